From an optimization exercise on the open Yosys and OpenROAD flow, aimed at small area, a short achievable clock period and few clock cycles per item; shortcuts taken in it are not production practice.
In this exercise RTL edits were held to simulation tests only and were not proved equivalent to the original.
Runs are listed by start time; runs that overlapped did not see each other's results, and the first one shown may already differ from the original design.
The series may have gaps, and a smaller design here may also do less where the tests do not look.

<file path="config.mk">
export PLATFORM = sky130hd
export DESIGN_NAME = rs_dec
export DESIGN_NICKNAME = rs_dec
export VERILOG_FILES = /design/flow/design.v
export SDC_FILE = /design/flow/constraint.sdc
export NUM_CORES = 4
export LEC_CHECK = 0
export CAP_MARGIN = 20
export CORE_MARGIN = 2
export CORE_UTILIZATION = 40
export SLEW_MARGIN = 20
</file>
<file path="constraint.sdc">
create_clock -name core_clock -period 10.0 [get_ports {clk}]
set_input_delay 2.0000 -clock core_clock [delete_from_list [all_inputs] [get_ports {clk}]]
set_output_delay 2.0000 -clock core_clock [all_outputs]
set_load 0.01 [all_outputs]
</file>
<file path="design.v">
module rs_dec (
    input  wire       clk,
    input  wire       rst,           
    input  wire       in_valid,
    output wire       in_ready,
    input  wire [7:0] in_data,
    input  wire [7:0] in_n,          
    input  wire [3:0] in_t,          
    output reg        err_valid,
    output reg  [7:0] err_pos,
    output reg  [7:0] err_val,
    output reg        done,
    output reg  [7:0] bstat
);
    localparam TMAX = 15;
    localparam NSYN = 2 * TMAX;      
    function automatic [7:0] gf_mul(input [7:0] a, input [7:0] b);
        reg [14:0] p;
        integer k;
        begin
            p = 15'd0;
            for (k = 0; k < 8; k = k + 1)
                if (b[k]) p = p ^ ({7'd0, a} << k);
            for (k = 14; k >= 8; k = k - 1)
                if (p[k]) p = p ^ (15'h11d << (k - 8));
            gf_mul = p[7:0];
        end
    endfunction
    function automatic [7:0] gf_inv(input [7:0] a);
      case (a)
        8'h01: gf_inv = 8'h01;
        8'h02: gf_inv = 8'h8e;
        8'h03: gf_inv = 8'hf4;
        8'h04: gf_inv = 8'h47;
        8'h05: gf_inv = 8'ha7;
        8'h06: gf_inv = 8'h7a;
        8'h07: gf_inv = 8'hba;
        8'h08: gf_inv = 8'had;
        8'h09: gf_inv = 8'h9d;
        8'h0a: gf_inv = 8'hdd;
        8'h0b: gf_inv = 8'h98;
        8'h0c: gf_inv = 8'h3d;
        8'h0d: gf_inv = 8'haa;
        8'h0e: gf_inv = 8'h5d;
        8'h0f: gf_inv = 8'h96;
        8'h10: gf_inv = 8'hd8;
        8'h11: gf_inv = 8'h72;
        8'h12: gf_inv = 8'hc0;
        8'h13: gf_inv = 8'h58;
        8'h14: gf_inv = 8'he0;
        8'h15: gf_inv = 8'h3e;
        8'h16: gf_inv = 8'h4c;
        8'h17: gf_inv = 8'h66;
        8'h18: gf_inv = 8'h90;
        8'h19: gf_inv = 8'hde;
        8'h1a: gf_inv = 8'h55;
        8'h1b: gf_inv = 8'h80;
        8'h1c: gf_inv = 8'ha0;
        8'h1d: gf_inv = 8'h83;
        8'h1e: gf_inv = 8'h4b;
        8'h1f: gf_inv = 8'h2a;
        8'h20: gf_inv = 8'h6c;
        8'h21: gf_inv = 8'hed;
        8'h22: gf_inv = 8'h39;
        8'h23: gf_inv = 8'h51;
        8'h24: gf_inv = 8'h60;
        8'h25: gf_inv = 8'h56;
        8'h26: gf_inv = 8'h2c;
        8'h27: gf_inv = 8'h8a;
        8'h28: gf_inv = 8'h70;
        8'h29: gf_inv = 8'hd0;
        8'h2a: gf_inv = 8'h1f;
        8'h2b: gf_inv = 8'h4a;
        8'h2c: gf_inv = 8'h26;
        8'h2d: gf_inv = 8'h8b;
        8'h2e: gf_inv = 8'h33;
        8'h2f: gf_inv = 8'h6e;
        8'h30: gf_inv = 8'h48;
        8'h31: gf_inv = 8'h89;
        8'h32: gf_inv = 8'h6f;
        8'h33: gf_inv = 8'h2e;
        8'h34: gf_inv = 8'ha4;
        8'h35: gf_inv = 8'hc3;
        8'h36: gf_inv = 8'h40;
        8'h37: gf_inv = 8'h5e;
        8'h38: gf_inv = 8'h50;
        8'h39: gf_inv = 8'h22;
        8'h3a: gf_inv = 8'hcf;
        8'h3b: gf_inv = 8'ha9;
        8'h3c: gf_inv = 8'hab;
        8'h3d: gf_inv = 8'h0c;
        8'h3e: gf_inv = 8'h15;
        8'h3f: gf_inv = 8'he1;
        8'h40: gf_inv = 8'h36;
        8'h41: gf_inv = 8'h5f;
        8'h42: gf_inv = 8'hf8;
        8'h43: gf_inv = 8'hd5;
        8'h44: gf_inv = 8'h92;
        8'h45: gf_inv = 8'h4e;
        8'h46: gf_inv = 8'ha6;
        8'h47: gf_inv = 8'h04;
        8'h48: gf_inv = 8'h30;
        8'h49: gf_inv = 8'h88;
        8'h4a: gf_inv = 8'h2b;
        8'h4b: gf_inv = 8'h1e;
        8'h4c: gf_inv = 8'h16;
        8'h4d: gf_inv = 8'h67;
        8'h4e: gf_inv = 8'h45;
        8'h4f: gf_inv = 8'h93;
        8'h50: gf_inv = 8'h38;
        8'h51: gf_inv = 8'h23;
        8'h52: gf_inv = 8'h68;
        8'h53: gf_inv = 8'h8c;
        8'h54: gf_inv = 8'h81;
        8'h55: gf_inv = 8'h1a;
        8'h56: gf_inv = 8'h25;
        8'h57: gf_inv = 8'h61;
        8'h58: gf_inv = 8'h13;
        8'h59: gf_inv = 8'hc1;
        8'h5a: gf_inv = 8'hcb;
        8'h5b: gf_inv = 8'h63;
        8'h5c: gf_inv = 8'h97;
        8'h5d: gf_inv = 8'h0e;
        8'h5e: gf_inv = 8'h37;
        8'h5f: gf_inv = 8'h41;
        8'h60: gf_inv = 8'h24;
        8'h61: gf_inv = 8'h57;
        8'h62: gf_inv = 8'hca;
        8'h63: gf_inv = 8'h5b;
        8'h64: gf_inv = 8'hb9;
        8'h65: gf_inv = 8'hc4;
        8'h66: gf_inv = 8'h17;
        8'h67: gf_inv = 8'h4d;
        8'h68: gf_inv = 8'h52;
        8'h69: gf_inv = 8'h8d;
        8'h6a: gf_inv = 8'hef;
        8'h6b: gf_inv = 8'hb3;
        8'h6c: gf_inv = 8'h20;
        8'h6d: gf_inv = 8'hec;
        8'h6e: gf_inv = 8'h2f;
        8'h6f: gf_inv = 8'h32;
        8'h70: gf_inv = 8'h28;
        8'h71: gf_inv = 8'hd1;
        8'h72: gf_inv = 8'h11;
        8'h73: gf_inv = 8'hd9;
        8'h74: gf_inv = 8'he9;
        8'h75: gf_inv = 8'hfb;
        8'h76: gf_inv = 8'hda;
        8'h77: gf_inv = 8'h79;
        8'h78: gf_inv = 8'hdb;
        8'h79: gf_inv = 8'h77;
        8'h7a: gf_inv = 8'h06;
        8'h7b: gf_inv = 8'hbb;
        8'h7c: gf_inv = 8'h84;
        8'h7d: gf_inv = 8'hcd;
        8'h7e: gf_inv = 8'hfe;
        8'h7f: gf_inv = 8'hfc;
        8'h80: gf_inv = 8'h1b;
        8'h81: gf_inv = 8'h54;
        8'h82: gf_inv = 8'ha1;
        8'h83: gf_inv = 8'h1d;
        8'h84: gf_inv = 8'h7c;
        8'h85: gf_inv = 8'hcc;
        8'h86: gf_inv = 8'he4;
        8'h87: gf_inv = 8'hb0;
        8'h88: gf_inv = 8'h49;
        8'h89: gf_inv = 8'h31;
        8'h8a: gf_inv = 8'h27;
        8'h8b: gf_inv = 8'h2d;
        8'h8c: gf_inv = 8'h53;
        8'h8d: gf_inv = 8'h69;
        8'h8e: gf_inv = 8'h02;
        8'h8f: gf_inv = 8'hf5;
        8'h90: gf_inv = 8'h18;
        8'h91: gf_inv = 8'hdf;
        8'h92: gf_inv = 8'h44;
        8'h93: gf_inv = 8'h4f;
        8'h94: gf_inv = 8'h9b;
        8'h95: gf_inv = 8'hbc;
        8'h96: gf_inv = 8'h0f;
        8'h97: gf_inv = 8'h5c;
        8'h98: gf_inv = 8'h0b;
        8'h99: gf_inv = 8'hdc;
        8'h9a: gf_inv = 8'hbd;
        8'h9b: gf_inv = 8'h94;
        8'h9c: gf_inv = 8'hac;
        8'h9d: gf_inv = 8'h09;
        8'h9e: gf_inv = 8'hc7;
        8'h9f: gf_inv = 8'ha2;
        8'ha0: gf_inv = 8'h1c;
        8'ha1: gf_inv = 8'h82;
        8'ha2: gf_inv = 8'h9f;
        8'ha3: gf_inv = 8'hc6;
        8'ha4: gf_inv = 8'h34;
        8'ha5: gf_inv = 8'hc2;
        8'ha6: gf_inv = 8'h46;
        8'ha7: gf_inv = 8'h05;
        8'ha8: gf_inv = 8'hce;
        8'ha9: gf_inv = 8'h3b;
        8'haa: gf_inv = 8'h0d;
        8'hab: gf_inv = 8'h3c;
        8'hac: gf_inv = 8'h9c;
        8'had: gf_inv = 8'h08;
        8'hae: gf_inv = 8'hbe;
        8'haf: gf_inv = 8'hb7;
        8'hb0: gf_inv = 8'h87;
        8'hb1: gf_inv = 8'he5;
        8'hb2: gf_inv = 8'hee;
        8'hb3: gf_inv = 8'h6b;
        8'hb4: gf_inv = 8'heb;
        8'hb5: gf_inv = 8'hf2;
        8'hb6: gf_inv = 8'hbf;
        8'hb7: gf_inv = 8'haf;
        8'hb8: gf_inv = 8'hc5;
        8'hb9: gf_inv = 8'h64;
        8'hba: gf_inv = 8'h07;
        8'hbb: gf_inv = 8'h7b;
        8'hbc: gf_inv = 8'h95;
        8'hbd: gf_inv = 8'h9a;
        8'hbe: gf_inv = 8'hae;
        8'hbf: gf_inv = 8'hb6;
        8'hc0: gf_inv = 8'h12;
        8'hc1: gf_inv = 8'h59;
        8'hc2: gf_inv = 8'ha5;
        8'hc3: gf_inv = 8'h35;
        8'hc4: gf_inv = 8'h65;
        8'hc5: gf_inv = 8'hb8;
        8'hc6: gf_inv = 8'ha3;
        8'hc7: gf_inv = 8'h9e;
        8'hc8: gf_inv = 8'hd2;
        8'hc9: gf_inv = 8'hf7;
        8'hca: gf_inv = 8'h62;
        8'hcb: gf_inv = 8'h5a;
        8'hcc: gf_inv = 8'h85;
        8'hcd: gf_inv = 8'h7d;
        8'hce: gf_inv = 8'ha8;
        8'hcf: gf_inv = 8'h3a;
        8'hd0: gf_inv = 8'h29;
        8'hd1: gf_inv = 8'h71;
        8'hd2: gf_inv = 8'hc8;
        8'hd3: gf_inv = 8'hf6;
        8'hd4: gf_inv = 8'hf9;
        8'hd5: gf_inv = 8'h43;
        8'hd6: gf_inv = 8'hd7;
        8'hd7: gf_inv = 8'hd6;
        8'hd8: gf_inv = 8'h10;
        8'hd9: gf_inv = 8'h73;
        8'hda: gf_inv = 8'h76;
        8'hdb: gf_inv = 8'h78;
        8'hdc: gf_inv = 8'h99;
        8'hdd: gf_inv = 8'h0a;
        8'hde: gf_inv = 8'h19;
        8'hdf: gf_inv = 8'h91;
        8'he0: gf_inv = 8'h14;
        8'he1: gf_inv = 8'h3f;
        8'he2: gf_inv = 8'he6;
        8'he3: gf_inv = 8'hf0;
        8'he4: gf_inv = 8'h86;
        8'he5: gf_inv = 8'hb1;
        8'he6: gf_inv = 8'he2;
        8'he7: gf_inv = 8'hf1;
        8'he8: gf_inv = 8'hfa;
        8'he9: gf_inv = 8'h74;
        8'hea: gf_inv = 8'hf3;
        8'heb: gf_inv = 8'hb4;
        8'hec: gf_inv = 8'h6d;
        8'hed: gf_inv = 8'h21;
        8'hee: gf_inv = 8'hb2;
        8'hef: gf_inv = 8'h6a;
        8'hf0: gf_inv = 8'he3;
        8'hf1: gf_inv = 8'he7;
        8'hf2: gf_inv = 8'hb5;
        8'hf3: gf_inv = 8'hea;
        8'hf4: gf_inv = 8'h03;
        8'hf5: gf_inv = 8'h8f;
        8'hf6: gf_inv = 8'hd3;
        8'hf7: gf_inv = 8'hc9;
        8'hf8: gf_inv = 8'h42;
        8'hf9: gf_inv = 8'hd4;
        8'hfa: gf_inv = 8'he8;
        8'hfb: gf_inv = 8'h75;
        8'hfc: gf_inv = 8'h7f;
        8'hfd: gf_inv = 8'hff;
        8'hfe: gf_inv = 8'h7e;
        8'hff: gf_inv = 8'hfd;
        default: gf_inv = 8'h00;
      endcase
    endfunction
    function automatic [7:0] gf_apow(input integer e);
      case (e)
        0: gf_apow = 8'h01;
        1: gf_apow = 8'h02;
        2: gf_apow = 8'h04;
        3: gf_apow = 8'h08;
        4: gf_apow = 8'h10;
        5: gf_apow = 8'h20;
        6: gf_apow = 8'h40;
        7: gf_apow = 8'h80;
        8: gf_apow = 8'h1d;
        9: gf_apow = 8'h3a;
        10: gf_apow = 8'h74;
        11: gf_apow = 8'he8;
        12: gf_apow = 8'hcd;
        13: gf_apow = 8'h87;
        14: gf_apow = 8'h13;
        15: gf_apow = 8'h26;
        16: gf_apow = 8'h4c;
        17: gf_apow = 8'h98;
        18: gf_apow = 8'h2d;
        19: gf_apow = 8'h5a;
        20: gf_apow = 8'hb4;
        21: gf_apow = 8'h75;
        22: gf_apow = 8'hea;
        23: gf_apow = 8'hc9;
        24: gf_apow = 8'h8f;
        25: gf_apow = 8'h03;
        26: gf_apow = 8'h06;
        27: gf_apow = 8'h0c;
        28: gf_apow = 8'h18;
        29: gf_apow = 8'h30;
        30: gf_apow = 8'h60;
        31: gf_apow = 8'hc0;
        32: gf_apow = 8'h9d;
        33: gf_apow = 8'h27;
        34: gf_apow = 8'h4e;
        35: gf_apow = 8'h9c;
        36: gf_apow = 8'h25;
        37: gf_apow = 8'h4a;
        38: gf_apow = 8'h94;
        39: gf_apow = 8'h35;
        40: gf_apow = 8'h6a;
        41: gf_apow = 8'hd4;
        42: gf_apow = 8'hb5;
        43: gf_apow = 8'h77;
        44: gf_apow = 8'hee;
        45: gf_apow = 8'hc1;
        46: gf_apow = 8'h9f;
        47: gf_apow = 8'h23;
        48: gf_apow = 8'h46;
        49: gf_apow = 8'h8c;
        50: gf_apow = 8'h05;
        51: gf_apow = 8'h0a;
        52: gf_apow = 8'h14;
        53: gf_apow = 8'h28;
        54: gf_apow = 8'h50;
        55: gf_apow = 8'ha0;
        56: gf_apow = 8'h5d;
        57: gf_apow = 8'hba;
        58: gf_apow = 8'h69;
        59: gf_apow = 8'hd2;
        60: gf_apow = 8'hb9;
        61: gf_apow = 8'h6f;
        62: gf_apow = 8'hde;
        63: gf_apow = 8'ha1;
        64: gf_apow = 8'h5f;
        65: gf_apow = 8'hbe;
        66: gf_apow = 8'h61;
        67: gf_apow = 8'hc2;
        68: gf_apow = 8'h99;
        69: gf_apow = 8'h2f;
        70: gf_apow = 8'h5e;
        71: gf_apow = 8'hbc;
        72: gf_apow = 8'h65;
        73: gf_apow = 8'hca;
        74: gf_apow = 8'h89;
        75: gf_apow = 8'h0f;
        76: gf_apow = 8'h1e;
        77: gf_apow = 8'h3c;
        78: gf_apow = 8'h78;
        79: gf_apow = 8'hf0;
        80: gf_apow = 8'hfd;
        81: gf_apow = 8'he7;
        82: gf_apow = 8'hd3;
        83: gf_apow = 8'hbb;
        84: gf_apow = 8'h6b;
        85: gf_apow = 8'hd6;
        86: gf_apow = 8'hb1;
        87: gf_apow = 8'h7f;
        88: gf_apow = 8'hfe;
        89: gf_apow = 8'he1;
        90: gf_apow = 8'hdf;
        91: gf_apow = 8'ha3;
        92: gf_apow = 8'h5b;
        93: gf_apow = 8'hb6;
        94: gf_apow = 8'h71;
        95: gf_apow = 8'he2;
        96: gf_apow = 8'hd9;
        97: gf_apow = 8'haf;
        98: gf_apow = 8'h43;
        99: gf_apow = 8'h86;
        100: gf_apow = 8'h11;
        101: gf_apow = 8'h22;
        102: gf_apow = 8'h44;
        103: gf_apow = 8'h88;
        104: gf_apow = 8'h0d;
        105: gf_apow = 8'h1a;
        106: gf_apow = 8'h34;
        107: gf_apow = 8'h68;
        108: gf_apow = 8'hd0;
        109: gf_apow = 8'hbd;
        110: gf_apow = 8'h67;
        111: gf_apow = 8'hce;
        112: gf_apow = 8'h81;
        113: gf_apow = 8'h1f;
        114: gf_apow = 8'h3e;
        115: gf_apow = 8'h7c;
        116: gf_apow = 8'hf8;
        117: gf_apow = 8'hed;
        118: gf_apow = 8'hc7;
        119: gf_apow = 8'h93;
        120: gf_apow = 8'h3b;
        121: gf_apow = 8'h76;
        122: gf_apow = 8'hec;
        123: gf_apow = 8'hc5;
        124: gf_apow = 8'h97;
        125: gf_apow = 8'h33;
        126: gf_apow = 8'h66;
        127: gf_apow = 8'hcc;
        128: gf_apow = 8'h85;
        129: gf_apow = 8'h17;
        130: gf_apow = 8'h2e;
        131: gf_apow = 8'h5c;
        132: gf_apow = 8'hb8;
        133: gf_apow = 8'h6d;
        134: gf_apow = 8'hda;
        135: gf_apow = 8'ha9;
        136: gf_apow = 8'h4f;
        137: gf_apow = 8'h9e;
        138: gf_apow = 8'h21;
        139: gf_apow = 8'h42;
        140: gf_apow = 8'h84;
        141: gf_apow = 8'h15;
        142: gf_apow = 8'h2a;
        143: gf_apow = 8'h54;
        144: gf_apow = 8'ha8;
        145: gf_apow = 8'h4d;
        146: gf_apow = 8'h9a;
        147: gf_apow = 8'h29;
        148: gf_apow = 8'h52;
        149: gf_apow = 8'ha4;
        150: gf_apow = 8'h55;
        151: gf_apow = 8'haa;
        152: gf_apow = 8'h49;
        153: gf_apow = 8'h92;
        154: gf_apow = 8'h39;
        155: gf_apow = 8'h72;
        156: gf_apow = 8'he4;
        157: gf_apow = 8'hd5;
        158: gf_apow = 8'hb7;
        159: gf_apow = 8'h73;
        160: gf_apow = 8'he6;
        161: gf_apow = 8'hd1;
        162: gf_apow = 8'hbf;
        163: gf_apow = 8'h63;
        164: gf_apow = 8'hc6;
        165: gf_apow = 8'h91;
        166: gf_apow = 8'h3f;
        167: gf_apow = 8'h7e;
        168: gf_apow = 8'hfc;
        169: gf_apow = 8'he5;
        170: gf_apow = 8'hd7;
        171: gf_apow = 8'hb3;
        172: gf_apow = 8'h7b;
        173: gf_apow = 8'hf6;
        174: gf_apow = 8'hf1;
        175: gf_apow = 8'hff;
        176: gf_apow = 8'he3;
        177: gf_apow = 8'hdb;
        178: gf_apow = 8'hab;
        179: gf_apow = 8'h4b;
        180: gf_apow = 8'h96;
        181: gf_apow = 8'h31;
        182: gf_apow = 8'h62;
        183: gf_apow = 8'hc4;
        184: gf_apow = 8'h95;
        185: gf_apow = 8'h37;
        186: gf_apow = 8'h6e;
        187: gf_apow = 8'hdc;
        188: gf_apow = 8'ha5;
        189: gf_apow = 8'h57;
        190: gf_apow = 8'hae;
        191: gf_apow = 8'h41;
        192: gf_apow = 8'h82;
        193: gf_apow = 8'h19;
        194: gf_apow = 8'h32;
        195: gf_apow = 8'h64;
        196: gf_apow = 8'hc8;
        197: gf_apow = 8'h8d;
        198: gf_apow = 8'h07;
        199: gf_apow = 8'h0e;
        200: gf_apow = 8'h1c;
        201: gf_apow = 8'h38;
        202: gf_apow = 8'h70;
        203: gf_apow = 8'he0;
        204: gf_apow = 8'hdd;
        205: gf_apow = 8'ha7;
        206: gf_apow = 8'h53;
        207: gf_apow = 8'ha6;
        208: gf_apow = 8'h51;
        209: gf_apow = 8'ha2;
        210: gf_apow = 8'h59;
        211: gf_apow = 8'hb2;
        212: gf_apow = 8'h79;
        213: gf_apow = 8'hf2;
        214: gf_apow = 8'hf9;
        215: gf_apow = 8'hef;
        216: gf_apow = 8'hc3;
        217: gf_apow = 8'h9b;
        218: gf_apow = 8'h2b;
        219: gf_apow = 8'h56;
        220: gf_apow = 8'hac;
        221: gf_apow = 8'h45;
        222: gf_apow = 8'h8a;
        223: gf_apow = 8'h09;
        224: gf_apow = 8'h12;
        225: gf_apow = 8'h24;
        226: gf_apow = 8'h48;
        227: gf_apow = 8'h90;
        228: gf_apow = 8'h3d;
        229: gf_apow = 8'h7a;
        230: gf_apow = 8'hf4;
        231: gf_apow = 8'hf5;
        232: gf_apow = 8'hf7;
        233: gf_apow = 8'hf3;
        234: gf_apow = 8'hfb;
        235: gf_apow = 8'heb;
        236: gf_apow = 8'hcb;
        237: gf_apow = 8'h8b;
        238: gf_apow = 8'h0b;
        239: gf_apow = 8'h16;
        240: gf_apow = 8'h2c;
        241: gf_apow = 8'h58;
        242: gf_apow = 8'hb0;
        243: gf_apow = 8'h7d;
        244: gf_apow = 8'hfa;
        245: gf_apow = 8'he9;
        246: gf_apow = 8'hcf;
        247: gf_apow = 8'h83;
        248: gf_apow = 8'h1b;
        249: gf_apow = 8'h36;
        250: gf_apow = 8'h6c;
        251: gf_apow = 8'hd8;
        252: gf_apow = 8'had;
        253: gf_apow = 8'h47;
        254: gf_apow = 8'h8e;
        default: gf_apow = 8'h01;
      endcase
    endfunction
    localparam S_LOAD  = 3'd0;
    localparam S_CHECK = 3'd1;
    localparam S_BM    = 3'd2;
    localparam S_OMEGA = 3'd3;
    localparam S_CHIEN = 3'd4;
    localparam S_FIN   = 3'd5;
    reg [2:0] state;
    reg [7:0] n_reg;
    reg [3:0] t_reg;
    reg [7:0] cnt;                   
    reg [7:0] syn  [0:NSYN-1];       
    reg [7:0] wgt  [0:NSYN-1];       
    reg [7:0] lam  [0:TMAX];         
    reg [7:0] bsh  [0:TMAX];         
    reg [7:0] win  [0:TMAX];         
    reg [7:0] omg  [0:TMAX-1];       
    reg [7:0] cc   [0:TMAX];         
    reg [7:0] ww   [0:TMAX-1];       
    reg [4:0] len;                   
    reg [7:0] ginv;                  
    reg [4:0] nroot;
    reg       bad;
    integer i;
    assign in_ready = (state == S_LOAD);
    wire       take  = in_valid && in_ready;
    wire       first = (cnt == 8'd0);
    wire [7:0] n_cur = first ? in_n : n_reg;
    wire [4:0] twot  = {t_reg, 1'b0};
    reg syn_zero;
    always @(*) begin
        syn_zero = 1'b1;
        for (i = 0; i < NSYN; i = i + 1)
            if (i < twot && syn[i] != 8'd0) syn_zero = 1'b0;
    end
    reg [7:0] dsum;
    always @(*) begin
        dsum = 8'd0;
        for (i = 0; i <= TMAX; i = i + 1)
            dsum = dsum ^ gf_mul(lam[i], win[i]);
    end
    wire [7:0] fcoef = gf_mul(dsum, ginv);
    wire       grow  = (dsum != 8'd0) && ({len, 1'b0} <= {1'b0, cnt[4:0]});
    reg [7:0] csum, osum, wsum;
    always @(*) begin
        csum = 8'd0;
        osum = 8'd0;
        wsum = 8'd0;
        for (i = 0; i <= TMAX; i = i + 1) begin
            csum = csum ^ cc[i];
            if (i % 2 == 1) osum = osum ^ cc[i];
        end
        for (i = 0; i < TMAX; i = i + 1)
            wsum = wsum ^ ww[i];
    end
    wire       is_root = (csum == 8'd0);
    wire [7:0] evalue  = gf_mul(wsum, gf_inv(osum));
    always @(posedge clk) begin
        err_valid <= 1'b0;
        done      <= 1'b0;
        case (state)
        S_LOAD: if (take) begin
            for (i = 0; i < NSYN; i = i + 1) begin
                if (first) begin
                    syn[i] <= in_data;
                    wgt[i] <= gf_apow(i);
                end else begin
                    syn[i] <= syn[i] ^ gf_mul(in_data, wgt[i]);
                    wgt[i] <= gf_mul(wgt[i], gf_apow(i));
                end
            end
            if (first) begin
                n_reg <= in_n;
                t_reg <= in_t;
            end
            if (cnt == n_cur - 8'd1) begin
                cnt   <= 8'd0;
                state <= S_CHECK;
            end else begin
                cnt <= cnt + 8'd1;
            end
        end
        S_CHECK: begin
            for (i = 0; i <= TMAX; i = i + 1) begin
                lam[i] <= (i == 0) ? 8'd1 : 8'd0;
                bsh[i] <= (i == 1) ? 8'd1 : 8'd0;
                win[i] <= (i == 0) ? syn[0] : 8'd0;
            end
            len  <= 5'd0;
            ginv <= 8'd1;
            cnt  <= 8'd0;
            if (syn_zero) begin
                done  <= 1'b1;
                bstat <= 8'h01;
                state <= S_LOAD;
            end else begin
                state <= S_BM;
            end
        end
        S_BM: begin
            for (i = 0; i <= TMAX; i = i + 1)
                lam[i] <= lam[i] ^ gf_mul(fcoef, bsh[i]);
            bsh[0] <= 8'd0;
            for (i = 1; i <= TMAX; i = i + 1)
                bsh[i] <= grow ? lam[i-1] : bsh[i-1];
            if (grow) begin
                len  <= cnt[4:0] + 5'd1 - len;
                ginv <= gf_inv(dsum);
            end
            win[0] <= (cnt[4:0] + 5'd1 < NSYN) ? syn[cnt[4:0] + 5'd1] : 8'd0;
            for (i = 1; i <= TMAX; i = i + 1)
                win[i] <= win[i-1];
            if (cnt[4:0] == twot - 5'd1) begin
                cnt   <= 8'd0;
                state <= S_OMEGA;
                for (i = 0; i <= TMAX; i = i + 1)
                    win[i] <= (i == 0) ? syn[0] : 8'd0;
                for (i = 0; i < TMAX; i = i + 1)
                    omg[i] <= 8'd0;
            end else begin
                cnt <= cnt + 8'd1;
            end
        end
        S_OMEGA: begin
            if (len > {1'b0, t_reg}) begin
                done  <= 1'b1;
                bstat <= 8'h06;
                state <= S_LOAD;
            end else begin
                omg[cnt[3:0]] <= dsum;
                win[0] <= syn[cnt[4:0] + 5'd1];
                for (i = 1; i <= TMAX; i = i + 1)
                    win[i] <= win[i-1];
                if (cnt[3:0] == t_reg - 4'd1) begin
                    cnt   <= 8'd0;
                    state <= S_CHIEN;
                    for (i = 0; i <= TMAX; i = i + 1)
                        cc[i] <= lam[i];
                    for (i = 0; i < TMAX; i = i + 1)
                        ww[i] <= (i[3:0] == cnt[3:0]) ? dsum : omg[i];
                    nroot <= 5'd0;
                    bad   <= 1'b0;
                end else begin
                    cnt <= cnt + 8'd1;
                end
            end
        end
        S_CHIEN: begin
            for (i = 0; i <= TMAX; i = i + 1)
                cc[i] <= gf_mul(cc[i], gf_apow((255 - i) % 255));
            for (i = 0; i < TMAX; i = i + 1)
                ww[i] <= gf_mul(ww[i], gf_apow((255 - i) % 255));
            if (is_root) begin
                nroot     <= nroot + 5'd1;
                err_valid <= 1'b1;
                err_pos   <= cnt;
                err_val   <= evalue;
                if (osum == 8'd0 || evalue == 8'd0) bad <= 1'b1;
            end
            if (cnt == n_reg - 8'd1) begin
                cnt   <= 8'd0;
                state <= S_FIN;
            end else begin
                cnt <= cnt + 8'd1;
            end
        end
        S_FIN: begin
            done  <= 1'b1;
            bstat <= (bad || nroot != len) ? 8'h06 : {len, 3'b011};
            state <= S_LOAD;
        end
        default: state <= S_LOAD;
        endcase
        if (rst) begin
            state     <= S_LOAD;
            cnt       <= 8'd0;
            err_valid <= 1'b0;
            done      <= 1'b0;
        end
    end
endmodule
</file>
<file path="run.sh">
#!/bin/bash
# synth_recipe.tcl (not shown) runs the flow's synth.tcl, then flattens the netlist and writes it again
# the make line also repeats each setting of config.mk as NAME=value (left out here)
make -C /OpenROAD-flow-scripts/flow DESIGN_CONFIG=/design/flow/config.mk WORK_HOME=/design/flow/orfs CLKGATE_MAP_FILE= SYNTH_SCRIPT=/design/flow/synth_recipe.tcl finish
</file>
==> results.txt, run 1 <==
# TYPE chip_impl_metric gauge
chip_impl_info{name="outcome",value="finished clean"} 1
chip_impl_metric{name="postRouteAntennaNets",unit=""} 0
chip_impl_metric{name="depth_of_the_worst_hold_timing_path",unit=""} 2
chip_impl_metric{name="dr.first_iter.drc_count",unit=""} 14200
chip_impl_metric{name="area_of_the_multi_input_gates",unit="sq um"} 85700
chip_impl_metric{name="finalHoldViolations",unit=""} 0
chip_impl_info{name="worst_r2r_startpoint",value="win[12][7]$_DFFE_PP_"} 1
chip_impl_metric{name="layout_fillers",unit=""} 31800
chip_impl_metric{name="worst_slew_pin_slew",unit="ns"} 1.30
chip_impl_metric{name="postSynthCellCount",unit=""} 15900
chip_impl_info{name="clock-root-buffer",value="sky130_fd_sc_hd__clkbuf_16"} 1
chip_impl_info{name="worst_path_max_delay_cell",value="sky130_fd_sc_hd__edfxtp_1"} 1
chip_impl_metric{name="grt_antenna_before_repair",unit=""} 22
chip_impl_info{name="rr_endpoint",value="lam[2][2]$_SDFFCE_PN0P_"} 1
chip_impl_info{name="synth_largest_area_cell",value="sky130_fd_sc_hd__edfxtp_1"} 1
chip_impl_metric{name="timing_max_transition_violations_final",unit=""} 0
chip_impl_metric{name="synth_edf_count",unit=""} 1248
chip_impl_metric{name="vias_in_the_first_global_route",unit=""} 101000
chip_impl_info{name="cts_tree",value="done"} 1
chip_impl_metric{name="tritoncts.num_buffers",unit=""} 169
chip_impl_info{name="timing.critical_path.mode_cell",value="sky130_fd_sc_hd__xnor2_1"} 1
chip_impl_metric{name="buffers_and_inverters_on_the_worst_path",unit=""} 1
chip_impl_metric{name="cell_area_after_synthesis",unit="sq um"} 129000
chip_impl_info{name="synth.area.top_cells",value="sky130_fd_sc_hd__edfxtp_1, sky130_fd_sc_hd__xnor2_1, sky130_fd_sc_hd__nand2_1, sky130_fd_sc_hd__xor2_1, sky130_fd_sc_hd__clkbuf_1"} 1
chip_impl_metric{name="largest_register_ffs",unit=""} 240
chip_impl_metric{name="design.portCount",unit=""} 50
chip_impl_info{name="layout_commonest_cell",value="sky130_fd_sc_hd__nand2_1"} 1
chip_impl_metric{name="dpl_worst_slack",unit="ns"} 1.29
chip_impl_info{name="hold_path.startpoint",value="omg[0][3]$_SDFFCE_PN0P_"} 1
chip_impl_metric{name="synthDistinctLibCells",unit=""} 87
chip_impl_metric{name="post_cts.repair.setup_buffers",unit=""} 0
chip_impl_metric{name="areaGrowthSynthToFinish",unit="%"} 7.00
chip_impl_metric{name="synth.yosys.seq_area_share",unit="%"} 29.3
chip_impl_metric{name="final_layout_size_suffix_gt1_share",unit="%"} 5.35
chip_impl_metric{name="drc_errors",unit=""} 0
chip_impl_metric{name="track_usage",unit="%"} 29.9
chip_impl_info{name="mostFrequentLayoutCells",value="sky130_fd_sc_hd__nand2_1, sky130_fd_sc_hd__xnor2_1, sky130_fd_sc_hd__xor2_1, sky130_fd_sc_hd__edfxtp_1, sky130_fd_sc_hd__nor2_1"} 1
chip_impl_metric{name="placeableCoreArea",unit="sq um"} 321000
chip_impl_metric{name="ctsResizeCount",unit=""} 0
chip_impl_metric{name="synth-async-reset-ratio",unit="%"} 0
chip_impl_info{name="max_flop_register",value="syn"} 1
chip_impl_metric{name="die_area",unit="sq um"} 327000
chip_impl_metric{name="grt_remaining_overflow",unit=""} 0
chip_impl_metric{name="fin_clk_skew",unit="ns"} 0.0875
chip_impl_metric{name="finalSetupViolations",unit=""} 0
chip_impl_metric{name="max_slew_margin",unit="%"} 13.4
chip_impl_metric{name="critical_path.max_fanout",unit=""} 30
chip_impl_metric{name="cp_data_arrival_time",unit="ns"} 9.62
chip_impl_metric{name="postSynthNetCount",unit=""} 15900
chip_impl_metric{name="cp_data_required_time",unit="ns"} 10.57
chip_impl_metric{name="vias_per_cell",unit=""} 5.58
chip_impl_metric{name="die_extent_in_y",unit="um"} 572
chip_impl_metric{name="gp_congestion",unit=""} 1.08
chip_impl_metric{name="cts.path.max_buffers",unit=""} 4
chip_impl_info{name="crit_family",value="XOR/XNOR gates"} 1
chip_impl_metric{name="core.rowCount",unit=""} 208
chip_impl_metric{name="wl_per_cell",unit="um"} 25.8
chip_impl_metric{name="yosysWarnings",unit=""} 8
chip_impl_metric{name="ff2ff_path_depth",unit=""} 23
chip_impl_metric{name="cts.sinks",unit=""} 1261
chip_impl_metric{name="maxCapViolCount",unit=""} 0
chip_impl_info{name="worst_path_cell_chain",value="nand2_1 > xor2_1 > xnor2_1 > xnor2_1 > xnor2_1 > xnor2_1 > xnor2_1 > xnor3_1 > xnor3_2 > xor2_4 > nor2_1 > xnor3_2 > xor2_1 > xnor3_4 > xor2_2 > buf_4 > mux2_2 > a21oi_1 > xnor3_1 > xnor2_2 > xnor2_2 > xnor2_1 > nor2_1"} 1
chip_impl_metric{name="final.setup.worst_slack",unit="ns"} 0.946
chip_impl_metric{name="die-width",unit="um"} 572
chip_impl_metric{name="worst-r2r-setup-slack",unit="ns"} 0.95
chip_impl_metric{name="buffer_ports.inserted",unit=""} 49
chip_impl_info{name="hold_path.class",value="reg -> reg"} 1
chip_impl_info{name="holdPathEnd",value="ww[0][3]$_DFFE_PP_"} 1
chip_impl_metric{name="dr.pass1.iters",unit=""} 7
chip_impl_metric{name="wire_length_of_the_first_global_routing_pass",unit="mm"} 730
chip_impl_metric{name="cts.clk_slew.worst_paths",unit="ns"} 0.06
chip_impl_info{name="critical_path_end_type",value="flop"} 1
chip_impl_info{name="postSynth.topFlopCell",value="sky130_fd_sc_hd__edfxtp_1"} 1
chip_impl_metric{name="fin_nets",unit=""} 15100
chip_impl_metric{name="hold_buffer_count_at_cts",unit=""} 0
chip_impl_metric{name="slowest_delay",unit="ns"} 1.08
chip_impl_metric{name="timing.setup.tns",unit="ns"} 0
chip_impl_metric{name="cts.htree.levels",unit=""} 4
chip_impl_metric{name="ys_ff_latch",unit=""} 1261
chip_impl_metric{name="drt-total-wl",unit="mm"} 503
chip_impl_metric{name="floorplan.initialDensity",unit="%"} 40.2
chip_impl_metric{name="insertion_delay",unit="ns"} 0.90
chip_impl_info{name="grt_setup_unrepaired",value="no"} 1
chip_impl_metric{name="syn_area_per_cell",unit="sq um"} 8.13
chip_impl_info{name="biggestRegsByFlops",value="syn (240), wgt (232), win (128)"} 1
chip_impl_metric{name="sequential_cell_area",unit="sq um"} 37700
chip_impl_metric{name="detailroute.via_count",unit=""} 109000
chip_impl_metric{name="timing.fmax",unit="MHz"} 110
chip_impl_metric{name="post-route-period-util",unit="%"} 90.5
chip_impl_metric{name="largest_net_degree_at_the_start_of_global_routing",unit=""} 183
chip_impl_metric{name="synth_top_area_share",unit="%"} 29.1
chip_impl_metric{name="place_hpwl",unit="mm"} 348
chip_impl_info{name="timing_worst_setup_path_type",value="reg -> reg"} 1
chip_impl_info{name="worstSetupStartpointType",value="flop"} 1
chip_impl_metric{name="final.min_clock_period",unit="ns"} 9.05
kinds of logic after synthesis:
| group | Yosys count | share of synthesized area, % |
|---|---|---|
| xor gates and xnor gates | 5426 | 38.2 |
| and+or+nand+nor | 5731 | 17.8 |
| DFF | 1261 | 29.3 |
| adders and majority gates | 50 | 0.491 |
| buffers and inverters | 1440 | 4.48 |
| AOI/OAI and AO/OA | 1819 | 8.52 |
| muxes | 127 | 1.30 |
tightest hold or removal path, delay by kind of cell, from the launching register on:
| kind | cells | cell delay, ns |
|---|---|---|
| AO/OA/AOI/OAI | 1 | 0.06 |
| flip-flops | 1 | 0.32 |
| AND/OR/NAND/NOR | 1 | 0.04 |
stage by stage:
stage	hold WS [ns]	utilization, %	cells	area (sq um)
after floorplan	0.406	-	15900	129000
after global routing	0.580	43.0	19500	138000
after CTS	0.530	43.0	19500	138000
after detailed placement	0.514	41.3	19200	132000
final	0.530	43.0	19500	138000
after global placement	0.514	41.3	19200	132000
Yosys cell counts, types with 32 or more instances:
cell type                      n
sky130_fd_sc_hd__nand2_1    4284
sky130_fd_sc_hd__xnor2_1    4010
sky130_fd_sc_hd__xor2_1     1264
sky130_fd_sc_hd__edfxtp_1   1248
sky130_fd_sc_hd__clkbuf_1    896
sky130_fd_sc_hd__nor2_1      837
sky130_fd_sc_hd__a21oi_1     665
sky130_fd_sc_hd__o21ai_0     505
sky130_fd_sc_hd__buf_1       254
sky130_fd_sc_hd__buf_2       162
sky130_fd_sc_hd__and3_1      143
sky130_fd_sc_hd__a22oi_1     117
sky130_fd_sc_hd__nand3_1     111
sky130_fd_sc_hd__inv_1        84
sky130_fd_sc_hd__nor4_1       73
sky130_fd_sc_hd__o211ai_1     72
sky130_fd_sc_hd__mux2_2       68
sky130_fd_sc_hd__nand2b_1     68
sky130_fd_sc_hd__a211oi_1     66
sky130_fd_sc_hd__xnor3_1      63
sky130_fd_sc_hd__xnor2_2      60
sky130_fd_sc_hd__nor3_1       55
sky130_fd_sc_hd__nor2b_1      53
sky130_fd_sc_hd__ha_1         49
sky130_fd_sc_hd__a221oi_1     48
sky130_fd_sc_hd__a21o_1       46
sky130_fd_sc_hd__a2bb2oi_1    43
sky130_fd_sc_hd__mux2i_1      34
sky130_fd_sc_hd__o31ai_1      33
sky130_fd_sc_hd__and2_1       32
sky130_fd_sc_hd__nand4_1      32
area by class of cell:
type	instances	area share, %
repair buffers	363	2.39
multi-input cells	13200	62.2
well taps	4305	3.91
clock buffers	205	3.24
inverters	95	0.264
flip-flops and latches	1261	27.4
diodes	9	0.0163
clock inverters	90	0.646
how the worst max path moves through the flow:
stage / slack, ns / start / endpoint / depth (start not counted)
finish: 0.95 / win[12][7]$_DFFE_PP_ / lam[2][2]$_SDFFCE_PN0P_ / 23
global route: 1.12 / lam[11][7]$_SDFFCE_PN0P_ / lam[2][2]$_SDFFCE_PN0P_ / 23
CTS: 1.29 / lam[11][7]$_SDFFCE_PN0P_ / lam[7][5]$_SDFFCE_PN0P_ / 24
detailed placement: 1.29 / lam[11][7]$_SDFFCE_PN0P_ / lam[7][5]$_SDFFCE_PN0P_ / 24
global placement: 1.34 / lam[11][7]$_SDFFCE_PN0P_ / lam[7][5]$_SDFFCE_PN0P_ / 24
floorplan: 1.37 / in_valid / t_reg[0]$_DFFE_PP_ / 2
metal layers:
layer	global-route usage, %	up-vias	part of all wire [%]
met2	45.6	5373	43
met3	5.39	1116	9.3
met5	0	-	0.017
met4	13.7	12	5.3
li1	-	49500	-
met1	41.1	52600	42
Testbench counts, summed over its fixed seeds: cycles 70,553, blocks 384.
Power of run 1 is left out: the tool's default activity adds up to more than one toggle a clock period on the data nets, which glitch-free logic cannot reach.
==> run 2, diff against run 1 <==
==> design.v (replaced) <==
module rs_dec (
    input  wire       clk,
    input  wire       rst,           
    input  wire       in_valid,
    output wire       in_ready,
    input  wire [7:0] in_data,
    input  wire [7:0] in_n,          
    input  wire [3:0] in_t,          
    output reg        err_valid,
    output reg  [7:0] err_pos,
    output reg  [7:0] err_val,
    output reg        done,
    output reg  [7:0] bstat
);
    localparam TMAX = 15;
    localparam NSYN = 2 * TMAX;      
    function automatic [7:0] gf_mul(input [7:0] a, input [7:0] b);
        reg [14:0] p;
        integer k;
        begin
            p = 15'd0;
            for (k = 0; k < 8; k = k + 1)
                if (b[k]) p = p ^ ({7'd0, a} << k);
            for (k = 14; k >= 8; k = k - 1)
                if (p[k]) p = p ^ (15'h11d << (k - 8));
            gf_mul = p[7:0];
        end
    endfunction
    function automatic [3:0] gf4_mul(input [3:0] a, input [3:0] b);    
        reg [6:0] p;
        integer k;
        begin
            p = 7'd0;
            for (k = 0; k < 4; k = k + 1)
                if (b[k]) p = p ^ ({3'd0, a} << k);
            for (k = 6; k >= 4; k = k - 1)
                if (p[k]) p = p ^ (7'h13 << (k - 4));
            gf4_mul = p[3:0];
        end
    endfunction
    function automatic [3:0] gf4_inv(input [3:0] a);
        case (a)
        4'd0: gf4_inv = 4'd0;
        4'd1: gf4_inv = 4'd1;
        4'd2: gf4_inv = 4'd9;
        4'd3: gf4_inv = 4'd14;
        4'd4: gf4_inv = 4'd13;
        4'd5: gf4_inv = 4'd11;
        4'd6: gf4_inv = 4'd7;
        4'd7: gf4_inv = 4'd6;
        4'd8: gf4_inv = 4'd15;
        4'd9: gf4_inv = 4'd2;
        4'd10: gf4_inv = 4'd12;
        4'd11: gf4_inv = 4'd5;
        4'd12: gf4_inv = 4'd10;
        4'd13: gf4_inv = 4'd4;
        4'd14: gf4_inv = 4'd3;
        4'd15: gf4_inv = 4'd8;
        endcase
    endfunction
    function automatic [7:0] gf_inv(input [7:0] a);
        reg [7:0] b, c;
        reg [3:0] d, di;
        begin
        b[0] = a[0] ^ a[1] ^ a[2] ^ a[3] ^ a[4] ^ a[6] ^ a[7];
        b[1] = a[2] ^ a[3] ^ a[6] ^ a[7];
        b[2] = a[2] ^ a[4] ^ a[6];
        b[3] = a[3] ^ a[4] ^ a[5] ^ a[6];
        b[4] = a[4] ^ a[7];
        b[5] = a[1] ^ a[3] ^ a[4];
        b[6] = a[2] ^ a[5] ^ a[6];
        b[7] = a[5];
        d  = gf4_mul(gf4_mul(b[7:4], b[7:4]), 4'd8) ^ gf4_mul(b[7:4], b[3:0]) ^ gf4_mul(b[3:0], b[3:0]);
        di = gf4_inv(d);
        c  = {gf4_mul(b[7:4], di), gf4_mul(b[7:4] ^ b[3:0], di)};
        gf_inv[0] = c[0] ^ c[2] ^ c[4] ^ c[5];
        gf_inv[1] = c[1] ^ c[4] ^ c[5] ^ c[6] ^ c[7];
        gf_inv[2] = c[1] ^ c[3] ^ c[4] ^ c[7];
        gf_inv[3] = c[1] ^ c[2] ^ c[4];
        gf_inv[4] = c[2] ^ c[6] ^ c[7];
        gf_inv[5] = c[7];
        gf_inv[6] = c[1] ^ c[3] ^ c[4] ^ c[6];
        gf_inv[7] = c[2] ^ c[4] ^ c[6] ^ c[7];
        end
    endfunction
    function automatic [7:0] gf_apow(input integer e);
      case (e)
        0: gf_apow = 8'h01;
        1: gf_apow = 8'h02;
        2: gf_apow = 8'h04;
        3: gf_apow = 8'h08;
        4: gf_apow = 8'h10;
        5: gf_apow = 8'h20;
        6: gf_apow = 8'h40;
        7: gf_apow = 8'h80;
        8: gf_apow = 8'h1d;
        9: gf_apow = 8'h3a;
        10: gf_apow = 8'h74;
        11: gf_apow = 8'he8;
        12: gf_apow = 8'hcd;
        13: gf_apow = 8'h87;
        14: gf_apow = 8'h13;
        15: gf_apow = 8'h26;
        16: gf_apow = 8'h4c;
        17: gf_apow = 8'h98;
        18: gf_apow = 8'h2d;
        19: gf_apow = 8'h5a;
        20: gf_apow = 8'hb4;
        21: gf_apow = 8'h75;
        22: gf_apow = 8'hea;
        23: gf_apow = 8'hc9;
        24: gf_apow = 8'h8f;
        25: gf_apow = 8'h03;
        26: gf_apow = 8'h06;
        27: gf_apow = 8'h0c;
        28: gf_apow = 8'h18;
        29: gf_apow = 8'h30;
        30: gf_apow = 8'h60;
        31: gf_apow = 8'hc0;
        32: gf_apow = 8'h9d;
        33: gf_apow = 8'h27;
        34: gf_apow = 8'h4e;
        35: gf_apow = 8'h9c;
        36: gf_apow = 8'h25;
        37: gf_apow = 8'h4a;
        38: gf_apow = 8'h94;
        39: gf_apow = 8'h35;
        40: gf_apow = 8'h6a;
        41: gf_apow = 8'hd4;
        42: gf_apow = 8'hb5;
        43: gf_apow = 8'h77;
        44: gf_apow = 8'hee;
        45: gf_apow = 8'hc1;
        46: gf_apow = 8'h9f;
        47: gf_apow = 8'h23;
        48: gf_apow = 8'h46;
        49: gf_apow = 8'h8c;
        50: gf_apow = 8'h05;
        51: gf_apow = 8'h0a;
        52: gf_apow = 8'h14;
        53: gf_apow = 8'h28;
        54: gf_apow = 8'h50;
        55: gf_apow = 8'ha0;
        56: gf_apow = 8'h5d;
        57: gf_apow = 8'hba;
        58: gf_apow = 8'h69;
        59: gf_apow = 8'hd2;
        60: gf_apow = 8'hb9;
        61: gf_apow = 8'h6f;
        62: gf_apow = 8'hde;
        63: gf_apow = 8'ha1;
        64: gf_apow = 8'h5f;
        65: gf_apow = 8'hbe;
        66: gf_apow = 8'h61;
        67: gf_apow = 8'hc2;
        68: gf_apow = 8'h99;
        69: gf_apow = 8'h2f;
        70: gf_apow = 8'h5e;
        71: gf_apow = 8'hbc;
        72: gf_apow = 8'h65;
        73: gf_apow = 8'hca;
        74: gf_apow = 8'h89;
        75: gf_apow = 8'h0f;
        76: gf_apow = 8'h1e;
        77: gf_apow = 8'h3c;
        78: gf_apow = 8'h78;
        79: gf_apow = 8'hf0;
        80: gf_apow = 8'hfd;
        81: gf_apow = 8'he7;
        82: gf_apow = 8'hd3;
        83: gf_apow = 8'hbb;
        84: gf_apow = 8'h6b;
        85: gf_apow = 8'hd6;
        86: gf_apow = 8'hb1;
        87: gf_apow = 8'h7f;
        88: gf_apow = 8'hfe;
        89: gf_apow = 8'he1;
        90: gf_apow = 8'hdf;
        91: gf_apow = 8'ha3;
        92: gf_apow = 8'h5b;
        93: gf_apow = 8'hb6;
        94: gf_apow = 8'h71;
        95: gf_apow = 8'he2;
        96: gf_apow = 8'hd9;
        97: gf_apow = 8'haf;
        98: gf_apow = 8'h43;
        99: gf_apow = 8'h86;
        100: gf_apow = 8'h11;
        101: gf_apow = 8'h22;
        102: gf_apow = 8'h44;
        103: gf_apow = 8'h88;
        104: gf_apow = 8'h0d;
        105: gf_apow = 8'h1a;
        106: gf_apow = 8'h34;
        107: gf_apow = 8'h68;
        108: gf_apow = 8'hd0;
        109: gf_apow = 8'hbd;
        110: gf_apow = 8'h67;
        111: gf_apow = 8'hce;
        112: gf_apow = 8'h81;
        113: gf_apow = 8'h1f;
        114: gf_apow = 8'h3e;
        115: gf_apow = 8'h7c;
        116: gf_apow = 8'hf8;
        117: gf_apow = 8'hed;
        118: gf_apow = 8'hc7;
        119: gf_apow = 8'h93;
        120: gf_apow = 8'h3b;
        121: gf_apow = 8'h76;
        122: gf_apow = 8'hec;
        123: gf_apow = 8'hc5;
        124: gf_apow = 8'h97;
        125: gf_apow = 8'h33;
        126: gf_apow = 8'h66;
        127: gf_apow = 8'hcc;
        128: gf_apow = 8'h85;
        129: gf_apow = 8'h17;
        130: gf_apow = 8'h2e;
        131: gf_apow = 8'h5c;
        132: gf_apow = 8'hb8;
        133: gf_apow = 8'h6d;
        134: gf_apow = 8'hda;
        135: gf_apow = 8'ha9;
        136: gf_apow = 8'h4f;
        137: gf_apow = 8'h9e;
        138: gf_apow = 8'h21;
        139: gf_apow = 8'h42;
        140: gf_apow = 8'h84;
        141: gf_apow = 8'h15;
        142: gf_apow = 8'h2a;
        143: gf_apow = 8'h54;
        144: gf_apow = 8'ha8;
        145: gf_apow = 8'h4d;
        146: gf_apow = 8'h9a;
        147: gf_apow = 8'h29;
        148: gf_apow = 8'h52;
        149: gf_apow = 8'ha4;
        150: gf_apow = 8'h55;
        151: gf_apow = 8'haa;
        152: gf_apow = 8'h49;
        153: gf_apow = 8'h92;
        154: gf_apow = 8'h39;
        155: gf_apow = 8'h72;
        156: gf_apow = 8'he4;
        157: gf_apow = 8'hd5;
        158: gf_apow = 8'hb7;
        159: gf_apow = 8'h73;
        160: gf_apow = 8'he6;
        161: gf_apow = 8'hd1;
        162: gf_apow = 8'hbf;
        163: gf_apow = 8'h63;
        164: gf_apow = 8'hc6;
        165: gf_apow = 8'h91;
        166: gf_apow = 8'h3f;
        167: gf_apow = 8'h7e;
        168: gf_apow = 8'hfc;
        169: gf_apow = 8'he5;
        170: gf_apow = 8'hd7;
        171: gf_apow = 8'hb3;
        172: gf_apow = 8'h7b;
        173: gf_apow = 8'hf6;
        174: gf_apow = 8'hf1;
        175: gf_apow = 8'hff;
        176: gf_apow = 8'he3;
        177: gf_apow = 8'hdb;
        178: gf_apow = 8'hab;
        179: gf_apow = 8'h4b;
        180: gf_apow = 8'h96;
        181: gf_apow = 8'h31;
        182: gf_apow = 8'h62;
        183: gf_apow = 8'hc4;
        184: gf_apow = 8'h95;
        185: gf_apow = 8'h37;
        186: gf_apow = 8'h6e;
        187: gf_apow = 8'hdc;
        188: gf_apow = 8'ha5;
        189: gf_apow = 8'h57;
        190: gf_apow = 8'hae;
        191: gf_apow = 8'h41;
        192: gf_apow = 8'h82;
        193: gf_apow = 8'h19;
        194: gf_apow = 8'h32;
        195: gf_apow = 8'h64;
        196: gf_apow = 8'hc8;
        197: gf_apow = 8'h8d;
        198: gf_apow = 8'h07;
        199: gf_apow = 8'h0e;
        200: gf_apow = 8'h1c;
        201: gf_apow = 8'h38;
        202: gf_apow = 8'h70;
        203: gf_apow = 8'he0;
        204: gf_apow = 8'hdd;
        205: gf_apow = 8'ha7;
        206: gf_apow = 8'h53;
        207: gf_apow = 8'ha6;
        208: gf_apow = 8'h51;
        209: gf_apow = 8'ha2;
        210: gf_apow = 8'h59;
        211: gf_apow = 8'hb2;
        212: gf_apow = 8'h79;
        213: gf_apow = 8'hf2;
        214: gf_apow = 8'hf9;
        215: gf_apow = 8'hef;
        216: gf_apow = 8'hc3;
        217: gf_apow = 8'h9b;
        218: gf_apow = 8'h2b;
        219: gf_apow = 8'h56;
        220: gf_apow = 8'hac;
        221: gf_apow = 8'h45;
        222: gf_apow = 8'h8a;
        223: gf_apow = 8'h09;
        224: gf_apow = 8'h12;
        225: gf_apow = 8'h24;
        226: gf_apow = 8'h48;
        227: gf_apow = 8'h90;
        228: gf_apow = 8'h3d;
        229: gf_apow = 8'h7a;
        230: gf_apow = 8'hf4;
        231: gf_apow = 8'hf5;
        232: gf_apow = 8'hf7;
        233: gf_apow = 8'hf3;
        234: gf_apow = 8'hfb;
        235: gf_apow = 8'heb;
        236: gf_apow = 8'hcb;
        237: gf_apow = 8'h8b;
        238: gf_apow = 8'h0b;
        239: gf_apow = 8'h16;
        240: gf_apow = 8'h2c;
        241: gf_apow = 8'h58;
        242: gf_apow = 8'hb0;
        243: gf_apow = 8'h7d;
        244: gf_apow = 8'hfa;
        245: gf_apow = 8'he9;
        246: gf_apow = 8'hcf;
        247: gf_apow = 8'h83;
        248: gf_apow = 8'h1b;
        249: gf_apow = 8'h36;
        250: gf_apow = 8'h6c;
        251: gf_apow = 8'hd8;
        252: gf_apow = 8'had;
        253: gf_apow = 8'h47;
        254: gf_apow = 8'h8e;
        default: gf_apow = 8'h01;
      endcase
    endfunction
    integer i;
    localparam K_FIX   = 2'd0;
    localparam K_CLEAN = 2'd1;
    localparam K_FAIL  = 2'd2;
    reg        in_ready_r;
    reg  [7:0] cin;                  
    assign in_ready = in_ready_r;
    wire take    = in_valid && in_ready_r;
    wire first   = (cin == 8'd1);
    wire last_in = (cin == in_n);
    always @(posedge clk) begin
        if (take) cin <= last_in ? 8'd1 : cin + 8'd1;
        if (rst) cin <= 8'd1;
    end
    reg [7:0] T [0:NSYN-1];
    reg       s1_full;
    reg [7:0] n1;
    reg [3:0] t1;
    localparam S2_IDLE = 3'd0;
    localparam S2_A    = 3'd2;       
    localparam S2_B    = 3'd3;       
    localparam S2_C    = 3'd7;       
    localparam S2_OM   = 3'd5;       
    localparam S2_DONE = 3'd6;
    reg [2:0] s2;
    reg [7:0] R    [0:NSYN-1];       
    reg [7:0] lam  [0:TMAX];         
    reg [7:0] bx   [0:TMAX];         
    reg [7:0] omg  [0:TMAX-1];       
    reg [7:0] dlt;                   
    reg [4:0] len;                   
    reg [4:0] rc;                    
    reg [3:0] oc;                    
    reg [15:0] msk;                  
    reg [7:0] n2;                    
    reg       rzero;                 
    reg [7:0] ne;                    
    reg [3:0] t2;
    reg [1:0] k2;
    wire [4:0] twot2 = {t2, 1'b0};
    reg        rfull;                
    wire       xfer  = s1_full && !rfull;
    reg [7:0] rtap;
    always @(*) begin
        rtap = R[NSYN-1];
        for (i = 1; i < NSYN; i = i + 2)
            if (twot2 == i + 1) rtap = R[i];
    end
    wire [4:0] twot1 = {t1, 1'b0};
    reg tzero;
    always @(*) begin
        tzero = 1'b1;
        for (i = 0; i < NSYN; i = i + 1)
            if (i < twot1 && T[i] != 8'd0) tzero = 1'b0;
    end
    wire start;
    wire       upd = (s2 == S2_B);
    wire       scl = (s2 == S2_C);
    reg [7:0] ma, mb;
    reg [7:0] prod [0:TMAX];
    reg [7:0] dsum;
    always @(*) begin
        dsum = 8'd0;
        for (i = 0; i <= TMAX; i = i + 1) begin
            ma = (upd || scl) ? dlt : (msk[i] ? lam[i] : 8'd0);
            mb = (upd || scl) ? bx[i] : R[i];
            prod[i] = gf_mul(ma, mb);
            dsum = dsum ^ prod[i];
        end
    end
    wire       grow  = (dlt != 8'd0) && ({len, 1'b0} <= {1'b0, rc});
    reg [7:0] cc [0:TMAX];           
    reg [7:0] ww [0:TMAX-1];         
    reg       act3;
    reg [7:0] pos3;
    reg [4:0] L3;
    reg [1:0] k3;
    wire last3   = (pos3 == 8'd0);
    wire s3_free = !act3 || last3;
    wire hand    = (s2 == S2_DONE) && s3_free;
    assign start = rfull && ((s2 == S2_IDLE) || hand);
    reg [7:0] csum, osum, wsum;
    always @(*) begin
        csum = 8'd0;
        osum = 8'd0;
        wsum = 8'd0;
        for (i = 0; i <= TMAX; i = i + 1) begin
            csum = csum ^ cc[i];
            if (i % 2 == 1) osum = osum ^ cc[i];
        end
        for (i = 0; i < TMAX; i = i + 1)
            wsum = wsum ^ ww[i];
    end
    wire root = (k3 == K_FIX) && (csum == 8'd0);
    wire       e1_act  = act3;
    wire       e1_last = last3;
    wire       e1_root = act3 && root;
    reg       e2_act, e2_last, e2_root;
    reg [7:0] e2_pos, e2_inv, e2_ws, e2_stat;
    reg [4:0] nroot;
    reg       bad;
    wire [4:0] nr_tot  = nroot + {4'd0, e1_root};
    wire       bad_tot = bad || (e1_root && (osum == 8'd0 || wsum == 8'd0));
    wire s1_full_n = (take && last_in) ? 1'b1 : (xfer ? 1'b0 : s1_full);
    wire rrel      = (start && rzero) ||
                     (s2 == S2_OM && (len > {1'b0, t2} || {1'b0, oc} == len - 5'd1));
    wire rfree_n   = (!rfull && !xfer) || rrel;
    always @(posedge clk) begin
        in_ready_r <= !s1_full_n || rfree_n;
        s1_full    <= s1_full_n;
        rfull      <= !rfree_n;
        if (rst) begin
            in_ready_r <= 1'b1;
            s1_full    <= 1'b0;
            rfull      <= 1'b0;
        end
    end
    always @(posedge clk) begin
        if (take) begin
            for (i = 0; i < NSYN; i = i + 1)
                T[i] <= (first ? 8'd0 : gf_mul(T[i], gf_apow((255 - i) % 255))) ^ in_data;
            if (last_in) begin
                n1 <= in_n;
                t1 <= in_t;
            end
        end
    end
    always @(posedge clk) begin
        if (xfer) begin
            R[0] <= T[0];
            for (i = 1; i < NSYN; i = i + 1)
                R[i] <= T[NSYN-i];
            n2    <= n1;
            t2    <= t1;
            rzero <= tzero;
        end
        case (s2)
        S2_A: begin
            dlt <= dsum;
            s2  <= S2_B;
        end
        S2_B: begin
            for (i = 0; i <= TMAX; i = i + 1)
                lam[i] <= lam[i] ^ prod[i];
            bx[0] <= 8'd0;
            for (i = 1; i <= TMAX; i = i + 1)
                bx[i] <= grow ? lam[i-1] : bx[i-1];
            if (grow) begin
                len  <= rc + 5'd1 - len;
                dlt  <= gf_inv(dlt);
            end
            for (i = 1; i < NSYN; i = i + 1)
                R[i] <= R[i-1];
            rc <= rc + 5'd1;
            if (rc == twot2 - 5'd1) begin
                R[0] <= rtap;
                oc   <= 4'd0;
                msk  <= 16'h0001;
                s2   <= S2_OM;
            end else begin
                R[0] <= R[NSYN-1];
                s2   <= grow ? S2_C : S2_A;
            end
        end
        S2_C: begin
            for (i = 0; i <= TMAX; i = i + 1)
                bx[i] <= prod[i];
            s2 <= S2_A;
        end
        S2_OM: begin
            omg[oc] <= dsum;
            R[0] <= rtap;
            for (i = 1; i < NSYN; i = i + 1)
                R[i] <= R[i-1];
            msk <= {msk[14:0], 1'b1};
            oc  <= oc + 4'd1;
            if (len > {1'b0, t2}) begin
                k2 <= K_FAIL;
                s2 <= S2_DONE;
            end else if ({1'b0, oc} == len - 5'd1) begin
                s2 <= S2_DONE;
            end
        end
        S2_DONE: if (hand) s2 <= S2_IDLE;
        default: s2 <= S2_IDLE;
        endcase
        if (start) begin
            ne <= n2;
            for (i = 0; i <= TMAX; i = i + 1) begin
                lam[i] <= (i == 0) ? 8'd1 : 8'd0;
                bx[i]  <= (i == 1) ? 8'd1 : 8'd0;
            end
            for (i = 0; i < TMAX; i = i + 1)
                omg[i] <= 8'd0;
            len <= 5'd0;
            rc  <= 5'd0;
            msk <= 16'hffff;
            if (rzero) begin
                k2 <= K_CLEAN;
                s2 <= S2_DONE;
            end else begin
                k2 <= K_FIX;
                s2 <= S2_A;
            end
        end
        if (rst) s2 <= S2_IDLE;
    end
    always @(posedge clk) begin
        for (i = 0; i <= TMAX; i = i + 1)
            cc[i] <= gf_mul(cc[i], gf_apow(i));
        for (i = 0; i < TMAX; i = i + 1)
            ww[i] <= gf_mul(ww[i], gf_apow(i));
        pos3 <= pos3 - 8'd1;
        if (last3) act3 <= 1'b0;
        if (hand) begin
            for (i = 0; i <= TMAX; i = i + 1)
                cc[i] <= lam[i];
            for (i = 0; i < TMAX; i = i + 1)
                ww[i] <= omg[i];
            pos3 <= (k2 == K_FIX) ? ne - 8'd1 : 8'd0;
            L3   <= len;
            k3   <= k2;
            act3 <= 1'b1;
        end
        if (rst) act3 <= 1'b0;
    end
    always @(posedge clk) begin
        if (e1_act) begin
            nroot <= e1_last ? 5'd0 : nr_tot;
            bad   <= e1_last ? 1'b0 : bad_tot;
        end
        e2_act  <= e1_act;
        e2_last <= e1_last;
        e2_root <= e1_root;
        e2_pos  <= pos3;
        e2_inv  <= gf_inv(osum);
        e2_ws   <= wsum;
        e2_stat <= (k3 == K_CLEAN) ? 8'h01 :
                   (k3 == K_FAIL || bad_tot || nr_tot != L3) ? 8'h06 :
                   {L3, 3'b011};
        err_valid <= e2_act && e2_root;
        err_pos   <= e2_pos;
        err_val   <= gf_mul(e2_inv, e2_ws);
        done      <= e2_act && e2_last;
        bstat     <= e2_stat;
        if (rst) begin
            e2_act    <= 1'b0;
            nroot     <= 5'd0;
            bad       <= 1'b0;
            err_valid <= 1'b0;
            done      <= 1'b0;
        end
    end
endmodule
--- a/config.mk
+++ b/config.mk
@@ -8,4 +8,5 @@
 export CAP_MARGIN = 20
 export CORE_MARGIN = 2
 export CORE_UTILIZATION = 40
+export SETUP_SLACK_MARGIN = 5
 export SLEW_MARGIN = 20
==> results.txt, run 2 <==
# TYPE chip_impl_metric gauge
chip_impl_metric{name="buffer_ports.inserted",unit=""} 49
chip_impl_metric{name="gp_congestion",unit=""} 0.975
chip_impl_metric{name="cell_area_after_synthesis",unit="sq um"} 86500
chip_impl_metric{name="insertion_delay",unit="ns"} 0.84
chip_impl_metric{name="cp_data_arrival_time",unit="ns"} 5.94
chip_impl_metric{name="drc_errors",unit=""} 0
chip_impl_info{name="layout_commonest_cell",value="sky130_fd_sc_hd__xnor2_1"} 1
chip_impl_metric{name="critical_path.max_fanout",unit=""} 4
chip_impl_metric{name="detailroute.via_count",unit=""} 69600
chip_impl_info{name="hold_path.startpoint",value="e2_stat[2]$_SDFF_PP0_"} 1
chip_impl_metric{name="cp_data_required_time",unit="ns"} 10.55
chip_impl_metric{name="timing.setup.tns",unit="ns"} 0
chip_impl_metric{name="yosys-mux-area-fraction",unit="%"} 6.64
chip_impl_info{name="grt_setup_unrepaired",value="yes"} 1
chip_impl_metric{name="synth_compound_area_share",unit="%"} 8.57
chip_impl_metric{name="fin_nets",unit=""} 10000
chip_impl_metric{name="cts.sinks",unit=""} 1273
chip_impl_metric{name="ys_ff_latch",unit=""} 1273
chip_impl_metric{name="wl_per_cell",unit="um"} 22.6
chip_impl_metric{name="postSynthCellCount",unit=""} 9704
chip_impl_info{name="startpoint",value="dlt[3]$_DFFE_PP_"} 1
chip_impl_metric{name="finalHoldViolations",unit=""} 0
chip_impl_metric{name="wire_length_of_the_first_global_routing_pass",unit="mm"} 424
chip_impl_metric{name="cts.clk_slew.worst_paths",unit="ns"} 0.06
chip_impl_metric{name="adder_cell_fraction_of_synth_area",unit="%"} 2.00
chip_impl_info{name="worst_r2r_startpoint",value="dlt[3]$_DFFE_PP_"} 1
chip_impl_metric{name="die_area",unit="sq um"} 220000
chip_impl_info{name="worstSetupStartpointType",value="flop"} 1
chip_impl_info{name="timing_worst_setup_path_type",value="reg -> reg"} 1
chip_impl_info{name="synth.area.top_cells",value="sky130_fd_sc_hd__xnor2_1, sky130_fd_sc_hd__edfxtp_1, sky130_fd_sc_hd__dfxtp_1, sky130_fd_sc_hd__nor2_1, sky130_fd_sc_hd__xor2_1"} 1
chip_impl_metric{name="worst_slew_pin_slew",unit="ns"} 1.16
chip_impl_metric{name="max_slew_margin",unit="%"} 22.6
chip_impl_metric{name="synth.yosys.seq_area_share",unit="%"} 35.9
chip_impl_metric{name="synth-async-reset-ratio",unit="%"} 0
chip_impl_metric{name="ff2ff_path_depth",unit=""} 25
chip_impl_metric{name="track_usage",unit="%"} 25.2
chip_impl_metric{name="cts.htree.levels",unit=""} 4
chip_impl_metric{name="slowest_delay",unit="ns"} 0.43
chip_impl_info{name="holdPathEnd",value="bstat[2]$_DFF_P_"} 1
chip_impl_metric{name="vias_per_cell",unit=""} 5.42
chip_impl_metric{name="die_extent_in_y",unit="um"} 469
chip_impl_metric{name="synth_top_area_share",unit="%"} 22.3
chip_impl_metric{name="tritoncts.num_buffers",unit=""} 147
chip_impl_info{name="cts_tree",value="done"} 1
chip_impl_metric{name="finalSetupViolations",unit=""} 0
chip_impl_metric{name="grt_remaining_overflow",unit=""} 0
chip_impl_info{name="postSynth.topFlopCell",value="sky130_fd_sc_hd__dfxtp_1"} 1
chip_impl_metric{name="grt_antenna_before_repair",unit=""} 8
chip_impl_metric{name="maxCapViolCount",unit=""} 0
chip_impl_info{name="synthTopCellsByCount",value="sky130_fd_sc_hd__xnor2_1, sky130_fd_sc_hd__nor2_1, sky130_fd_sc_hd__nand2_1"} 1
chip_impl_metric{name="final.min_clock_period",unit="ns"} 5.39
chip_impl_metric{name="die-width",unit="um"} 469
chip_impl_metric{name="placeableCoreArea",unit="sq um"} 215000
chip_impl_metric{name="postRouteAntennaNets",unit=""} 0
chip_impl_metric{name="yosysWarnings",unit=""} 8
chip_impl_metric{name="dr.first_iter.drc_count",unit=""} 6906
chip_impl_info{name="timing.critical_path.mode_cell",value="sky130_fd_sc_hd__xnor2_2"} 1
chip_impl_metric{name="layout.core_utilization",unit="%"} 48.0
chip_impl_metric{name="post_synth_and_or_nand_nor_area_fraction",unit="%"} 13.3
chip_impl_metric{name="largest_net_degree_at_the_start_of_global_routing",unit=""} 196
chip_impl_metric{name="syn_area_per_cell",unit="sq um"} 8.92
chip_impl_metric{name="fin_clk_skew",unit="ns"} 0.0643
chip_impl_metric{name="synthDistinctLibCells",unit=""} 87
chip_impl_metric{name="design.portCount",unit=""} 50
chip_impl_info{name="synth_most_common_cell",value="sky130_fd_sc_hd__xnor2_1"} 1
chip_impl_info{name="mostFrequentLayoutCells",value="sky130_fd_sc_hd__xnor2_1, sky130_fd_sc_hd__nor2_1, sky130_fd_sc_hd__nand2_1, sky130_fd_sc_hd__dfxtp_1, sky130_fd_sc_hd__xor2_1"} 1
chip_impl_info{name="critical_path_end_type",value="flop"} 1
chip_impl_metric{name="cts.path.max_buffers",unit=""} 3
chip_impl_metric{name="hold_buffer_count_at_cts",unit=""} 0
chip_impl_info{name="biggestRegsByFlops",value="R (240), T (240)"} 1
chip_impl_metric{name="depth_of_the_worst_hold_timing_path",unit=""} 0
chip_impl_metric{name="timing.fmax",unit="MHz"} 185
chip_impl_metric{name="core.rowCount",unit=""} 170
chip_impl_info{name="worst_path_max_delay_cell",value="sky130_fd_sc_hd__edfxtp_1"} 1
chip_impl_metric{name="place_hpwl",unit="mm"} 197
chip_impl_metric{name="synth_xor_area_share",unit="%"} 30.3
chip_impl_metric{name="dr.pass1.iters",unit=""} 6
chip_impl_metric{name="postSynthNetCount",unit=""} 9862
chip_impl_metric{name="drt-total-wl",unit="mm"} 290
chip_impl_info{name="synth_largest_area_cell",value="sky130_fd_sc_hd__xnor2_1"} 1
chip_impl_metric{name="timing_max_transition_violations_final",unit=""} 0
chip_impl_info{name="rr_endpoint",value="dlt[6]$_DFFE_PP_"} 1
chip_impl_info{name="outcome",value="finished clean"} 1
chip_impl_metric{name="areaGrowthSynthToFinish",unit="%"} 19.2
chip_impl_info{name="hold_path.class",value="reg -> reg"} 1
chip_impl_metric{name="final_layout_size_suffix_gt1_share",unit="%"} 16.8
chip_impl_info{name="clock-root-buffer",value="sky130_fd_sc_hd__clkbuf_16"} 1
chip_impl_metric{name="post-route-period-util",unit="%"} 53.9
chip_impl_metric{name="vias_in_the_first_global_route",unit=""} 65800
chip_impl_info{name="dominant_combinational_cell_family_by_area_after_synthesis",value="XOR/XNOR gates"} 1
chip_impl_metric{name="worst-r2r-setup-slack",unit="ns"} 4.61
chip_impl_metric{name="synth_edf_count",unit=""} 562
chip_impl_metric{name="floorplan.initialDensity",unit="%"} 40.3
## run 2: routing by layer
metal	routed length, um	global-route usage, %	part of all wire, %
met2	130000	39.5	45
met5	27	0	0.0093
met1	122000	33.8	42
met4	15400	10.8	5.3
met3	23300	4.57	8.0
## run 2: cells by family after synthesis
kind of cell / Yosys count
XOR/XNOR: 2939
AND/OR/NAND/NOR: 2839
AO/OA/AOI/OAI: 1277
flip-flops: 1273
buffers and inverters: 709
multiplexers: 529
adder cells (fa/ha/maj): 138
## run 2: stage by stage
| step | instances | worst slack [ns] | cell area, sq um | hold slack [ns] |
|---|---|---|---|---|
| 4_1_cts | 12600 | 4.67 | 98800 | 0.327 |
| 3_5_place_dp | 12200 | 3.14 | 89700 | 0.312 |
| 5_1_grt | 12800 | 4.44 | 103000 | 0.329 |
| 6_report | 12800 | 4.61 | 103000 | 0.324 |
| 3_3_place_gp | 12200 | 3.37 | 89700 | 0.313 |
| 2_1_floorplan | 9704 | 4.86 | 86800 | 0.310 |
## run 2: repair_timing
item | 4_1_cts | 5_1_grt
cloned | 8 | 7
resized for setup | 515 | 339
setup endpoints to repair | 230 | 143
pin swaps | 48 | 136
endpoints found under the hold margin | 0 | 0
setup buffers | 97 | 248
## run 2: critical path: cells and delay by family, from the launching register on
| family | cells | cell delay [ns] |
|---|---|---|
| xor gates and xnor gates | 13 | 2.69 |
| and+or+nand+nor | 3 | 0.33 |
| muxes | 2 | 0.54 |
| adders and majority gates | 3 | 0.69 |
| buffers and inverters | 3 | 0.35 |
| DFF | 1 | 0.43 |
| AOI/OAI and AO/OA | 1 | 0.06 |
## run 2: cell type report
| class | count | area [sq um] |
|---|---|---|
| antenna | 3 | 7.51 |
| clock buffer | 204 | 4220 |
| clock inverter | 67 | 852 |
| fill | 19900 | 112000 |
| inverter | 234 | 911 |
| multi-input combinational | 7729 | 57900 |
| sequential | 1273 | 31200 |
| tap | 2838 | 3550 |
| timing repair buffer | 493 | 4550 |
## run 2: worst max path at each step
stage / endpoint / slack, ns / cells past startpoint
finish: dlt[6]$_DFFE_PP_ / 4.61 / 25
global route: dlt[0]$_DFFE_PP_ / 4.44 / 26
CTS: dlt[2]$_DFFE_PP_ / 4.67 / 25
detailed placement: omg[12][3]$_SDFFE_PP0P_ / 3.14 / 19
global placement: omg[13][4]$_SDFFE_PP0P_ / 3.37 / 19
floorplan: dlt[2]$_DFFE_PP_ / 4.86 / 24
Testbench counts for the RTL of run 2, summed over its fixed seeds: cycles 38,253, blocks 384.
Power of run 2 is left out for the same reason.
==> run 3, diff against run 2 <==
--- a/design.v
+++ b/design.v
@@ -369,14 +369,13 @@
     localparam S2_DONE = 3'd6;
     reg [2:0] s2;
     reg [7:0] R    [0:NSYN-1];       
-    reg [7:0] lam  [0:TMAX];         
-    reg [7:0] bx   [0:TMAX];         
+    reg [7:0] lam  [1:TMAX];         
+    reg [7:0] bx   [1:TMAX];         
     reg [7:0] omg  [0:TMAX-1];       
     reg [7:0] dlt;                   
     reg [4:0] len;                   
     reg [4:0] rc;                    
     reg [3:0] oc;                    
-    reg [15:0] msk;                  
     reg [7:0] n2;                    
     reg       rzero;                 
     reg [7:0] ne;                    
@@ -402,19 +401,20 @@
     wire       upd = (s2 == S2_B);
     wire       scl = (s2 == S2_C);
     reg [7:0] ma, mb;
-    reg [7:0] prod [0:TMAX];
+    reg [7:0] prod [1:TMAX];
     reg [7:0] dsum;
     always @(*) begin
-        dsum = 8'd0;
-        for (i = 0; i <= TMAX; i = i + 1) begin
-            ma = (upd || scl) ? dlt : (msk[i] ? lam[i] : 8'd0);
+        dsum = R[0];                 
+        for (i = 1; i <= TMAX; i = i + 1) begin
+            ma = (upd || scl) ? dlt :
+                 ((s2 != S2_OM || i <= oc) ? lam[i] : 8'd0);
             mb = (upd || scl) ? bx[i] : R[i];
             prod[i] = gf_mul(ma, mb);
             dsum = dsum ^ prod[i];
         end
     end
     wire       grow  = (dlt != 8'd0) && ({len, 1'b0} <= {1'b0, rc});
-    reg [7:0] cc [0:TMAX];           
+    reg [7:0] cc [1:TMAX];           
     reg [7:0] ww [0:TMAX-1];         
     reg       act3;
     reg [7:0] pos3;
@@ -426,10 +426,10 @@
     assign start = rfull && ((s2 == S2_IDLE) || hand);
     reg [7:0] csum, osum, wsum;
     always @(*) begin
-        csum = 8'd0;
+        csum = 8'd1;
         osum = 8'd0;
         wsum = 8'd0;
-        for (i = 0; i <= TMAX; i = i + 1) begin
+        for (i = 1; i <= TMAX; i = i + 1) begin
             csum = csum ^ cc[i];
             if (i % 2 == 1) osum = osum ^ cc[i];
         end
@@ -485,10 +485,10 @@
             s2  <= S2_B;
         end
         S2_B: begin
-            for (i = 0; i <= TMAX; i = i + 1)
-                lam[i] <= lam[i] ^ prod[i];
-            bx[0] <= 8'd0;
             for (i = 1; i <= TMAX; i = i + 1)
+                lam[i] <= lam[i] ^ prod[i];
+            bx[1] <= grow ? 8'd1 : 8'd0;
+            for (i = 2; i <= TMAX; i = i + 1)
                 bx[i] <= grow ? lam[i-1] : bx[i-1];
             if (grow) begin
                 len  <= rc + 5'd1 - len;
@@ -500,7 +500,6 @@
             if (rc == twot2 - 5'd1) begin
                 R[0] <= rtap;
                 oc   <= 4'd0;
-                msk  <= 16'h0001;
                 s2   <= S2_OM;
             end else begin
                 R[0] <= R[NSYN-1];
@@ -508,7 +507,7 @@
             end
         end
         S2_C: begin
-            for (i = 0; i <= TMAX; i = i + 1)
+            for (i = 1; i <= TMAX; i = i + 1)
                 bx[i] <= prod[i];
             s2 <= S2_A;
         end
@@ -517,7 +516,6 @@
             R[0] <= rtap;
             for (i = 1; i < NSYN; i = i + 1)
                 R[i] <= R[i-1];
-            msk <= {msk[14:0], 1'b1};
             oc  <= oc + 4'd1;
             if (len > {1'b0, t2}) begin
                 k2 <= K_FAIL;
@@ -531,15 +529,14 @@
         endcase
         if (start) begin
             ne <= n2;
-            for (i = 0; i <= TMAX; i = i + 1) begin
-                lam[i] <= (i == 0) ? 8'd1 : 8'd0;
+            for (i = 1; i <= TMAX; i = i + 1) begin
+                lam[i] <= 8'd0;
                 bx[i]  <= (i == 1) ? 8'd1 : 8'd0;
             end
             for (i = 0; i < TMAX; i = i + 1)
                 omg[i] <= 8'd0;
             len <= 5'd0;
             rc  <= 5'd0;
-            msk <= 16'hffff;
             if (rzero) begin
                 k2 <= K_CLEAN;
                 s2 <= S2_DONE;
@@ -551,14 +548,14 @@
         if (rst) s2 <= S2_IDLE;
     end
     always @(posedge clk) begin
-        for (i = 0; i <= TMAX; i = i + 1)
+        for (i = 1; i <= TMAX; i = i + 1)
             cc[i] <= gf_mul(cc[i], gf_apow(i));
         for (i = 0; i < TMAX; i = i + 1)
             ww[i] <= gf_mul(ww[i], gf_apow(i));
         pos3 <= pos3 - 8'd1;
         if (last3) act3 <= 1'b0;
         if (hand) begin
-            for (i = 0; i <= TMAX; i = i + 1)
+            for (i = 1; i <= TMAX; i = i + 1)
                 cc[i] <= lam[i];
             for (i = 0; i < TMAX; i = i + 1)
                 ww[i] <= omg[i];
==> results.txt, run 3 <==
# TYPE chip_impl_metric gauge
chip_impl_metric{name="timing.setup.tns",unit="ns"} 0
chip_impl_metric{name="gp_congestion",unit=""} 1.01
chip_impl_metric{name="die_area",unit="sq um"} 220000
chip_impl_metric{name="detailroute.via_count",unit=""} 72600
chip_impl_info{name="mostFrequentLayoutCells",value="sky130_fd_sc_hd__xnor2_1, sky130_fd_sc_hd__nor2_1, sky130_fd_sc_hd__nand2_1, sky130_fd_sc_hd__dfxtp_1, sky130_fd_sc_hd__a21oi_1"} 1
chip_impl_metric{name="buffer_ports.inserted",unit=""} 49
chip_impl_metric{name="yosys-mux-area-fraction",unit="%"} 6.58
chip_impl_metric{name="cp_data_arrival_time",unit="ns"} 6.14
chip_impl_metric{name="drc_errors",unit=""} 0
chip_impl_metric{name="floorplan.initialDensity",unit="%"} 40.3
chip_impl_metric{name="layout_fillers",unit=""} 19300
chip_impl_info{name="synth_most_common_cell",value="sky130_fd_sc_hd__xnor2_1"} 1
chip_impl_metric{name="design.portCount",unit=""} 50
chip_impl_metric{name="buffers_and_inverters_on_the_worst_path",unit=""} 4
chip_impl_metric{name="finalHoldViolations",unit=""} 0
chip_impl_metric{name="grt_antenna_before_repair",unit=""} 3
chip_impl_metric{name="worst_slew_pin_slew",unit="ns"} 1.12
chip_impl_info{name="clock-root-buffer",value="sky130_fd_sc_hd__clkbuf_16"} 1
chip_impl_metric{name="postRouteAntennaNets",unit=""} 0
chip_impl_metric{name="die-width",unit="um"} 469
chip_impl_metric{name="fin_clk_skew",unit="ns"} 0.0443
chip_impl_metric{name="total_met3_wirelength_after_detailed_routing",unit="mm"} 29.9
chip_impl_info{name="critical_path_end_type",value="flop"} 1
chip_impl_metric{name="largest_net_degree_at_the_start_of_global_routing",unit=""} 155
chip_impl_metric{name="post_synth_and_or_nand_nor_area_fraction",unit="%"} 12.4
chip_impl_metric{name="grt_remaining_overflow",unit=""} 0
chip_impl_info{name="synth_largest_area_cell",value="sky130_fd_sc_hd__xnor2_1"} 1
chip_impl_info{name="worst_path_cell_chain",value="xnor2_4 > xnor2_2 > xor2_1 > buf_6 > inv_8 > ha_4 > xor3_2 > xnor3_2 > buf_6 > xnor2_4 > ha_4 > xor2_4 > xor2_4 > inv_2 > ha_1 > nand2_2 > o211ai_4 > o211ai_1 > xnor3_1 > xnor3_2 > xnor3_2 > xor2_1"} 1
chip_impl_metric{name="wire_length_of_the_first_global_routing_pass",unit="mm"} 457
chip_impl_info{name="worst_path_max_delay_cell",value="sky130_fd_sc_hd__xnor3_1"} 1
chip_impl_metric{name="cell_area_after_synthesis",unit="sq um"} 86600
chip_impl_metric{name="cp.depth",unit=""} 22
chip_impl_info{name="rr_endpoint",value="e2_inv[2]$_DFF_P_"} 1
chip_impl_metric{name="wl_met1",unit="mm"} 128
chip_impl_metric{name="vias_per_cell",unit=""} 5.62
chip_impl_metric{name="timing.fmax",unit="MHz"} 183
chip_impl_metric{name="wl_per_cell",unit="um"} 24.8
chip_impl_info{name="hold_path.class",value="reg -> reg"} 1
chip_impl_metric{name="die_extent_in_y",unit="um"} 469
chip_impl_metric{name="ff2ff_path_depth",unit=""} 22
chip_impl_metric{name="cts.clk_slew.worst_paths",unit="ns"} 0.06
chip_impl_info{name="synthTopCellsByCount",value="sky130_fd_sc_hd__xnor2_1, sky130_fd_sc_hd__nor2_1, sky130_fd_sc_hd__nand2_1"} 1
chip_impl_metric{name="cp_data_required_time",unit="ns"} 10.69
chip_impl_metric{name="post-route-period-util",unit="%"} 54.5
chip_impl_info{name="biggestRegsByFlops",value="R (240), T (240)"} 1
chip_impl_info{name="maxUsedRoutingLayer",value="met5"} 1
chip_impl_metric{name="synth-async-reset-ratio",unit="%"} 0
chip_impl_metric{name="insertion_delay",unit="ns"} 0.83
chip_impl_info{name="worst_r2r_startpoint",value="cc[1][1]$_DFF_P_"} 1
chip_impl_metric{name="core.rowCount",unit=""} 170
chip_impl_metric{name="dr.first_iter.drc_count",unit=""} 8256
chip_impl_metric{name="adder_cell_fraction_of_synth_area",unit="%"} 2.00
chip_impl_info{name="startpoint",value="cc[1][1]$_DFF_P_"} 1
chip_impl_metric{name="cts.htree.levels",unit=""} 4
chip_impl_info{name="cts_tree",value="done"} 1
chip_impl_info{name="worstSetupStartpointType",value="flop"} 1
chip_impl_metric{name="maxCapViolCount",unit=""} 0
chip_impl_metric{name="synth.yosys.seq_area_share",unit="%"} 34.9
chip_impl_metric{name="dr.pass1.iters",unit=""} 14
chip_impl_metric{name="synth_compound_area_share",unit="%"} 10.4
chip_impl_metric{name="critical_path.max_fanout",unit=""} 6
chip_impl_info{name="outcome",value="finished clean"} 1
chip_impl_metric{name="placeableCoreArea",unit="sq um"} 215000
chip_impl_info{name="dominant_combinational_cell_family_by_area_after_synthesis",value="XOR/XNOR gates"} 1
chip_impl_metric{name="finalSetupViolations",unit=""} 0
chip_impl_info{name="crit_family",value="XOR/XNOR gates"} 1
chip_impl_info{name="critPathCapture",value="e2_inv[2]$_DFF_P_"} 1
chip_impl_metric{name="cts.path.max_buffers",unit=""} 3
chip_impl_metric{name="track_usage",unit="%"} 27.2
chip_impl_metric{name="final.min_clock_period",unit="ns"} 5.45
chip_impl_metric{name="synth_top_area_share",unit="%"} 19.8
chip_impl_metric{name="ys_ff_latch",unit=""} 1234
chip_impl_info{name="grt_setup_unrepaired",value="yes"} 1
chip_impl_metric{name="hold_buffer_count_at_cts",unit=""} 0
chip_impl_metric{name="drt-total-wl",unit="mm"} 320
chip_impl_metric{name="fin_nets",unit=""} 10100
chip_impl_info{name="synth.area.top_cells",value="sky130_fd_sc_hd__xnor2_1, sky130_fd_sc_hd__edfxtp_1, sky130_fd_sc_hd__dfxtp_1, sky130_fd_sc_hd__nor2_1, sky130_fd_sc_hd__xor2_1"} 1
chip_impl_info{name="timing_worst_setup_path_type",value="reg -> reg"} 1
chip_impl_metric{name="yosysWarnings",unit=""} 8
chip_impl_metric{name="timing_max_transition_violations_final",unit=""} 0
chip_impl_metric{name="max_slew_margin",unit="%"} 25.0
chip_impl_info{name="postSynth.topFlopCell",value="sky130_fd_sc_hd__dfxtp_1"} 1
chip_impl_metric{name="worst-r2r-setup-slack",unit="ns"} 4.55
chip_impl_metric{name="slowest_delay",unit="ns"} 0.48
chip_impl_metric{name="postSynthNetCount",unit=""} 9681
chip_impl_info{name="timing.critical_path.mode_cell",value="sky130_fd_sc_hd__xnor3_2"} 1
chip_impl_metric{name="place_hpwl",unit="mm"} 213
chip_impl_metric{name="cts.sinks",unit=""} 1234
chip_impl_metric{name="synth_edf_count",unit=""} 554
chip_impl_metric{name="vias_in_the_first_global_route",unit=""} 68900
chip_impl_info{name="layout_commonest_cell",value="sky130_fd_sc_hd__xnor2_1"} 1
chip_impl_metric{name="synth_xor_area_share",unit="%"} 30.2
chip_impl_metric{name="tritoncts.num_buffers",unit=""} 143
chip_impl_metric{name="syn_area_per_cell",unit="sq um"} 9.09
chip_impl_metric{name="route.met2.wl",unit="mm"} 143
chip_impl_metric{name="areaGrowthSynthToFinish",unit="%"} 23.6
chip_impl_metric{name="synthDistinctLibCells",unit=""} 104
chip_impl_metric{name="postSynthCellCount",unit=""} 9522
chip_impl_metric{name="final_layout_size_suffix_gt1_share",unit="%"} 21.5
[run 3: cells by family (layout without fill, tap and decap cells)]
family | count (synthesis) | count (layout)
AOI/OAI and AO/OA | 1540 | 1543
xor gates and xnor gates | 2745 | 2746
adders and majority gates | 138 | 138
buffers and inverters | 726 | 1263
DFF | 1234 | 1234
muxes | 516 | 517
other | 0 | 2
and+or+nand+nor | 2623 | 2628
[run 3: metal layers]
metal | up-vias | global-route usage (%)
met2 | 3474 | 42.8
met3 | 950 | 5.80
met5 | - | 0
met1 | 35400 | 35.4
li1 | 32800 | -
met4 | 2 | 13.6
[run 3: cell type report]
cell class / count / area, sq um / share of cell area, %
multi-input combinational: 7572 / 59900 / 56.0
tap: 2838 / 3550 / 3.32
timing repair buffer: 764 / 7500 / 7.01
inverter: 237 / 972 / 0.908
sequential: 1234 / 30300 / 28.3
antenna: 2 / 5.00 / 0.00468
timing repair inverter: 1 / 8.76 / 0.00818
clock inverter: 74 / 801 / 0.748
clock buffer: 187 / 3980 / 3.72
[run 3: worst register-to-register path: stages, from the launching register on]
cell and delay, ns:
sky130_fd_sc_hd__dfxtp_4 0.37, sky130_fd_sc_hd__xnor2_4 0.34, sky130_fd_sc_hd__xnor2_2 0.19, sky130_fd_sc_hd__xor2_1 0.20, sky130_fd_sc_hd__buf_6 0.16, sky130_fd_sc_hd__inv_8 0.04
sky130_fd_sc_hd__ha_4 0.24, sky130_fd_sc_hd__xor3_2 0.28, sky130_fd_sc_hd__xnor3_2 0.29, sky130_fd_sc_hd__buf_6 0.15, sky130_fd_sc_hd__xnor2_4 0.20, sky130_fd_sc_hd__ha_4 0.19
sky130_fd_sc_hd__xor2_4 0.24, sky130_fd_sc_hd__xor2_4 0.27, sky130_fd_sc_hd__inv_2 0.11, sky130_fd_sc_hd__ha_1 0.21, sky130_fd_sc_hd__nand2_2 0.08, sky130_fd_sc_hd__o211ai_4 0.11
sky130_fd_sc_hd__o211ai_1 0.15, sky130_fd_sc_hd__xnor3_1 0.48, sky130_fd_sc_hd__xnor3_2 0.41, sky130_fd_sc_hd__xnor3_2 0.44, sky130_fd_sc_hd__xor2_1 0.17
[run 3: worst min-delay path by stage]
stage,startpoint,endpoint,depth (start not counted)
finish,e2_pos[4]$_DFF_P_,err_pos[4]$_DFF_P_,0
global route,e2_stat[4]$_SDFF_PP0_,bstat[4]$_DFF_P_,0
CTS,e2_pos[4]$_DFF_P_,err_pos[4]$_DFF_P_,0
global placement,e2_pos[2]$_DFF_P_,err_pos[2]$_DFF_P_,0
detailed placement,e2_pos[4]$_DFF_P_,err_pos[4]$_DFF_P_,0
floorplan,e2_stat[0]$_SDFF_PP1_,bstat[0]$_DFF_P_,0
[run 3: what timing repair did]
item	CTS	global route
cloned	19	16
setup endpoints to repair	260	141
gates resized for setup	733	515
pin swaps	175	243
setup buffers	309	245
[run 3: stage by stage]
stage               utilization, %  instance area (sq um)  std cells  setup slack (ns)  hold WS [ns]
floorplan                        -                  86800       9522              4.82         0.310
global placement              41.9                  89900      12100              2.68         0.312
detailed placement            41.9                  89900      12100              2.64         0.312
CTS                           47.4                 102000      12600              4.59         0.326
global route                  49.8                 107000      12900              4.40         0.330
finish                        49.8                 107000      12900              4.55         0.325
Testbench counts for the RTL of run 3, summed over its fixed seeds: cycles 38,253, blocks 384.
Power of run 3 is left out for the same reason.
==> run 4, diff against run 3 <==
--- a/config.mk
+++ b/config.mk
@@ -8,5 +8,6 @@
 export CAP_MARGIN = 20
 export CORE_MARGIN = 2
 export CORE_UTILIZATION = 40
+export CTS_BUF_LIST = sky130_fd_sc_hd__clkbuf_4 sky130_fd_sc_hd__clkbuf_8
 export SETUP_SLACK_MARGIN = 5
 export SLEW_MARGIN = 20
==> results.txt, run 4 <==
# TYPE chip_impl_metric gauge
chip_impl_metric{name="largest_net_degree_at_the_start_of_global_routing",unit=""} 155
chip_impl_metric{name="cts.sinks",unit=""} 1234
chip_impl_metric{name="fin_nets",unit=""} 10100
chip_impl_metric{name="postSynthNetCount",unit=""} 9681
chip_impl_info{name="synthTopCellsByCount",value="sky130_fd_sc_hd__xnor2_1, sky130_fd_sc_hd__nor2_1, sky130_fd_sc_hd__nand2_1"} 1
chip_impl_metric{name="critical_path.max_fanout",unit=""} 7
chip_impl_metric{name="layout_fillers",unit=""} 19600
chip_impl_metric{name="buffers_and_inverters_on_the_worst_path",unit=""} 4
chip_impl_info{name="critical_path_end_type",value="flop"} 1
chip_impl_metric{name="timing.setup.tns",unit="ns"} 0
chip_impl_metric{name="areaGrowthSynthToFinish",unit="%"} 22.0
chip_impl_metric{name="finalSetupViolations",unit=""} 0
chip_impl_metric{name="track_usage",unit="%"} 27.2
chip_impl_metric{name="synth_edf_count",unit=""} 554
chip_impl_metric{name="wl_per_cell",unit="um"} 24.6
chip_impl_metric{name="design.portCount",unit=""} 50
chip_impl_info{name="worst_path_cell_chain",value="xnor2_2 > xor2_4 > xor2_4 > buf_4 > xnor3_2 > buf_4 > xnor2_4 > ha_4 > xor2_4 > xor2_4 > buf_4 > ha_4 > inv_2 > mux2i_4 > mux2i_4 > nand2b_4 > xnor3_1 > xnor3_2 > xnor3_2 > xor2_1"} 1
chip_impl_metric{name="yosysWarnings",unit=""} 8
chip_impl_info{name="postSynth.topFlopCell",value="sky130_fd_sc_hd__dfxtp_1"} 1
chip_impl_metric{name="dr.pass1.iters",unit=""} 7
chip_impl_metric{name="max_slew_margin",unit="%"} 24.5
chip_impl_info{name="timing_worst_setup_path_type",value="reg -> reg"} 1
chip_impl_metric{name="postSynthCellCount",unit=""} 9522
chip_impl_metric{name="vias_per_cell",unit=""} 5.60
chip_impl_info{name="grt_setup_unrepaired",value="yes"} 1
chip_impl_metric{name="wire_length_of_the_first_global_routing_pass",unit="mm"} 457
chip_impl_metric{name="final_layout_size_suffix_gt1_share",unit="%"} 21.5
chip_impl_metric{name="core.rowCount",unit=""} 170
chip_impl_info{name="worst_path_max_delay_cell",value="sky130_fd_sc_hd__xnor3_2"} 1
chip_impl_metric{name="gp_congestion",unit=""} 1.01
chip_impl_info{name="layout_commonest_cell",value="sky130_fd_sc_hd__xnor2_1"} 1
chip_impl_metric{name="placeableCoreArea",unit="sq um"} 215000
chip_impl_metric{name="cts.clk_slew.worst_paths",unit="ns"} 0.06
chip_impl_metric{name="worst_slew_pin_slew",unit="ns"} 1.13
chip_impl_info{name="crit_family",value="XOR/XNOR gates"} 1
chip_impl_metric{name="post-route-period-util",unit="%"} 54.8
chip_impl_metric{name="drt-total-wl",unit="mm"} 319
chip_impl_metric{name="tritoncts.num_buffers",unit=""} 210
chip_impl_metric{name="dr.first_iter.drc_count",unit=""} 8381
chip_impl_metric{name="die-width",unit="um"} 469
chip_impl_metric{name="hold_buffer_count_at_cts",unit=""} 0
chip_impl_metric{name="postRouteAntennaNets",unit=""} 0
chip_impl_metric{name="cell_area_after_synthesis",unit="sq um"} 86600
chip_impl_info{name="synth_most_common_cell",value="sky130_fd_sc_hd__xnor2_1"} 1
chip_impl_metric{name="floorplan.initialDensity",unit="%"} 40.3
chip_impl_info{name="hold_path.class",value="reg -> reg"} 1
chip_impl_metric{name="grt_remaining_overflow",unit=""} 0
chip_impl_info{name="mostFrequentLayoutCells",value="sky130_fd_sc_hd__xnor2_1, sky130_fd_sc_hd__nor2_1, sky130_fd_sc_hd__nand2_1, sky130_fd_sc_hd__dfxtp_1, sky130_fd_sc_hd__a21oi_1"} 1
chip_impl_metric{name="place_hpwl",unit="mm"} 213
chip_impl_metric{name="syn_area_per_cell",unit="sq um"} 9.09
chip_impl_metric{name="timing_max_transition_violations_final",unit=""} 0
chip_impl_info{name="cts_tree",value="done"} 1
chip_impl_metric{name="timing.fmax",unit="MHz"} 182
chip_impl_metric{name="cp_data_required_time",unit="ns"} 10.88
chip_impl_metric{name="cts.path.max_buffers",unit=""} 3
chip_impl_metric{name="drc_errors",unit=""} 0
chip_impl_metric{name="buffer_ports.inserted",unit=""} 49
chip_impl_metric{name="cts.htree.levels",unit=""} 4
chip_impl_info{name="biggestRegsByFlops",value="R (240), T (240)"} 1
chip_impl_metric{name="cp_data_arrival_time",unit="ns"} 6.36
chip_impl_metric{name="final.min_clock_period",unit="ns"} 5.48
chip_impl_metric{name="insertion_delay",unit="ns"} 1.04
chip_impl_info{name="timing.critical_path.mode_cell",value="sky130_fd_sc_hd__xor2_4"} 1
chip_impl_metric{name="ys_ff_latch",unit=""} 1234
chip_impl_metric{name="detailroute.via_count",unit=""} 72700
chip_impl_metric{name="die_area",unit="sq um"} 220000
chip_impl_metric{name="die_extent_in_y",unit="um"} 469
chip_impl_metric{name="synth-async-reset-ratio",unit="%"} 0
chip_impl_metric{name="fin_clk_skew",unit="ns"} 0.0841
chip_impl_info{name="outcome",value="finished clean"} 1
chip_impl_metric{name="synth_top_area_share",unit="%"} 19.8
chip_impl_metric{name="vias_in_the_first_global_route",unit=""} 69200
chip_impl_metric{name="synthDistinctLibCells",unit=""} 104
chip_impl_metric{name="slowest_delay",unit="ns"} 0.47
chip_impl_info{name="clock-root-buffer",value="sky130_fd_sc_hd__clkbuf_8"} 1
chip_impl_metric{name="finalHoldViolations",unit=""} 0
chip_impl_metric{name="maxCapViolCount",unit=""} 0
chip_impl_info{name="synth_largest_area_cell",value="sky130_fd_sc_hd__xnor2_1"} 1
chip_impl_info{name="synth.area.top_cells",value="sky130_fd_sc_hd__xnor2_1, sky130_fd_sc_hd__edfxtp_1, sky130_fd_sc_hd__dfxtp_1, sky130_fd_sc_hd__nor2_1, sky130_fd_sc_hd__xor2_1"} 1
chip_impl_metric{name="grt_antenna_before_repair",unit=""} 7
chip_impl_metric{name="synth.yosys.seq_area_share",unit="%"} 34.9
chip_impl_info{name="worstSetupStartpointType",value="flop"} 1
==> run 4: cell counts after synthesis <==
Identical to the previous run, type by type.
==> run 4: final cells by class <==
type | instances | area (sq um) | share of cell area (%)
Sequential cell | 1234 | 30300 | 28.7
Antenna cell | 6 | 15.0 | 0.0142
Timing Repair Buffer | 714 | 6910 | 6.54
Tap cell | 2838 | 3550 | 3.36
Inverter | 237 | 970 | 0.918
Multi-Input combinational cell | 7568 | 59300 | 56.2
Timing Repair inverter | 1 | 8.76 | 0.00829
Clock buffer | 318 | 3900 | 3.69
Clock inverter | 70 | 638 | 0.604
==> run 4: worst register-to-register path, cell delays in order, from the launching register on <==
cell and delay (ns):
sky130_fd_sc_hd__dfxtp_2 0.41, sky130_fd_sc_hd__xnor2_2 0.40, sky130_fd_sc_hd__xor2_4 0.39, sky130_fd_sc_hd__xor2_4 0.23, sky130_fd_sc_hd__buf_4 0.19, sky130_fd_sc_hd__xnor3_2 0.47, sky130_fd_sc_hd__buf_4 0.18, sky130_fd_sc_hd__xnor2_4 0.19
sky130_fd_sc_hd__ha_4 0.18, sky130_fd_sc_hd__xor2_4 0.23, sky130_fd_sc_hd__xor2_4 0.22, sky130_fd_sc_hd__buf_4 0.16, sky130_fd_sc_hd__ha_4 0.21, sky130_fd_sc_hd__inv_2 0.06, sky130_fd_sc_hd__mux2i_4 0.08, sky130_fd_sc_hd__mux2i_4 0.24
sky130_fd_sc_hd__nand2b_4 0.18, sky130_fd_sc_hd__xnor3_1 0.27, sky130_fd_sc_hd__xnor3_2 0.41, sky130_fd_sc_hd__xnor3_2 0.43, sky130_fd_sc_hd__xor2_1 0.17
==> run 4: repair_timing <==
| action | in CTS | in global routing |
|---|---|---|
| setup buffers | 280 | 227 |
| cloned | 15 | 13 |
| gates resized for setup | 733 | 390 |
| pin swaps | 186 | 195 |
| setup endpoints to repair | 249 | 142 |
==> run 4: cell families after synthesis <==
kind of cell / Yosys count / synth area share (%)
buffers and inverters: 726 / 3.44
XOR/XNOR: 2745 / 30.2
AO/OA/AOI/OAI: 1540 / 10.4
multiplexers: 516 / 6.58
adder cells (fa/ha/maj): 138 / 2.00
flip-flops: 1234 / 34.9
AND/OR/NAND/NOR: 2623 / 12.4
==> run 4: final timing paths <==
kind	from	end	slack, ns	depth (start not counted)
worst max-delay path	cc[3][6]$_DFF_P_	e2_inv[2]$_DFF_P_	4.52	20
worst min-delay path	e2_stat[6]$_SDFF_PP0_	bstat[6]$_DFF_P_	0.32	0
worst max register to register	cc[3][6]$_DFF_P_	e2_inv[2]$_DFF_P_	4.52	20
worst min register to register	e2_stat[6]$_SDFF_PP0_	bstat[6]$_DFF_P_	0.32	0
==> run 4: through the flow <==
step | util (%) | area [sq um] | setup WS, ns | instances | hold WS, ns
finish | 49.2 | 106000 | 4.52 | 13000 | 0.323
global route | 49.2 | 106000 | 4.41 | 13000 | 0.331
CTS | 47.2 | 101000 | 4.56 | 12700 | 0.326
detailed placement | 41.9 | 89900 | 2.64 | 12100 | 0.312
global placement | 41.9 | 89900 | 2.68 | 12100 | 0.312
floorplan | - | 86800 | 4.82 | 9522 | 0.310
==> run 4: layer usage <==
metal	part of all wire [%]	routed length, um	track usage [%]	vias to the layer above
li1	-	-	-	32800
met1	40	128000	35.4	35500
met2	45	142000	42.6	3484
met3	9.3	29500	5.85	925
met4	6.1	19300	13.6	4
met5	0.0060	19	0	-
Power of run 4 is left out for the same reason.
==> run 5, diff against run 4 <==
--- a/design.v
+++ b/design.v
@@ -376,6 +376,8 @@
     reg [4:0] len;                   
     reg [4:0] rc;                    
     reg [3:0] oc;                    
+    reg [TMAX:1] msk;                
+    reg       opbc;                  
     reg [7:0] n2;                    
     reg       rzero;                 
     reg [7:0] ne;                    
@@ -398,17 +400,14 @@
             if (i < twot1 && T[i] != 8'd0) tzero = 1'b0;
     end
     wire start;
-    wire       upd = (s2 == S2_B);
-    wire       scl = (s2 == S2_C);
     reg [7:0] ma, mb;
     reg [7:0] prod [1:TMAX];
     reg [7:0] dsum;
     always @(*) begin
         dsum = R[0];                 
         for (i = 1; i <= TMAX; i = i + 1) begin
-            ma = (upd || scl) ? dlt :
-                 ((s2 != S2_OM || i <= oc) ? lam[i] : 8'd0);
-            mb = (upd || scl) ? bx[i] : R[i];
+            ma = opbc ? dlt : (msk[i] ? lam[i] : 8'd0);
+            mb = opbc ? bx[i] : R[i];
             prod[i] = gf_mul(ma, mb);
             dsum = dsum ^ prod[i];
         end
@@ -479,10 +478,12 @@
             t2    <= t1;
             rzero <= tzero;
         end
+        opbc <= 1'b0;
         case (s2)
         S2_A: begin
-            dlt <= dsum;
-            s2  <= S2_B;
+            dlt  <= dsum;
+            s2   <= S2_B;
+            opbc <= 1'b1;
         end
         S2_B: begin
             for (i = 1; i <= TMAX; i = i + 1)
@@ -500,10 +501,12 @@
             if (rc == twot2 - 5'd1) begin
                 R[0] <= rtap;
                 oc   <= 4'd0;
+                msk  <= {TMAX{1'b0}};
                 s2   <= S2_OM;
             end else begin
                 R[0] <= R[NSYN-1];
                 s2   <= grow ? S2_C : S2_A;
+                opbc <= grow;
             end
         end
         S2_C: begin
@@ -517,6 +520,7 @@
             for (i = 1; i < NSYN; i = i + 1)
                 R[i] <= R[i-1];
             oc  <= oc + 4'd1;
+            msk <= {msk[TMAX-1:1], 1'b1};
             if (len > {1'b0, t2}) begin
                 k2 <= K_FAIL;
                 s2 <= S2_DONE;
@@ -537,6 +541,7 @@
                 omg[i] <= 8'd0;
             len <= 5'd0;
             rc  <= 5'd0;
+            msk <= {TMAX{1'b1}};
             if (rzero) begin
                 k2 <= K_CLEAN;
                 s2 <= S2_DONE;
@@ -545,7 +550,10 @@
                 s2 <= S2_A;
             end
         end
-        if (rst) s2 <= S2_IDLE;
+        if (rst) begin
+            s2   <= S2_IDLE;
+            opbc <= 1'b0;
+        end
     end
     always @(posedge clk) begin
         for (i = 1; i <= TMAX; i = i + 1)
==> results.txt, run 5 <==
# TYPE chip_impl_metric gauge
chip_impl_metric{name="timing.fmax",unit="MHz"} 185
chip_impl_info{name="timing.critical_path.mode_cell",value="sky130_fd_sc_hd__xnor2_2"} 1
chip_impl_metric{name="final_layout_size_suffix_gt1_share",unit="%"} 16.8
chip_impl_metric{name="final.setup.worst_slack",unit="ns"} 4.59
chip_impl_metric{name="placedCellCount",unit=""} 12000
chip_impl_metric{name="cell_area_after_synthesis",unit="sq um"} 85200
chip_impl_metric{name="slowest_delay",unit="ns"} 0.47
chip_impl_metric{name="drc_errors",unit=""} 0
chip_impl_metric{name="tritoncts.num_buffers",unit=""} 217
chip_impl_metric{name="ff2ff_path_depth",unit=""} 18
chip_impl_metric{name="final.min_clock_period",unit="ns"} 5.41
chip_impl_metric{name="worst_slew_pin_slew",unit="ns"} 1.09
chip_impl_metric{name="yosysWarnings",unit=""} 8
chip_impl_metric{name="placeableCoreArea",unit="sq um"} 212000
chip_impl_metric{name="timing.setup.tns",unit="ns"} 0
chip_impl_metric{name="core.rowCount",unit=""} 169
chip_impl_metric{name="vias_per_cell",unit=""} 5.38
chip_impl_metric{name="largest_net_degree_at_the_start_of_global_routing",unit=""} 178
chip_impl_info{name="outcome",value="finished clean"} 1
chip_impl_info{name="startpoint",value="cc[13][3]$_DFF_P_"} 1
chip_impl_info{name="dominant_combinational_cell_family_by_area_after_synthesis",value="XOR/XNOR gates"} 1
chip_impl_metric{name="ys_ff_latch",unit=""} 1250
chip_impl_info{name="worst_r2r_startpoint",value="cc[13][3]$_DFF_P_"} 1
chip_impl_metric{name="dr.pass1.iters",unit=""} 6
chip_impl_info{name="synth.area.top_cells",value="sky130_fd_sc_hd__xnor2_1, sky130_fd_sc_hd__edfxtp_1, sky130_fd_sc_hd__dfxtp_1, sky130_fd_sc_hd__nor2_1, sky130_fd_sc_hd__xor2_1"} 1
chip_impl_metric{name="hold_buffer_count_at_cts",unit=""} 0
chip_impl_metric{name="syn_area_per_cell",unit="sq um"} 8.95
chip_impl_metric{name="die_extent_in_y",unit="um"} 465
chip_impl_metric{name="grt_remaining_overflow",unit=""} 0
chip_impl_metric{name="synth_top_area_share",unit="%"} 21.5
chip_impl_info{name="worst_path_max_delay_cell",value="sky130_fd_sc_hd__xnor3_2"} 1
chip_impl_metric{name="die_area",unit="sq um"} 217000
chip_impl_info{name="rr_endpoint",value="e2_inv[1]$_DFF_P_"} 1
chip_impl_metric{name="synth_edf_count",unit=""} 554
chip_impl_info{name="layout_commonest_cell",value="sky130_fd_sc_hd__xnor2_1"} 1
chip_impl_metric{name="fin_clk_skew",unit="ns"} 0.0721
chip_impl_metric{name="place_hpwl",unit="mm"} 194
chip_impl_metric{name="wl_per_cell",unit="um"} 22.2
chip_impl_metric{name="adder_cell_fraction_of_synth_area",unit="%"} 2.03
chip_impl_metric{name="track_usage",unit="%"} 24.9
chip_impl_info{name="biggestRegsByFlops",value="R (240), T (240)"} 1
chip_impl_metric{name="postRouteAntennaNets",unit=""} 0
chip_impl_metric{name="synth_compound_area_share",unit="%"} 8.34
chip_impl_metric{name="depth_of_the_worst_hold_timing_path",unit=""} 0
chip_impl_metric{name="die-width",unit="um"} 465
chip_impl_info{name="hold_path.startpoint",value="e2_pos[1]$_DFF_P_"} 1
chip_impl_info{name="worstSetupStartpointType",value="flop"} 1
chip_impl_metric{name="gp_congestion",unit=""} 0.960
chip_impl_metric{name="cts.clk_slew.worst_paths",unit="ns"} 0.07
chip_impl_metric{name="postSynthNetCount",unit=""} 9669
chip_impl_metric{name="cp_data_required_time",unit="ns"} 10.87
chip_impl_metric{name="cts.sinks",unit=""} 1250
chip_impl_metric{name="worst-r2r-setup-slack",unit="ns"} 4.59
chip_impl_metric{name="postSynthCellCount",unit=""} 9511
chip_impl_metric{name="critical_path.max_fanout",unit=""} 12
chip_impl_metric{name="floorplan.initialDensity",unit="%"} 40.2
chip_impl_metric{name="insertion_delay",unit="ns"} 1.02
chip_impl_info{name="holdPathEnd",value="err_pos[1]$_DFF_P_"} 1
chip_impl_info{name="synthTopCellsByCount",value="sky130_fd_sc_hd__xnor2_1, sky130_fd_sc_hd__nor2_1, sky130_fd_sc_hd__nand2_1"} 1
chip_impl_metric{name="finalHoldViolations",unit=""} 0
chip_impl_metric{name="cts.path.max_buffers",unit=""} 3
chip_impl_metric{name="post-route-period-util",unit="%"} 54.1
chip_impl_info{name="mostFrequentLayoutCells",value="sky130_fd_sc_hd__xnor2_1, sky130_fd_sc_hd__nor2_1, sky130_fd_sc_hd__nand2_1, sky130_fd_sc_hd__dfxtp_1, sky130_fd_sc_hd__xor2_1"} 1
chip_impl_metric{name="cts.htree.levels",unit=""} 4
chip_impl_info{name="hold_path.class",value="reg -> reg"} 1
chip_impl_metric{name="wire_length_of_the_first_global_routing_pass",unit="mm"} 415
chip_impl_info{name="clock-root-buffer",value="sky130_fd_sc_hd__clkbuf_8"} 1
chip_impl_info{name="timing_worst_setup_path_type",value="reg -> reg"} 1
chip_impl_metric{name="synth.yosys.seq_area_share",unit="%"} 35.9
chip_impl_metric{name="buffer_ports.inserted",unit=""} 49
chip_impl_info{name="synth_most_common_cell",value="sky130_fd_sc_hd__xnor2_1"} 1
chip_impl_metric{name="yosys-mux-area-fraction",unit="%"} 6.69
chip_impl_metric{name="detailroute.via_count",unit=""} 68000
chip_impl_metric{name="post_synth_and_or_nand_nor_area_fraction",unit="%"} 13.6
chip_impl_info{name="postSynth.topFlopCell",value="sky130_fd_sc_hd__dfxtp_1"} 1
chip_impl_metric{name="finish.cell_count_without_fillers",unit=""} 12700
chip_impl_info{name="worst_path_cell_chain",value="xnor2_4 > xnor2_4 > xor2_4 > buf_4 > buf_6 > xnor2_2 > xnor2_1 > ha_1 > xor2_1 > xnor2_2 > xnor3_2 > xnor3_2 > o221ai_4 > nand2_2 > xnor3_1 > xor3_2 > xnor2_2 > xnor3_1"} 1
chip_impl_metric{name="grt_antenna_before_repair",unit=""} 10
chip_impl_metric{name="maxCapViolCount",unit=""} 0
chip_impl_metric{name="synth_xor_area_share",unit="%"} 30.2
chip_impl_metric{name="vias_in_the_first_global_route",unit=""} 65400
chip_impl_metric{name="layout_fillers",unit=""} 19800
chip_impl_info{name="grt_setup_unrepaired",value="yes"} 1
chip_impl_metric{name="areaGrowthSynthToFinish",unit="%"} 17.4
chip_impl_metric{name="cp_data_arrival_time",unit="ns"} 6.29
chip_impl_metric{name="fin_nets",unit=""} 9801
chip_impl_metric{name="synthDistinctLibCells",unit=""} 91
chip_impl_metric{name="finalSetupViolations",unit=""} 0
chip_impl_metric{name="dpl_worst_slack",unit="ns"} 3.03
chip_impl_metric{name="dr.first_iter.drc_count",unit=""} 6846
chip_impl_info{name="synth_largest_area_cell",value="sky130_fd_sc_hd__xnor2_1"} 1
chip_impl_info{name="cts_tree",value="done"} 1
chip_impl_metric{name="timing_max_transition_violations_final",unit=""} 0
chip_impl_info{name="critical_path_end_type",value="flop"} 1
chip_impl_metric{name="drt-total-wl",unit="mm"} 280
chip_impl_metric{name="max_slew_margin",unit="%"} 25.5
chip_impl_metric{name="synth-async-reset-ratio",unit="%"} 0
chip_impl_metric{name="design.portCount",unit=""} 50
-- run 5: cell count changes in the layout (fill, tap and decap cells not counted), moves of 32 or more --
cell and delta:
sky130_fd_sc_hd__o211ai_1 -39, sky130_fd_sc_hd__buf_4 -277, sky130_fd_sc_hd__nor2_4 -42, sky130_fd_sc_hd__nand3_1 +33, sky130_fd_sc_hd__o21ai_0 -60, sky130_fd_sc_hd__xnor3_1 -36
sky130_fd_sc_hd__nor2_1 +286, sky130_fd_sc_hd__xor2_1 +41, sky130_fd_sc_hd__xnor2_1 +170, sky130_fd_sc_hd__nand2_1 -58, sky130_fd_sc_hd__xnor3_2 -35, sky130_fd_sc_hd__a21oi_4 -32
sky130_fd_sc_hd__a21oi_1 -69, sky130_fd_sc_hd__a211oi_1 -53
-- run 5: cell type report --
| class | instances | area, sq um | area share [%] |
|---|---|---|---|
| Multi-Input combinational cell | 7567 | 56500 | 56.5 |
| Sequential cell | 1250 | 30600 | 30.6 |
| Clock buffer | 327 | 4060 | 4.06 |
| Timing Repair Buffer | 371 | 3590 | 3.59 |
| Tap cell | 2821 | 3530 | 3.53 |
| Inverter | 236 | 925 | 0.925 |
| Clock inverter | 78 | 731 | 0.731 |
| Antenna cell | 3 | 7.51 | 0.00751 |
-- run 5: cells by family after synthesis --
| group | Yosys count |
|---|---|
| mux | 529 |
| buf+inv | 697 |
| compound gates | 1239 |
| fa+ha+maj | 138 |
| flops | 1250 |
| xor+xnor | 2824 |
| simple gates | 2834 |
-- run 5: layer usage --
layer / GRT usage, % / routed length, um / share of wire (%)
met1: 33.7 / 121000 / 43
met2: 39.5 / 127000 / 45
met3: 3.62 / 19500 / 6.9
met4: 10.5 / 12900 / 4.6
met5: 0 / 24 / 0.0086
-- run 5: worst max-delay path, delay by kind of cell, from the launching register on --
family	cells	cell delay, ns
adders and majority gates	1	0.24
buffers and inverters	2	0.34
DFF	1	0.37
and+or+nand+nor	1	0.13
AOI/OAI and AO/OA	1	0.30
xor gates and xnor gates	13	3.86
-- run 5: how the worst max path moves through the flow --
stage,endpoint,slack (ns),cells after the start
after floorplan,e2_inv[1]$_DFF_P_,4.77,23
after global placement,omg[12][5]$_SDFFE_PP0P_,3.15,16
after detailed placement,dlt[5]$_DFFE_PP_,3.03,14
after CTS,e2_inv[1]$_DFF_P_,4.63,21
after global routing,e2_inv[1]$_DFF_P_,4.50,18
final,e2_inv[1]$_DFF_P_,4.59,18
-- run 5: timing repair --
item / 4_1_cts / 5_1_grt
gates cloned: 4 / 8
hold endpoints to repair: 0 / 0
gates resized for setup: 505 / 254
setup buffers: 113 / 110
setup endpoints to repair: 213 / 206
pin swaps: 81 / 91
-- run 5: stage by stage --
stage                     utilization [%]  hold WS, ns  instance area (sq um)
after floorplan                         -        0.310                  85600
after global placement               41.8        0.312                  88700
after detailed placement             41.8        0.314                  88700
after CTS                            45.9        0.313                  97300
after global routing                 47.2        0.327                 100000
final                                47.2        0.317                 100000
Testbench counts for the RTL of run 5, summed over its fixed seeds: cycles 38,253, blocks 384.
Power of run 5 is left out for the same reason.
==> run 6, diff against run 5 <==
--- a/config.mk
+++ b/config.mk
@@ -9,5 +9,5 @@
 export CORE_MARGIN = 2
 export CORE_UTILIZATION = 40
 export CTS_BUF_LIST = sky130_fd_sc_hd__clkbuf_4 sky130_fd_sc_hd__clkbuf_8
-export SETUP_SLACK_MARGIN = 5
+export SETUP_SLACK_MARGIN = 4
 export SLEW_MARGIN = 20
==> results.txt, run 6 <==
# TYPE chip_impl_metric gauge
chip_impl_info{name="outcome",value="finished clean"} 1
chip_impl_metric{name="buffer_ports.inserted",unit=""} 49
chip_impl_metric{name="finalHoldViolations",unit=""} 0
chip_impl_metric{name="synth.yosys.seq_area_share",unit="%"} 35.9
chip_impl_info{name="grt_setup_unrepaired",value="no"} 1
chip_impl_metric{name="finalSetupViolations",unit=""} 0
chip_impl_info{name="synth.area.top_cells",value="sky130_fd_sc_hd__xnor2_1, sky130_fd_sc_hd__edfxtp_1, sky130_fd_sc_hd__dfxtp_1, sky130_fd_sc_hd__nor2_1, sky130_fd_sc_hd__xor2_1"} 1
chip_impl_info{name="critical_path_end_type",value="flop"} 1
chip_impl_metric{name="final_layout_size_suffix_gt1_share",unit="%"} 10.5
chip_impl_metric{name="wire_length_of_the_first_global_routing_pass",unit="mm"} 407
chip_impl_metric{name="worst-r2r-setup-slack",unit="ns"} 4.13
chip_impl_metric{name="grt_remaining_overflow",unit=""} 0
chip_impl_metric{name="vias_per_cell",unit=""} 5.36
chip_impl_metric{name="design.portCount",unit=""} 50
chip_impl_info{name="timing_worst_setup_path_type",value="reg -> reg"} 1
chip_impl_info{name="postSynth.topFlopCell",value="sky130_fd_sc_hd__dfxtp_1"} 1
chip_impl_metric{name="postRouteAntennaNets",unit=""} 0
chip_impl_info{name="worstSetupStartpointType",value="flop"} 1
chip_impl_metric{name="floorplan.initialDensity",unit="%"} 40.2
chip_impl_metric{name="maxCapViolCount",unit=""} 0
chip_impl_metric{name="core.rowCount",unit=""} 169
chip_impl_metric{name="cp_data_required_time",unit="ns"} 10.90
chip_impl_metric{name="cts.clk_slew.worst_paths",unit="ns"} 0.07
chip_impl_metric{name="gp_congestion",unit=""} 0.953
chip_impl_metric{name="yosysWarnings",unit=""} 8
chip_impl_metric{name="worst_slew_pin_slew",unit="ns"} 1.20
chip_impl_metric{name="tritoncts.num_buffers",unit=""} 212
chip_impl_metric{name="synth_top_area_share",unit="%"} 21.5
chip_impl_info{name="clock-root-buffer",value="sky130_fd_sc_hd__clkbuf_8"} 1
chip_impl_metric{name="wl_per_cell",unit="um"} 21.9
chip_impl_metric{name="areaGrowthSynthToFinish",unit="%"} 10.6
chip_impl_metric{name="cts.path.max_buffers",unit=""} 3
chip_impl_info{name="mostFrequentLayoutCells",value="sky130_fd_sc_hd__xnor2_1, sky130_fd_sc_hd__nor2_1, sky130_fd_sc_hd__nand2_1, sky130_fd_sc_hd__dfxtp_1, sky130_fd_sc_hd__xor2_1"} 1
chip_impl_metric{name="max_slew_margin",unit="%"} 17.8
chip_impl_info{name="synth_most_common_cell",value="sky130_fd_sc_hd__xnor2_1"} 1
chip_impl_metric{name="synth_edf_count",unit=""} 554
chip_impl_metric{name="synth-async-reset-ratio",unit="%"} 0
chip_impl_info{name="biggestRegsByFlops",value="R (240), T (240)"} 1
chip_impl_info{name="hold_path.class",value="reg -> reg"} 1
chip_impl_metric{name="largest_net_degree_at_the_start_of_global_routing",unit=""} 222
chip_impl_metric{name="dr.pass1.iters",unit=""} 6
chip_impl_metric{name="insertion_delay",unit="ns"} 0.99
chip_impl_metric{name="cts.sinks",unit=""} 1250
chip_impl_metric{name="timing.setup.tns",unit="ns"} 0
chip_impl_metric{name="placeableCoreArea",unit="sq um"} 212000
chip_impl_metric{name="drc_errors",unit=""} 0
chip_impl_metric{name="vias_in_the_first_global_route",unit=""} 64000
chip_impl_metric{name="final.min_clock_period",unit="ns"} 5.87
chip_impl_metric{name="track_usage",unit="%"} 24.4
chip_impl_metric{name="die_area",unit="sq um"} 217000
chip_impl_info{name="synthTopCellsByCount",value="sky130_fd_sc_hd__xnor2_1, sky130_fd_sc_hd__nor2_1, sky130_fd_sc_hd__nand2_1"} 1
chip_impl_metric{name="detailroute.via_count",unit=""} 66800
chip_impl_metric{name="die-width",unit="um"} 465
chip_impl_info{name="cts_tree",value="done"} 1
chip_impl_metric{name="grt_antenna_before_repair",unit=""} 12
chip_impl_metric{name="timing_max_transition_violations_final",unit=""} 0
chip_impl_metric{name="drt-total-wl",unit="mm"} 272
chip_impl_metric{name="cell_area_after_synthesis",unit="sq um"} 85200
chip_impl_metric{name="dr.first_iter.drc_count",unit=""} 6822
chip_impl_metric{name="synthDistinctLibCells",unit=""} 91
chip_impl_metric{name="die_extent_in_y",unit="um"} 465
chip_impl_metric{name="critical_path.max_fanout",unit=""} 52
chip_impl_metric{name="syn_area_per_cell",unit="sq um"} 8.95
chip_impl_metric{name="postSynthCellCount",unit=""} 9511
chip_impl_metric{name="fin_nets",unit=""} 9600
chip_impl_metric{name="timing.fmax",unit="MHz"} 170
chip_impl_metric{name="cp_data_arrival_time",unit="ns"} 6.77
chip_impl_metric{name="layout_fillers",unit=""} 20500
chip_impl_info{name="layout_commonest_cell",value="sky130_fd_sc_hd__xnor2_1"} 1
chip_impl_metric{name="hold_buffer_count_at_cts",unit=""} 0
chip_impl_metric{name="cts.htree.levels",unit=""} 4
chip_impl_info{name="synth_largest_area_cell",value="sky130_fd_sc_hd__xnor2_1"} 1
chip_impl_metric{name="fin_clk_skew",unit="ns"} 0.0780
chip_impl_metric{name="post-route-period-util",unit="%"} 58.7
chip_impl_metric{name="postSynthNetCount",unit=""} 9669
chip_impl_metric{name="ys_ff_latch",unit=""} 1250
chip_impl_metric{name="place_hpwl",unit="mm"} 192
## run 6: cell counts after synthesis
Identical to the previous run, type by type.
## run 6: cell families (layout without fill, tap and decap cells)
family / after synthesis / after routing / share of synthesized area, %
buf+inv: 697 / 812 / 3.20
mux: 529 / 529 / 6.69
xor+xnor: 2824 / 2824 / 30.2
simple gates: 2834 / 2834 / 13.6
other cells: 0 / 8 / 0
compound gates: 1239 / 1239 / 8.34
flops: 1250 / 1250 / 35.9
fa+ha+maj: 138 / 138 / 2.03
## run 6: timing repair
action / 4_1_cts / 5_1_grt
setup endpoints to repair: 136 / 118
setup buffers: 21 / 22
gates resized for setup: 80 / 60
hold endpoints to repair: 0 / 0
pin swaps: 9 / 13
cloned: 1 / 0
## run 6: path summary, 6_finish.rpt
check | startpoint | endpoint | cells past startpoint
setup / recovery | opbc$_SDFF_PP0_ | omg[14][3]$_SDFFE_PP0P_ | 16
hold / removal | e2_pos[7]$_DFF_P_ | err_pos[7]$_DFF_P_ | 0
setup reg to reg | opbc$_SDFF_PP0_ | omg[14][3]$_SDFFE_PP0P_ | 16
hold reg to reg | e2_pos[7]$_DFF_P_ | err_pos[7]$_DFF_P_ | 0
## run 6: through the flow
step	hold WS, ns	std cells	utilization, %	area (sq um)	setup slack (ns)
detailed placement	0.314	12000	41.7	88300	3.01
global placement	0.312	12000	41.7	88300	3.02
global route	0.327	12400	44.4	94200	3.94
floorplan	0.310	9511	-	85200	4.13
CTS	0.328	12400	44.2	93600	4.04
finish	0.323	12500	44.5	94200	4.13
## run 6: layout make-up
class | count | area [sq um] | area share [%]
Sequential cell | 1250 | 30600 | 32.5
Antenna cell | 8 | 20.0 | 0.0213
Clock inverter | 86 | 795 | 0.843
Timing Repair Buffer | 178 | 1700 | 1.80
Tap cell | 2821 | 3530 | 3.75
Multi-Input combinational cell | 7564 | 52800 | 56.0
Clock buffer | 312 | 3870 | 4.11
Inverter | 236 | 906 | 0.962
## run 6: metal layers
metal  share of wire (%)  GRT usage (%)  vias up
li1                    -              -    31400
met1                  44           33.2    32300
met2                  45           38.2     2556
met3                 7.1           3.81      575
met4                 4.7           10.4        2
met5              0.0040              0        -
## run 6: critical path: stages (launching register included)
cell and delay (ns):
sky130_fd_sc_hd__dfxtp_4 0.61, sky130_fd_sc_hd__buf_12 0.34, sky130_fd_sc_hd__mux2i_1 0.70, sky130_fd_sc_hd__a21oi_1 0.16, sky130_fd_sc_hd__xnor2_1 0.37, sky130_fd_sc_hd__xnor2_1 0.15, sky130_fd_sc_hd__xnor2_1 0.21, sky130_fd_sc_hd__xnor3_1 0.44
sky130_fd_sc_hd__xnor2_1 0.22, sky130_fd_sc_hd__xnor2_1 0.51, sky130_fd_sc_hd__xnor2_1 0.17, sky130_fd_sc_hd__xnor2_1 0.48, sky130_fd_sc_hd__xnor2_1 0.29, sky130_fd_sc_hd__xnor3_4 0.61, sky130_fd_sc_hd__nor2_1 0.19, sky130_fd_sc_hd__a21oi_1 0.07
sky130_fd_sc_hd__nor2_1 0.11
Power of run 6 is left out for the same reason.
==> run 7, diff against run 6 <==
--- a/design.v
+++ b/design.v
@@ -83,6 +83,266 @@
         gf_inv[7] = c[2] ^ c[4] ^ c[6] ^ c[7];
         end
     endfunction
+    function automatic [7:0] gf_inv_lut(input [7:0] a);
+      case (a)
+        8'h01: gf_inv_lut = 8'h01;
+        8'h02: gf_inv_lut = 8'h8e;
+        8'h03: gf_inv_lut = 8'hf4;
+        8'h04: gf_inv_lut = 8'h47;
+        8'h05: gf_inv_lut = 8'ha7;
+        8'h06: gf_inv_lut = 8'h7a;
+        8'h07: gf_inv_lut = 8'hba;
+        8'h08: gf_inv_lut = 8'had;
+        8'h09: gf_inv_lut = 8'h9d;
+        8'h0a: gf_inv_lut = 8'hdd;
+        8'h0b: gf_inv_lut = 8'h98;
+        8'h0c: gf_inv_lut = 8'h3d;
+        8'h0d: gf_inv_lut = 8'haa;
+        8'h0e: gf_inv_lut = 8'h5d;
+        8'h0f: gf_inv_lut = 8'h96;
+        8'h10: gf_inv_lut = 8'hd8;
+        8'h11: gf_inv_lut = 8'h72;
+        8'h12: gf_inv_lut = 8'hc0;
+        8'h13: gf_inv_lut = 8'h58;
+        8'h14: gf_inv_lut = 8'he0;
+        8'h15: gf_inv_lut = 8'h3e;
+        8'h16: gf_inv_lut = 8'h4c;
+        8'h17: gf_inv_lut = 8'h66;
+        8'h18: gf_inv_lut = 8'h90;
+        8'h19: gf_inv_lut = 8'hde;
+        8'h1a: gf_inv_lut = 8'h55;
+        8'h1b: gf_inv_lut = 8'h80;
+        8'h1c: gf_inv_lut = 8'ha0;
+        8'h1d: gf_inv_lut = 8'h83;
+        8'h1e: gf_inv_lut = 8'h4b;
+        8'h1f: gf_inv_lut = 8'h2a;
+        8'h20: gf_inv_lut = 8'h6c;
+        8'h21: gf_inv_lut = 8'hed;
+        8'h22: gf_inv_lut = 8'h39;
+        8'h23: gf_inv_lut = 8'h51;
+        8'h24: gf_inv_lut = 8'h60;
+        8'h25: gf_inv_lut = 8'h56;
+        8'h26: gf_inv_lut = 8'h2c;
+        8'h27: gf_inv_lut = 8'h8a;
+        8'h28: gf_inv_lut = 8'h70;
+        8'h29: gf_inv_lut = 8'hd0;
+        8'h2a: gf_inv_lut = 8'h1f;
+        8'h2b: gf_inv_lut = 8'h4a;
+        8'h2c: gf_inv_lut = 8'h26;
+        8'h2d: gf_inv_lut = 8'h8b;
+        8'h2e: gf_inv_lut = 8'h33;
+        8'h2f: gf_inv_lut = 8'h6e;
+        8'h30: gf_inv_lut = 8'h48;
+        8'h31: gf_inv_lut = 8'h89;
+        8'h32: gf_inv_lut = 8'h6f;
+        8'h33: gf_inv_lut = 8'h2e;
+        8'h34: gf_inv_lut = 8'ha4;
+        8'h35: gf_inv_lut = 8'hc3;
+        8'h36: gf_inv_lut = 8'h40;
+        8'h37: gf_inv_lut = 8'h5e;
+        8'h38: gf_inv_lut = 8'h50;
+        8'h39: gf_inv_lut = 8'h22;
+        8'h3a: gf_inv_lut = 8'hcf;
+        8'h3b: gf_inv_lut = 8'ha9;
+        8'h3c: gf_inv_lut = 8'hab;
+        8'h3d: gf_inv_lut = 8'h0c;
+        8'h3e: gf_inv_lut = 8'h15;
+        8'h3f: gf_inv_lut = 8'he1;
+        8'h40: gf_inv_lut = 8'h36;
+        8'h41: gf_inv_lut = 8'h5f;
+        8'h42: gf_inv_lut = 8'hf8;
+        8'h43: gf_inv_lut = 8'hd5;
+        8'h44: gf_inv_lut = 8'h92;
+        8'h45: gf_inv_lut = 8'h4e;
+        8'h46: gf_inv_lut = 8'ha6;
+        8'h47: gf_inv_lut = 8'h04;
+        8'h48: gf_inv_lut = 8'h30;
+        8'h49: gf_inv_lut = 8'h88;
+        8'h4a: gf_inv_lut = 8'h2b;
+        8'h4b: gf_inv_lut = 8'h1e;
+        8'h4c: gf_inv_lut = 8'h16;
+        8'h4d: gf_inv_lut = 8'h67;
+        8'h4e: gf_inv_lut = 8'h45;
+        8'h4f: gf_inv_lut = 8'h93;
+        8'h50: gf_inv_lut = 8'h38;
+        8'h51: gf_inv_lut = 8'h23;
+        8'h52: gf_inv_lut = 8'h68;
+        8'h53: gf_inv_lut = 8'h8c;
+        8'h54: gf_inv_lut = 8'h81;
+        8'h55: gf_inv_lut = 8'h1a;
+        8'h56: gf_inv_lut = 8'h25;
+        8'h57: gf_inv_lut = 8'h61;
+        8'h58: gf_inv_lut = 8'h13;
+        8'h59: gf_inv_lut = 8'hc1;
+        8'h5a: gf_inv_lut = 8'hcb;
+        8'h5b: gf_inv_lut = 8'h63;
+        8'h5c: gf_inv_lut = 8'h97;
+        8'h5d: gf_inv_lut = 8'h0e;
+        8'h5e: gf_inv_lut = 8'h37;
+        8'h5f: gf_inv_lut = 8'h41;
+        8'h60: gf_inv_lut = 8'h24;
+        8'h61: gf_inv_lut = 8'h57;
+        8'h62: gf_inv_lut = 8'hca;
+        8'h63: gf_inv_lut = 8'h5b;
+        8'h64: gf_inv_lut = 8'hb9;
+        8'h65: gf_inv_lut = 8'hc4;
+        8'h66: gf_inv_lut = 8'h17;
+        8'h67: gf_inv_lut = 8'h4d;
+        8'h68: gf_inv_lut = 8'h52;
+        8'h69: gf_inv_lut = 8'h8d;
+        8'h6a: gf_inv_lut = 8'hef;
+        8'h6b: gf_inv_lut = 8'hb3;
+        8'h6c: gf_inv_lut = 8'h20;
+        8'h6d: gf_inv_lut = 8'hec;
+        8'h6e: gf_inv_lut = 8'h2f;
+        8'h6f: gf_inv_lut = 8'h32;
+        8'h70: gf_inv_lut = 8'h28;
+        8'h71: gf_inv_lut = 8'hd1;
+        8'h72: gf_inv_lut = 8'h11;
+        8'h73: gf_inv_lut = 8'hd9;
+        8'h74: gf_inv_lut = 8'he9;
+        8'h75: gf_inv_lut = 8'hfb;
+        8'h76: gf_inv_lut = 8'hda;
+        8'h77: gf_inv_lut = 8'h79;
+        8'h78: gf_inv_lut = 8'hdb;
+        8'h79: gf_inv_lut = 8'h77;
+        8'h7a: gf_inv_lut = 8'h06;
+        8'h7b: gf_inv_lut = 8'hbb;
+        8'h7c: gf_inv_lut = 8'h84;
+        8'h7d: gf_inv_lut = 8'hcd;
+        8'h7e: gf_inv_lut = 8'hfe;
+        8'h7f: gf_inv_lut = 8'hfc;
+        8'h80: gf_inv_lut = 8'h1b;
+        8'h81: gf_inv_lut = 8'h54;
+        8'h82: gf_inv_lut = 8'ha1;
+        8'h83: gf_inv_lut = 8'h1d;
+        8'h84: gf_inv_lut = 8'h7c;
+        8'h85: gf_inv_lut = 8'hcc;
+        8'h86: gf_inv_lut = 8'he4;
+        8'h87: gf_inv_lut = 8'hb0;
+        8'h88: gf_inv_lut = 8'h49;
+        8'h89: gf_inv_lut = 8'h31;
+        8'h8a: gf_inv_lut = 8'h27;
+        8'h8b: gf_inv_lut = 8'h2d;
+        8'h8c: gf_inv_lut = 8'h53;
+        8'h8d: gf_inv_lut = 8'h69;
+        8'h8e: gf_inv_lut = 8'h02;
+        8'h8f: gf_inv_lut = 8'hf5;
+        8'h90: gf_inv_lut = 8'h18;
+        8'h91: gf_inv_lut = 8'hdf;
+        8'h92: gf_inv_lut = 8'h44;
+        8'h93: gf_inv_lut = 8'h4f;
+        8'h94: gf_inv_lut = 8'h9b;
+        8'h95: gf_inv_lut = 8'hbc;
+        8'h96: gf_inv_lut = 8'h0f;
+        8'h97: gf_inv_lut = 8'h5c;
+        8'h98: gf_inv_lut = 8'h0b;
+        8'h99: gf_inv_lut = 8'hdc;
+        8'h9a: gf_inv_lut = 8'hbd;
+        8'h9b: gf_inv_lut = 8'h94;
+        8'h9c: gf_inv_lut = 8'hac;
+        8'h9d: gf_inv_lut = 8'h09;
+        8'h9e: gf_inv_lut = 8'hc7;
+        8'h9f: gf_inv_lut = 8'ha2;
+        8'ha0: gf_inv_lut = 8'h1c;
+        8'ha1: gf_inv_lut = 8'h82;
+        8'ha2: gf_inv_lut = 8'h9f;
+        8'ha3: gf_inv_lut = 8'hc6;
+        8'ha4: gf_inv_lut = 8'h34;
+        8'ha5: gf_inv_lut = 8'hc2;
+        8'ha6: gf_inv_lut = 8'h46;
+        8'ha7: gf_inv_lut = 8'h05;
+        8'ha8: gf_inv_lut = 8'hce;
+        8'ha9: gf_inv_lut = 8'h3b;
+        8'haa: gf_inv_lut = 8'h0d;
+        8'hab: gf_inv_lut = 8'h3c;
+        8'hac: gf_inv_lut = 8'h9c;
+        8'had: gf_inv_lut = 8'h08;
+        8'hae: gf_inv_lut = 8'hbe;
+        8'haf: gf_inv_lut = 8'hb7;
+        8'hb0: gf_inv_lut = 8'h87;
+        8'hb1: gf_inv_lut = 8'he5;
+        8'hb2: gf_inv_lut = 8'hee;
+        8'hb3: gf_inv_lut = 8'h6b;
+        8'hb4: gf_inv_lut = 8'heb;
+        8'hb5: gf_inv_lut = 8'hf2;
+        8'hb6: gf_inv_lut = 8'hbf;
+        8'hb7: gf_inv_lut = 8'haf;
+        8'hb8: gf_inv_lut = 8'hc5;
+        8'hb9: gf_inv_lut = 8'h64;
+        8'hba: gf_inv_lut = 8'h07;
+        8'hbb: gf_inv_lut = 8'h7b;
+        8'hbc: gf_inv_lut = 8'h95;
+        8'hbd: gf_inv_lut = 8'h9a;
+        8'hbe: gf_inv_lut = 8'hae;
+        8'hbf: gf_inv_lut = 8'hb6;
+        8'hc0: gf_inv_lut = 8'h12;
+        8'hc1: gf_inv_lut = 8'h59;
+        8'hc2: gf_inv_lut = 8'ha5;
+        8'hc3: gf_inv_lut = 8'h35;
+        8'hc4: gf_inv_lut = 8'h65;
+        8'hc5: gf_inv_lut = 8'hb8;
+        8'hc6: gf_inv_lut = 8'ha3;
+        8'hc7: gf_inv_lut = 8'h9e;
+        8'hc8: gf_inv_lut = 8'hd2;
+        8'hc9: gf_inv_lut = 8'hf7;
+        8'hca: gf_inv_lut = 8'h62;
+        8'hcb: gf_inv_lut = 8'h5a;
+        8'hcc: gf_inv_lut = 8'h85;
+        8'hcd: gf_inv_lut = 8'h7d;
+        8'hce: gf_inv_lut = 8'ha8;
+        8'hcf: gf_inv_lut = 8'h3a;
+        8'hd0: gf_inv_lut = 8'h29;
+        8'hd1: gf_inv_lut = 8'h71;
+        8'hd2: gf_inv_lut = 8'hc8;
+        8'hd3: gf_inv_lut = 8'hf6;
+        8'hd4: gf_inv_lut = 8'hf9;
+        8'hd5: gf_inv_lut = 8'h43;
+        8'hd6: gf_inv_lut = 8'hd7;
+        8'hd7: gf_inv_lut = 8'hd6;
+        8'hd8: gf_inv_lut = 8'h10;
+        8'hd9: gf_inv_lut = 8'h73;
+        8'hda: gf_inv_lut = 8'h76;
+        8'hdb: gf_inv_lut = 8'h78;
+        8'hdc: gf_inv_lut = 8'h99;
+        8'hdd: gf_inv_lut = 8'h0a;
+        8'hde: gf_inv_lut = 8'h19;
+        8'hdf: gf_inv_lut = 8'h91;
+        8'he0: gf_inv_lut = 8'h14;
+        8'he1: gf_inv_lut = 8'h3f;
+        8'he2: gf_inv_lut = 8'he6;
+        8'he3: gf_inv_lut = 8'hf0;
+        8'he4: gf_inv_lut = 8'h86;
+        8'he5: gf_inv_lut = 8'hb1;
+        8'he6: gf_inv_lut = 8'he2;
+        8'he7: gf_inv_lut = 8'hf1;
+        8'he8: gf_inv_lut = 8'hfa;
+        8'he9: gf_inv_lut = 8'h74;
+        8'hea: gf_inv_lut = 8'hf3;
+        8'heb: gf_inv_lut = 8'hb4;
+        8'hec: gf_inv_lut = 8'h6d;
+        8'hed: gf_inv_lut = 8'h21;
+        8'hee: gf_inv_lut = 8'hb2;
+        8'hef: gf_inv_lut = 8'h6a;
+        8'hf0: gf_inv_lut = 8'he3;
+        8'hf1: gf_inv_lut = 8'he7;
+        8'hf2: gf_inv_lut = 8'hb5;
+        8'hf3: gf_inv_lut = 8'hea;
+        8'hf4: gf_inv_lut = 8'h03;
+        8'hf5: gf_inv_lut = 8'h8f;
+        8'hf6: gf_inv_lut = 8'hd3;
+        8'hf7: gf_inv_lut = 8'hc9;
+        8'hf8: gf_inv_lut = 8'h42;
+        8'hf9: gf_inv_lut = 8'hd4;
+        8'hfa: gf_inv_lut = 8'he8;
+        8'hfb: gf_inv_lut = 8'h75;
+        8'hfc: gf_inv_lut = 8'h7f;
+        8'hfd: gf_inv_lut = 8'hff;
+        8'hfe: gf_inv_lut = 8'h7e;
+        8'hff: gf_inv_lut = 8'hfd;
+        default: gf_inv_lut = 8'h00;
+      endcase
+    endfunction
     function automatic [7:0] gf_apow(input integer e);
       case (e)
         0: gf_apow = 8'h01;
@@ -583,7 +843,7 @@
         e2_last <= e1_last;
         e2_root <= e1_root;
         e2_pos  <= pos3;
-        e2_inv  <= gf_inv(osum);
+        e2_inv  <= gf_inv_lut(osum);
         e2_ws   <= wsum;
         e2_stat <= (k3 == K_CLEAN) ? 8'h01 :
                    (k3 == K_FAIL || bad_tot || nr_tot != L3) ? 8'h06 :
--- a/config.mk
+++ b/config.mk
@@ -9,5 +9,6 @@
 export CORE_MARGIN = 2
 export CORE_UTILIZATION = 40
 export CTS_BUF_LIST = sky130_fd_sc_hd__clkbuf_4 sky130_fd_sc_hd__clkbuf_8
-export SETUP_SLACK_MARGIN = 4
+export SETUP_SLACK_MARGIN = 5
 export SLEW_MARGIN = 20
+export TNS_END_PERCENT = 20
==> results.txt, run 7 <==
# TYPE chip_impl_metric gauge
chip_impl_metric{name="die-width",unit="um"} 480
chip_impl_metric{name="detailroute.via_count",unit=""} 75200
chip_impl_metric{name="grt_remaining_overflow",unit=""} 0
chip_impl_info{name="hold_path.class",value="reg -> reg"} 1
chip_impl_info{name="postSynth.topFlopCell",value="sky130_fd_sc_hd__dfxtp_1"} 1
chip_impl_info{name="layout_commonest_cell",value="sky130_fd_sc_hd__xnor2_1"} 1
chip_impl_metric{name="finalHoldViolations",unit=""} 0
chip_impl_metric{name="timing_max_transition_violations_final",unit=""} 0
chip_impl_info{name="synthTopCellsByCount",value="sky130_fd_sc_hd__xnor2_1, sky130_fd_sc_hd__nor2_1, sky130_fd_sc_hd__a21oi_1"} 1
chip_impl_metric{name="postRouteAntennaNets",unit=""} 0
chip_impl_metric{name="cts.clk_slew.worst_paths",unit="ns"} 0.06
chip_impl_metric{name="gp_congestion",unit=""} 0.995
chip_impl_metric{name="synth.yosys.seq_area_share",unit="%"} 33.7
chip_impl_metric{name="die_area",unit="sq um"} 230000
chip_impl_metric{name="core.rowCount",unit=""} 174
chip_impl_metric{name="grt_antenna_before_repair",unit=""} 9
chip_impl_info{name="mostFrequentLayoutCells",value="sky130_fd_sc_hd__xnor2_1, sky130_fd_sc_hd__nor2_1, sky130_fd_sc_hd__a21oi_1, sky130_fd_sc_hd__nand2_1, sky130_fd_sc_hd__dfxtp_1"} 1
chip_impl_metric{name="synthDistinctLibCells",unit=""} 102
chip_impl_metric{name="cp_data_required_time",unit="ns"} 10.70
chip_impl_metric{name="vias_in_the_first_global_route",unit=""} 72300
chip_impl_metric{name="drc_errors",unit=""} 0
chip_impl_metric{name="place_hpwl",unit="mm"} 222
chip_impl_metric{name="die_extent_in_y",unit="um"} 480
chip_impl_metric{name="cts.sinks",unit=""} 1250
chip_impl_metric{name="critical_path.max_fanout",unit=""} 8
chip_impl_metric{name="maxCapViolCount",unit=""} 0
chip_impl_info{name="grt.busiest_layer",value="met2"} 1
chip_impl_metric{name="postSynthNetCount",unit=""} 10200
chip_impl_metric{name="dpl_worst_slack",unit="ns"} 3.43
chip_impl_metric{name="post-route-period-util",unit="%"} 51.5
chip_impl_metric{name="drt-total-wl",unit="mm"} 329
chip_impl_metric{name="placeableCoreArea",unit="sq um"} 225000
chip_impl_info{name="outcome",value="finished clean"} 1
chip_impl_metric{name="timing.fmax",unit="MHz"} 194
chip_impl_info{name="timing_worst_setup_path_type",value="reg -> reg"} 1
chip_impl_metric{name="vias_per_cell",unit=""} 5.72
chip_impl_metric{name="design.portCount",unit=""} 50
chip_impl_metric{name="floorplan.initialDensity",unit="%"} 40.3
chip_impl_info{name="grt_setup_unrepaired",value="yes"} 1
chip_impl_metric{name="gr-usage-met2",unit="%"} 42.3
chip_impl_metric{name="ys_ff_latch",unit=""} 1250
chip_impl_metric{name="synth-async-reset-ratio",unit="%"} 0
chip_impl_info{name="cts_tree",value="done"} 1
chip_impl_metric{name="areaGrowthSynthToFinish",unit="%"} 13.1
chip_impl_metric{name="wire_length_of_the_first_global_routing_pass",unit="mm"} 479
chip_impl_info{name="worstSetupStartpointType",value="flop"} 1
chip_impl_metric{name="largest_net_degree_at_the_start_of_global_routing",unit=""} 191
chip_impl_info{name="synth_largest_area_cell",value="sky130_fd_sc_hd__edfxtp_1"} 1
chip_impl_metric{name="synth_edf_count",unit=""} 554
chip_impl_metric{name="track_usage",unit="%"} 27.4
chip_impl_metric{name="cell_area_after_synthesis",unit="sq um"} 90700
chip_impl_metric{name="final.setup.worst_slack",unit="ns"} 4.85
chip_impl_info{name="clock-root-buffer",value="sky130_fd_sc_hd__clkbuf_8"} 1
chip_impl_metric{name="yosysWarnings",unit=""} 8
chip_impl_metric{name="wl_per_cell",unit="um"} 25.0
chip_impl_metric{name="final_layout_size_suffix_gt1_share",unit="%"} 14.4
chip_impl_metric{name="postSynthCellCount",unit=""} 10000
chip_impl_metric{name="dr.pass1.iters",unit=""} 7
chip_impl_metric{name="tritoncts.num_buffers",unit=""} 220
chip_impl_metric{name="synth_top_area_share",unit="%"} 18.4
chip_impl_metric{name="timing.setup.tns",unit="ns"} 0
chip_impl_metric{name="cts.htree.levels",unit=""} 4
chip_impl_metric{name="layout.core_utilization",unit="%"} 45.5
chip_impl_metric{name="globalRouteMet1Util",unit="%"} 36.8
chip_impl_info{name="biggestRegsByFlops",value="R (240), T (240)"} 1
chip_impl_metric{name="cts.path.max_buffers",unit=""} 3
chip_impl_metric{name="final.min_clock_period",unit="ns"} 5.15
chip_impl_metric{name="syn_area_per_cell",unit="sq um"} 9.06
chip_impl_metric{name="fin_nets",unit=""} 10100
chip_impl_metric{name="buffer_ports.inserted",unit=""} 49
chip_impl_info{name="synth_most_common_cell",value="sky130_fd_sc_hd__xnor2_1"} 1
chip_impl_metric{name="worst_slew_pin_slew",unit="ns"} 1.29
chip_impl_metric{name="cp_data_arrival_time",unit="ns"} 5.85
chip_impl_metric{name="dr.first_iter.drc_count",unit=""} 9138
chip_impl_metric{name="finalSetupViolations",unit=""} 0
chip_impl_metric{name="fin_clk_skew",unit="ns"} 0.0704
chip_impl_info{name="critical_path_end_type",value="flop"} 1
chip_impl_metric{name="grt_util_met3",unit="%"} 5.56
chip_impl_info{name="synth.area.top_cells",value="sky130_fd_sc_hd__edfxtp_1, sky130_fd_sc_hd__xnor2_1, sky130_fd_sc_hd__dfxtp_1, sky130_fd_sc_hd__xor2_1, sky130_fd_sc_hd__a21oi_1"} 1
chip_impl_metric{name="max_slew_margin",unit="%"} 14.0
chip_impl_metric{name="insertion_delay",unit="ns"} 1.02
-- run 7: layout make-up --
type	instances	area, sq um
tap	2992	3740
clock inverter	92	955
timing repair buffer	343	3760
antenna	8	20.0
inverter	219	845
clock buffer	322	4100
fill	21600	123000
multi-input combinational	7928	58500
sequential	1250	30600
-- run 7: logic make-up after synthesis --
| family | count (synthesis) | synth area share (%) |
|---|---|---|
| buffers and inverters | 829 | 4.10 |
| muxes | 529 | 6.61 |
| and+or+nand+nor | 2621 | 12.8 |
| xor gates and xnor gates | 2693 | 28.4 |
| DFF | 1250 | 33.7 |
| AOI/OAI and AO/OA | 1942 | 12.5 |
| adders and majority gates | 140 | 1.94 |
-- run 7: final timing paths --
| path | to | depth (start not counted) | startpoint | slack (ns) |
|---|---|---|---|---|
| worst min register to register | err_pos[4]$_DFF_P_ | 0 | e2_pos[4]$_DFF_P_ | 0.33 |
| worst max register to register | dlt[6]$_DFFE_PP_ | 22 | dlt[3]$_DFFE_PP_ | 4.85 |
| worst max-delay path | dlt[6]$_DFFE_PP_ | 22 | dlt[3]$_DFFE_PP_ | 4.85 |
| worst min-delay path | err_pos[4]$_DFF_P_ | 0 | e2_pos[4]$_DFF_P_ | 0.33 |
-- run 7: metal layers --
| metal | routed length [um] | part of all wire (%) | vias to the layer above |
|---|---|---|---|
| li1 | - | - | 34200 |
| met1 | 136000 | 41 | 36400 |
| met2 | 144000 | 44 | 3809 |
| met3 | 31800 | 9.7 | 810 |
| met4 | 17500 | 5.3 | 0 |
| met5 | 0 | 0 | - |
-- run 7: through the flow --
| stage | instances | cell area, sq um | hold WS, ns |
|---|---|---|---|
| after floorplan | 10000 | 90700 | 0.310 |
| after global placement | 12500 | 93100 | 0.310 |
| after detailed placement | 12500 | 93200 | 0.312 |
| after CTS | 13100 | 101000 | 0.326 |
| after global routing | 13200 | 103000 | 0.331 |
| final | 13200 | 103000 | 0.326 |
-- run 7: worst max-delay path, cell delays in order, from the launching register on --
cell and delay, ns:
sky130_fd_sc_hd__edfxtp_1 0.42, sky130_fd_sc_hd__buf_8 0.17, sky130_fd_sc_hd__buf_4 0.17, sky130_fd_sc_hd__buf_4 0.20
sky130_fd_sc_hd__a21oi_2 0.25, sky130_fd_sc_hd__nor2_1 0.09, sky130_fd_sc_hd__xnor2_1 0.13, sky130_fd_sc_hd__mux4_2 0.57
sky130_fd_sc_hd__xor2_2 0.24, sky130_fd_sc_hd__xnor2_2 0.26, sky130_fd_sc_hd__buf_4 0.17, sky130_fd_sc_hd__ha_4 0.12
sky130_fd_sc_hd__inv_2 0.03, sky130_fd_sc_hd__mux2_4 0.30, sky130_fd_sc_hd__a211o_1 0.28, sky130_fd_sc_hd__a31oi_2 0.15
sky130_fd_sc_hd__a221oi_2 0.07, sky130_fd_sc_hd__xnor2_1 0.24, sky130_fd_sc_hd__buf_4 0.15, sky130_fd_sc_hd__xnor3_2 0.48
sky130_fd_sc_hd__buf_6 0.16, sky130_fd_sc_hd__xnor2_2 0.11, sky130_fd_sc_hd__mux2i_1 0.09
-- run 7: what timing repair did --
item	4_1_cts	5_1_grt
pin swaps	34	47
gates resized for setup	298	129
setup buffers	97	68
gates cloned	14	8
hold buffers	0	0
hold endpoints to repair	0	0
setup endpoints to repair	145	145
Testbench counts for the RTL of run 7, summed over its fixed seeds: cycles 38,253, blocks 384.
Power of run 7 is not shown: the default activity estimate is doubtful for this run.
==> run 8, diff against run 7 <==
--- a/config.mk
+++ b/config.mk
@@ -11,4 +11,3 @@
 export CTS_BUF_LIST = sky130_fd_sc_hd__clkbuf_4 sky130_fd_sc_hd__clkbuf_8
 export SETUP_SLACK_MARGIN = 5
 export SLEW_MARGIN = 20
-export TNS_END_PERCENT = 20
==> results.txt, run 8 <==
# TYPE chip_impl_metric gauge
chip_impl_metric{name="fin_nets",unit=""} 10100
chip_impl_metric{name="detailroute.via_count",unit=""} 75500
chip_impl_info{name="holdPathEnd",value="err_pos[4]$_DFF_P_"} 1
chip_impl_metric{name="yosysWarnings",unit=""} 8
chip_impl_metric{name="areaGrowthSynthToFinish",unit="%"} 13.0
chip_impl_info{name="critical_path_end_type",value="flop"} 1
chip_impl_metric{name="ff2ff_path_depth",unit=""} 20
chip_impl_metric{name="postSynthNetCount",unit=""} 10200
chip_impl_metric{name="design.portCount",unit=""} 50
chip_impl_metric{name="synth_edf_count",unit=""} 554
chip_impl_metric{name="route.met2.wl",unit="mm"} 143
chip_impl_metric{name="finalSetupViolations",unit=""} 0
chip_impl_info{name="postSynth.topFlopCell",value="sky130_fd_sc_hd__dfxtp_1"} 1
chip_impl_metric{name="die_extent_in_y",unit="um"} 480
chip_impl_metric{name="synth_top_area_share",unit="%"} 18.4
chip_impl_metric{name="maxCapViolCount",unit=""} 0
chip_impl_metric{name="drt-total-wl",unit="mm"} 328
chip_impl_metric{name="wire_length_of_the_first_global_routing_pass",unit="mm"} 478
chip_impl_info{name="worstSetupStartpointType",value="flop"} 1
chip_impl_metric{name="synth_compound_area_share",unit="%"} 12.5
chip_impl_info{name="synth_most_common_cell",value="sky130_fd_sc_hd__xnor2_1"} 1
chip_impl_metric{name="dr.pass1.iters",unit=""} 6
chip_impl_metric{name="dr.first_iter.drc_count",unit=""} 8838
chip_impl_metric{name="cell_area_after_synthesis",unit="sq um"} 90700
chip_impl_metric{name="insertion_delay",unit="ns"} 1.02
chip_impl_metric{name="grt_remaining_overflow",unit=""} 0
chip_impl_info{name="worst_path_cell_chain",value="buf_6 > buf_12 > buf_4 > xor2_1 > xnor3_2 > or3_1 > a22o_1 > nand2_2 > xnor2_2 > inv_2 > ha_2 > mux2_4 > o21ai_2 > nor2_1 > a221oi_2 > xnor2_2 > buf_4 > xnor3_2 > xnor2_2 > mux2i_1"} 1
chip_impl_info{name="synthTopCellsByCount",value="sky130_fd_sc_hd__xnor2_1, sky130_fd_sc_hd__nor2_1, sky130_fd_sc_hd__a21oi_1"} 1
chip_impl_metric{name="ys_ff_latch",unit=""} 1250
chip_impl_metric{name="die_area",unit="sq um"} 230000
chip_impl_info{name="worst_r2r_startpoint",value="dlt[4]$_DFFE_PP_"} 1
chip_impl_metric{name="synth-async-reset-ratio",unit="%"} 0
chip_impl_info{name="layout_commonest_cell",value="sky130_fd_sc_hd__xnor2_1"} 1
chip_impl_metric{name="place_hpwl",unit="mm"} 222
chip_impl_metric{name="placeableCoreArea",unit="sq um"} 225000
chip_impl_metric{name="fin_clk_skew",unit="ns"} 0.0641
chip_impl_metric{name="worst_slew_pin_slew",unit="ns"} 1.15
chip_impl_metric{name="worst-r2r-setup-slack",unit="ns"} 4.87
chip_impl_metric{name="wl_per_cell",unit="um"} 24.9
chip_impl_info{name="outcome",value="finished clean"} 1
chip_impl_metric{name="largest_net_degree_at_the_start_of_global_routing",unit=""} 180
chip_impl_metric{name="cts.sinks",unit=""} 1250
chip_impl_info{name="maxUsedRoutingLayer",value="met5"} 1
chip_impl_metric{name="syn_area_per_cell",unit="sq um"} 9.06
chip_impl_info{name="rr_endpoint",value="dlt[6]$_DFFE_PP_"} 1
chip_impl_metric{name="adder_cell_fraction_of_synth_area",unit="%"} 1.94
chip_impl_info{name="cts_tree",value="done"} 1
chip_impl_metric{name="timing_max_transition_violations_final",unit=""} 0
chip_impl_metric{name="cp_data_arrival_time",unit="ns"} 5.85
chip_impl_metric{name="synth.yosys.seq_area_share",unit="%"} 33.7
chip_impl_info{name="worst_path_max_delay_cell",value="sky130_fd_sc_hd__xnor3_2"} 1
chip_impl_metric{name="timing.fmax",unit="MHz"} 195
chip_impl_metric{name="buffer_ports.inserted",unit=""} 49
chip_impl_metric{name="final_layout_size_suffix_gt1_share",unit="%"} 14.7
chip_impl_metric{name="cts.clk_slew.worst_paths",unit="ns"} 0.06
chip_impl_metric{name="max_slew_margin",unit="%"} 22.6
chip_impl_metric{name="vias_per_cell",unit=""} 5.74
chip_impl_info{name="synth_largest_area_cell",value="sky130_fd_sc_hd__edfxtp_1"} 1
chip_impl_metric{name="timing.setup.tns",unit="ns"} 0
chip_impl_info{name="hold_path.class",value="reg -> reg"} 1
chip_impl_metric{name="postSynthCellCount",unit=""} 10000
chip_impl_info{name="biggestRegsByFlops",value="R (240), T (240)"} 1
chip_impl_metric{name="post_synth_and_or_nand_nor_area_fraction",unit="%"} 12.8
chip_impl_metric{name="synthDistinctLibCells",unit=""} 102
chip_impl_metric{name="depth_of_the_worst_hold_timing_path",unit=""} 0
chip_impl_metric{name="gp_congestion",unit=""} 0.973
chip_impl_metric{name="post-route-period-util",unit="%"} 51.3
chip_impl_metric{name="critical_path.max_fanout",unit=""} 7
chip_impl_info{name="timing_worst_setup_path_type",value="reg -> reg"} 1
chip_impl_metric{name="yosys-mux-area-fraction",unit="%"} 6.61
chip_impl_metric{name="track_usage",unit="%"} 27.2
chip_impl_metric{name="cts.path.max_buffers",unit=""} 3
chip_impl_metric{name="vias_in_the_first_global_route",unit=""} 72100
chip_impl_info{name="grt_setup_unrepaired",value="yes"} 1
chip_impl_metric{name="tritoncts.num_buffers",unit=""} 216
chip_impl_info{name="clock-root-buffer",value="sky130_fd_sc_hd__clkbuf_8"} 1
chip_impl_metric{name="cp_data_required_time",unit="ns"} 10.72
chip_impl_info{name="hold_path.startpoint",value="e2_pos[4]$_DFF_P_"} 1
chip_impl_info{name="dominant_combinational_cell_family_by_area_after_synthesis",value="XOR/XNOR gates"} 1
chip_impl_metric{name="die-width",unit="um"} 480
chip_impl_metric{name="finalHoldViolations",unit=""} 0
chip_impl_metric{name="synth_xor_area_share",unit="%"} 28.4
chip_impl_metric{name="wl_met1",unit="mm"} 136
chip_impl_metric{name="layout_fillers",unit=""} 21600
chip_impl_info{name="synth.area.top_cells",value="sky130_fd_sc_hd__edfxtp_1, sky130_fd_sc_hd__xnor2_1, sky130_fd_sc_hd__dfxtp_1, sky130_fd_sc_hd__xor2_1, sky130_fd_sc_hd__a21oi_1"} 1
chip_impl_metric{name="grt_antenna_before_repair",unit=""} 16
chip_impl_metric{name="core.rowCount",unit=""} 174
chip_impl_metric{name="total_met3_wirelength_after_detailed_routing",unit="mm"} 30.0
chip_impl_metric{name="drc_errors",unit=""} 0
chip_impl_metric{name="floorplan.initialDensity",unit="%"} 40.3
chip_impl_info{name="timing.critical_path.mode_cell",value="sky130_fd_sc_hd__xnor2_2"} 1
chip_impl_metric{name="final.min_clock_period",unit="ns"} 5.13
chip_impl_metric{name="cts.htree.levels",unit=""} 4
chip_impl_metric{name="postRouteAntennaNets",unit=""} 0
chip_impl_info{name="mostFrequentLayoutCells",value="sky130_fd_sc_hd__xnor2_1, sky130_fd_sc_hd__nor2_1, sky130_fd_sc_hd__a21oi_1, sky130_fd_sc_hd__nand2_1, sky130_fd_sc_hd__dfxtp_1"} 1
chip_impl_metric{name="slowest_delay",unit="ns"} 0.55
## run 8: cell counts after synthesis
Identical to the previous run, type by type.
## run 8: critical path: cells and delay by family, from the launching register on
kind	cells	cell delay, ns
buffers and inverters	5	0.69
AND/OR/NAND/NOR	3	0.64
multiplexers	2	0.39
XOR/XNOR	6	1.68
adder cells (fa/ha/maj)	1	0.20
AO/OA/AOI/OAI	3	0.78
flip-flops	1	0.45
## run 8: area by class of cell
class / count / area (sq um) / area share (%)
clock buffer: 307 / 3910 / 3.81
sequential: 1250 / 30600 / 29.9
tap: 2992 / 3740 / 3.65
antenna: 9 / 22.5 / 0.0220
clock inverter: 93 / 838 / 0.818
inverter: 219 / 842 / 0.822
timing repair buffer: 351 / 3710 / 3.62
multi-input combinational: 7928 / 58800 / 57.4
## run 8: cells by family after synthesis
logic type / after synthesis
AO/OA/AOI/OAI: 1942
AND/OR/NAND/NOR: 2621
XOR/XNOR: 2693
buffers and inverters: 829
adder cells (fa/ha/maj): 140
multiplexers: 529
flip-flops: 1250
## run 8: per-stage QoR
stage	setup slack (ns)	hold WS [ns]	instance area (sq um)	util, %	cells
after CTS	4.85	0.327	100000	44.5	13000
after detailed placement	3.30	0.312	93200	41.4	12500
final	4.87	0.325	102000	45.5	13100
after global routing	4.72	0.333	102000	45.5	13100
after floorplan	5.05	0.310	90700	-	10000
after global placement	3.38	0.311	93200	41.4	12500
## run 8: worst max-delay path by stage
stage                      from  depth (start not counted)                      end  slack, ns
2_1_floorplan  dlt[2]$_DFFE_PP_                         22         dlt[0]$_DFFE_PP_       5.05
3_3_place_gp    opbc$_SDFF_PP0_                         14   omg[2][2]$_SDFFE_PP0P_       3.38
3_5_place_dp    opbc$_SDFF_PP0_                         14   omg[2][2]$_SDFFE_PP0P_       3.30
4_1_cts         opbc$_SDFF_PP0_                         16  omg[13][4]$_SDFFE_PP0P_       4.85
5_1_grt        dlt[4]$_DFFE_PP_                         20         dlt[1]$_DFFE_PP_       4.72
6_report       dlt[4]$_DFFE_PP_                         20         dlt[6]$_DFFE_PP_       4.87
## run 8: layer usage
metal	GRT usage, %	up-vias
met5	0	-
met4	13.4	8
met3	5.43	844
met2	41.4	3707
met1	36.7	36800
li1	-	34200
## run 8: timing repair
action                                  CTS  global route
setup buffers                            75            97
endpoints found under the setup margin  149           137
pin swaps                                44            60
hold buffers                              0             0
cloned                                   13             5
gates resized for setup                 234           237
Power of run 8 is not shown: the default activity estimate is doubtful for this run.
==> run 9, diff against run 8 <==
--- a/config.mk
+++ b/config.mk
@@ -7,7 +7,7 @@
 export LEC_CHECK = 0
 export CAP_MARGIN = 20
 export CORE_MARGIN = 2
-export CORE_UTILIZATION = 40
+export CORE_UTILIZATION = 50
 export CTS_BUF_LIST = sky130_fd_sc_hd__clkbuf_4 sky130_fd_sc_hd__clkbuf_8
 export SETUP_SLACK_MARGIN = 5
 export SLEW_MARGIN = 20
==> results.txt, run 9 <==
# TYPE chip_impl_metric gauge
chip_impl_info{name="outcome",value="finished clean"} 1
chip_impl_info{name="hold_path.class",value="reg -> reg"} 1
chip_impl_info{name="mostFrequentLayoutCells",value="sky130_fd_sc_hd__xnor2_1, sky130_fd_sc_hd__nor2_1, sky130_fd_sc_hd__a21oi_1, sky130_fd_sc_hd__nand2_1, sky130_fd_sc_hd__dfxtp_1"} 1
chip_impl_metric{name="vias_per_cell",unit=""} 6.00
chip_impl_info{name="biggestRegsByFlops",value="R (240), T (240)"} 1
chip_impl_metric{name="finalSetupViolations",unit=""} 0
chip_impl_metric{name="finish.cell_count_without_fillers",unit=""} 12600
chip_impl_metric{name="synth_top_area_share",unit="%"} 18.4
chip_impl_metric{name="drt-total-wl",unit="mm"} 323
chip_impl_metric{name="postRouteAntennaNets",unit=""} 0
chip_impl_info{name="crit_family",value="compound AO/OA/AOI/OAI gates"} 1
chip_impl_metric{name="timing.setup.tns",unit="ns"} 0
chip_impl_metric{name="layout_fillers",unit=""} 15900
chip_impl_info{name="synth_largest_area_cell",value="sky130_fd_sc_hd__edfxtp_1"} 1
chip_impl_metric{name="die-width",unit="um"} 430
chip_impl_metric{name="cts.path.max_buffers",unit=""} 3
chip_impl_metric{name="max_slew_margin",unit="%"} 21.2
chip_impl_metric{name="worst_slew_pin_slew",unit="ns"} 1.18
chip_impl_info{name="clock-root-buffer",value="sky130_fd_sc_hd__clkbuf_8"} 1
chip_impl_info{name="layout_commonest_cell",value="sky130_fd_sc_hd__xnor2_1"} 1
chip_impl_info{name="cts_tree",value="done"} 1
chip_impl_metric{name="maxCapViolCount",unit=""} 0
chip_impl_metric{name="cts.htree.levels",unit=""} 4
chip_impl_metric{name="die_extent_in_y",unit="um"} 430
chip_impl_metric{name="fin_clk_skew",unit="ns"} 0.0710
chip_impl_metric{name="post-route-period-util",unit="%"} 50.3
chip_impl_info{name="timing_worst_setup_path_type",value="reg -> reg"} 1
chip_impl_metric{name="buffer_ports.inserted",unit=""} 49
chip_impl_metric{name="track_usage",unit="%"} 33.4
chip_impl_metric{name="final_layout_size_suffix_gt1_share",unit="%"} 14.9
chip_impl_metric{name="critical_path.max_fanout",unit=""} 16
chip_impl_metric{name="yosysWarnings",unit=""} 8
chip_impl_metric{name="wl_per_cell",unit="um"} 25.7
chip_impl_metric{name="detailroute.via_count",unit=""} 75400
chip_impl_metric{name="grt_remaining_overflow",unit=""} 0
chip_impl_metric{name="place_hpwl",unit="mm"} 219
chip_impl_metric{name="placedCellCount",unit=""} 11900
chip_impl_metric{name="cts.clk_slew.worst_paths",unit="ns"} 0.07
chip_impl_info{name="worst_path_cell_chain",value="inv_1 > ha_2 > or3b_2 > a211oi_1 > a211oi_1 > o311ai_1 > o21ai_0 > o211ai_1 > o211ai_1 > a211o_1 > a211oi_1 > a211oi_1 > nor3_1 > a221o_1"} 1
chip_impl_metric{name="timing.fmax",unit="MHz"} 199
chip_impl_info{name="synth.area.top_cells",value="sky130_fd_sc_hd__edfxtp_1, sky130_fd_sc_hd__xnor2_1, sky130_fd_sc_hd__dfxtp_1, sky130_fd_sc_hd__xor2_1, sky130_fd_sc_hd__a21oi_1"} 1
chip_impl_metric{name="insertion_delay",unit="ns"} 1.04
chip_impl_metric{name="final.min_clock_period",unit="ns"} 5.03
chip_impl_metric{name="gp_congestion",unit=""} 0.980
chip_impl_metric{name="finalHoldViolations",unit=""} 0
chip_impl_metric{name="fin_nets",unit=""} 10200
chip_impl_metric{name="timing_max_transition_violations_final",unit=""} 0
chip_impl_metric{name="final.setup.worst_slack",unit="ns"} 4.97
chip_impl_info{name="postSynth.topFlopCell",value="sky130_fd_sc_hd__dfxtp_1"} 1
chip_impl_metric{name="postSynthNetCount",unit=""} 10200
chip_impl_metric{name="cell_area_after_synthesis",unit="sq um"} 90700
chip_impl_info{name="startpoint",value="t2[0]$_DFFE_PP_"} 1
chip_impl_metric{name="grt_antenna_before_repair",unit=""} 7
chip_impl_metric{name="postSynthCellCount",unit=""} 10000
chip_impl_metric{name="slowest_delay",unit="ns"} 0.64
chip_impl_info{name="synth_most_common_cell",value="sky130_fd_sc_hd__xnor2_1"} 1
chip_impl_metric{name="largest_net_degree_at_the_start_of_global_routing",unit=""} 229
chip_impl_metric{name="dpl_worst_slack",unit="ns"} 3.32
chip_impl_metric{name="cp_data_required_time",unit="ns"} 10.87
chip_impl_metric{name="floorplan.initialDensity",unit="%"} 50.2
chip_impl_info{name="hold_path.startpoint",value="e2_pos[4]$_DFF_P_"} 1
chip_impl_metric{name="core.rowCount",unit=""} 156
chip_impl_info{name="worstSetupStartpointType",value="flop"} 1
chip_impl_metric{name="dr.first_iter.drc_count",unit=""} 9715
chip_impl_metric{name="buffers_and_inverters_on_the_worst_path",unit=""} 1
chip_impl_metric{name="drc_errors",unit=""} 0
chip_impl_info{name="grt_setup_unrepaired",value="yes"} 1
chip_impl_metric{name="wire_length_of_the_first_global_routing_pass",unit="mm"} 469
chip_impl_metric{name="cp_data_arrival_time",unit="ns"} 5.90
chip_impl_info{name="critical_path_end_type",value="flop"} 1
chip_impl_metric{name="placeableCoreArea",unit="sq um"} 181000
chip_impl_metric{name="cts.sinks",unit=""} 1250
chip_impl_metric{name="ys_ff_latch",unit=""} 1250
chip_impl_info{name="worst_path_max_delay_cell",value="sky130_fd_sc_hd__or3b_2"} 1
chip_impl_metric{name="tritoncts.num_buffers",unit=""} 218
chip_impl_metric{name="syn_area_per_cell",unit="sq um"} 9.06
chip_impl_metric{name="synth.yosys.seq_area_share",unit="%"} 33.7
chip_impl_metric{name="die_area",unit="sq um"} 185000
chip_impl_metric{name="areaGrowthSynthToFinish",unit="%"} 12.7
chip_impl_metric{name="design.portCount",unit=""} 50
chip_impl_info{name="timing.critical_path.mode_cell",value="sky130_fd_sc_hd__a211oi_1"} 1
chip_impl_metric{name="dr.pass1.iters",unit=""} 6
chip_impl_metric{name="vias_in_the_first_global_route",unit=""} 71000
chip_impl_metric{name="synth-async-reset-ratio",unit="%"} 0
chip_impl_metric{name="synthDistinctLibCells",unit=""} 102
chip_impl_metric{name="synth_edf_count",unit=""} 554
chip_impl_info{name="synthTopCellsByCount",value="sky130_fd_sc_hd__xnor2_1, sky130_fd_sc_hd__nor2_1, sky130_fd_sc_hd__a21oi_1"} 1
chip_impl_info{name="worst_r2r_startpoint",value="t2[0]$_DFFE_PP_"} 1
[run 9: worst paths after layout]
| check | to | slack (ns) | cells after the start |
|---|---|---|---|
| hold / removal | err_pos[4]$_DFF_P_ | 0.31 | 0 |
| setup reg to reg | R[0][4]$_DFFE_PP_ | 4.97 | 14 |
| setup / recovery | R[0][4]$_DFFE_PP_ | 4.97 | 14 |
| hold reg to reg | err_pos[4]$_DFF_P_ | 0.31 | 0 |
[run 9: cells by family (layout without fill, tap and decap cells)]
kind of cell,Yosys count,in the layout,share of synthesized area [%]
XOR/XNOR,2693,2693,28.4
adder cells (fa/ha/maj),140,140,1.94
multiplexers,529,530,6.61
AO/OA/AOI/OAI,1942,1942,12.5
AND/OR/NAND/NOR,2621,2624,12.8
other,0,9,0
buffers and inverters,829,1009,4.10
flip-flops,1250,1250,33.7
[run 9: what timing repair did]
item / CTS / global route
endpoints found under the setup margin: 139 / 132
setup buffers: 64 / 150
gates cloned: 12 / 11
hold buffers: 0 / 0
pin swaps: 33 / 73
resized for setup: 252 / 237
[run 9: cell type report]
cell class / count / area (sq um) / share of cell area, %
Multi-Input combinational cell: 7929 / 58900 / 57.7
Antenna cell: 9 / 22.5 / 0.0221
Tap cell: 2370 / 2970 / 2.90
Clock inverter: 78 / 807 / 0.790
Inverter: 219 / 843 / 0.826
Timing Repair Buffer: 395 / 4080 / 4.00
Sequential cell: 1250 / 30600 / 29.9
Clock buffer: 317 / 3910 / 3.83
[run 9: layer usage]
layer | share of wire [%] | routed length, um | track usage [%]
met1 | 41 | 132000 | 45.1
met2 | 44 | 143000 | 51.4
met3 | 10 | 32600 | 7.29
met4 | 4.8 | 15600 | 14.6
met5 | 0.011 | 34 | 0
[run 9: through the flow]
step | area [sq um] | hold slack [ns] | util [%]
floorplan | 90700 | 0.310 | -
global placement | 92400 | 0.312 | 51.2
detailed placement | 92400 | 0.312 | 51.2
CTS | 99300 | 0.327 | 55.0
global route | 102000 | 0.329 | 56.6
finish | 102000 | 0.310 | 56.6
[run 9: worst reg2reg max path: cells and delay by family, from the launching register on]
family / cells / cell delay (ns)
compound gates: 10 / 2.93
flops: 1 / 0.53
simple gates: 2 / 0.89
fa+ha+maj: 1 / 0.38
buf+inv: 1 / 0.18
Power of run 9 is not shown: the default activity estimate is doubtful for this run.
==> run 10, diff against run 9 <==
--- a/config.mk
+++ b/config.mk
@@ -7,7 +7,7 @@
 export LEC_CHECK = 0
 export CAP_MARGIN = 20
 export CORE_MARGIN = 2
-export CORE_UTILIZATION = 50
+export CORE_UTILIZATION = 30
 export CTS_BUF_LIST = sky130_fd_sc_hd__clkbuf_4 sky130_fd_sc_hd__clkbuf_8
 export SETUP_SLACK_MARGIN = 5
 export SLEW_MARGIN = 20
==> results.txt, run 10 <==
# TYPE chip_impl_metric gauge
chip_impl_metric{name="dr.pass1.iters",unit=""} 6
chip_impl_metric{name="fin_nets",unit=""} 10200
chip_impl_metric{name="timing.fmax",unit="MHz"} 197
chip_impl_metric{name="die-width",unit="um"} 554
chip_impl_metric{name="synth-async-reset-ratio",unit="%"} 0
chip_impl_metric{name="postSynthCellCount",unit=""} 10000
chip_impl_metric{name="tritoncts.num_buffers",unit=""} 213
chip_impl_info{name="worst_r2r_startpoint",value="opbc$_SDFF_PP0_"} 1
chip_impl_metric{name="synth_top_area_share",unit="%"} 18.4
chip_impl_info{name="critical_path_end_type",value="flop"} 1
chip_impl_metric{name="die_extent_in_y",unit="um"} 554
chip_impl_metric{name="grt_antenna_before_repair",unit=""} 14
chip_impl_metric{name="design.portCount",unit=""} 50
chip_impl_metric{name="largest_net_degree_at_the_start_of_global_routing",unit=""} 194
chip_impl_metric{name="cp_data_arrival_time",unit="ns"} 5.72
chip_impl_metric{name="timing_max_transition_violations_final",unit=""} 0
chip_impl_metric{name="grt_remaining_overflow",unit=""} 0
chip_impl_metric{name="synth_edf_count",unit=""} 554
chip_impl_metric{name="drc_errors",unit=""} 0
chip_impl_info{name="grt_setup_unrepaired",value="yes"} 1
chip_impl_metric{name="wire_length_of_the_first_global_routing_pass",unit="mm"} 471
chip_impl_info{name="synth.area.top_cells",value="sky130_fd_sc_hd__edfxtp_1, sky130_fd_sc_hd__xnor2_1, sky130_fd_sc_hd__dfxtp_1, sky130_fd_sc_hd__xor2_1, sky130_fd_sc_hd__a21oi_1"} 1
chip_impl_metric{name="wl_per_cell",unit="um"} 23.0
chip_impl_metric{name="dr.first_iter.drc_count",unit=""} 9504
chip_impl_metric{name="final.min_clock_period",unit="ns"} 5.08
chip_impl_metric{name="finalHoldViolations",unit=""} 0
chip_impl_metric{name="layout_fillers",unit=""} 30700
chip_impl_info{name="worstSetupStartpointType",value="flop"} 1
chip_impl_info{name="hold_path.class",value="reg -> reg"} 1
chip_impl_metric{name="critical_path.max_fanout",unit=""} 17
chip_impl_info{name="outcome",value="finished clean"} 1
chip_impl_metric{name="post-route-period-util",unit="%"} 50.8
chip_impl_info{name="biggestRegsByFlops",value="R (240), T (240)"} 1
chip_impl_metric{name="final_layout_size_suffix_gt1_share",unit="%"} 15.2
chip_impl_metric{name="place_hpwl",unit="mm"} 217
chip_impl_metric{name="gp_congestion",unit=""} 0.987
chip_impl_metric{name="cts.clk_slew.worst_paths",unit="ns"} 0.06
chip_impl_metric{name="vias_in_the_first_global_route",unit=""} 69500
chip_impl_metric{name="cts.htree.levels",unit=""} 4
chip_impl_metric{name="postSynthNetCount",unit=""} 10200
chip_impl_info{name="layout_commonest_cell",value="sky130_fd_sc_hd__xnor2_1"} 1
chip_impl_metric{name="yosysWarnings",unit=""} 8
chip_impl_metric{name="finalSetupViolations",unit=""} 0
chip_impl_info{name="startpoint",value="opbc$_SDFF_PP0_"} 1
chip_impl_metric{name="ys_ff_latch",unit=""} 1250
chip_impl_info{name="postSynth.topFlopCell",value="sky130_fd_sc_hd__dfxtp_1"} 1
chip_impl_metric{name="drt-total-wl",unit="mm"} 326
chip_impl_metric{name="track_usage",unit="%"} 20.1
chip_impl_metric{name="synthDistinctLibCells",unit=""} 102
chip_impl_metric{name="postRouteAntennaNets",unit=""} 0
chip_impl_info{name="hold_path.startpoint",value="e2_pos[4]$_DFF_P_"} 1
chip_impl_metric{name="cts.path.max_buffers",unit=""} 4
chip_impl_metric{name="cell_area_after_synthesis",unit="sq um"} 90700
chip_impl_info{name="synth_largest_area_cell",value="sky130_fd_sc_hd__edfxtp_1"} 1
chip_impl_metric{name="cp_data_required_time",unit="ns"} 10.64
chip_impl_metric{name="core.rowCount",unit=""} 201
chip_impl_info{name="synth_most_common_cell",value="sky130_fd_sc_hd__xnor2_1"} 1
chip_impl_info{name="timing_worst_setup_path_type",value="reg -> reg"} 1
chip_impl_metric{name="worst_slew_pin_slew",unit="ns"} 1.11
chip_impl_metric{name="timing.setup.tns",unit="ns"} 0
chip_impl_info{name="cts_tree",value="done"} 1
chip_impl_info{name="mostFrequentLayoutCells",value="sky130_fd_sc_hd__xnor2_1, sky130_fd_sc_hd__nor2_1, sky130_fd_sc_hd__a21oi_1, sky130_fd_sc_hd__nand2_1, sky130_fd_sc_hd__dfxtp_1"} 1
chip_impl_metric{name="placeableCoreArea",unit="sq um"} 300000
chip_impl_metric{name="detailroute.via_count",unit=""} 74800
chip_impl_metric{name="buffer_ports.inserted",unit=""} 49
chip_impl_metric{name="synth.yosys.seq_area_share",unit="%"} 33.7
chip_impl_metric{name="vias_per_cell",unit=""} 5.28
chip_impl_metric{name="cts.sinks",unit=""} 1250
chip_impl_metric{name="fin_clk_skew",unit="ns"} 0.128
chip_impl_info{name="clock-root-buffer",value="sky130_fd_sc_hd__clkbuf_8"} 1
chip_impl_metric{name="areaGrowthSynthToFinish",unit="%"} 14.9
chip_impl_metric{name="die_area",unit="sq um"} 307000
chip_impl_metric{name="hold_buffer_count_at_cts",unit=""} 0
chip_impl_metric{name="maxCapViolCount",unit=""} 0
chip_impl_metric{name="max_slew_margin",unit="%"} 25.9
chip_impl_metric{name="floorplan.initialDensity",unit="%"} 30.2
chip_impl_info{name="synthTopCellsByCount",value="sky130_fd_sc_hd__xnor2_1, sky130_fd_sc_hd__nor2_1, sky130_fd_sc_hd__a21oi_1"} 1
chip_impl_metric{name="syn_area_per_cell",unit="sq um"} 9.06
chip_impl_metric{name="insertion_delay",unit="ns"} 1.02
[run 10: cell counts after synthesis]
No cell type changed its count.
[run 10: worst max-delay path: stages (launching register included)]
cell and delay (ns):
sky130_fd_sc_hd__dfxtp_4 0.41, sky130_fd_sc_hd__buf_4 0.15, sky130_fd_sc_hd__buf_12 0.15, sky130_fd_sc_hd__bufbuf_16 0.37, sky130_fd_sc_hd__and2b_2 0.29, sky130_fd_sc_hd__a21oi_1 0.47
sky130_fd_sc_hd__nor2_1 0.13, sky130_fd_sc_hd__xnor2_1 0.21, sky130_fd_sc_hd__xnor2_1 0.15, sky130_fd_sc_hd__xnor2_1 0.17, sky130_fd_sc_hd__xnor2_1 0.13, sky130_fd_sc_hd__xnor2_1 0.69
sky130_fd_sc_hd__xor2_1 0.37, sky130_fd_sc_hd__xnor2_1 0.14, sky130_fd_sc_hd__xnor2_1 0.26, sky130_fd_sc_hd__xnor2_2 0.14, sky130_fd_sc_hd__buf_4 0.31, sky130_fd_sc_hd__mux2i_1 0.14
[run 10: what timing repair did]
| item | in CTS | in global routing |
|---|---|---|
| pin swaps | 51 | 57 |
| resized for setup | 316 | 197 |
| endpoints found under the setup margin | 160 | 208 |
| cloned | 17 | 9 |
| setup buffers | 115 | 104 |
[run 10: final timing paths]
kind | depth (start not counted) | slack (ns) | end
setup / recovery | 17 | 4.92 | dlt[7]$_DFFE_PP_
hold / removal | 0 | 0.32 | err_pos[4]$_DFF_P_
setup reg to reg | 17 | 4.92 | dlt[7]$_DFFE_PP_
hold reg to reg | 0 | 0.32 | err_pos[4]$_DFF_P_
[run 10: cell families after synthesis]
| group | count (synthesis) | share of synthesized area (%) |
|---|---|---|
| mux | 529 | 6.61 |
| xor+xnor | 2693 | 28.4 |
| fa+ha+maj | 140 | 1.94 |
| buf+inv | 829 | 4.10 |
| compound gates | 1942 | 12.5 |
| flops | 1250 | 33.7 |
| simple gates | 2621 | 12.8 |
[run 10: final cells by class]
type,instances,area (sq um),area share (%)
well taps,3958,4950,4.76
flip-flops and latches,1250,30600,29.4
clock inverters,81,692,0.664
clock buffers,296,3680,3.53
multi-input cells,7929,59100,56.7
inverters,219,846,0.812
repair buffers,409,4270,4.10
diodes,6,15.0,0.0144
[run 10: metal layers]
metal	wire (um)	track usage, %
met5	34	0
met1	139000	28.1
met4	14300	7.41
met2	137000	29.7
met3	35000	4.89
[run 10: through the flow]
step	util (%)	area [sq um]	std cells	hold slack [ns]	worst slack (ns)
after global placement	31.4	94400	13500	0.312	3.40
after global routing	34.7	104000	14100	0.334	4.79
final	34.7	104000	14100	0.323	4.92
after floorplan	-	90700	10000	0.310	5.05
after detailed placement	31.4	94400	13500	0.312	3.36
after CTS	34.0	102000	14000	0.324	5.00
Power of run 10 is not shown: the default activity estimate is doubtful for this run.

[separate check: timing with driven ports]
Ports are ideal in the flow. The routed layouts listed here were re-timed in OpenROAD. Step 1 (the two cells are an assumption about what drives the block):
set clk [get_ports {clk}]
set_driving_cell -lib_cell sky130_fd_sc_hd__clkbuf_16 $clk
set_driving_cell -lib_cell sky130_fd_sc_hd__buf_2 [delete_from_list [all_inputs] $clk]
Step 2 times the ports against the registers' clock, not the clock port: input delays grow and output delays shrink by t, the midpoint of the rising clock arrivals with the driver on. Three values: no drivers, after step 1, after step 2; two values: the first two.
run | shift t [ns] | setup WS [ns] | clock arrival spread, ns | worst register clock-pin slew, ns | worst slew at a driven data input, ns
run 1 | 0.951 | 0.946 / 0.946 / 0.946 | 0.090 / 0.090 | 0.07 / 0.07 | 0.05
run 2 | 0.899 | 4.606 / 4.606 / 4.606 | 0.064 / 0.065 | 0.07 / 0.07 | 0.03
run 3 | 0.897 | 4.547 / 4.547 / 4.547 | 0.044 / 0.045 | 0.07 / 0.07 | 0.04
run 4 | 1.080 | 4.515 / 4.515 / 4.515 | 0.084 / 0.084 | 0.08 / 0.08 | 0.04
run 5 | 1.070 | 4.587 / 4.587 / 4.587 | 0.077 / 0.077 | 0.08 / 0.08 | 0.04
run 6 | 1.036 | 4.131 / 4.131 / 4.131 | 0.079 / 0.080 | 0.07 / 0.07 | 0.03
run 7 | 1.081 | 4.851 / 4.851 / 4.851 | 0.075 / 0.075 | 0.08 / 0.08 | 0.04
run 8 | 1.071 | 4.875 / 4.875 / 4.875 | 0.068 / 0.068 | 0.08 / 0.08 | 0.05
run 9 | 1.086 | 4.972 / 4.972 / 4.792 | 0.073 / 0.073 | 0.08 / 0.08 | 0.04
run 10 | 1.037 | 4.924 / 4.924 / 4.562 | 0.130 / 0.130 | 0.09 / 0.09 | 0.04
After both steps setup and hold are still met in every run listed. For run 10, which loses most, drivers alone change the setup slack by 0.000 ns; drivers and shift together by -0.362 ns.
